Background: an optimization exercise with open tools, aiming at small area, a short achievable clock period and few clock cycles per item. Do not read the settings as production practice. At most, simulation tests tie the RTL to the original design; equivalence was not proved. Order is by start time. A run may have started before the one above it ended, and the first run may already hold edits. Some runs may be left out. An edit can pass the tests and still lose a function that they never use. Function not checked in runs 3 and 4: the RTL went through the layout flow alone. Power and IR drop assume default switching activity.

### flow/config.mk
export PLATFORM = sky130hd
export DESIGN_NAME = fsk_demod
export DESIGN_NICKNAME = fsk_demod
export VERILOG_FILES = /design/flow/design.v
export SDC_FILE = /design/flow/constraint.sdc
export NUM_CORES = 4
export LEC_CHECK = 0
export CAP_MARGIN = 20
export CORE_MARGIN = 2
export CORE_UTILIZATION = 40
export SLEW_MARGIN = 20
### flow/constraint.sdc
create_clock -name core_clock -period 15.0 [get_ports {clk}]
set_input_delay 3.0000 -clock core_clock [delete_from_list [all_inputs] [get_ports {clk}]]
set_output_delay 3.0000 -clock core_clock [all_outputs]
set_load 0.01 [all_outputs]
### flow/design.v
module fsk_demod (
    input  wire        clk,
    input  wire        rst,           
    input  wire        start,
    input  wire [17:0] cfg_sr,
    input  wire [21:0] cfg_thresh,
    input  wire [16:0] cfg_nsamp,      
    output wire        busy,
    output reg         done,
    output reg  [16:0] bitcount,
    input  wire        s_valid,
    output wire        s_ready,
    input  wire [15:0] s_cur,
    input  wire [15:0] s_del,
    output reg         w_valid,
    input  wire        w_ready,
    output reg  [10:0] w_addr,
    output reg  [31:0] w_data
);
    localparam [2:0] ST_IDLE  = 3'd0,
                     ST_UDIV  = 3'd1,    
                     ST_SAMP  = 3'd2,    
                     ST_RDIV  = 3'd3,    
                     ST_PACK  = 3'd4,    
                     ST_WRITE = 3'd5,    
                     ST_FLUSH = 3'd6,    
                     ST_ROUND = 3'd7;    
    localparam [1:0] LVL_0   = 2'd0,
                     LVL_127 = 2'd1,
                     LVL_254 = 2'd2;
    reg  [2:0]  state;
    reg  [17:0] sr;
    reg  [21:0] thresh;
    reg  [16:0] nsamp;
    reg  [8:0]  unit;
    reg  [16:0] icnt;         
    reg  [8:0]  wcnt;         
    reg  [16:0] win_lo;       
    reg  [16:0] run_start;    
    reg  signed [47:0] acc;   
    reg  [1:0]  prev_lvl;     
    reg         last_seen;    
    reg  [24:0] div_q;        
    reg  [18:0] div_r;        
    reg  [17:0] div_d;        
    reg  [4:0]  div_cnt;
    reg         run_bit;      
    reg  [16:0] krem;         
    reg  [5:0]  wfill;        
    reg  [31:0] w_buf;
    reg         flushing;
    assign busy    = (state != ST_IDLE);
    assign s_ready = (state == ST_SAMP);
    wire signed [31:0] prod   = $signed(s_cur) * $signed(s_del);
    wire signed [47:0] corr   = {{15{prod[31]}}, prod, 1'b0};
    wire signed [47:0] sum    = acc + corr;
    wire signed [47:0] t_pos  = $signed({26'd0, thresh});
    wire signed [47:0] t_neg  = -t_pos;
    wire [1:0]  lvl = (sum > t_pos) ? LVL_254 :
                      (sum < t_neg) ? LVL_0   : LVL_127;
    wire        s_fire     = s_valid && s_ready;
    wire        last_samp  = (icnt == nsamp - 17'd1);
    wire        win_end    = (wcnt == unit - 9'd1) || last_samp;
    wire        first_win  = (win_lo == 17'd0);
    wire        run_ends   = !first_win && (lvl != prev_lvl);
    wire [16:0] rl         = win_lo - run_start;
    wire [24:0] rl_x300    = {8'd0, rl} * 25'd300;
    wire [18:0] div_sh   = {div_r[17:0], div_q[24]};
    wire        div_ge   = (div_sh >= {1'b0, div_d});
    wire [18:0] div_rn   = div_ge ? (div_sh - {1'b0, div_d}) : div_sh;
    wire [24:0] div_qn   = {div_q[23:0], div_ge};
    wire [19:0] rem2     = {div_r, 1'b0};
    wire        round_up = (rem2 > {2'd0, div_d}) ||
                           ((rem2 == {2'd0, div_d}) && div_q[0]);
    wire [16:0] k_bits   = div_q[16:0] + {16'd0, round_up};
    wire [5:0]  space    = 6'd32 - wfill;
    wire [5:0]  take     = (krem < {11'd0, space}) ? krem[5:0] : space;
    wire [31:0] ones     = ~(32'hFFFF_FFFF << take);
    wire [31:0] add_bits = run_bit ? (ones << wfill[4:0]) : 32'd0;
    always @(posedge clk) begin
        if (rst) begin
            state     <= ST_IDLE;
            done      <= 1'b0;
            bitcount  <= 17'd0;
            w_valid   <= 1'b0;
            w_addr    <= 11'd0;
            w_data    <= 32'd0;
            sr        <= 18'd0;
            thresh    <= 22'd0;
            nsamp     <= 17'd0;
            unit      <= 9'd0;
            icnt      <= 17'd0;
            wcnt      <= 9'd0;
            win_lo    <= 17'd0;
            run_start <= 17'd0;
            acc       <= 48'sd0;
            prev_lvl  <= LVL_127;
            last_seen <= 1'b0;
            div_q     <= 25'd0;
            div_r     <= 19'd0;
            div_d     <= 18'd0;
            div_cnt   <= 5'd0;
            run_bit   <= 1'b0;
            krem      <= 17'd0;
            wfill     <= 6'd0;
            w_buf     <= 32'd0;
            flushing  <= 1'b0;
        end else begin
            done <= 1'b0;
            case (state)
            ST_IDLE: begin
                if (start) begin
                    sr        <= cfg_sr;
                    thresh    <= cfg_thresh;
                    nsamp     <= cfg_nsamp;
                    bitcount  <= 17'd0;
                    w_addr    <= 11'd0;
                    icnt      <= 17'd0;
                    wcnt      <= 9'd0;
                    win_lo    <= 17'd0;
                    run_start <= 17'd0;
                    acc       <= 48'sd0;
                    prev_lvl  <= LVL_127;
                    last_seen <= 1'b0;
                    wfill     <= 6'd0;
                    w_buf     <= 32'd0;
                    flushing  <= 1'b0;
                    div_q     <= {7'd0, cfg_sr};
                    div_r     <= 19'd0;
                    div_d     <= 18'd1000;
                    div_cnt   <= 5'd24;
                    state     <= ST_UDIV;
                end
            end
            ST_UDIV: begin
                div_q   <= div_qn;
                div_r   <= div_rn;
                div_cnt <= div_cnt - 5'd1;
                if (div_cnt == 5'd0) begin
                    unit  <= div_qn[8:0];
                    state <= (nsamp == 17'd0) ? ST_FLUSH : ST_SAMP;
                end
            end
            ST_SAMP: begin
                if (s_fire) begin
                    icnt <= icnt + 17'd1;
                    if (win_end) begin
                        acc    <= 48'sd0;
                        wcnt   <= 9'd0;
                        win_lo <= icnt + 17'd1;
                        prev_lvl <= lvl;
                        if (run_ends) begin
                            run_bit   <= (prev_lvl != LVL_0);
                            run_start <= win_lo;
                            div_q     <= rl_x300;
                            div_r     <= 19'd0;
                            div_d     <= sr;
                            div_cnt   <= 5'd24;
                            state     <= ST_RDIV;
                        end else if (last_samp) begin
                            state <= ST_FLUSH;
                        end
                    end else begin
                        acc  <= sum;
                        wcnt <= wcnt + 9'd1;
                    end
                    if (last_samp)
                        last_seen <= 1'b1;
                end
            end
            ST_RDIV: begin
                div_q   <= div_qn;
                div_r   <= div_rn;
                div_cnt <= div_cnt - 5'd1;
                if (div_cnt == 5'd0)
                    state <= ST_ROUND;
            end
            ST_ROUND: begin
                krem  <= k_bits;
                state <= ST_PACK;
            end
            ST_PACK: begin
                if (krem == 17'd0) begin
                    state <= last_seen ? ST_FLUSH : ST_SAMP;
                end else begin
                    w_buf    <= w_buf | add_bits;
                    wfill    <= wfill + take;
                    krem     <= krem - {11'd0, take};
                    bitcount <= bitcount + {11'd0, take};
                    if (wfill + take == 6'd32) begin
                        w_valid <= 1'b1;
                        w_data  <= w_buf | add_bits;
                        state   <= ST_WRITE;
                    end
                end
            end
            ST_WRITE: begin
                if (w_ready) begin
                    w_valid <= 1'b0;
                    w_addr  <= w_addr + 11'd1;
                    w_buf   <= 32'd0;
                    wfill   <= 6'd0;
                    if (flushing) begin
                        done  <= 1'b1;
                        state <= ST_IDLE;
                    end else begin
                        state <= ST_PACK;
                    end
                end
            end
            ST_FLUSH: begin
                if (wfill != 6'd0) begin
                    w_valid  <= 1'b1;
                    w_data   <= w_buf;
                    flushing <= 1'b1;
                    state    <= ST_WRITE;
                end else begin
                    done  <= 1'b1;
                    state <= ST_IDLE;
                end
            end
            default: state <= ST_IDLE;
            endcase
        end
    end
endmodule
### flow/run.sh
#!/bin/bash
# synth_recipe.tcl (not shown) runs the flow's synth.tcl, then flattens the netlist and writes it again
# the make line also repeats each setting of config.mk as NAME=value (left out here)
make -C /OpenROAD-flow-scripts/flow DESIGN_CONFIG=/design/flow/config.mk WORK_HOME=/design/flow/orfs CLKGATE_MAP_FILE= SYNTH_SCRIPT=/design/flow/synth_recipe.tcl finish
==> results of run 1 <==
[cell usage after synthesis (81+ instances only)]
library cell	count
clkbuf_1	194
nand3_1	86
inv_1	550
a21o_1	81
dfxtp_1	365
nor3_1	95
a21oi_1	296
ha_1	324
and2_1	134
xnor2_1	134
nor2_1	408
nand2_1	454
fa_1	294
xor2_1	95
o21ai_0	170
[worst max-delay path, delay by kind of cell]
| family | cells | cell delay [ns] |
|---|---|---|
| adder cells (fa/ha/maj) | 9 | 4.04 |
| AND/OR/NAND/NOR | 12 | 1.85 |
| XOR/XNOR | 2 | 0.42 |
| multiplexers | 1 | 0.25 |
| AO/OA/AOI/OAI | 16 | 3.29 |
| buffers and inverters | 10 | 1.77 |
[area by class of cell]
class / instances / area (sq um) / area share (%)
multi-input combinational: 3385 / 26370 / 63.84
timing repair buffer: 276 / 2549 / 6.171
clock inverter: 17 / 260.3 / 0.6301
clock buffer: 63 / 1255 / 3.039
tap: 1176 / 1471 / 3.563
antenna: 1 / 2.502 / 0.006059
sequential: 365 / 7307 / 17.69
inverter: 557 / 2091 / 5.062
[sequential cells by signal (all words and copies together) (netlist names), 2 cells and up]
register	flops
w_data	32
wfill	6
unit	9
sr	18
nsamp	17
div_d	18
w_buf	32
bitcount	17
thresh	22
prev_lvl	2
state	3
win_lo	17
icnt	17
w_addr	11
acc	47
div_cnt	5
run_start	17
div_r	19
krem	17
wcnt	9
div_q	25
[cells by family (layout without fill, tap and decap cells)]
kind of cell / after synthesis / after routing
AND/OR/NAND/NOR: 1412 / 1412
XOR/XNOR: 230 / 230
multiplexers: 61 / 61
flip-flops: 365 / 365
buffers and inverters: 774 / 913
adder cells (fa/ha/maj): 619 / 619
AO/OA/AOI/OAI: 1063 / 1063
other: 0 / 1
[per-stage QoR]
| stage | utilization, % | instances | cell area, sq um | setup WS (ns) |
|---|---|---|---|---|
| after floorplan | - | 4524 | 36550 | 1.011 |
| after global placement | 44.00 | 5759 | 39720 | 0.1313 |
| after detailed placement | 44.00 | 5759 | 39720 | 0.02179 |
| after CTS | 45.67 | 5839 | 41240 | 0.5717 |
| after global routing | 45.74 | 5839 | 41300 | 0.009219 |
| final | 45.74 | 5840 | 41300 | 0.8729 |
[path summary, 6_finish.rpt]
check | startpoint | endpoint | slack, ns
setup / recovery | s_cur[7] | div_d[17] | 0.87
hold / removal | sr[16] | sr[16] | 0.46
setup reg to reg | run_start[1] | div_q[23] | 7.29
hold reg to reg | sr[16] | sr[16] | 0.46
[per-layer routing]
layer	global-route usage, %	up-vias	wire length (um)
li1	-	15630	-
met2	33.78	807	45400
met4	5.039	0	2140
met1	32.37	15360	50340
met5	0	-	0
met3	3.034	108	6029
==> results.json, run 1 <==
{
  "status": "no timing/DRC/antenna violations",
  "cts.sinks": 365,
  "yosysSeqAreaShare_pct": 19.99,
  "io_buffers": 157,
  "avgViaCountPerCell": 5.462,
  "synth_top_cell_area_share_pct": 19.99,
  "wl_mm": 103.9,
  "final_cell_mix": "548 x inv_1, 453 x nand2_1, 407 x nor2_1",
  "drv_slew": 0,
  "synth.distinct_cells": 97,
  "ctsHoldBuffers": 0,
  "grt_antenna_before_repair": 1,
  "synthTopCellsByArea": "dfxtp_1 20%, fa_1 16%, ha_1 11%",
  "drt-pass1-iter-count": 5,
  "fin_worst_skew_ns": 0.02615,
  "ctsRootBufferMaster": "clkbuf_16",
  "critPathLaunchType": "input pin",
  "place_congestion": 0.9106,
  "postCtsSetupRepairBufs": 0,
  "clock_latency_ns": 0.59,
  "tightestPinTransition_ns": 1.149,
  "avgSynthCellArea_sq_um": 8.080,
  "r2r_cells": 33,
  "grt_usage_pct": 21.94,
  "cts_resized": 0,
  "final_common_cell": "inv_1",
  "num-fill-cells": 8985,
  "cts-htree-levels": 2,
  "setup_viol_count_final": 0,
  "antenna_left": 0,
  "numCtsBuffers": 44,
  "critPathMaxFanout": 29,
  "slowest_delay_ns": 0.56,
  "drtIter0Drc": 2156,
  "synth-edff-count": 0,
  "synth_mux_area_share_pct": 1.831,
  "post-route-drc-count": 0,
  "max_freq_ghz": 0.07079,
  "wl_per_cell_um": 17.79,
  "synthArstFlopShare_pct": 0,
  "hold_ws_ns": 0.4554,
  "cpMaxStageDelayCell": "fa_1",
  "synth.ff_latch_count": 365,
  "die_h_um": 306.3,
  "cp_data_required_time_ns": 15.52,
  "endpoint_kind": "flop",
  "post-dp-hpwl_mm": 81.48,
  "ctsLongestPathBuffers": 3,
  "yosys.area_share.simple_pct": 17.90,
  "final.min_clock_period_ns": 14.13,
  "yosys.area_share.adder_pct": 27.22,
  "slew_headroom_pct": 22.71,
  "synth_compound_area_share_pct": 19.45,
  "cp.arrival_ns": 14.65,
  "grt_max_degree": 96,
  "crit_top_cell": "fa_1",
  "syn_area_sq_um": 36550,
  "cts_tree": "built",
  "whs_path_depth": 2,
  "ys.flop_type": "dfxtp_1",
  "yosys_warnings": 1,
  "layout-drive-gt1-share_pct": 5.812,
  "via_count": 31900,
  "synth_top_cell_by_area": "dfxtp_1",
  "setup-tns-final_ns": 0,
  "maxCapViolations": 0,
  "clk_pin_slew_worst_paths_ns": 0.06,
  "synthXorXnorAreaFrac_pct": 5.549,
  "grt_pass1_wl_mm": 167.7,
  "ios": 158,
  "coreArea_sq_um": 90290,
  "fp.dieW_um": 306.3,
  "hold_viol_final": 0,
  "rows": 110,
  "rsz0062_at_grt": "false",
  "synth_comb_area_leader": "adder cells",
  "syn_to_final_growth_pct": 12.99,
  "layout.nets": 5341,
  "grt_pass1_vias": 30610,
  "start_util_pct": 40.49,
  "synthesis.instances": 4524,
  "critPathKind": "input pin to flop",
  "grt_overflow": 0,
  "min_path_type": "flop to flop",
  "period_share_pct": 94.18,
  "dieArea_sq_um": 93820
}
Testbench counts, summed over its fixed seeds: cycles 143,561, samples 95,084.
Power of run 1 is not shown: default switching activity piles up to over one toggle a cycle in this logic, so the estimate is an artifact.
==> run 2, diff against run 1 <==
==> flow/design.v (replaced) <==
module fsk_demod (
    input  wire        clk,
    input  wire        rst,           
    input  wire        start,
    input  wire [17:0] cfg_sr,
    input  wire [21:0] cfg_thresh,
    input  wire [16:0] cfg_nsamp,      
    output wire        busy,
    output reg         done,
    output wire [16:0] bitcount,
    input  wire        s_valid,
    output wire        s_ready,
    input  wire [15:0] s_cur,
    input  wire [15:0] s_del,
    output reg         w_valid,
    input  wire        w_ready,
    output wire [10:0] w_addr,
    output reg  [31:0] w_data
);
    localparam [1:0] LVL_0    = 2'd0,
                     LVL_127  = 2'd1,
                     LVL_254  = 2'd2,
                     LVL_NONE = 2'd3;
    reg         busy_r;
    reg  [17:0] sr;
    reg  [20:0] tq;           
    reg  [16:0] nrem;         
    reg  [14:0] wc;           
    reg  [14:0] u75;          
    reg         fwin;         
    reg  [15:0] pa, pb;       
    reg         vI, eI;       
    reg  signed [31:0] p;     
    reg         vP, eP;
    reg  signed [39:0] acc;   
    reg         eA;           
    reg         nw;           
    reg  [1:0]  prev_lvl;
    reg  [17:0] r;            
    reg  [14:0] q;            
    reg         em;           
    reg         ebit;
    reg         fin;          
    reg         fl;           
    reg  [10:0] wa;
    reg  [4:0]  wfill;
    assign busy     = busy_r;
    assign w_addr   = wa;
    assign bitcount = {1'b0, wa, wfill};
    wire in_wend  = (wc < 15'd250) || (nrem == 17'd1);
    wire e_flight = eI || eP || eA || em;
    assign s_ready = busy_r && (nrem != 17'd0) && !(in_wend && e_flight);
    wire fire = s_valid && s_ready;
    wire gt = $signed(acc) > $signed({19'd0, tq});
    wire lt = $signed(~acc) >= $signed({19'd0, tq});
    wire [1:0] lvl = gt ? LVL_254 : lt ? LVL_0 : LVL_127;
    wire rend  = (prev_lvl != LVL_NONE) && (lvl != prev_lvl);
    wire last  = (nrem == 17'd0) && !vI && !vP;
    wire [17:0] u300 = {u75, 2'b00};
    wire [18:0] racc = {1'b0, r} + {1'b0, u300};
    wire        rwrap = racc >= {1'b0, sr};
    wire [18:0] rsub = racc - {1'b0, sr};
    wire [18:0] r2   = {r, 1'b0};
    wire        round = (r2 > {1'b0, sr}) || ((r2 == {1'b0, sr}) && q[0]);
    wire take = w_valid && w_ready;
    wire emit = em && (!w_valid || w_ready);
    integer j;
    always @(posedge clk) begin
        pa <= s_cur;
        pb <= fire ? s_del : 16'd0;
        p  <= $signed(pa) * $signed(pb);
        acc <= (nw ? 40'sd0 : acc) + {{8{p[31]}}, p};
        if (rst) begin
            busy_r  <= 1'b0;
            done    <= 1'b0;
            w_valid <= 1'b0;
            vI <= 1'b0; eI <= 1'b0;
            vP <= 1'b0; eP <= 1'b0;
            eA <= 1'b0;
            em  <= 1'b0;
            fin <= 1'b0;
            fl  <= 1'b0;
        end else begin
            done <= 1'b0;
            vI <= fire;
            eI <= fire && in_wend;
            vP <= vI;
            eP <= eI;
            eA <= vP && eP;
            if (vP) nw <= eP;
            if (!busy_r) begin
                if (start) begin
                    busy_r   <= 1'b1;
                    sr       <= cfg_sr;
                    tq       <= cfg_thresh[21:1];
                    nrem     <= cfg_nsamp;
                    wc       <= cfg_sr[17:3];
                    u75      <= 15'd0;
                    fwin     <= 1'b1;
                    nw       <= 1'b1;
                    prev_lvl <= LVL_NONE;
                    r        <= 18'd0;
                    q        <= 15'd0;
                    fin      <= (cfg_nsamp == 17'd0);
                    fl       <= 1'b0;
                    wa       <= 11'd0;
                    wfill    <= 5'd0;
                end
            end else begin
                if (fire) begin
                    nrem <= nrem - 17'd1;
                    wc   <= in_wend ? sr[17:3] : wc - 15'd125;
                    if (fwin) begin
                        u75 <= u75 + 15'd75;
                        if (in_wend) fwin <= 1'b0;
                    end
                end
                if (eA) begin
                    prev_lvl <= lvl;
                    if (rend) begin
                        em   <= (q != 15'd0) || round;
                        ebit <= (prev_lvl != LVL_0);
                        q    <= q + {14'd0, round};
                        r    <= u300;
                    end else if (rwrap) begin
                        r <= rsub[17:0];
                        q <= q + 15'd1;
                    end else begin
                        r <= racc[17:0];
                    end
                    if (last) fin <= 1'b1;
                end
                if (emit) begin
                    for (j = 0; j < 32; j = j + 1)
                        if (wfill == j[4:0])
                            w_data[j] <= ebit;
                        else if (wfill == 5'd0)
                            w_data[j] <= 1'b0;
                    wfill <= wfill + 5'd1;
                    q     <= q - 15'd1;
                    if (q == 15'd1) em <= 1'b0;
                    if (wfill == 5'd31) w_valid <= 1'b1;
                end
                if (take) begin
                    if (!emit || wfill != 5'd31) w_valid <= 1'b0;
                    if (!fl) wa <= wa + 11'd1;
                end
                if (fl) begin
                    if (take) begin
                        done   <= 1'b1;
                        busy_r <= 1'b0;
                    end
                end else if (fin && !em && !w_valid) begin
                    if (wfill != 5'd0) begin
                        w_valid <= 1'b1;
                        fl      <= 1'b1;
                    end else begin
                        done   <= 1'b1;
                        busy_r <= 1'b0;
                    end
                end
            end
        end
    end
endmodule
==> run 2 against run 1 <==
- utilization is 0.099 points higher
- setup slack better by 7.1 ns
- clock skew hardly changed
==> results.json, run 2 <==
{
  "synth_common_cells": "438 x inv_1, 265 x fa_1, 228 x ha_1, 220 x nand2_1, 190 x nor2_1",
  "wl_per_cell_um": 16.17,
  "syn_area_sq_um": 26620,
  "cp-startpoint": "pa[15]",
  "slowest_delay_ns": 0.95,
  "yosysSeqAreaShare_pct": 28.05,
  "cpMaxStageDelayCell": "fa_1",
  "synth_top_cell_area_share_pct": 19.93,
  "p_per_area_nw_per_um2": 102.9,
  "rsz0062_at_grt": "false",
  "tightestPinTransition_ns": 0.8544,
  "highest_layer": "met5",
  "grt_overflow": 0,
  "final.min_clock_period_ns": 7.036,
  "cts.sinks": 287,
  "io_buffers": 155,
  "antenna_left": 0,
  "ctsRootBufferMaster": "clkbuf_16",
  "fin_worst_skew_ns": 0.02624,
  "cts-htree-levels": 2,
  "status": "no timing/DRC/antenna violations",
  "ctsLongestPathBuffers": 3,
  "cts_tree": "built",
  "hold_ws_ns": 0.4678,
  "regMostFlops": "acc",
  "fp.dieW_um": 262.0,
  "final_common_cell": "inv_1",
  "via_count": 19670,
  "start_util_pct": 40.42,
  "drv_slew": 0,
  "critPathMaxFanout": 16,
  "hold_start": "vI",
  "die_h_um": 262.0,
  "synth.distinct_cells": 75,
  "clk_pin_slew_worst_paths_ns": 0.06,
  "num-fill-cells": 6202,
  "clock_latency_ns": 0.57,
  "critPathLaunchType": "flop",
  "period_share_pct": 46.91,
  "grt_max_degree": 57,
  "layout.nets": 3532,
  "grt_antenna_before_repair": 3,
  "synth.ff_latch_count": 287,
  "grt_usage_pct": 18.27,
  "synthArstFlopShare_pct": 0,
  "syn_to_final_growth_pct": 13.42,
  "synth.most_common_cell": "inv_1",
  "dp_slack_ns": 7.961,
  "dieArea_sq_um": 68630,
  "synthTopCellsByArea": "fa_1 20%, edfxtp_1 19%, ha_1 11%",
  "ios": 158,
  "rows": 94,
  "drtIter0Drc": 1145,
  "cp_data_required_time_ns": 15.47,
  "numCtsBuffers": 38,
  "max-vdd-ir-drop_mv": 0.09150,
  "largest_reg_flops": 40,
  "layout-drive-gt1-share_pct": 3.800,
  "rr_startpoint": "pa[15]",
  "p_leak_nw": 13.42,
  "wl_met3_mm": 2.662,
  "coreArea_sq_um": 65860,
  "critPathKind": "flop to flop",
  "drt-pass1-iter-count": 6,
  "layout.cells.non_filler": 3841,
  "avgViaCountPerCell": 5.121,
  "final_cell_mix": "438 x inv_1, 265 x fa_1, 228 x ha_1",
  "cts_resized": 0,
  "reg_top3": "acc (40), p (32), w_data (32)",
  "setup_viol_count_final": 0,
  "postCtsSetupRepairBufs": 0,
  "min_path_type": "flop to flop",
  "grt_pass1_wl_mm": 102.2,
  "ctsHoldBuffers": 0,
  "yosys_warnings": 1,
  "fin_ws_ns": 7.964,
  "post-dp-hpwl_mm": 49.09,
  "max_freq_ghz": 0.1421,
  "dp_cells": 3768,
  "dr_wl_met2_mm": 29.73,
  "hold_viol_final": 0,
  "worstPathCellList": "nand2_1, fa_1, inv_1, fa_1, inv_1, fa_1, fa_1, fa_1, fa_1, inv_1, ha_1, o21a_1, o21a_1, o21ai_0, a21boi_0, o41ai_2, or4b_2, o211ai_1",
  "wl_mm": 62.11,
  "setup-tns-final_ns": 0,
  "slew_headroom_pct": 42.29,
  "avgSynthCellArea_sq_um": 9.390,
  "maxCapViolations": 0,
  "ys.flop_type": "edfxtp_1",
  "grt_pass1_vias": 20570,
  "endpoint_kind": "flop",
  "crit_top_cell": "fa_1",
  "synthesis.instances": 2835,
  "post-route-drc-count": 0,
  "synth_top_cell_by_area": "fa_1",
  "cp.arrival_ns": 7.51,
  "m1WireLength_mm": 28.37,
  "synth-edff-count": 172,
  "place_congestion": 0.9091
}
==> run 2: changes by cell type in the layout (fill, tap and decap cells not counted), moves of 102 or more <==
cell / previous run / this run
a21oi_1: 295 / 155
edfxtp_1: 0 / 172
nand2_1: 453 / 220
inv_1: 548 / 438
nor2_1: 407 / 189
dfxtp_1: 365 / 114
buf_4: 115 / 13
==> run 2: cell type report <==
class	instances	area (sq um)	area share, %
well taps	864	1081	3.580
diodes	3	7.507	0.02486
clock buffers	47	1059	3.506
flip-flops and latches	287	7471	24.74
inverters	438	1644	5.445
repair buffers	169	1677	5.553
multi-input cells	2011	17110	56.67
clock inverters	22	143.9	0.4765
==> run 2: routing by layer <==
| metal | GRT usage, % | vias up |
|---|---|---|
| li1 | - | 9634 |
| met2 | 31.91 | 425 |
| met1 | 23.62 | 9514 |
| met3 | 2.257 | 94 |
| met4 | 5.618 | 2 |
| met5 | 0 | - |
==> run 2: worst max-delay path: cells and delay by family, from the launching register on <==
family | cells | cell delay, ns
AOI/OAI and AO/OA | 6 | 1.21
adders and majority gates | 7 | 3.92
buffers and inverters | 3 | 0.24
DFF | 1 | 0.69
and+or+nand+nor | 2 | 0.88
==> run 2: logic make-up after synthesis <==
group | after synthesis | synth area share (%)
simple gates | 890 | 16.77
buf+inv | 537 | 7.783
fa+ha+maj | 493 | 30.64
compound gates | 454 | 10.85
flops | 287 | 28.05
xor+xnor | 144 | 4.738
mux | 29 | 1.151
other cells | 1 | 0.01409
==> run 2: power by group <==
| part | internal (mW) | total (mW) | leakage (nW) | switching (mW) |
|---|---|---|---|---|
| logic | 0.516 | 1.18 | 10.2 | 0.665 |
| clock network | 0.505 | 0.872 | 0.590 | 0.367 |
| registers | 0.960 | 1.05 | 2.62 | 0.0933 |
| total | 1.98 | 3.11 | 13.4 | 1.13 |
==> run 2: final timing paths <==
path,end,slack (ns),depth (start not counted)
setup / recovery,p[30],7.96,18
hold / removal,vP,0.47,1
setup reg to reg,p[30],7.96,18
hold reg to reg,vP,0.47,1
==> run 2: stage by stage <==
step | instance area, sq um | util, % | total power [mW]
3_5_place_dp | 28960 | 43.96 | 2.244
5_1_grt | 30190 | 45.84 | 3.333
6_report | 30190 | 45.84 | 3.106
2_1_floorplan | 26620 | - | 1.958
4_1_cts | 30160 | 45.79 | 3.140
3_3_place_gp | 28960 | 43.96 | 2.207
Testbench counts for the RTL of run 2, summed over its fixed seeds: cycles 95,459, samples 95,084.
==> run 3, diff against run 2 <==
--- a/flow/design.v
+++ b/flow/design.v
@@ -30,11 +30,11 @@
     reg         fwin;         
     reg  [15:0] pa, pb;       
     reg         vI, eI;       
-    reg  signed [31:0] p;     
-    reg         vP, eP;
-    reg  signed [39:0] acc;   
+    reg  [39:0] as, ac;       
     reg         eA;           
     reg         nw;           
+    reg         gtD, ltD;     
+    reg         eD;
     reg  [1:0]  prev_lvl;
     reg  [17:0] r;            
     reg  [14:0] q;            
@@ -48,35 +48,43 @@
     assign w_addr   = wa;
     assign bitcount = {1'b0, wa, wfill};
     wire in_wend  = (wc < 15'd250) || (nrem == 17'd1);
-    wire e_flight = eI || eP || eA || em;
+    wire e_flight = eI || eA || eD || em;
     assign s_ready = busy_r && (nrem != 17'd0) && !(in_wend && e_flight);
     wire fire = s_valid && s_ready;
-    wire gt = $signed(acc) > $signed({19'd0, tq});
-    wire lt = $signed(~acc) >= $signed({19'd0, tq});
-    wire [1:0] lvl = gt ? LVL_254 : lt ? LVL_0 : LVL_127;
+    wire [39:0] ms, mc;
+    fsk_mac u_mac (
+        .a(pa), .b(pb),
+        .c(nw ? 40'd0 : as), .d(nw ? 40'd0 : ac),
+        .s(ms), .t(mc)
+    );
+    wire [39:0] tot = as + ac;
+    wire [39:0] ntot = ~tot;
+    wire gt = !tot[39] && ((|tot[38:21]) || (tot[20:0] > tq));
+    wire lt = tot[39] && ((|ntot[38:21]) || (ntot[20:0] >= tq));
+    wire [1:0] lvl = gtD ? LVL_254 : ltD ? LVL_0 : LVL_127;
     wire rend  = (prev_lvl != LVL_NONE) && (lvl != prev_lvl);
-    wire last  = (nrem == 17'd0) && !vI && !vP;
+    wire last  = (nrem == 17'd0);
     wire [17:0] u300 = {u75, 2'b00};
     wire [18:0] racc = {1'b0, r} + {1'b0, u300};
-    wire        rwrap = racc >= {1'b0, sr};
-    wire [18:0] rsub = racc - {1'b0, sr};
+    wire [19:0] rsub = {2'b00, r} + {2'b00, u300} - {2'b00, sr};
+    wire        rwrap = !rsub[19];
     wire [18:0] r2   = {r, 1'b0};
     wire        round = (r2 > {1'b0, sr}) || ((r2 == {1'b0, sr}) && q[0]);
     wire take = w_valid && w_ready;
     wire emit = em && (!w_valid || w_ready);
-    integer j;
     always @(posedge clk) begin
-        pa <= s_cur;
-        pb <= fire ? s_del : 16'd0;
-        p  <= $signed(pa) * $signed(pb);
-        acc <= (nw ? 40'sd0 : acc) + {{8{p[31]}}, p};
+        pa  <= s_cur;
+        pb  <= fire ? s_del : 16'd0;
+        as  <= ms;
+        ac  <= mc;
+        gtD <= gt;
+        ltD <= lt;
         if (rst) begin
             busy_r  <= 1'b0;
             done    <= 1'b0;
             w_valid <= 1'b0;
             vI <= 1'b0; eI <= 1'b0;
-            vP <= 1'b0; eP <= 1'b0;
-            eA <= 1'b0;
+            eA <= 1'b0; eD <= 1'b0;
             em  <= 1'b0;
             fin <= 1'b0;
             fl  <= 1'b0;
@@ -84,10 +92,9 @@
             done <= 1'b0;
             vI <= fire;
             eI <= fire && in_wend;
-            vP <= vI;
-            eP <= eI;
-            eA <= vP && eP;
-            if (vP) nw <= eP;
+            eA <= eI;
+            eD <= eA;
+            if (vI) nw <= eI;
             if (!busy_r) begin
                 if (start) begin
                     busy_r   <= 1'b1;
@@ -115,7 +122,7 @@
                         if (in_wend) fwin <= 1'b0;
                     end
                 end
-                if (eA) begin
+                if (eD) begin
                     prev_lvl <= lvl;
                     if (rend) begin
                         em   <= (q != 15'd0) || round;
@@ -131,18 +138,18 @@
                     if (last) fin <= 1'b1;
                 end
                 if (emit) begin
-                    for (j = 0; j < 32; j = j + 1)
-                        if (wfill == j[4:0])
-                            w_data[j] <= ebit;
-                        else if (wfill == 5'd0)
-                            w_data[j] <= 1'b0;
-                    wfill <= wfill + 5'd1;
-                    q     <= q - 15'd1;
+                    w_data <= {ebit, w_data[31:1]};
+                    q      <= q - 15'd1;
                     if (q == 15'd1) em <= 1'b0;
-                    if (wfill == 5'd31) w_valid <= 1'b1;
+                    if (!fl) begin
+                        wfill <= wfill + 5'd1;
+                        if (wfill == 5'd31) w_valid <= 1'b1;
+                    end else if (q == 15'd1) begin
+                        w_valid <= 1'b1;
+                    end
                 end
                 if (take) begin
-                    if (!emit || wfill != 5'd31) w_valid <= 1'b0;
+                    if (!emit || (!fl && wfill != 5'd31)) w_valid <= 1'b0;
                     if (!fl) wa <= wa + 11'd1;
                 end
                 if (fl) begin
@@ -152,8 +159,10 @@
                     end
                 end else if (fin && !em && !w_valid) begin
                     if (wfill != 5'd0) begin
-                        w_valid <= 1'b1;
-                        fl      <= 1'b1;
+                        q    <= {10'd0, 5'd0 - wfill};
+                        ebit <= 1'b0;
+                        em   <= 1'b1;
+                        fl   <= 1'b1;
                     end else begin
                         done   <= 1'b1;
                         busy_r <= 1'b0;
@@ -163,3 +172,850 @@
         end
     end
 endmodule
+module fsk_mac (
+    input  wire [15:0] a,
+    input  wire [15:0] b,
+    input  wire [39:0] c,
+    input  wire [39:0] d,
+    output wire [39:0] s,
+    output wire [39:0] t
+);
+    wire t1 = a[0] & b[0];
+    wire t2 = a[1] & b[0];
+    wire t3 = a[2] & b[0];
+    wire t4 = a[3] & b[0];
+    wire t5 = a[4] & b[0];
+    wire t6 = a[5] & b[0];
+    wire t7 = a[6] & b[0];
+    wire t8 = a[7] & b[0];
+    wire t9 = a[8] & b[0];
+    wire t10 = a[9] & b[0];
+    wire t11 = a[10] & b[0];
+    wire t12 = a[11] & b[0];
+    wire t13 = a[12] & b[0];
+    wire t14 = a[13] & b[0];
+    wire t15 = a[14] & b[0];
+    wire t16 = ~(a[15] & b[0]);
+    wire t17 = a[0] & b[1];
+    wire t18 = a[1] & b[1];
+    wire t19 = a[2] & b[1];
+    wire t20 = a[3] & b[1];
+    wire t21 = a[4] & b[1];
+    wire t22 = a[5] & b[1];
+    wire t23 = a[6] & b[1];
+    wire t24 = a[7] & b[1];
+    wire t25 = a[8] & b[1];
+    wire t26 = a[9] & b[1];
+    wire t27 = a[10] & b[1];
+    wire t28 = a[11] & b[1];
+    wire t29 = a[12] & b[1];
+    wire t30 = a[13] & b[1];
+    wire t31 = a[14] & b[1];
+    wire t32 = ~(a[15] & b[1]);
+    wire t33 = a[0] & b[2];
+    wire t34 = a[1] & b[2];
+    wire t35 = a[2] & b[2];
+    wire t36 = a[3] & b[2];
+    wire t37 = a[4] & b[2];
+    wire t38 = a[5] & b[2];
+    wire t39 = a[6] & b[2];
+    wire t40 = a[7] & b[2];
+    wire t41 = a[8] & b[2];
+    wire t42 = a[9] & b[2];
+    wire t43 = a[10] & b[2];
+    wire t44 = a[11] & b[2];
+    wire t45 = a[12] & b[2];
+    wire t46 = a[13] & b[2];
+    wire t47 = a[14] & b[2];
+    wire t48 = ~(a[15] & b[2]);
+    wire t49 = a[0] & b[3];
+    wire t50 = a[1] & b[3];
+    wire t51 = a[2] & b[3];
+    wire t52 = a[3] & b[3];
+    wire t53 = a[4] & b[3];
+    wire t54 = a[5] & b[3];
+    wire t55 = a[6] & b[3];
+    wire t56 = a[7] & b[3];
+    wire t57 = a[8] & b[3];
+    wire t58 = a[9] & b[3];
+    wire t59 = a[10] & b[3];
+    wire t60 = a[11] & b[3];
+    wire t61 = a[12] & b[3];
+    wire t62 = a[13] & b[3];
+    wire t63 = a[14] & b[3];
+    wire t64 = ~(a[15] & b[3]);
+    wire t65 = a[0] & b[4];
+    wire t66 = a[1] & b[4];
+    wire t67 = a[2] & b[4];
+    wire t68 = a[3] & b[4];
+    wire t69 = a[4] & b[4];
+    wire t70 = a[5] & b[4];
+    wire t71 = a[6] & b[4];
+    wire t72 = a[7] & b[4];
+    wire t73 = a[8] & b[4];
+    wire t74 = a[9] & b[4];
+    wire t75 = a[10] & b[4];
+    wire t76 = a[11] & b[4];
+    wire t77 = a[12] & b[4];
+    wire t78 = a[13] & b[4];
+    wire t79 = a[14] & b[4];
+    wire t80 = ~(a[15] & b[4]);
+    wire t81 = a[0] & b[5];
+    wire t82 = a[1] & b[5];
+    wire t83 = a[2] & b[5];
+    wire t84 = a[3] & b[5];
+    wire t85 = a[4] & b[5];
+    wire t86 = a[5] & b[5];
+    wire t87 = a[6] & b[5];
+    wire t88 = a[7] & b[5];
+    wire t89 = a[8] & b[5];
+    wire t90 = a[9] & b[5];
+    wire t91 = a[10] & b[5];
+    wire t92 = a[11] & b[5];
+    wire t93 = a[12] & b[5];
+    wire t94 = a[13] & b[5];
+    wire t95 = a[14] & b[5];
+    wire t96 = ~(a[15] & b[5]);
+    wire t97 = a[0] & b[6];
+    wire t98 = a[1] & b[6];
+    wire t99 = a[2] & b[6];
+    wire t100 = a[3] & b[6];
+    wire t101 = a[4] & b[6];
+    wire t102 = a[5] & b[6];
+    wire t103 = a[6] & b[6];
+    wire t104 = a[7] & b[6];
+    wire t105 = a[8] & b[6];
+    wire t106 = a[9] & b[6];
+    wire t107 = a[10] & b[6];
+    wire t108 = a[11] & b[6];
+    wire t109 = a[12] & b[6];
+    wire t110 = a[13] & b[6];
+    wire t111 = a[14] & b[6];
+    wire t112 = ~(a[15] & b[6]);
+    wire t113 = a[0] & b[7];
+    wire t114 = a[1] & b[7];
+    wire t115 = a[2] & b[7];
+    wire t116 = a[3] & b[7];
+    wire t117 = a[4] & b[7];
+    wire t118 = a[5] & b[7];
+    wire t119 = a[6] & b[7];
+    wire t120 = a[7] & b[7];
+    wire t121 = a[8] & b[7];
+    wire t122 = a[9] & b[7];
+    wire t123 = a[10] & b[7];
+    wire t124 = a[11] & b[7];
+    wire t125 = a[12] & b[7];
+    wire t126 = a[13] & b[7];
+    wire t127 = a[14] & b[7];
+    wire t128 = ~(a[15] & b[7]);
+    wire t129 = a[0] & b[8];
+    wire t130 = a[1] & b[8];
+    wire t131 = a[2] & b[8];
+    wire t132 = a[3] & b[8];
+    wire t133 = a[4] & b[8];
+    wire t134 = a[5] & b[8];
+    wire t135 = a[6] & b[8];
+    wire t136 = a[7] & b[8];
+    wire t137 = a[8] & b[8];
+    wire t138 = a[9] & b[8];
+    wire t139 = a[10] & b[8];
+    wire t140 = a[11] & b[8];
+    wire t141 = a[12] & b[8];
+    wire t142 = a[13] & b[8];
+    wire t143 = a[14] & b[8];
+    wire t144 = ~(a[15] & b[8]);
+    wire t145 = a[0] & b[9];
+    wire t146 = a[1] & b[9];
+    wire t147 = a[2] & b[9];
+    wire t148 = a[3] & b[9];
+    wire t149 = a[4] & b[9];
+    wire t150 = a[5] & b[9];
+    wire t151 = a[6] & b[9];
+    wire t152 = a[7] & b[9];
+    wire t153 = a[8] & b[9];
+    wire t154 = a[9] & b[9];
+    wire t155 = a[10] & b[9];
+    wire t156 = a[11] & b[9];
+    wire t157 = a[12] & b[9];
+    wire t158 = a[13] & b[9];
+    wire t159 = a[14] & b[9];
+    wire t160 = ~(a[15] & b[9]);
+    wire t161 = a[0] & b[10];
+    wire t162 = a[1] & b[10];
+    wire t163 = a[2] & b[10];
+    wire t164 = a[3] & b[10];
+    wire t165 = a[4] & b[10];
+    wire t166 = a[5] & b[10];
+    wire t167 = a[6] & b[10];
+    wire t168 = a[7] & b[10];
+    wire t169 = a[8] & b[10];
+    wire t170 = a[9] & b[10];
+    wire t171 = a[10] & b[10];
+    wire t172 = a[11] & b[10];
+    wire t173 = a[12] & b[10];
+    wire t174 = a[13] & b[10];
+    wire t175 = a[14] & b[10];
+    wire t176 = ~(a[15] & b[10]);
+    wire t177 = a[0] & b[11];
+    wire t178 = a[1] & b[11];
+    wire t179 = a[2] & b[11];
+    wire t180 = a[3] & b[11];
+    wire t181 = a[4] & b[11];
+    wire t182 = a[5] & b[11];
+    wire t183 = a[6] & b[11];
+    wire t184 = a[7] & b[11];
+    wire t185 = a[8] & b[11];
+    wire t186 = a[9] & b[11];
+    wire t187 = a[10] & b[11];
+    wire t188 = a[11] & b[11];
+    wire t189 = a[12] & b[11];
+    wire t190 = a[13] & b[11];
+    wire t191 = a[14] & b[11];
+    wire t192 = ~(a[15] & b[11]);
+    wire t193 = a[0] & b[12];
+    wire t194 = a[1] & b[12];
+    wire t195 = a[2] & b[12];
+    wire t196 = a[3] & b[12];
+    wire t197 = a[4] & b[12];
+    wire t198 = a[5] & b[12];
+    wire t199 = a[6] & b[12];
+    wire t200 = a[7] & b[12];
+    wire t201 = a[8] & b[12];
+    wire t202 = a[9] & b[12];
+    wire t203 = a[10] & b[12];
+    wire t204 = a[11] & b[12];
+    wire t205 = a[12] & b[12];
+    wire t206 = a[13] & b[12];
+    wire t207 = a[14] & b[12];
+    wire t208 = ~(a[15] & b[12]);
+    wire t209 = a[0] & b[13];
+    wire t210 = a[1] & b[13];
+    wire t211 = a[2] & b[13];
+    wire t212 = a[3] & b[13];
+    wire t213 = a[4] & b[13];
+    wire t214 = a[5] & b[13];
+    wire t215 = a[6] & b[13];
+    wire t216 = a[7] & b[13];
+    wire t217 = a[8] & b[13];
+    wire t218 = a[9] & b[13];
+    wire t219 = a[10] & b[13];
+    wire t220 = a[11] & b[13];
+    wire t221 = a[12] & b[13];
+    wire t222 = a[13] & b[13];
+    wire t223 = a[14] & b[13];
+    wire t224 = ~(a[15] & b[13]);
+    wire t225 = a[0] & b[14];
+    wire t226 = a[1] & b[14];
+    wire t227 = a[2] & b[14];
+    wire t228 = a[3] & b[14];
+    wire t229 = a[4] & b[14];
+    wire t230 = a[5] & b[14];
+    wire t231 = a[6] & b[14];
+    wire t232 = a[7] & b[14];
+    wire t233 = a[8] & b[14];
+    wire t234 = a[9] & b[14];
+    wire t235 = a[10] & b[14];
+    wire t236 = a[11] & b[14];
+    wire t237 = a[12] & b[14];
+    wire t238 = a[13] & b[14];
+    wire t239 = a[14] & b[14];
+    wire t240 = ~(a[15] & b[14]);
+    wire t241 = ~(a[0] & b[15]);
+    wire t242 = ~(a[1] & b[15]);
+    wire t243 = ~(a[2] & b[15]);
+    wire t244 = ~(a[3] & b[15]);
+    wire t245 = ~(a[4] & b[15]);
+    wire t246 = ~(a[5] & b[15]);
+    wire t247 = ~(a[6] & b[15]);
+    wire t248 = ~(a[7] & b[15]);
+    wire t249 = ~(a[8] & b[15]);
+    wire t250 = ~(a[9] & b[15]);
+    wire t251 = ~(a[10] & b[15]);
+    wire t252 = ~(a[11] & b[15]);
+    wire t253 = ~(a[12] & b[15]);
+    wire t254 = ~(a[13] & b[15]);
+    wire t255 = ~(a[14] & b[15]);
+    wire t256 = a[15] & b[15];
+    wire t257 = t12 ^ t27;
+    wire t258 = t12 & t27;
+    wire t259 = t13 ^ t28 ^ t43;
+    wire t260 = (t13 & t28) | (t13 & t43) | (t28 & t43);
+    wire t261 = t58 ^ t73;
+    wire t262 = t58 & t73;
+    wire t263 = t14 ^ t29 ^ t44;
+    wire t264 = (t14 & t29) | (t14 & t44) | (t29 & t44);
+    wire t265 = t59 ^ t74 ^ t89;
+    wire t266 = (t59 & t74) | (t59 & t89) | (t74 & t89);
+    wire t267 = t104 ^ t119;
+    wire t268 = t104 & t119;
+    wire t269 = t15 ^ t30 ^ t45;
+    wire t270 = (t15 & t30) | (t15 & t45) | (t30 & t45);
+    wire t271 = t60 ^ t75 ^ t90;
+    wire t272 = (t60 & t75) | (t60 & t90) | (t75 & t90);
+    wire t273 = t105 ^ t120 ^ t135;
+    wire t274 = (t105 & t120) | (t105 & t135) | (t120 & t135);
+    wire t275 = t150 ^ t165;
+    wire t276 = t150 & t165;
+    wire t277 = t16 ^ t31 ^ t46;
+    wire t278 = (t16 & t31) | (t16 & t46) | (t31 & t46);
+    wire t279 = t61 ^ t76 ^ t91;
+    wire t280 = (t61 & t76) | (t61 & t91) | (t76 & t91);
+    wire t281 = t106 ^ t121 ^ t136;
+    wire t282 = (t106 & t121) | (t106 & t136) | (t121 & t136);
+    wire t283 = t151 ^ t166 ^ t181;
+    wire t284 = (t151 & t166) | (t151 & t181) | (t166 & t181);
+    wire t285 = t196 ^ t211;
+    wire t286 = t196 & t211;
+    wire t287 = t32 ^ t47 ^ t62;
+    wire t288 = (t32 & t47) | (t32 & t62) | (t47 & t62);
+    wire t289 = t77 ^ t92 ^ t107;
+    wire t290 = (t77 & t92) | (t77 & t107) | (t92 & t107);
+    wire t291 = t122 ^ t137 ^ t152;
+    wire t292 = (t122 & t137) | (t122 & t152) | (t137 & t152);
+    wire t293 = t167 ^ t182 ^ t197;
+    wire t294 = (t167 & t182) | (t167 & t197) | (t182 & t197);
+    wire t295 = t212 ^ t227 ^ t242;
+    wire t296 = (t212 & t227) | (t212 & t242) | (t227 & t242);
+    wire t297 = t48 ^ t63 ^ t78;
+    wire t298 = (t48 & t63) | (t48 & t78) | (t63 & t78);
+    wire t299 = t93 ^ t108 ^ t123;
+    wire t300 = (t93 & t108) | (t93 & t123) | (t108 & t123);
+    wire t301 = t138 ^ t153 ^ t168;
+    wire t302 = (t138 & t153) | (t138 & t168) | (t153 & t168);
+    wire t303 = t183 ^ t198 ^ t213;
+    wire t304 = (t183 & t198) | (t183 & t213) | (t198 & t213);
+    wire t305 = t64 ^ t79 ^ t94;
+    wire t306 = (t64 & t79) | (t64 & t94) | (t79 & t94);
+    wire t307 = t109 ^ t124 ^ t139;
+    wire t308 = (t109 & t124) | (t109 & t139) | (t124 & t139);
+    wire t309 = t154 ^ t169 ^ t184;
+    wire t310 = (t154 & t169) | (t154 & t184) | (t169 & t184);
+    wire t311 = t80 ^ t95 ^ t110;
+    wire t312 = (t80 & t95) | (t80 & t110) | (t95 & t110);
+    wire t313 = t125 ^ t140 ^ t155;
+    wire t314 = (t125 & t140) | (t125 & t155) | (t140 & t155);
+    wire t315 = t96 ^ t111 ^ t126;
+    wire t316 = (t96 & t111) | (t96 & t126) | (t111 & t126);
+    wire t317 = t8 ^ t23;
+    wire t318 = t8 & t23;
+    wire t319 = t9 ^ t24 ^ t39;
+    wire t320 = (t9 & t24) | (t9 & t39) | (t24 & t39);
+    wire t321 = t54 ^ t69;
+    wire t322 = t54 & t69;
+    wire t323 = t10 ^ t25 ^ t40;
+    wire t324 = (t10 & t25) | (t10 & t40) | (t25 & t40);
+    wire t325 = t55 ^ t70 ^ t85;
+    wire t326 = (t55 & t70) | (t55 & t85) | (t70 & t85);
+    wire t327 = t100 ^ t115;
+    wire t328 = t100 & t115;
+    wire t329 = t11 ^ t26 ^ t41;
+    wire t330 = (t11 & t26) | (t11 & t41) | (t26 & t41);
+    wire t331 = t56 ^ t71 ^ t86;
+    wire t332 = (t56 & t71) | (t56 & t86) | (t71 & t86);
+    wire t333 = t101 ^ t116 ^ t131;
+    wire t334 = (t101 & t116) | (t101 & t131) | (t116 & t131);
+    wire t335 = t146 ^ t161;
+    wire t336 = t146 & t161;
+    wire t337 = t257 ^ t42 ^ t57;
+    wire t338 = (t257 & t42) | (t257 & t57) | (t42 & t57);
+    wire t339 = t72 ^ t87 ^ t102;
+    wire t340 = (t72 & t87) | (t72 & t102) | (t87 & t102);
+    wire t341 = t117 ^ t132 ^ t147;
+    wire t342 = (t117 & t132) | (t117 & t147) | (t132 & t147);
+    wire t343 = t162 ^ t177 ^ c[11];
+    wire t344 = (t162 & t177) | (t162 & c[11]) | (t177 & c[11]);
+    wire t345 = t258 ^ t259 ^ t261;
+    wire t346 = (t258 & t259) | (t258 & t261) | (t259 & t261);
+    wire t347 = t88 ^ t103 ^ t118;
+    wire t348 = (t88 & t103) | (t88 & t118) | (t103 & t118);
+    wire t349 = t133 ^ t148 ^ t163;
+    wire t350 = (t133 & t148) | (t133 & t163) | (t148 & t163);
+    wire t351 = t178 ^ t193 ^ c[12];
+    wire t352 = (t178 & t193) | (t178 & c[12]) | (t193 & c[12]);
+    wire t353 = t260 ^ t262 ^ t263;
+    wire t354 = (t260 & t262) | (t260 & t263) | (t262 & t263);
+    wire t355 = t265 ^ t267 ^ t134;
+    wire t356 = (t265 & t267) | (t265 & t134) | (t267 & t134);
+    wire t357 = t149 ^ t164 ^ t179;
+    wire t358 = (t149 & t164) | (t149 & t179) | (t164 & t179);
+    wire t359 = t194 ^ t209 ^ c[13];
+    wire t360 = (t194 & t209) | (t194 & c[13]) | (t209 & c[13]);
+    wire t361 = t264 ^ t266 ^ t268;
+    wire t362 = (t264 & t266) | (t264 & t268) | (t266 & t268);
+    wire t363 = t269 ^ t271 ^ t273;
+    wire t364 = (t269 & t271) | (t269 & t273) | (t271 & t273);
+    wire t365 = t275 ^ t180 ^ t195;
+    wire t366 = (t275 & t180) | (t275 & t195) | (t180 & t195);
+    wire t367 = t210 ^ t225 ^ c[14];
+    wire t368 = (t210 & t225) | (t210 & c[14]) | (t225 & c[14]);
+    wire t369 = t270 ^ t272 ^ t274;
+    wire t370 = (t270 & t272) | (t270 & t274) | (t272 & t274);
+    wire t371 = t276 ^ t277 ^ t279;
+    wire t372 = (t276 & t277) | (t276 & t279) | (t277 & t279);
+    wire t373 = t281 ^ t283 ^ t285;
+    wire t374 = (t281 & t283) | (t281 & t285) | (t283 & t285);
+    wire t375 = t226 ^ t241 ^ c[15];
+    wire t376 = (t226 & t241) | (t226 & c[15]) | (t241 & c[15]);
+    wire t377 = t278 ^ t280 ^ t282;
+    wire t378 = (t278 & t280) | (t278 & t282) | (t280 & t282);
+    wire t379 = t284 ^ t286 ^ t287;
+    wire t380 = (t284 & t286) | (t284 & t287) | (t286 & t287);
+    wire t381 = t289 ^ t291 ^ t293;
+    wire t382 = (t289 & t291) | (t289 & t293) | (t291 & t293);
+    wire t383 = t295 ^ c[16] ^ d[16];
+    wire t384 = (t295 & c[16]) | (t295 & d[16]) | (c[16] & d[16]);
+    wire t385 = t288 ^ t290 ^ t292;
+    wire t386 = (t288 & t290) | (t288 & t292) | (t290 & t292);
+    wire t387 = t294 ^ t296 ^ t297;
+    wire t388 = (t294 & t296) | (t294 & t297) | (t296 & t297);
+    wire t389 = t299 ^ t301 ^ t303;
+    wire t390 = (t299 & t301) | (t299 & t303) | (t301 & t303);
+    wire t391 = t228 ^ t243 ^ c[17];
+    wire t392 = (t228 & t243) | (t228 & c[17]) | (t243 & c[17]);
+    wire t393 = t298 ^ t300 ^ t302;
+    wire t394 = (t298 & t300) | (t298 & t302) | (t300 & t302);
+    wire t395 = t304 ^ t305 ^ t307;
+    wire t396 = (t304 & t305) | (t304 & t307) | (t305 & t307);
+    wire t397 = t309 ^ t199 ^ t214;
+    wire t398 = (t309 & t199) | (t309 & t214) | (t199 & t214);
+    wire t399 = t229 ^ t244 ^ c[18];
+    wire t400 = (t229 & t244) | (t229 & c[18]) | (t244 & c[18]);
+    wire t401 = t306 ^ t308 ^ t310;
+    wire t402 = (t306 & t308) | (t306 & t310) | (t308 & t310);
+    wire t403 = t311 ^ t313 ^ t170;
+    wire t404 = (t311 & t313) | (t311 & t170) | (t313 & t170);
+    wire t405 = t185 ^ t200 ^ t215;
+    wire t406 = (t185 & t200) | (t185 & t215) | (t200 & t215);
+    wire t407 = t230 ^ t245 ^ c[19];
+    wire t408 = (t230 & t245) | (t230 & c[19]) | (t245 & c[19]);
+    wire t409 = t312 ^ t314 ^ t315;
+    wire t410 = (t312 & t314) | (t312 & t315) | (t314 & t315);
+    wire t411 = t141 ^ t156 ^ t171;
+    wire t412 = (t141 & t156) | (t141 & t171) | (t156 & t171);
+    wire t413 = t186 ^ t201 ^ t216;
+    wire t414 = (t186 & t201) | (t186 & t216) | (t201 & t216);
+    wire t415 = t231 ^ t246 ^ c[20];
+    wire t416 = (t231 & t246) | (t231 & c[20]) | (t246 & c[20]);
+    wire t417 = t316 ^ t112 ^ t127;
+    wire t418 = (t316 & t112) | (t316 & t127) | (t112 & t127);
+    wire t419 = t142 ^ t157 ^ t172;
+    wire t420 = (t142 & t157) | (t142 & t172) | (t157 & t172);
+    wire t421 = t187 ^ t202 ^ t217;
+    wire t422 = (t187 & t202) | (t187 & t217) | (t202 & t217);
+    wire t423 = t232 ^ t247 ^ c[21];
+    wire t424 = (t232 & t247) | (t232 & c[21]) | (t247 & c[21]);
+    wire t425 = t128 ^ t143 ^ t158;
+    wire t426 = (t128 & t143) | (t128 & t158) | (t143 & t158);
+    wire t427 = t173 ^ t188 ^ t203;
+    wire t428 = (t173 & t188) | (t173 & t203) | (t188 & t203);
+    wire t429 = t218 ^ t233 ^ t248;
+    wire t430 = (t218 & t233) | (t218 & t248) | (t233 & t248);
+    wire t431 = t144 ^ t159 ^ t174;
+    wire t432 = (t144 & t159) | (t144 & t174) | (t159 & t174);
+    wire t433 = t189 ^ t204 ^ t219;
+    wire t434 = (t189 & t204) | (t189 & t219) | (t204 & t219);
+    wire t435 = t160 ^ t175 ^ t190;
+    wire t436 = (t160 & t175) | (t160 & t190) | (t175 & t190);
+    wire t437 = t5 ^ t20;
+    wire t438 = t5 & t20;
+    wire t439 = t6 ^ t21 ^ t36;
+    wire t440 = (t6 & t21) | (t6 & t36) | (t21 & t36);
+    wire t441 = t51 ^ t66;
+    wire t442 = t51 & t66;
+    wire t443 = t7 ^ t22 ^ t37;
+    wire t444 = (t7 & t22) | (t7 & t37) | (t22 & t37);
+    wire t445 = t52 ^ t67 ^ t82;
+    wire t446 = (t52 & t67) | (t52 & t82) | (t67 & t82);
+    wire t447 = t97 ^ c[6];
+    wire t448 = t97 & c[6];
+    wire t449 = t317 ^ t38 ^ t53;
+    wire t450 = (t317 & t38) | (t317 & t53) | (t38 & t53);
+    wire t451 = t68 ^ t83 ^ t98;
+    wire t452 = (t68 & t83) | (t68 & t98) | (t83 & t98);
+    wire t453 = t113 ^ c[7] ^ d[7];
+    wire t454 = (t113 & c[7]) | (t113 & d[7]) | (c[7] & d[7]);
+    wire t455 = t318 ^ t319 ^ t321;
+    wire t456 = (t318 & t319) | (t318 & t321) | (t319 & t321);
+    wire t457 = t84 ^ t99 ^ t114;
+    wire t458 = (t84 & t99) | (t84 & t114) | (t99 & t114);
+    wire t459 = t129 ^ c[8] ^ d[8];
+    wire t460 = (t129 & c[8]) | (t129 & d[8]) | (c[8] & d[8]);
+    wire t461 = t320 ^ t322 ^ t323;
+    wire t462 = (t320 & t322) | (t320 & t323) | (t322 & t323);
+    wire t463 = t325 ^ t327 ^ t130;
+    wire t464 = (t325 & t327) | (t325 & t130) | (t327 & t130);
+    wire t465 = t145 ^ c[9] ^ d[9];
+    wire t466 = (t145 & c[9]) | (t145 & d[9]) | (c[9] & d[9]);
+    wire t467 = t324 ^ t326 ^ t328;
+    wire t468 = (t324 & t326) | (t324 & t328) | (t326 & t328);
+    wire t469 = t329 ^ t331 ^ t333;
+    wire t470 = (t329 & t331) | (t329 & t333) | (t331 & t333);
+    wire t471 = t335 ^ c[10] ^ d[10];
+    wire t472 = (t335 & c[10]) | (t335 & d[10]) | (c[10] & d[10]);
+    wire t473 = t330 ^ t332 ^ t334;
+    wire t474 = (t330 & t332) | (t330 & t334) | (t332 & t334);
+    wire t475 = t336 ^ t337 ^ t339;
+    wire t476 = (t336 & t337) | (t336 & t339) | (t337 & t339);
+    wire t477 = t341 ^ t343 ^ d[11];
+    wire t478 = (t341 & t343) | (t341 & d[11]) | (t343 & d[11]);
+    wire t479 = t338 ^ t340 ^ t342;
+    wire t480 = (t338 & t340) | (t338 & t342) | (t340 & t342);
+    wire t481 = t344 ^ t345 ^ t347;
+    wire t482 = (t344 & t345) | (t344 & t347) | (t345 & t347);
+    wire t483 = t349 ^ t351 ^ d[12];
+    wire t484 = (t349 & t351) | (t349 & d[12]) | (t351 & d[12]);
+    wire t485 = t346 ^ t348 ^ t350;
+    wire t486 = (t346 & t348) | (t346 & t350) | (t348 & t350);
+    wire t487 = t352 ^ t353 ^ t355;
+    wire t488 = (t352 & t353) | (t352 & t355) | (t353 & t355);
+    wire t489 = t357 ^ t359 ^ d[13];
+    wire t490 = (t357 & t359) | (t357 & d[13]) | (t359 & d[13]);
+    wire t491 = t354 ^ t356 ^ t358;
+    wire t492 = (t354 & t356) | (t354 & t358) | (t356 & t358);
+    wire t493 = t360 ^ t361 ^ t363;
+    wire t494 = (t360 & t361) | (t360 & t363) | (t361 & t363);
+    wire t495 = t365 ^ t367 ^ d[14];
+    wire t496 = (t365 & t367) | (t365 & d[14]) | (t367 & d[14]);
+    wire t497 = t362 ^ t364 ^ t366;
+    wire t498 = (t362 & t364) | (t362 & t366) | (t364 & t366);
+    wire t499 = t368 ^ t369 ^ t371;
+    wire t500 = (t368 & t369) | (t368 & t371) | (t369 & t371);
+    wire t501 = t373 ^ t375 ^ d[15];
+    wire t502 = (t373 & t375) | (t373 & d[15]) | (t375 & d[15]);
+    wire t503 = t370 ^ t372 ^ t374;
+    wire t504 = (t370 & t372) | (t370 & t374) | (t372 & t374);
+    wire t505 = t376 ^ t377 ^ t379;
+    wire t506 = (t376 & t377) | (t376 & t379) | (t377 & t379);
+    wire t507 = t381 ^ t383 ^ 1'b1;
+    wire t508 = (t381 & t383) | (t381 & 1'b1) | (t383 & 1'b1);
+    wire t509 = t378 ^ t380 ^ t382;
+    wire t510 = (t378 & t380) | (t378 & t382) | (t380 & t382);
+    wire t511 = t384 ^ t385 ^ t387;
+    wire t512 = (t384 & t385) | (t384 & t387) | (t385 & t387);
+    wire t513 = t389 ^ t391 ^ d[17];
+    wire t514 = (t389 & t391) | (t389 & d[17]) | (t391 & d[17]);
+    wire t515 = t386 ^ t388 ^ t390;
+    wire t516 = (t386 & t388) | (t386 & t390) | (t388 & t390);
+    wire t517 = t392 ^ t393 ^ t395;
+    wire t518 = (t392 & t393) | (t392 & t395) | (t393 & t395);
+    wire t519 = t397 ^ t399 ^ d[18];
+    wire t520 = (t397 & t399) | (t397 & d[18]) | (t399 & d[18]);
+    wire t521 = t394 ^ t396 ^ t398;
+    wire t522 = (t394 & t396) | (t394 & t398) | (t396 & t398);
+    wire t523 = t400 ^ t401 ^ t403;
+    wire t524 = (t400 & t401) | (t400 & t403) | (t401 & t403);
+    wire t525 = t405 ^ t407 ^ d[19];
+    wire t526 = (t405 & t407) | (t405 & d[19]) | (t407 & d[19]);
+    wire t527 = t402 ^ t404 ^ t406;
+    wire t528 = (t402 & t404) | (t402 & t406) | (t404 & t406);
+    wire t529 = t408 ^ t409 ^ t411;
+    wire t530 = (t408 & t409) | (t408 & t411) | (t409 & t411);
+    wire t531 = t413 ^ t415 ^ d[20];
+    wire t532 = (t413 & t415) | (t413 & d[20]) | (t415 & d[20]);
+    wire t533 = t410 ^ t412 ^ t414;
+    wire t534 = (t410 & t412) | (t410 & t414) | (t412 & t414);
+    wire t535 = t416 ^ t417 ^ t419;
+    wire t536 = (t416 & t417) | (t416 & t419) | (t417 & t419);
+    wire t537 = t421 ^ t423 ^ d[21];
+    wire t538 = (t421 & t423) | (t421 & d[21]) | (t423 & d[21]);
+    wire t539 = t418 ^ t420 ^ t422;
+    wire t540 = (t418 & t420) | (t418 & t422) | (t420 & t422);
+    wire t541 = t424 ^ t425 ^ t427;
+    wire t542 = (t424 & t425) | (t424 & t427) | (t425 & t427);
+    wire t543 = t429 ^ c[22] ^ d[22];
+    wire t544 = (t429 & c[22]) | (t429 & d[22]) | (c[22] & d[22]);
+    wire t545 = t426 ^ t428 ^ t430;
+    wire t546 = (t426 & t428) | (t426 & t430) | (t428 & t430);
+    wire t547 = t431 ^ t433 ^ t234;
+    wire t548 = (t431 & t433) | (t431 & t234) | (t433 & t234);
+    wire t549 = t249 ^ c[23] ^ d[23];
+    wire t550 = (t249 & c[23]) | (t249 & d[23]) | (c[23] & d[23]);
+    wire t551 = t432 ^ t434 ^ t435;
+    wire t552 = (t432 & t434) | (t432 & t435) | (t434 & t435);
+    wire t553 = t205 ^ t220 ^ t235;
+    wire t554 = (t205 & t220) | (t205 & t235) | (t220 & t235);
+    wire t555 = t250 ^ c[24] ^ d[24];
+    wire t556 = (t250 & c[24]) | (t250 & d[24]) | (c[24] & d[24]);
+    wire t557 = t436 ^ t176 ^ t191;
+    wire t558 = (t436 & t176) | (t436 & t191) | (t176 & t191);
+    wire t559 = t206 ^ t221 ^ t236;
+    wire t560 = (t206 & t221) | (t206 & t236) | (t221 & t236);
+    wire t561 = t251 ^ c[25] ^ d[25];
+    wire t562 = (t251 & c[25]) | (t251 & d[25]) | (c[25] & d[25]);
+    wire t563 = t192 ^ t207 ^ t222;
+    wire t564 = (t192 & t207) | (t192 & t222) | (t207 & t222);
+    wire t565 = t237 ^ t252 ^ c[26];
+    wire t566 = (t237 & t252) | (t237 & c[26]) | (t252 & c[26]);
+    wire t567 = t208 ^ t223 ^ t238;
+    wire t568 = (t208 & t223) | (t208 & t238) | (t223 & t238);
+    wire t569 = t3 ^ t18;
+    wire t570 = t3 & t18;
+    wire t571 = t4 ^ t19 ^ t34;
+    wire t572 = (t4 & t19) | (t4 & t34) | (t19 & t34);
+    wire t573 = t49 ^ c[3];
+    wire t574 = t49 & c[3];
+    wire t575 = t437 ^ t35 ^ t50;
+    wire t576 = (t437 & t35) | (t437 & t50) | (t35 & t50);
+    wire t577 = t65 ^ c[4] ^ d[4];
+    wire t578 = (t65 & c[4]) | (t65 & d[4]) | (c[4] & d[4]);
+    wire t579 = t438 ^ t439 ^ t441;
+    wire t580 = (t438 & t439) | (t438 & t441) | (t439 & t441);
+    wire t581 = t81 ^ c[5] ^ d[5];
+    wire t582 = (t81 & c[5]) | (t81 & d[5]) | (c[5] & d[5]);
+    wire t583 = t440 ^ t442 ^ t443;
+    wire t584 = (t440 & t442) | (t440 & t443) | (t442 & t443);
+    wire t585 = t445 ^ t447 ^ d[6];
+    wire t586 = (t445 & t447) | (t445 & d[6]) | (t447 & d[6]);
+    wire t587 = t444 ^ t446 ^ t448;
+    wire t588 = (t444 & t446) | (t444 & t448) | (t446 & t448);
+    wire t589 = t449 ^ t451 ^ t453;
+    wire t590 = (t449 & t451) | (t449 & t453) | (t451 & t453);
+    wire t591 = t450 ^ t452 ^ t454;
+    wire t592 = (t450 & t452) | (t450 & t454) | (t452 & t454);
+    wire t593 = t455 ^ t457 ^ t459;
+    wire t594 = (t455 & t457) | (t455 & t459) | (t457 & t459);
+    wire t595 = t456 ^ t458 ^ t460;
+    wire t596 = (t456 & t458) | (t456 & t460) | (t458 & t460);
+    wire t597 = t461 ^ t463 ^ t465;
+    wire t598 = (t461 & t463) | (t461 & t465) | (t463 & t465);
+    wire t599 = t462 ^ t464 ^ t466;
+    wire t600 = (t462 & t464) | (t462 & t466) | (t464 & t466);
+    wire t601 = t467 ^ t469 ^ t471;
+    wire t602 = (t467 & t469) | (t467 & t471) | (t469 & t471);
+    wire t603 = t468 ^ t470 ^ t472;
+    wire t604 = (t468 & t470) | (t468 & t472) | (t470 & t472);
+    wire t605 = t473 ^ t475 ^ t477;
+    wire t606 = (t473 & t475) | (t473 & t477) | (t475 & t477);
+    wire t607 = t474 ^ t476 ^ t478;
+    wire t608 = (t474 & t476) | (t474 & t478) | (t476 & t478);
+    wire t609 = t479 ^ t481 ^ t483;
+    wire t610 = (t479 & t481) | (t479 & t483) | (t481 & t483);
+    wire t611 = t480 ^ t482 ^ t484;
+    wire t612 = (t480 & t482) | (t480 & t484) | (t482 & t484);
+    wire t613 = t485 ^ t487 ^ t489;
+    wire t614 = (t485 & t487) | (t485 & t489) | (t487 & t489);
+    wire t615 = t486 ^ t488 ^ t490;
+    wire t616 = (t486 & t488) | (t486 & t490) | (t488 & t490);
+    wire t617 = t491 ^ t493 ^ t495;
+    wire t618 = (t491 & t493) | (t491 & t495) | (t493 & t495);
+    wire t619 = t492 ^ t494 ^ t496;
+    wire t620 = (t492 & t494) | (t492 & t496) | (t494 & t496);
+    wire t621 = t497 ^ t499 ^ t501;
+    wire t622 = (t497 & t499) | (t497 & t501) | (t499 & t501);
+    wire t623 = t498 ^ t500 ^ t502;
+    wire t624 = (t498 & t500) | (t498 & t502) | (t500 & t502);
+    wire t625 = t503 ^ t505 ^ t507;
+    wire t626 = (t503 & t505) | (t503 & t507) | (t505 & t507);
+    wire t627 = t504 ^ t506 ^ t508;
+    wire t628 = (t504 & t506) | (t504 & t508) | (t506 & t508);
+    wire t629 = t509 ^ t511 ^ t513;
+    wire t630 = (t509 & t511) | (t509 & t513) | (t511 & t513);
+    wire t631 = t510 ^ t512 ^ t514;
+    wire t632 = (t510 & t512) | (t510 & t514) | (t512 & t514);
+    wire t633 = t515 ^ t517 ^ t519;
+    wire t634 = (t515 & t517) | (t515 & t519) | (t517 & t519);
+    wire t635 = t516 ^ t518 ^ t520;
+    wire t636 = (t516 & t518) | (t516 & t520) | (t518 & t520);
+    wire t637 = t521 ^ t523 ^ t525;
+    wire t638 = (t521 & t523) | (t521 & t525) | (t523 & t525);
+    wire t639 = t522 ^ t524 ^ t526;
+    wire t640 = (t522 & t524) | (t522 & t526) | (t524 & t526);
+    wire t641 = t527 ^ t529 ^ t531;
+    wire t642 = (t527 & t529) | (t527 & t531) | (t529 & t531);
+    wire t643 = t528 ^ t530 ^ t532;
+    wire t644 = (t528 & t530) | (t528 & t532) | (t530 & t532);
+    wire t645 = t533 ^ t535 ^ t537;
+    wire t646 = (t533 & t535) | (t533 & t537) | (t535 & t537);
+    wire t647 = t534 ^ t536 ^ t538;
+    wire t648 = (t534 & t536) | (t534 & t538) | (t536 & t538);
+    wire t649 = t539 ^ t541 ^ t543;
+    wire t650 = (t539 & t541) | (t539 & t543) | (t541 & t543);
+    wire t651 = t540 ^ t542 ^ t544;
+    wire t652 = (t540 & t542) | (t540 & t544) | (t542 & t544);
+    wire t653 = t545 ^ t547 ^ t549;
+    wire t654 = (t545 & t547) | (t545 & t549) | (t547 & t549);
+    wire t655 = t546 ^ t548 ^ t550;
+    wire t656 = (t546 & t548) | (t546 & t550) | (t548 & t550);
+    wire t657 = t551 ^ t553 ^ t555;
+    wire t658 = (t551 & t553) | (t551 & t555) | (t553 & t555);
+    wire t659 = t552 ^ t554 ^ t556;
+    wire t660 = (t552 & t554) | (t552 & t556) | (t554 & t556);
+    wire t661 = t557 ^ t559 ^ t561;
+    wire t662 = (t557 & t559) | (t557 & t561) | (t559 & t561);
+    wire t663 = t558 ^ t560 ^ t562;
+    wire t664 = (t558 & t560) | (t558 & t562) | (t560 & t562);
+    wire t665 = t563 ^ t565 ^ d[26];
+    wire t666 = (t563 & t565) | (t563 & d[26]) | (t565 & d[26]);
+    wire t667 = t564 ^ t566 ^ t567;
+    wire t668 = (t564 & t566) | (t564 & t567) | (t566 & t567);
+    wire t669 = t253 ^ c[27] ^ d[27];
+    wire t670 = (t253 & c[27]) | (t253 & d[27]) | (c[27] & d[27]);
+    wire t671 = t568 ^ t224 ^ t239;
+    wire t672 = (t568 & t224) | (t568 & t239) | (t224 & t239);
+    wire t673 = t254 ^ c[28] ^ d[28];
+    wire t674 = (t254 & c[28]) | (t254 & d[28]) | (c[28] & d[28]);
+    wire t675 = t240 ^ t255 ^ c[29];
+    wire t676 = (t240 & t255) | (t240 & c[29]) | (t255 & c[29]);
+    wire t677 = t2 ^ t17;
+    wire t678 = t2 & t17;
+    wire t679 = t569 ^ t33 ^ c[2];
+    wire t680 = (t569 & t33) | (t569 & c[2]) | (t33 & c[2]);
+    wire t681 = t570 ^ t571 ^ t573;
+    wire t682 = (t570 & t571) | (t570 & t573) | (t571 & t573);
+    wire t683 = t572 ^ t574 ^ t575;
+    wire t684 = (t572 & t574) | (t572 & t575) | (t574 & t575);
+    wire t685 = t576 ^ t578 ^ t579;
+    wire t686 = (t576 & t578) | (t576 & t579) | (t578 & t579);
+    wire t687 = t580 ^ t582 ^ t583;
+    wire t688 = (t580 & t582) | (t580 & t583) | (t582 & t583);
+    wire t689 = t584 ^ t586 ^ t587;
+    wire t690 = (t584 & t586) | (t584 & t587) | (t586 & t587);
+    wire t691 = t588 ^ t590 ^ t591;
+    wire t692 = (t588 & t590) | (t588 & t591) | (t590 & t591);
+    wire t693 = t592 ^ t594 ^ t595;
+    wire t694 = (t592 & t594) | (t592 & t595) | (t594 & t595);
+    wire t695 = t596 ^ t598 ^ t599;
+    wire t696 = (t596 & t598) | (t596 & t599) | (t598 & t599);
+    wire t697 = t600 ^ t602 ^ t603;
+    wire t698 = (t600 & t602) | (t600 & t603) | (t602 & t603);
+    wire t699 = t604 ^ t606 ^ t607;
+    wire t700 = (t604 & t606) | (t604 & t607) | (t606 & t607);
+    wire t701 = t608 ^ t610 ^ t611;
+    wire t702 = (t608 & t610) | (t608 & t611) | (t610 & t611);
+    wire t703 = t612 ^ t614 ^ t615;
+    wire t704 = (t612 & t614) | (t612 & t615) | (t614 & t615);
+    wire t705 = t616 ^ t618 ^ t619;
+    wire t706 = (t616 & t618) | (t616 & t619) | (t618 & t619);
+    wire t707 = t620 ^ t622 ^ t623;
+    wire t708 = (t620 & t622) | (t620 & t623) | (t622 & t623);
+    wire t709 = t624 ^ t626 ^ t627;
+    wire t710 = (t624 & t626) | (t624 & t627) | (t626 & t627);
+    wire t711 = t628 ^ t630 ^ t631;
+    wire t712 = (t628 & t630) | (t628 & t631) | (t630 & t631);
+    wire t713 = t632 ^ t634 ^ t635;
+    wire t714 = (t632 & t634) | (t632 & t635) | (t634 & t635);
+    wire t715 = t636 ^ t638 ^ t639;
+    wire t716 = (t636 & t638) | (t636 & t639) | (t638 & t639);
+    wire t717 = t640 ^ t642 ^ t643;
+    wire t718 = (t640 & t642) | (t640 & t643) | (t642 & t643);
+    wire t719 = t644 ^ t646 ^ t647;
+    wire t720 = (t644 & t646) | (t644 & t647) | (t646 & t647);
+    wire t721 = t648 ^ t650 ^ t651;
+    wire t722 = (t648 & t650) | (t648 & t651) | (t650 & t651);
+    wire t723 = t652 ^ t654 ^ t655;
+    wire t724 = (t652 & t654) | (t652 & t655) | (t654 & t655);
+    wire t725 = t656 ^ t658 ^ t659;
+    wire t726 = (t656 & t658) | (t656 & t659) | (t658 & t659);
+    wire t727 = t660 ^ t662 ^ t663;
+    wire t728 = (t660 & t662) | (t660 & t663) | (t662 & t663);
+    wire t729 = t664 ^ t666 ^ t667;
+    wire t730 = (t664 & t666) | (t664 & t667) | (t666 & t667);
+    wire t731 = t668 ^ t670 ^ t671;
+    wire t732 = (t668 & t670) | (t668 & t671) | (t670 & t671);
+    wire t733 = t672 ^ t674 ^ t675;
+    wire t734 = (t672 & t674) | (t672 & t675) | (t674 & t675);
+    wire t735 = t676 ^ t256 ^ c[30];
+    wire t736 = (t676 & t256) | (t676 & c[30]) | (t256 & c[30]);
+    wire t737 = c[31] ^ d[31];
+    wire t738 = c[31] & d[31];
+    wire t739 = c[32] ^ d[32];
+    wire t740 = c[32] & d[32];
+    wire t741 = c[33] ^ d[33];
+    wire t742 = c[33] & d[33];
+    wire t743 = c[34] ^ d[34];
+    wire t744 = c[34] & d[34];
+    wire t745 = c[35] ^ d[35];
+    wire t746 = c[35] & d[35];
+    wire t747 = c[36] ^ d[36];
+    wire t748 = c[36] & d[36];
+    wire t749 = c[37] ^ d[37];
+    wire t750 = c[37] & d[37];
+    wire t751 = c[38] ^ d[38];
+    wire t752 = c[38] & d[38];
+    wire t753 = c[39] ^ d[39];
+    wire t754 = c[39] & d[39];
+    wire t755 = t1 ^ c[0];
+    wire t756 = t1 & c[0];
+    wire t757 = t677 ^ c[1] ^ d[1];
+    wire t758 = (t677 & c[1]) | (t677 & d[1]) | (c[1] & d[1]);
+    wire t759 = t678 ^ t679 ^ d[2];
+    wire t760 = (t678 & t679) | (t678 & d[2]) | (t679 & d[2]);
+    wire t761 = t680 ^ t681 ^ d[3];
+    wire t762 = (t680 & t681) | (t680 & d[3]) | (t681 & d[3]);
+    wire t763 = t682 ^ t683 ^ t577;
+    wire t764 = (t682 & t683) | (t682 & t577) | (t683 & t577);
+    wire t765 = t684 ^ t685 ^ t581;
+    wire t766 = (t684 & t685) | (t684 & t581) | (t685 & t581);
+    wire t767 = t686 ^ t687 ^ t585;
+    wire t768 = (t686 & t687) | (t686 & t585) | (t687 & t585);
+    wire t769 = t688 ^ t689 ^ t589;
+    wire t770 = (t688 & t689) | (t688 & t589) | (t689 & t589);
+    wire t771 = t690 ^ t691 ^ t593;
+    wire t772 = (t690 & t691) | (t690 & t593) | (t691 & t593);
+    wire t773 = t692 ^ t693 ^ t597;
+    wire t774 = (t692 & t693) | (t692 & t597) | (t693 & t597);
+    wire t775 = t694 ^ t695 ^ t601;
+    wire t776 = (t694 & t695) | (t694 & t601) | (t695 & t601);
+    wire t777 = t696 ^ t697 ^ t605;
+    wire t778 = (t696 & t697) | (t696 & t605) | (t697 & t605);
+    wire t779 = t698 ^ t699 ^ t609;
+    wire t780 = (t698 & t699) | (t698 & t609) | (t699 & t609);
+    wire t781 = t700 ^ t701 ^ t613;
+    wire t782 = (t700 & t701) | (t700 & t613) | (t701 & t613);
+    wire t783 = t702 ^ t703 ^ t617;
+    wire t784 = (t702 & t703) | (t702 & t617) | (t703 & t617);
+    wire t785 = t704 ^ t705 ^ t621;
+    wire t786 = (t704 & t705) | (t704 & t621) | (t705 & t621);
+    wire t787 = t706 ^ t707 ^ t625;
+    wire t788 = (t706 & t707) | (t706 & t625) | (t707 & t625);
+    wire t789 = t708 ^ t709 ^ t629;
+    wire t790 = (t708 & t709) | (t708 & t629) | (t709 & t629);
+    wire t791 = t710 ^ t711 ^ t633;
+    wire t792 = (t710 & t711) | (t710 & t633) | (t711 & t633);
+    wire t793 = t712 ^ t713 ^ t637;
+    wire t794 = (t712 & t713) | (t712 & t637) | (t713 & t637);
+    wire t795 = t714 ^ t715 ^ t641;
+    wire t796 = (t714 & t715) | (t714 & t641) | (t715 & t641);
+    wire t797 = t716 ^ t717 ^ t645;
+    wire t798 = (t716 & t717) | (t716 & t645) | (t717 & t645);
+    wire t799 = t718 ^ t719 ^ t649;
+    wire t800 = (t718 & t719) | (t718 & t649) | (t719 & t649);
+    wire t801 = t720 ^ t721 ^ t653;
+    wire t802 = (t720 & t721) | (t720 & t653) | (t721 & t653);
+    wire t803 = t722 ^ t723 ^ t657;
+    wire t804 = (t722 & t723) | (t722 & t657) | (t723 & t657);
+    wire t805 = t724 ^ t725 ^ t661;
+    wire t806 = (t724 & t725) | (t724 & t661) | (t725 & t661);
+    wire t807 = t726 ^ t727 ^ t665;
+    wire t808 = (t726 & t727) | (t726 & t665) | (t727 & t665);
+    wire t809 = t728 ^ t729 ^ t669;
+    wire t810 = (t728 & t729) | (t728 & t669) | (t729 & t669);
+    wire t811 = t730 ^ t731 ^ t673;
+    wire t812 = (t730 & t731) | (t730 & t673) | (t731 & t673);
+    wire t813 = t732 ^ t733 ^ d[29];
+    wire t814 = (t732 & t733) | (t732 & d[29]) | (t733 & d[29]);
+    wire t815 = t734 ^ t735 ^ d[30];
+    wire t816 = (t734 & t735) | (t734 & d[30]) | (t735 & d[30]);
+    wire t817 = t736 ^ t737 ^ 1'b1;
+    wire t818 = (t736 & t737) | (t736 & 1'b1) | (t737 & 1'b1);
+    wire t819 = t738 ^ t739 ^ 1'b1;
+    wire t820 = (t738 & t739) | (t738 & 1'b1) | (t739 & 1'b1);
+    wire t821 = t740 ^ t741 ^ 1'b1;
+    wire t822 = (t740 & t741) | (t740 & 1'b1) | (t741 & 1'b1);
+    wire t823 = t742 ^ t743 ^ 1'b1;
+    wire t824 = (t742 & t743) | (t742 & 1'b1) | (t743 & 1'b1);
+    wire t825 = t744 ^ t745 ^ 1'b1;
+    wire t826 = (t744 & t745) | (t744 & 1'b1) | (t745 & 1'b1);
+    wire t827 = t746 ^ t747 ^ 1'b1;
+    wire t828 = (t746 & t747) | (t746 & 1'b1) | (t747 & 1'b1);
+    wire t829 = t748 ^ t749 ^ 1'b1;
+    wire t830 = (t748 & t749) | (t748 & 1'b1) | (t749 & 1'b1);
+    wire t831 = t750 ^ t751 ^ 1'b1;
+    wire t832 = (t750 & t751) | (t750 & 1'b1) | (t751 & 1'b1);
+    wire t833 = t752 ^ t753 ^ 1'b1;
+    wire t834 = (t752 & t753) | (t752 & 1'b1) | (t753 & 1'b1);
+    wire [39:0] ra = {t832, t830, t828, t826, t824, t822, t820, t818, t816, t814, t812, t810, t808, t806, t804, t802, t800, t798, t796, t794, t792, t790, t788, t786, t784, t782, t780, t778, t776, t774, t772, t770, t768, t766, t764, t762, t760, t758, t756, t755};
+    wire [39:0] rb = {t833, t831, t829, t827, t825, t823, t821, t819, t817, t815, t813, t811, t809, t807, t805, t803, t801, t799, t797, t795, t793, t791, t789, t787, t785, t783, t781, t779, t777, t775, t773, t771, t769, t767, t765, t763, t761, t759, t757, d[0]};
+    assign s = ra;
+    assign t = rb;
+endmodule
==> run 3 against run 2 <==
- highest routed layer unchanged
- cell count decreased by 4.7%
- die area decreased by 3.8%
- routed wire length increased by 0.35%
- synthesized cell count decreased by 5.5%
- clock power increased by 6.9%
- clock skew increased by 0.0032 ns
==> results.json, run 3 <==
{
  "status": "no timing/DRC/antenna violations",
  "ys.flop_type": "edfxtp_1",
  "drt-pass1-iter-count": 5,
  "endpoint_kind": "primary output",
  "crit_top_cell": "nor2_1",
  "postCtsSetupRepairBufs": 0,
  "syn_to_final_growth_pct": 14.32,
  "num-fill-cells": 5938,
  "yosysSeqAreaShare_pct": 29.79,
  "synth_common_cells": "464 x inv_1, 273 x fa_1, 210 x nand2_1, 184 x ha_1, 182 x and2_1",
  "grt_overflow": 0,
  "layout-drive-gt1-share_pct": 4.013,
  "synth.distinct_cells": 84,
  "die_h_um": 257.0,
  "p_per_area_nw_per_um2": 128.2,
  "synth_top_cell_area_share_pct": 21.34,
  "wl_per_cell_um": 17.02,
  "power_mw": 3.753,
  "rrSetupSlack_ns": 9.75,
  "critPathMaxFanout": 31,
  "grt_pass1_wl_mm": 103.1,
  "fin_worst_skew_ns": 0.02949,
  "ctsHoldBuffers": 0,
  "antenna_left": 0,
  "rsz0062_at_grt": "false",
  "post-dp-hpwl_mm": 47.43,
  "cts-htree-levels": 2,
  "utilization_pct": 46.32,
  "r2r_cells": 20,
  "synthArstFlopShare_pct": 0,
  "dp_cells": 3592,
  "num_antenna_cells": 0,
  "io_buffers": 155,
  "tightestPinTransition_ns": 0.9168,
  "place_congestion": 0.8561,
  "drv_slew": 0,
  "grt_antenna_before_repair": 5,
  "start_util_pct": 40.52,
  "maxCapViolations": 0,
  "cp.depth": 10,
  "cts_tree": "built",
  "syn_area_sq_um": 25610,
  "ios": 158,
  "synthesis.instances": 2678,
  "hold_ws_ns": 0.4485,
  "switching_share_pct": 39.68,
  "clock_latency_ns": 0.57,
  "coreArea_sq_um": 63200,
  "r2r_end": "gtD",
  "layout.cells.non_filler": 3662,
  "dieArea_sq_um": 66060,
  "setup_viol_count_final": 0,
  "synth-edff-count": 172,
  "hold_viol_final": 0,
  "period_share_pct": 42.46,
  "fin_ws_ns": 8.631,
  "final_common_cell": "inv_1",
  "final.min_clock_period_ns": 6.369,
  "cpMaxStageDelayCell": "or4_1",
  "synthTopCellsByArea": "fa_1 21%, edfxtp_1 20%, dfxtp_1 9.6%",
  "final_cell_mix": "464 x inv_1, 273 x fa_1, 210 x nand2_1",
  "cp.arrival_ns": 3.37,
  "layout.nets": 3338,
  "drtIter0Drc": 974,
  "p_int_mw": 2.264,
  "placedInstanceArea_sq_um": 27950,
  "regMostFlops": "as",
  "reg_top3": "as (40), ac (39), w_data (32)",
  "synth.most_common_cell": "inv_1",
  "dp_slack_ns": 9.190,
  "grt_usage_pct": 19.17,
  "critPathTopFamily": "simple AND/OR/NAND/NOR gates",
  "grt_pass1_vias": 19900,
  "synth_top_cell_by_area": "fa_1",
  "cp-startpoint": "wc[8]",
  "via_count": 18750,
  "rr_startpoint": "as[7]",
  "grt_max_degree": 88,
  "slew_headroom_pct": 38.80,
  "worstPathCellList": "or4_1, nor3_1, o21ai_0, nor2_1, a31oi_2, buf_4, nor2_1, nor2_1, buf_4, clkdlybuf4s50_1",
  "p_leak_nw": 12.65,
  "wl_mm": 62.33,
  "min_path_type": "flop to flop",
  "largest_reg_flops": 40,
  "hold_start": "w_data[31]",
  "rows": 92,
  "fp.dieW_um": 257.0,
  "post-route-drc-count": 0,
  "ctsLongestPathBuffers": 3,
  "critPathKind": "flop to primary output",
  "p_switching_mw": 1.489,
  "clk_pin_slew_worst_paths_ns": 0.06,
  "cp_data_required_time_ns": 12.00,
  "cts.sinks": 295,
  "slowest_delay_ns": 0.59,
  "max-vdd-ir-drop_mv": 0.08667,
  "ctsRootBufferMaster": "clkbuf_16",
  "combPwrFrac_pct": 46.2,
  "critPathLaunchType": "flop",
  "synth.ff_latch_count": 295,
  "yosys_warnings": 1,
  "setup-tns-final_ns": 0,
  "numCtsBuffers": 38,
  "cp-endpoint": "s_ready",
  "p_seq_share_pct": 29.0,
  "critPathBufInv": 3,
  "pwr-share-clk_pct": 24.8,
  "avgViaCountPerCell": 5.120,
  "avgSynthCellArea_sq_um": 9.562,
  "stdcell_area_sq_um": 29270,
  "cts_resized": 0,
  "max_freq_ghz": 0.1570
}
[run 3: cell type report]
type | instances | area, sq um | area share (%)
clock buffer | 62 | 1226 | 4.189
clock inverter | 7 | 70.07 | 0.2393
inverter | 464 | 1742 | 5.949
multi-input combinational | 1819 | 15870 | 54.21
sequential | 295 | 7631 | 26.07
tap | 846 | 1059 | 3.616
timing repair buffer | 169 | 1677 | 5.727
[run 3: worst min path at each step]
stage	endpoint	depth (start not counted)	slack, ns
after global placement	w_data[1]	0	0.43
after floorplan	w_data[31]	0	0.43
after detailed placement	w_data[6]	0	0.43
after CTS	w_data[30]	0	0.45
final	w_data[30]	0	0.45
after global routing	w_data[30]	0	0.46
[run 3: logic make-up after synthesis]
family | Yosys count | synth area share (%)
and+or+nand+nor | 853 | 17.23
buffers and inverters | 564 | 8.507
adders and majority gates | 457 | 30.33
AOI/OAI and AO/OA | 378 | 9.489
DFF | 295 | 29.79
xor gates and xnor gates | 104 | 3.557
muxes | 26 | 1.080
other | 1 | 0.01464
[run 3: routing by layer]
layer  vias up  global-route usage [%]  part of all wire (%)
li1       8938                       -                     -
met1      9274                   25.16                    45
met2       400                   32.40                    47
met3       128                   3.280                   4.9
met4        10                   5.652                   2.6
met5         -                       0                  0.11
[run 3: power by group through the flow]
stage	Combinational, mW	Clock (mW)	Sequential (mW)
after floorplan	1.32	0	1.05
after global placement	1.66	0	1.10
after detailed placement	1.72	0	1.10
after CTS	1.73	0.962	1.09
after global routing	1.98	0.990	1.10
final	1.73	0.932	1.09
==> run 4, diff against run 3 <==
--- a/flow/design.v
+++ b/flow/design.v
@@ -22,10 +22,13 @@
                      LVL_254  = 2'd2,
                      LVL_NONE = 2'd3;
     reg         busy_r;
+    reg         srdy;
     reg  [17:0] sr;
     reg  [20:0] tq;           
     reg  [16:0] nrem;         
+    reg         nz;           
     reg  [14:0] wc;           
+    reg         iw;           
     reg  [14:0] u75;          
     reg         fwin;         
     reg  [15:0] pa, pb;       
@@ -45,33 +48,39 @@
     reg  [10:0] wa;
     reg  [4:0]  wfill;
     assign busy     = busy_r;
+    assign s_ready  = srdy;
     assign w_addr   = wa;
     assign bitcount = {1'b0, wa, wfill};
-    wire in_wend  = (wc < 15'd250) || (nrem == 17'd1);
-    wire e_flight = eI || eA || eD || em;
-    assign s_ready = busy_r && (nrem != 17'd0) && !(in_wend && e_flight);
-    wire fire = s_valid && s_ready;
+    wire fire   = s_valid && srdy;
+    wire n1     = (nrem == 17'd1);
+    wire n2     = (nrem == 17'd2);
+    wire unit1  = (sr[17:3] < 15'd250);
+    wire iw_f   = (iw ? unit1 : (wc < 15'd375)) || n2;    
+    wire flight = eI || eA || eD || em;
+    wire rdy_f  = !n1 && !(iw_f && (iw || flight));
+    wire rdy_n  = nz && !(iw && flight);
     wire [39:0] ms, mc;
     fsk_mac u_mac (
         .a(pa), .b(pb),
         .c(nw ? 40'd0 : as), .d(nw ? 40'd0 : ac),
         .s(ms), .t(mc)
     );
-    wire [39:0] tot = as + ac;
-    wire [39:0] ntot = ~tot;
-    wire gt = !tot[39] && ((|tot[38:21]) || (tot[20:0] > tq));
-    wire lt = tot[39] && ((|ntot[38:21]) || (ntot[20:0] >= tq));
+    wire [39:0] sgt = as + ac + ~{19'd0, tq};    
+    wire [39:0] slt = as + ac + {19'd0, tq};     
+    wire gt = !sgt[39];
+    wire lt = slt[39];
     wire [1:0] lvl = gtD ? LVL_254 : ltD ? LVL_0 : LVL_127;
     wire rend  = (prev_lvl != LVL_NONE) && (lvl != prev_lvl);
-    wire last  = (nrem == 17'd0);
     wire [17:0] u300 = {u75, 2'b00};
-    wire [18:0] racc = {1'b0, r} + {1'b0, u300};
-    wire [19:0] rsub = {2'b00, r} + {2'b00, u300} - {2'b00, sr};
+    wire [17:0] rin  = rend ? {1'b0, sr[17:1]} : r;
+    wire [18:0] racc = {1'b0, rin} + {1'b0, u300};
+    wire [19:0] rsub = {2'b00, rin} + {2'b00, u300} - {2'b00, sr};
     wire        rwrap = !rsub[19];
-    wire [18:0] r2   = {r, 1'b0};
-    wire        round = (r2 > {1'b0, sr}) || ((r2 == {1'b0, sr}) && q[0]);
+    wire        tie  = !sr[0] && (r == 18'd0) && q[0];
     wire take = w_valid && w_ready;
     wire emit = em && (!w_valid || w_ready);
+    wire q_up = eD && !rend && rwrap;
+    wire [14:0] q_pm = q + (q_up ? 15'd1 : 15'h7fff);
     always @(posedge clk) begin
         pa  <= s_cur;
         pb  <= fire ? s_del : 16'd0;
@@ -81,6 +90,7 @@
         ltD <= lt;
         if (rst) begin
             busy_r  <= 1'b0;
+            srdy    <= 1'b0;
             done    <= 1'b0;
             w_valid <= 1'b0;
             vI <= 1'b0; eI <= 1'b0;
@@ -91,22 +101,25 @@
         end else begin
             done <= 1'b0;
             vI <= fire;
-            eI <= fire && in_wend;
+            eI <= fire && iw;
             eA <= eI;
             eD <= eA;
             if (vI) nw <= eI;
             if (!busy_r) begin
                 if (start) begin
                     busy_r   <= 1'b1;
+                    srdy     <= (cfg_nsamp != 17'd0);
                     sr       <= cfg_sr;
                     tq       <= cfg_thresh[21:1];
                     nrem     <= cfg_nsamp;
+                    nz       <= (cfg_nsamp != 17'd0);
                     wc       <= cfg_sr[17:3];
+                    iw       <= (cfg_sr[17:3] < 15'd250) || (cfg_nsamp == 17'd1);
                     u75      <= 15'd0;
                     fwin     <= 1'b1;
                     nw       <= 1'b1;
                     prev_lvl <= LVL_NONE;
-                    r        <= 18'd0;
+                    r        <= {1'b0, cfg_sr[17:1]};
                     q        <= 15'd0;
                     fin      <= (cfg_nsamp == 17'd0);
                     fl       <= 1'b0;
@@ -114,32 +127,35 @@
                     wfill    <= 5'd0;
                 end
             end else begin
+                srdy <= fire ? rdy_f : rdy_n;
                 if (fire) begin
                     nrem <= nrem - 17'd1;
-                    wc   <= in_wend ? sr[17:3] : wc - 15'd125;
+                    nz   <= !n1;
+                    iw   <= iw_f;
+                    wc   <= iw ? sr[17:3] : wc - 15'd125;
                     if (fwin) begin
                         u75 <= u75 + 15'd75;
-                        if (in_wend) fwin <= 1'b0;
+                        if (iw) fwin <= 1'b0;
                     end
                 end
                 if (eD) begin
                     prev_lvl <= lvl;
                     if (rend) begin
-                        em   <= (q != 15'd0) || round;
+                        em   <= (q != 15'd0) && !(tie && q == 15'd1);
                         ebit <= (prev_lvl != LVL_0);
-                        q    <= q + {14'd0, round};
-                        r    <= u300;
+                        if (tie) q <= q_pm;
+                        r    <= racc[17:0];
                     end else if (rwrap) begin
                         r <= rsub[17:0];
-                        q <= q + 15'd1;
+                        q <= q_pm;
                     end else begin
                         r <= racc[17:0];
                     end
-                    if (last) fin <= 1'b1;
+                    if (!nz) fin <= 1'b1;
                 end
                 if (emit) begin
                     w_data <= {ebit, w_data[31:1]};
-                    q      <= q - 15'd1;
+                    q      <= q_pm;
                     if (q == 15'd1) em <= 1'b0;
                     if (!fl) begin
                         wfill <= wfill + 5'd1;
==> run 4 against run 3 <==
- still clean on timing, DRC and antenna
- final area decreased by 0.20%
- worst hold slack improved by 0.00054 ns
- routed wire length fell by 2.9%
- non-clock buffer count fell by 2
- clock power increased by 6.9%
- power up 2.9%
- clock skew decreased by 0.010 ns
- register-to-register slack worse by 2.2 ns
- sequential power hardly changed
- die area shrank 0.50%
- combinational power up 2%
- critical endpoint is now q[14]
- largest cell class unchanged
- largest power group unchanged
==> results.json, run 4 <==
{
  "ctsRootBufferMaster": "clkbuf_16",
  "drv_slew": 0,
  "syn_area_sq_um": 25480,
  "antenna_left": 0,
  "synth-edff-count": 174,
  "drt-pass1-iter-count": 5,
  "hold_viol_final": 0,
  "largest_reg_flops": 40,
  "stdcell_area_sq_um": 29220,
  "coreArea_sq_um": 62970,
  "ctsHoldBuffers": 0,
  "cp_data_required_time_ns": 15.31,
  "die_h_um": 256.4,
  "final.min_clock_period_ns": 7.425,
  "final_common_cell": "inv_1",
  "period_share_pct": 49.50,
  "synth_common_cells": "452 x inv_1, 274 x fa_1, 217 x and2_1, 174 x edfxtp_1, 172 x nand2_1",
  "cpMaxStageDelayCell": "fa_1",
  "start_util_pct": 40.46,
  "synthTopCellsByArea": "fa_1 22%, edfxtp_1 21%, dfxtp_1 9.7%",
  "synth_top_cell_area_share_pct": 21.53,
  "critPathBufInv": 3,
  "whs_path_depth": 0,
  "cts_tree": "built",
  "synthXorXnorAreaFrac_pct": 4.120,
  "endpoint_kind": "flop",
  "synth_mux_area_share_pct": 1.640,
  "rows": 92,
  "wl_mm": 60.54,
  "reg_top3": "as (40), ac (39), w_data (32)",
  "post-dp-hpwl_mm": 45.45,
  "placedInstanceArea_sq_um": 27830,
  "clock_latency_ns": 0.56,
  "p_per_area_nw_per_um2": 132.1,
  "via_count": 18290,
  "synth_top_cell_by_area": "fa_1",
  "p_leak_nw": 12.76,
  "r2r_end": "q[14]",
  "grt_overflow": 0,
  "slowest_delay_ns": 0.51,
  "status": "no timing/DRC/antenna violations",
  "avgSynthCellArea_sq_um": 9.728,
  "fin_worst_skew_ns": 0.01945,
  "drtIter0Drc": 789,
  "post-route-drc-count": 0,
  "min_path_type": "flop to flop",
  "crit_top_cell": "a21oi_1",
  "yosys.area_share.simple_pct": 16.58,
  "max-vdd-ir-drop_mv": 0.09311,
  "grt_pass1_wl_mm": 100.5,
  "wl_per_cell_um": 16.76,
  "cts_resized": 0,
  "fp.dieW_um": 256.4,
  "setup_viol_count_final": 0,
  "syn_to_final_growth_pct": 14.67,
  "grt_usage_pct": 18.79,
  "ios": 158,
  "avgViaCountPerCell": 5.063,
  "synth.ff_latch_count": 298,
  "grt_antenna_before_repair": 1,
  "yosys.area_share.adder_pct": 29.83,
  "tightestPinTransition_ns": 1.103,
  "maxCapViolations": 0,
  "yosysSeqAreaShare_pct": 30.25,
  "postCtsSetupRepairBufs": 0,
  "synth_compound_area_share_pct": 9.331,
  "dp_slack_ns": 7.601,
  "grt_pass1_vias": 19630,
  "setup-tns-final_ns": 0,
  "critPathTopFamily": "compound AO/OA/AOI/OAI gates",
  "synth.distinct_cells": 83,
  "cp.arrival_ns": 7.74,
  "clk_pin_slew_worst_paths_ns": 0.06,
  "max_freq_ghz": 0.1347,
  "critPathMaxFanout": 23,
  "synthArstFlopShare_pct": 0,
  "synthesis.instances": 2619,
  "num_antenna_cells": 0,
  "rsz0062_at_grt": "false",
  "ctsLongestPathBuffers": 3,
  "hold_ws_ns": 0.4490,
  "synth.most_common_cell": "inv_1",
  "place_congestion": 0.8667,
  "critPathLaunchType": "flop",
  "slew_headroom_pct": 26.46,
  "layout.nets": 3272,
  "rrSetupSlack_ns": 7.58,
  "numCtsBuffers": 40,
  "fin_ws_ns": 7.575,
  "holdPathEnd": "w_data[23]",
  "cts-htree-levels": 2,
  "ys.flop_type": "edfxtp_1",
  "hold_start": "w_data[24]",
  "grt_max_degree": 106,
  "synth_comb_area_leader": "adder cells",
  "dieArea_sq_um": 65730,
  "final_cell_mix": "452 x inv_1, 274 x fa_1, 217 x and2_1",
  "power_mw": 3.860,
  "yosys_warnings": 1,
  "layout-drive-gt1-share_pct": 4.447,
  "rr_startpoint": "prev_lvl[0]",
  "io_buffers": 155,
  "r2r_cells": 28,
  "regMostFlops": "as",
  "critPathKind": "flop to flop",
  "cts.sinks": 298
}
==> run 4: per-layer routing <==
| layer | share of wire (%) | track usage [%] | vias to the layer above |
|---|---|---|---|
| met5 | 0 | 0 | - |
| met4 | 3.5 | 7.171 | 0 |
| met3 | 4.3 | 2.867 | 123 |
| met2 | 49 | 32.64 | 386 |
| met1 | 43 | 23.56 | 9054 |
| li1 | - | - | 8725 |
==> run 4: area by class of cell <==
type	count	area, sq um
inverters	452	1697
fillers	5968	33750
clock inverters	18	180.2
well taps	846	1059
multi-input cells	1776	15740
repair buffers	167	1642
clock buffers	55	1192
flip-flops and latches	298	7711
==> run 4: kinds of logic after synthesis <==
kind of cell / Yosys count
AND/OR/NAND/NOR: 793
buffers and inverters: 545
XOR/XNOR: 119
flip-flops: 298
AO/OA/AOI/OAI: 380
adder cells (fa/ha/maj): 443
other: 1
multiplexers: 40
==> run 4: worst max path at each step <==
stage	from	end	slack (ns)	depth (start not counted)
finish	prev_lvl[0]	q[14]	7.58	28
floorplan	rst	u75[0]	8.27	4
detailed placement	prev_lvl[0]	q[14]	7.60	28
CTS	prev_lvl[0]	q[14]	7.57	28
global placement	prev_lvl[0]	q[14]	7.73	28
global route	prev_lvl[0]	q[14]	6.94	28
==> run 4: stage by stage <==
step	std cells	util (%)
final	3612	46.40
after global routing	3612	46.40
after CTS	3612	46.38
after detailed placement	3539	44.20
after global placement	3539	44.20
after floorplan	2619	-
==> run 4: worst reg2reg max path: cells and delay by family (launching register included) <==
kind / cells / cell delay [ns]
AO/OA/AOI/OAI: 16 / 3.61
adder cells (fa/ha/maj): 3 / 1.40
AND/OR/NAND/NOR: 4 / 0.81
buffers and inverters: 3 / 0.51
flip-flops: 1 / 0.46
multiplexers: 1 / 0.20
XOR/XNOR: 1 / 0.18
==> run 4: power breakdown <==
group,internal [mW],switching (mW)
combinational,0.762,1.00
clock,0.610,0.386
sequential,0.995,0.104
total,2.37,1.49
==> run 5, diff against run 4 <==
--- a/flow/design.v
+++ b/flow/design.v
@@ -36,10 +36,11 @@
     reg  [39:0] as, ac;       
     reg         eA;           
     reg         nw;           
-    reg         gtD, ltD;     
+    reg  [1:0]  lvlD;         
+    reg         rendD;        
     reg         eD;
     reg  [1:0]  prev_lvl;
-    reg  [17:0] r;            
+    reg  [18:0] w;            
     reg  [14:0] q;            
     reg         em;           
     reg         ebit;
@@ -62,32 +63,34 @@
     wire [39:0] ms, mc;
     fsk_mac u_mac (
         .a(pa), .b(pb),
-        .c(nw ? 40'd0 : as), .d(nw ? 40'd0 : ac),
+        .c(nw ? ~{19'd0, tq} : as), .d(nw ? 40'd0 : ac),
         .s(ms), .t(mc)
     );
-    wire [39:0] sgt = as + ac + ~{19'd0, tq};    
-    wire [39:0] slt = as + ac + {19'd0, tq};     
-    wire gt = !sgt[39];
-    wire lt = slt[39];
-    wire [1:0] lvl = gtD ? LVL_254 : ltD ? LVL_0 : LVL_127;
+    wire [39:0] sgt = as + ac;
+    wire [39:0] slt = as + ac + {18'd0, tq, 1'b1};
+    wire gt = !sgt[39];           
+    wire lt = slt[39];            
+    wire [1:0] lvl = gt ? LVL_254 : lt ? LVL_0 : LVL_127;
     wire rend  = (prev_lvl != LVL_NONE) && (lvl != prev_lvl);
-    wire [17:0] u300 = {u75, 2'b00};
-    wire [17:0] rin  = rend ? {1'b0, sr[17:1]} : r;
-    wire [18:0] racc = {1'b0, rin} + {1'b0, u300};
-    wire [19:0] rsub = {2'b00, rin} + {2'b00, u300} - {2'b00, sr};
-    wire        rwrap = !rsub[19];
-    wire        tie  = !sr[0] && (r == 18'd0) && q[0];
+    wire        rnew  = rendD || (prev_lvl == LVL_NONE);   
+    wire        pend  = !w[18];                            
+    wire [18:0] u300  = {1'b0, u75, 2'b00};
+    wire [18:0] win   = rnew ? {2'b00, sr[17:1]} : w;
+    wire [18:0] wsub  = (rnew || pend) ? ~{1'b0, sr} : 19'h7ffff;
+    wire [18:0] wnext = win + u300 + wsub + 19'd1;
+    wire        tie   = !sr[0] && (w == 19'd0) && !q[0];
+    wire        kinc  = pend && !tie;                      
     wire take = w_valid && w_ready;
     wire emit = em && (!w_valid || w_ready);
-    wire q_up = eD && !rend && rwrap;
+    wire q_up = eD && (rendD ? kinc : (pend && prev_lvl != LVL_NONE));
     wire [14:0] q_pm = q + (q_up ? 15'd1 : 15'h7fff);
     always @(posedge clk) begin
         pa  <= s_cur;
         pb  <= fire ? s_del : 16'd0;
         as  <= ms;
         ac  <= mc;
-        gtD <= gt;
-        ltD <= lt;
+        lvlD  <= lvl;
+        rendD <= rend;
         if (rst) begin
             busy_r  <= 1'b0;
             srdy    <= 1'b0;
@@ -119,7 +122,6 @@
                     fwin     <= 1'b1;
                     nw       <= 1'b1;
                     prev_lvl <= LVL_NONE;
-                    r        <= {1'b0, cfg_sr[17:1]};
                     q        <= 15'd0;
                     fin      <= (cfg_nsamp == 17'd0);
                     fl       <= 1'b0;
@@ -139,17 +141,12 @@
                     end
                 end
                 if (eD) begin
-                    prev_lvl <= lvl;
-                    if (rend) begin
-                        em   <= (q != 15'd0) && !(tie && q == 15'd1);
+                    prev_lvl <= lvlD;
+                    w        <= wnext;
+                    if (q_up) q <= q_pm;
+                    if (rendD) begin
+                        em   <= (q != 15'd0) || kinc;
                         ebit <= (prev_lvl != LVL_0);
-                        if (tie) q <= q_pm;
-                        r    <= racc[17:0];
-                    end else if (rwrap) begin
-                        r <= rsub[17:0];
-                        q <= q_pm;
-                    end else begin
-                        r <= racc[17:0];
                     end
                     if (!nz) fin <= 1'b1;
                 end
==> run 5 against run 4 <==
- still clean on timing, DRC and antenna
- final area shrank 2.8%
- non-clock buffer count did not move
- routed wire length decreased by 0.41%
- largest power group unchanged
- highest routed layer unchanged
==> results.json, run 5 <==
{
  "grt_overflow": 0,
  "ios": 158,
  "numCtsBuffers": 40,
  "io_buffers": 155,
  "synth_compound_area_share_pct": 9.154,
  "avgViaCountPerCell": 5.129,
  "final_cell_mix": "371 x inv_1, 272 x fa_1, 227 x and2_1",
  "ctsLongestPathBuffers": 3,
  "fp.dieW_um": 253.2,
  "regMostFlops": "as",
  "status": "no timing/DRC/antenna violations",
  "postCtsSetupRepairBufs": 0,
  "clock_latency_ns": 0.60,
  "rows": 91,
  "synth.distinct_cells": 98,
  "clk_pin_slew_worst_paths_ns": 0.06,
  "grt_usage_pct": 19.39,
  "cts_tree": "built",
  "p_leak_nw": 12.25,
  "die_h_um": 253.2,
  "ctsRootBufferMaster": "clkbuf_16",
  "max-vdd-ir-drop_mv": 0.09468,
  "grt_antenna_before_repair": 0,
  "drv_slew": 0,
  "synthesis.instances": 2510,
  "yosysSeqAreaShare_pct": 31.23,
  "placedInstanceArea_sq_um": 27060,
  "cts-htree-levels": 2,
  "drt-pass1-iter-count": 6,
  "avgSynthCellArea_sq_um": 9.895,
  "layout-drive-gt1-share_pct": 5.251,
  "cts_resized": 0,
  "stdcell_area_sq_um": 28400,
  "wl_per_cell_um": 17.30,
  "layout.nets": 3120,
  "start_util_pct": 40.32,
  "power_mw": 4.187,
  "dp_cells": 3412,
  "reg_top3": "as (40), ac (39), w_data (32)",
  "period_share_pct": 37.78,
  "via_count": 17870,
  "cp_data_required_time_ns": 15.50,
  "multi_input_area_sq_um": 15230,
  "endpoint_kind": "flop",
  "tightestPinTransition_ns": 1.061,
  "p_per_area_nw_per_um2": 147.4,
  "largest_reg_flops": 40,
  "synthArstFlopShare_pct": 0,
  "synth.ff_latch_count": 300,
  "setup_viol_count_final": 0,
  "ys.flop_type": "edfxtp_1",
  "grt_pass1_vias": 19060,
  "grt_pass1_wl_mm": 99.10,
  "yosys_warnings": 1,
  "maxCapViolations": 0,
  "rsz0062_at_grt": "false",
  "critPathMaxFanout": 4,
  "synth_top_cell_by_area": "fa_1",
  "synth-edff-count": 175,
  "fin_worst_skew_ns": 0.02968,
  "drtIter0Drc": 885,
  "coreArea_sq_um": 61600,
  "synth.most_common_cell": "inv_1",
  "synthTopCellsByArea": "fa_1 22%, edfxtp_1 21%, dfxtp_1 10%",
  "final_common_cell": "inv_1",
  "synth_common_cells": "371 x inv_1, 272 x fa_1, 227 x and2_1, 224 x nand2_1, 175 x edfxtp_1",
  "synth_mux_area_share_pct": 1.657,
  "dieArea_sq_um": 64100,
  "post-dp-hpwl_mm": 46.14,
  "min_path_type": "flop to flop",
  "antenna_left": 0,
  "setup-tns-final_ns": 0,
  "hold_viol_final": 0,
  "slew_headroom_pct": 29.24,
  "cts.sinks": 300,
  "critPathLaunchType": "flop",
  "max_freq_ghz": 0.1765,
  "cp.arrival_ns": 6.16,
  "yosys.area_share.simple_pct": 18.23,
  "ctsHoldBuffers": 0,
  "grt_max_degree": 64,
  "place_congestion": 0.8758,
  "synth_comb_area_leader": "adder cells",
  "num-fill-cells": 5796,
  "num_antenna_cells": 0,
  "synth_top_cell_area_share_pct": 21.92,
  "syn_to_final_growth_pct": 14.37,
  "critPathKind": "flop to flop",
  "layout.cells.non_filler": 3484,
  "yosys.area_share.adder_pct": 28.83,
  "regArea_sq_um": 7761,
  "final.min_clock_period_ns": 5.667,
  "synthXorXnorAreaFrac_pct": 3.315,
  "syn_area_sq_um": 24840,
  "post-route-drc-count": 0,
  "wl_mm": 60.29
}
## run 5: changes by cell type in the layout (fill, tap and decap cells not counted), moves of 16 or more
cell,delta
o21ai_0,-21
or2_2,+18
xnor2_1,-22
nand2b_1,-16
ha_1,-32
nor2b_1,-22
nand2_1,+52
a21oi_1,-43
inv_1,-81
## run 5: worst paths after layout
path,start,to,slack [ns],depth (start not counted)
min reg2reg,w_data[21],w_data[20],0.45,0
max,as[1],rendD,9.33,22
min,w_data[21],w_data[20],0.45,0
max reg2reg,as[1],rendD,9.33,22
## run 5: area by class of cell
class,count,share of cell area [%]
clock buffers,50,3.727
clock inverters,22,0.9779
inverters,371,4.903
multi-input cells,1737,53.60
flip-flops and latches,300,27.32
well taps,837,3.687
repair buffers,167,5.779
## run 5: power by group
part	switching, mW	internal [mW]
registers	0.0973	1.02
logic	1.23	0.862
clock network	0.397	0.576
## run 5: per-layer routing
metal  vias up  routed length, um  GRT usage (%)
li1       8465                  -              -
met1      8928              27510          26.22
met2       383              28660          31.99
met3        94               2722          3.022
met4         0               1396          6.002
met5         -                  0              0
## run 5: logic make-up (layout without fill, tap and decap cells)
kind of cell | Yosys count | in the layout
simple gates | 854 | 854
buf+inv | 473 | 610
fa+ha+maj | 409 | 409
compound gates | 340 | 340
flops | 300 | 300
xor+xnor | 94 | 94
mux | 39 | 39
other cells | 1 | 1
## run 5: metrics by stage
step	hold slack, ns	setup slack [ns]	util [%]
global placement	0.4339	9.271	43.94
global route	0.4635	8.982	46.11
CTS	0.4517	9.326	46.11
finish	0.4472	9.333	46.11
detailed placement	0.4343	9.224	43.94
floorplan	0.4273	8.267	-
## run 5: critical path, cell delays in order, from the launching register on
cell	delay (ns)
dfxtp_1	0.31
ha_1	0.24
fa_1	0.45
a211oi_2	0.35
o211ai_4	0.15
a31oi_4	0.24
o21ai_0	0.17
a21o_1	0.22
a21o_1	0.19
a21bo_2	0.24
a21o_1	0.17
a21oi_1	0.16
xnor2_1	0.09
ha_1	0.32
nand2_1	0.05
o21ai_0	0.32
o21bai_1	0.23
and4bb_1	0.24
nand4_2	0.15
nor4_2	0.38
nand4_1	0.21
or4_4	0.55
o211ai_2	0.17
Testbench counts for the RTL of run 5, summed over its fixed seeds: cycles 96,560, samples 95,084.
==> run 6, diff against run 5 <==
--- a/flow/design.v
+++ b/flow/design.v
@@ -5,7 +5,7 @@
     input  wire [17:0] cfg_sr,
     input  wire [21:0] cfg_thresh,
     input  wire [16:0] cfg_nsamp,      
-    output wire        busy,
+    output reg         busy,
     output reg         done,
     output wire [16:0] bitcount,
     input  wire        s_valid,
@@ -21,7 +21,7 @@
                      LVL_127  = 2'd1,
                      LVL_254  = 2'd2,
                      LVL_NONE = 2'd3;
-    reg         busy_r;
+    reg         idle;         
     reg         srdy;
     reg  [17:0] sr;
     reg  [20:0] tq;           
@@ -36,8 +36,7 @@
     reg  [39:0] as, ac;       
     reg         eA;           
     reg         nw;           
-    reg  [1:0]  lvlD;         
-    reg         rendD;        
+    reg         gtD, ltD;     
     reg         eD;
     reg  [1:0]  prev_lvl;
     reg  [18:0] w;            
@@ -48,7 +47,6 @@
     reg         fl;           
     reg  [10:0] wa;
     reg  [4:0]  wfill;
-    assign busy     = busy_r;
     assign s_ready  = srdy;
     assign w_addr   = wa;
     assign bitcount = {1'b0, wa, wfill};
@@ -66,13 +64,17 @@
         .c(nw ? ~{19'd0, tq} : as), .d(nw ? 40'd0 : ac),
         .s(ms), .t(mc)
     );
-    wire [39:0] sgt = as + ac;
-    wire [39:0] slt = as + ac + {18'd0, tq, 1'b1};
-    wire gt = !sgt[39];           
-    wire lt = slt[39];            
-    wire [1:0] lvl = gt ? LVL_254 : lt ? LVL_0 : LVL_127;
-    wire rend  = (prev_lvl != LVL_NONE) && (lvl != prev_lvl);
-    wire        rnew  = rendD || (prev_lvl == LVL_NONE);   
+    wire [39:0] k2 = {18'd0, tq, 1'b1};                   
+    wire [39:0] ls = as ^ ac ^ k2;
+    wire [39:0] lc = {(as[38:0] & ac[38:0]) | (as[38:0] & k2[38:0]) |
+                      (ac[38:0] & k2[38:0]), 1'b0};
+    wire sgn_gt, sgn_lt;
+    fsk_sign40 u_sgt (.x(as), .y(ac), .s(sgn_gt));      
+    fsk_sign40 u_slt (.x(ls), .y(lc), .s(sgn_lt));      
+    wire [1:0]  lvl   = gtD ? LVL_254 : ltD ? LVL_0 : LVL_127;
+    wire        first = (prev_lvl == LVL_NONE);
+    wire        rend  = !first && (lvl != prev_lvl);
+    wire        rnew  = rend || first;                     
     wire        pend  = !w[18];                            
     wire [18:0] u300  = {1'b0, u75, 2'b00};
     wire [18:0] win   = rnew ? {2'b00, sr[17:1]} : w;
@@ -82,103 +84,105 @@
     wire        kinc  = pend && !tie;                      
     wire take = w_valid && w_ready;
     wire emit = em && (!w_valid || w_ready);
-    wire q_up = eD && (rendD ? kinc : (pend && prev_lvl != LVL_NONE));
+    wire q_up = eD && (rend ? kinc : (pend && !first));
     wire [14:0] q_pm = q + (q_up ? 15'd1 : 15'h7fff);
     always @(posedge clk) begin
         pa  <= s_cur;
         pb  <= fire ? s_del : 16'd0;
         as  <= ms;
         ac  <= mc;
-        lvlD  <= lvl;
-        rendD <= rend;
+        gtD <= !sgn_gt;
+        ltD <= sgn_lt;
+        vI  <= fire;
+        if (idle) begin
+            sr       <= cfg_sr;
+            tq       <= cfg_thresh[21:1];
+            nrem     <= cfg_nsamp;
+            nz       <= (cfg_nsamp != 17'd0);
+            wc       <= cfg_sr[17:3];
+            iw       <= (cfg_sr[17:3] < 15'd250) || (cfg_nsamp == 17'd1);
+            u75      <= 15'd0;
+            fwin     <= 1'b1;
+            nw       <= 1'b1;
+            prev_lvl <= LVL_NONE;
+            q        <= 15'd0;
+            fin      <= (cfg_nsamp == 17'd0);
+            fl       <= 1'b0;
+            wa       <= 11'd0;
+            wfill    <= 5'd0;
+        end else begin
+            if (vI) nw <= eI;
+            if (fire) begin
+                nrem <= nrem - 17'd1;
+                nz   <= !n1;
+                iw   <= iw_f;
+                wc   <= iw ? sr[17:3] : wc - 15'd125;
+                if (fwin) begin
+                    u75 <= u75 + 15'd75;
+                    if (iw) fwin <= 1'b0;
+                end
+            end
+            if (eD) begin
+                prev_lvl <= lvl;
+                w        <= wnext;
+                if (q_up) q <= q_pm;
+                if (rend) ebit <= (prev_lvl != LVL_0);
+                if (!nz) fin <= 1'b1;
+            end
+            if (emit) begin
+                w_data <= {ebit, w_data[31:1]};
+                q      <= q_pm;
+                if (!fl) wfill <= wfill + 5'd1;
+            end
+            if (take && !fl) wa <= wa + 11'd1;
+            if (!fl && fin && !em && !w_valid && wfill != 5'd0) begin
+                q    <= {10'd0, 5'd0 - wfill};
+                ebit <= 1'b0;
+                fl   <= 1'b1;
+            end
+        end
         if (rst) begin
-            busy_r  <= 1'b0;
+            busy    <= 1'b0;
+            idle    <= 1'b1;
             srdy    <= 1'b0;
             done    <= 1'b0;
             w_valid <= 1'b0;
-            vI <= 1'b0; eI <= 1'b0;
-            eA <= 1'b0; eD <= 1'b0;
-            em  <= 1'b0;
-            fin <= 1'b0;
-            fl  <= 1'b0;
+            eI <= 1'b0; eA <= 1'b0; eD <= 1'b0;
+            em      <= 1'b0;
         end else begin
             done <= 1'b0;
-            vI <= fire;
             eI <= fire && iw;
             eA <= eI;
             eD <= eA;
-            if (vI) nw <= eI;
-            if (!busy_r) begin
+            if (idle) begin
+                srdy <= start && (cfg_nsamp != 17'd0);
                 if (start) begin
-                    busy_r   <= 1'b1;
-                    srdy     <= (cfg_nsamp != 17'd0);
-                    sr       <= cfg_sr;
-                    tq       <= cfg_thresh[21:1];
-                    nrem     <= cfg_nsamp;
-                    nz       <= (cfg_nsamp != 17'd0);
-                    wc       <= cfg_sr[17:3];
-                    iw       <= (cfg_sr[17:3] < 15'd250) || (cfg_nsamp == 17'd1);
-                    u75      <= 15'd0;
-                    fwin     <= 1'b1;
-                    nw       <= 1'b1;
-                    prev_lvl <= LVL_NONE;
-                    q        <= 15'd0;
-                    fin      <= (cfg_nsamp == 17'd0);
-                    fl       <= 1'b0;
-                    wa       <= 11'd0;
-                    wfill    <= 5'd0;
+                    busy <= 1'b1;
+                    idle <= 1'b0;
                 end
             end else begin
                 srdy <= fire ? rdy_f : rdy_n;
-                if (fire) begin
-                    nrem <= nrem - 17'd1;
-                    nz   <= !n1;
-                    iw   <= iw_f;
-                    wc   <= iw ? sr[17:3] : wc - 15'd125;
-                    if (fwin) begin
-                        u75 <= u75 + 15'd75;
-                        if (iw) fwin <= 1'b0;
-                    end
-                end
-                if (eD) begin
-                    prev_lvl <= lvlD;
-                    w        <= wnext;
-                    if (q_up) q <= q_pm;
-                    if (rendD) begin
-                        em   <= (q != 15'd0) || kinc;
-                        ebit <= (prev_lvl != LVL_0);
-                    end
-                    if (!nz) fin <= 1'b1;
-                end
+                if (eD && rend)
+                    em <= (q != 15'd0) || kinc;
                 if (emit) begin
-                    w_data <= {ebit, w_data[31:1]};
-                    q      <= q_pm;
                     if (q == 15'd1) em <= 1'b0;
-                    if (!fl) begin
-                        wfill <= wfill + 5'd1;
-                        if (wfill == 5'd31) w_valid <= 1'b1;
-                    end else if (q == 15'd1) begin
-                        w_valid <= 1'b1;
-                    end
-                end
-                if (take) begin
-                    if (!emit || (!fl && wfill != 5'd31)) w_valid <= 1'b0;
-                    if (!fl) wa <= wa + 11'd1;
+                    if (fl ? (q == 15'd1) : (wfill == 5'd31)) w_valid <= 1'b1;
                 end
+                if (take && !(emit && (fl ? (q == 15'd1) : (wfill == 5'd31))))
+                    w_valid <= 1'b0;
                 if (fl) begin
                     if (take) begin
-                        done   <= 1'b1;
-                        busy_r <= 1'b0;
+                        done <= 1'b1;
+                        busy <= 1'b0;
+                        idle <= 1'b1;
                     end
                 end else if (fin && !em && !w_valid) begin
                     if (wfill != 5'd0) begin
-                        q    <= {10'd0, 5'd0 - wfill};
-                        ebit <= 1'b0;
-                        em   <= 1'b1;
-                        fl   <= 1'b1;
+                        em <= 1'b1;
                     end else begin
-                        done   <= 1'b1;
-                        busy_r <= 1'b0;
+                        done <= 1'b1;
+                        busy <= 1'b0;
+                        idle <= 1'b1;
                     end
                 end
             end
@@ -1032,3 +1036,82 @@
     assign s = ra;
     assign t = rb;
 endmodule
+module fsk_sign40 (
+    input  wire [39:0] x,
+    input  wire [39:0] y,
+    output wire        s
+);
+    wire [38:0] gb = x[38:0] & y[38:0];
+    wire [38:0] pb = x[38:0] | y[38:0];
+    wire g1 = gb[1] | (pb[1] & gb[0]);
+    wire g2 = gb[2] | (pb[2] & g1);
+    wire g3 = gb[4] | (pb[4] & gb[3]);
+    wire p3 = pb[4] & pb[3];
+    wire g4 = g3 | (p3 & g2);
+    wire g5 = gb[6] | (pb[6] & gb[5]);
+    wire p5 = pb[6] & pb[5];
+    wire g6 = gb[7] | (pb[7] & g5);
+    wire p6 = pb[7] & p5;
+    wire g7 = gb[9] | (pb[9] & gb[8]);
+    wire p7 = pb[9] & pb[8];
+    wire g8 = g7 | (p7 & g6);
+    wire p8 = p7 & p6;
+    wire g9 = g8 | (p8 & g4);
+    wire g10 = gb[11] | (pb[11] & gb[10]);
+    wire p10 = pb[11] & pb[10];
+    wire g11 = gb[12] | (pb[12] & g10);
+    wire p11 = pb[12] & p10;
+    wire g12 = gb[14] | (pb[14] & gb[13]);
+    wire p12 = pb[14] & pb[13];
+    wire g13 = g12 | (p12 & g11);
+    wire p13 = p12 & p11;
+    wire g14 = gb[16] | (pb[16] & gb[15]);
+    wire p14 = pb[16] & pb[15];
+    wire g15 = gb[17] | (pb[17] & g14);
+    wire p15 = pb[17] & p14;
+    wire g16 = gb[19] | (pb[19] & gb[18]);
+    wire p16 = pb[19] & pb[18];
+    wire g17 = g16 | (p16 & g15);
+    wire p17 = p16 & p15;
+    wire g18 = g17 | (p17 & g13);
+    wire p18 = p17 & p13;
+    wire g19 = g18 | (p18 & g9);
+    wire g20 = gb[21] | (pb[21] & gb[20]);
+    wire p20 = pb[21] & pb[20];
+    wire g21 = gb[22] | (pb[22] & g20);
+    wire p21 = pb[22] & p20;
+    wire g22 = gb[24] | (pb[24] & gb[23]);
+    wire p22 = pb[24] & pb[23];
+    wire g23 = g22 | (p22 & g21);
+    wire p23 = p22 & p21;
+    wire g24 = gb[26] | (pb[26] & gb[25]);
+    wire p24 = pb[26] & pb[25];
+    wire g25 = gb[27] | (pb[27] & g24);
+    wire p25 = pb[27] & p24;
+    wire g26 = gb[29] | (pb[29] & gb[28]);
+    wire p26 = pb[29] & pb[28];
+    wire g27 = g26 | (p26 & g25);
+    wire p27 = p26 & p25;
+    wire g28 = g27 | (p27 & g23);
+    wire p28 = p27 & p23;
+    wire g29 = gb[31] | (pb[31] & gb[30]);
+    wire p29 = pb[31] & pb[30];
+    wire g30 = gb[32] | (pb[32] & g29);
+    wire p30 = pb[32] & p29;
+    wire g31 = gb[34] | (pb[34] & gb[33]);
+    wire p31 = pb[34] & pb[33];
+    wire g32 = g31 | (p31 & g30);
+    wire p32 = p31 & p30;
+    wire g33 = gb[36] | (pb[36] & gb[35]);
+    wire p33 = pb[36] & pb[35];
+    wire g34 = gb[38] | (pb[38] & gb[37]);
+    wire p34 = pb[38] & pb[37];
+    wire g35 = g34 | (p34 & g33);
+    wire p35 = p34 & p33;
+    wire g36 = g35 | (p35 & g32);
+    wire p36 = p35 & p32;
+    wire g37 = g36 | (p36 & g28);
+    wire p37 = p36 & p28;
+    wire g38 = g37 | (p37 & g19);
+    assign s = x[39] ^ y[39] ^ g38;
+endmodule
==> run 6 against run 5 <==
- power fell by 33%
- critical path depth is 16 lower
- largest power group is now registers
- routed wire length down 10%
- utilization increased by 0.10 points
- critical endpoint is now srdy
- still clean on timing, DRC and antenna
- register-to-register slack better by 0.95 ns
==> results.json, run 6 <==
{
  "endpoint_kind": "flop",
  "setup_viol_count_final": 0,
  "num-fill-cells": 5515,
  "synth_top_cell_by_area": "fa_1",
  "regMostFlops": "as",
  "coreArea_sq_um": 58690,
  "synth.most_common_cell": "inv_1",
  "wl_per_cell_um": 16.19,
  "via_count": 16450,
  "io_buffers": 155,
  "final.min_clock_period_ns": 4.815,
  "multi_input_area_sq_um": 14270,
  "synthArstFlopShare_pct": 0,
  "antenna_left": 0,
  "cp_data_required_time_ns": 15.44,
  "place_congestion": 0.8452,
  "cts.sinks": 300,
  "slew_headroom_pct": 30.02,
  "maxCapViolations": 0,
  "num_antenna_cells": 0,
  "largest_reg_flops": 40,
  "synth-edff-count": 126,
  "final_common_cell": "inv_1",
  "worstPathCellList": "clkdlybuf4s50_1, and2_1, or2_2, a211oi_1, a21oi_1, a21oi_1",
  "yosys_warnings": 1,
  "synth.ff_latch_count": 300,
  "synthesis.instances": 2413,
  "drtIter0Drc": 782,
  "cts_resized": 0,
  "drv_slew": 0,
  "synth_common_cells": "458 x inv_1, 292 x fa_1, 230 x nand2_1, 174 x dfxtp_1, 154 x and2_1",
  "cp-startpoint": "s_valid",
  "synthTopCellsByArea": "fa_1 25%, edfxtp_1 16%, dfxtp_1 15%",
  "grt_usage_pct": 18.35,
  "rsz0062_at_grt": "false",
  "cts_tree": "built",
  "critPathLaunchType": "input pin",
  "grt_max_degree": 72,
  "ctsHoldBuffers": 0,
  "power_mw": 2.799,
  "grt_antenna_before_repair": 2,
  "hold_start": "w_data[1]",
  "ctsLongestPathBuffers": 3,
  "layout.cells.non_filler": 3340,
  "slowest_delay_ns": 0.81,
  "min_path_type": "flop to flop",
  "final_cell_mix": "458 x inv_1, 292 x fa_1, 230 x nand2_1",
  "start_util_pct": 40.27,
  "avgSynthCellArea_sq_um": 9.793,
  "synth_top_cell_area_share_pct": 24.74,
  "synth.distinct_cells": 69,
  "max_freq_ghz": 0.2077,
  "clock_latency_ns": 0.58,
  "cts-htree-levels": 2,
  "period_share_pct": 32.10,
  "grt_pass1_vias": 17450,
  "drt-pass1-iter-count": 5,
  "max-vdd-ir-drop_mv": 0.09270,
  "grt_pass1_wl_mm": 88.85,
  "syn_to_final_growth_pct": 14.77,
  "fp.dieW_um": 247.1,
  "cp.arrival_ns": 5.26,
  "syn_area_sq_um": 23630,
  "regArea_sq_um": 7272,
  "rr_startpoint": "prev_lvl[1]",
  "status": "no timing/DRC/antenna violations",
  "dp_cells": 3270,
  "rows": 89,
  "die_h_um": 247.1,
  "clk_pin_slew_worst_paths_ns": 0.06,
  "tightestPinTransition_ns": 1.046,
  "fin_worst_skew_ns": 0.02206,
  "dieArea_sq_um": 61040,
  "postCtsSetupRepairBufs": 0,
  "crit_top_cell": "a21oi_1",
  "numCtsBuffers": 38,
  "post-route-drc-count": 0,
  "reg_top3": "as (40), ac (39), w_data (32)",
  "ys.flop_type": "dfxtp_1",
  "grt_overflow": 0,
  "avgViaCountPerCell": 4.926,
  "p_leak_nw": 11.54,
  "p_per_area_nw_per_um2": 103.2,
  "ios": 158,
  "yosysSeqAreaShare_pct": 30.75,
  "dp_slack_ns": 9.493,
  "setup-tns-final_ns": 0,
  "hold_viol_final": 0,
  "cpMaxStageDelayCell": "clkdlybuf4s50_1",
  "fin_ws_ns": 10.18,
  "critPathMaxFanout": 35,
  "layout-drive-gt1-share_pct": 4.519,
  "post-dp-hpwl_mm": 41.56,
  "layout.nets": 3074,
  "ctsRootBufferMaster": "clkbuf_16",
  "wl_mm": 54.06,
  "critPathKind": "input pin to flop"
}
==> run 6: where the power goes <==
group | total (mW) | internal (mW) | switching [mW]
registers | 1.06 | 0.958 | 0.106
clock network | 0.917 | 0.529 | 0.388
logic | 0.818 | 0.362 | 0.456
==> run 6: area by class of cell <==
class                           count  area share (%)
Clock buffer                       53           4.111
Tap cell                          773           3.566
Inverter                          458           6.339
Sequential cell                   300           26.81
Timing Repair Buffer              166           6.025
Clock inverter                     17          0.5167
Multi-Input combinational cell   1573           52.63
==> run 6: cell families after synthesis <==
| kind of cell | after synthesis | share of synthesized area, % |
|---|---|---|
| simple gates | 730 | 15.62 |
| buf+inv | 540 | 8.853 |
| fa+ha+maj | 448 | 32.95 |
| flops | 300 | 30.75 |
| compound gates | 285 | 7.503 |
| xor+xnor | 65 | 2.409 |
| mux | 44 | 1.901 |
| other cells | 1 | 0.01587 |
==> run 6: critical path: cells and delay by family <==
kind | cells | cell delay [ns]
and+or+nand+nor | 2 | 1.10
AOI/OAI and AO/OA | 3 | 0.35
buffers and inverters | 1 | 0.81
==> run 6: through the flow <==
stage	utilization [%]	hold WS, ns	cell area [sq um]
floorplan	-	0.4003	23630
global placement	44.08	0.4288	25870
detailed placement	44.08	0.4355	25870
CTS	46.21	0.4503	27120
global route	46.21	0.4665	27120
finish	46.21	0.4497	27120
==> run 6: path summary, 6_finish.rpt <==
kind               endpoint  slack, ns  depth (start not counted)
setup / recovery       srdy      10.18                          6
hold / removal    w_data[0]       0.45                          0
setup reg to reg      w[15]      10.28                         17
hold reg to reg   w_data[0]       0.45                          0
==> run 6: routing by layer <==
layer,share of wire [%],global-route usage (%),vias up
met5,0.024,0,-
met4,2.5,5.670,2
met3,5.1,3.332,83
met2,49,31.80,349
met1,43,23.18,8131
li1,-,-,7888
Testbench counts for the RTL of run 6, summed over its fixed seeds: cycles 96,560, samples 95,084.
==> run 7, diff against run 6 <==
--- a/flow/config.mk
+++ b/flow/config.mk
@@ -5,7 +5,7 @@
 export SDC_FILE = /design/flow/constraint.sdc
 export NUM_CORES = 4
 export LEC_CHECK = 0
-export CAP_MARGIN = 20
+export CAP_MARGIN = 50
 export CORE_MARGIN = 2
 export CORE_UTILIZATION = 40
-export SLEW_MARGIN = 20
+export SLEW_MARGIN = 70
==> run 7 against run 6 <==
- utilization grew 0.79 points
- via count hardly changed
- final area up 1.7%
- register-to-register slack improved by 0.44 ns
- area after synthesis unchanged
==> results.json, run 7 <==
{
  "final_common_cell": "inv_1",
  "synthArstFlopShare_pct": 0,
  "slowest_delay_ns": 0.64,
  "worstPathCellList": "clkdlybuf4s50_1",
  "synth.most_common_cell": "inv_1",
  "maxCapViolations": 0,
  "place_congestion": 0.8452,
  "rows": 89,
  "grt_overflow": 0,
  "min_path_type": "flop to flop",
  "cts_tree": "built",
  "fin_ws_ns": 10.32,
  "clk_pin_slew_worst_paths_ns": 0.06,
  "critPathKind": "flop to primary output",
  "cp.depth": 1,
  "synthesis.instances": 2413,
  "drtIter0Drc": 768,
  "setup_viol_count_final": 0,
  "numCtsBuffers": 38,
  "critPathMaxFanout": 7,
  "yosysSeqAreaShare_pct": 30.75,
  "die_h_um": 247.1,
  "syn_area_sq_um": 23630,
  "synth-edff-count": 126,
  "synth_top_cell_area_share_pct": 24.74,
  "final.min_clock_period_ns": 4.682,
  "grt_pass1_vias": 17470,
  "io_buffers": 155,
  "r2r_cells": 17,
  "fin_worst_skew_ns": 0.02300,
  "critPathTopFamily": "buffers and inverters",
  "rsz0062_at_grt": "false",
  "cts_resized": 0,
  "cpMaxStageDelayCell": "clkdlybuf4s50_1",
  "hold_start": "w_data[1]",
  "grt_pass1_wl_mm": 89.17,
  "dieArea_sq_um": 61040,
  "critPathBufInv": 1,
  "endpoint_kind": "primary output",
  "syn_to_final_growth_pct": 16.74,
  "max-vdd-ir-drop_mv": 0.08694,
  "num_antenna_cells": 0,
  "synth.distinct_cells": 69,
  "hold_viol_final": 0,
  "period_share_pct": 31.21,
  "regMostFlops": "as",
  "postCtsSetupRepairBufs": 0,
  "cp_data_required_time_ns": 12.00,
  "synth.ff_latch_count": 300,
  "post-route-drc-count": 0,
  "max_freq_ghz": 0.2136,
  "post-dp-hpwl_mm": 41.77,
  "ios": 158,
  "ys.flop_type": "dfxtp_1",
  "p_per_area_nw_per_um2": 103.9,
  "via_count": 16460,
  "grt_max_degree": 72,
  "power_mw": 2.865,
  "drv_slew": 0,
  "whs_path_depth": 0,
  "ctsLongestPathBuffers": 3,
  "wl_per_cell_um": 16.18,
  "wl_mm": 54.27,
  "layout.nets": 3087,
  "synth_top_cell_by_area": "fa_1",
  "cts-htree-levels": 2,
  "cp.arrival_ns": 1.68,
  "fp.dieW_um": 247.1,
  "rr_startpoint": "prev_lvl[1]",
  "clock_latency_ns": 0.57,
  "antenna_left": 0,
  "status": "no timing/DRC/antenna violations",
  "coreArea_sq_um": 58690,
  "avgViaCountPerCell": 4.910,
  "grt_antenna_before_repair": 1,
  "dp_slack_ns": 9.946,
  "grt_usage_pct": 18.37,
  "utilization_pct": 47.01,
  "drt-pass1-iter-count": 5,
  "cp-startpoint": "wfill[2]",
  "synth_common_cells": "458 x inv_1, 292 x fa_1, 230 x nand2_1, 174 x dfxtp_1, 154 x and2_1",
  "largest_reg_flops": 40,
  "synthTopCellsByArea": "fa_1 25%, edfxtp_1 16%, dfxtp_1 15%",
  "ctsRootBufferMaster": "clkbuf_16",
  "layout-drive-gt1-share_pct": 6.938,
  "final_cell_mix": "458 x inv_1, 292 x fa_1, 228 x nand2_1",
  "cts.sinks": 300,
  "critPathLaunchType": "flop",
  "reg_top3": "as (40), ac (39), w_data (32)",
  "start_util_pct": 40.27,
  "hold_ws_ns": 0.4495,
  "p_leak_nw": 11.71,
  "setup-tns-final_ns": 0,
  "yosys_warnings": 1,
  "avgSynthCellArea_sq_um": 9.793,
  "ctsHoldBuffers": 0
}
## run 7: path summary, 6_finish.rpt
kind | endpoint | slack [ns]
setup / recovery | bitcount[2] | 10.32
hold / removal | w_data[0] | 0.45
setup reg to reg | w[15] | 10.72
hold reg to reg | w_data[0] | 0.45
## run 7: report_power, final
group	leakage, nW	internal [mW]	total [mW]	switching (mW)
combinational	8.38	0.374	0.842	0.468
clock	0.665	0.583	0.962	0.379
sequential	2.66	0.958	1.06	0.104
total	11.7	1.91	2.87	0.951
## run 7: cells by family after synthesis
group                    synth area share [%]
XOR/XNOR                                2.409
multiplexers                            1.901
adder cells (fa/ha/maj)                 32.95
AND/OR/NAND/NOR                         15.62
other                                 0.01587
buffers and inverters                   8.853
AO/OA/AOI/OAI                           7.503
flip-flops                              30.75
## run 7: layout make-up
cell class                 instances  area (sq um)
clock inverter                    16         167.7
timing repair buffer             179          1833
fill                            5469         31100
inverter                         458          1719
clock buffer                      54          1169
multi-input combinational       1573         14400
sequential                       300          7327
tap                              773         967.2
## run 7: through the flow
stage          instances  area, sq um
2_1_floorplan       2413        23630
3_3_place_gp        3270        25870
3_5_place_dp        3279        26120
4_1_cts             3349        27460
5_1_grt             3353        27590
6_report            3353        27590
## run 7: layer usage
metal | vias up | global-route usage, % | part of all wire [%]
li1 | 7922 | - | -
met1 | 8192 | 23.42 | 44
met2 | 277 | 32.39 | 50
met3 | 71 | 2.746 | 4.1
met4 | 2 | 4.943 | 2.1
met5 | - | 0 | 0.024
## run 7: worst register-to-register path, stage by stage, from the launching register on
cell and delay, ns:
dfxtp_1 0.35, o31ai_1 0.31, o31a_1 0.18, buf_4 0.30
nand2_2 0.29, and2_1 0.26, ha_1 0.19, inv_1 0.06
ha_1 0.16, inv_1 0.06, fa_1 0.47, nor2b_1 0.12
o21ai_0 0.11, a21boi_0 0.32, o21ai_2 0.15, a21oi_2 0.26
nor4b_1 0.09, a311o_1 0.35
==> run 8, diff against run 7 <==
==> flow/flow/run.sh (new file) <==
#!/bin/bash
# The standard layout (standard.sh: ORFS synthesis through finish, unchanged),
# except that the input and output ports are buffered with plain
# sky130_fd_sc_hd__buf_2 cells instead of the default delay buffers.
# The make output of every step goes to standard_flow.log; each ORFS tool
# writes its own full log under orfs/logs/.
set -euo pipefail
export BUFFER_PORTS_ARGS="-buffer_cell sky130_fd_sc_hd__buf_2"
bash standard.sh > standard_flow.log 2>&1
==> flow/standard.sh (new file) <==
#!/bin/bash
# synth_recipe.tcl (not shown) runs the flow's synth.tcl, then flattens the netlist and writes it again
# the make line also repeats each setting of config.mk as NAME=value (left out here)
make -C /OpenROAD-flow-scripts/flow DESIGN_CONFIG=/design/flow/config.mk WORK_HOME=/design/flow/orfs CLKGATE_MAP_FILE= SYNTH_SCRIPT=/design/flow/synth_recipe.tcl "${@:-finish}"
removed: flow/run.sh
==> run 8 against run 7 <==
- still clean
- fmax is 7.3% higher
- routed wire length is 1.5% lower
- global-route usage is 0.31 points lower
- utilization is 1.5 points lower
- via count is 0.63% higher
- non-clock buffer count is 1 higher
- clock skew is 0.0026 ns higher
- flip-flop and latch count stayed put
- largest cell class unchanged
- highest routed layer unchanged
==> results.json, run 8 <==
{
  "critPathLaunchType": "flop",
  "period_share_pct": 29.09,
  "yosys.area_share.simple_pct": 15.62,
  "grt_usage_pct": 18.06,
  "reg_top3": "as (40), ac (39), w_data (32)",
  "synth_mux_area_share_pct": 1.901,
  "grt_max_degree": 60,
  "drv_slew": 0,
  "place_congestion": 0.8503,
  "synth.ff_latch_count": 300,
  "wl_per_cell_um": 15.93,
  "dp_cells": 3281,
  "setup_viol_count_final": 0,
  "placedInstanceArea_sq_um": 25370,
  "ys.flop_type": "dfxtp_1",
  "ctsHoldBuffers": 0,
  "synth.distinct_cells": 69,
  "cts_tree": "built",
  "synthXorXnorAreaFrac_pct": 2.409,
  "layout-drive-gt1-share_pct": 12.64,
  "max-vdd-ir-drop_mv": 0.08319,
  "clk_pin_slew_worst_paths_ns": 0.06,
  "switching_share_pct": 33.54,
  "grt_pass1_wl_mm": 88.13,
  "yosys.area_share.adder_pct": 32.95,
  "critPathTopFamily": "compound AO/OA/AOI/OAI gates",
  "pwr-share-clk_pct": 32.8,
  "stdcell_area_sq_um": 26730,
  "cts.sinks": 300,
  "cts_resized": 0,
  "drtIter0Drc": 862,
  "final_cell_mix": "458 x inv_1, 292 x fa_1, 228 x nand2_1",
  "min_path_type": "flop to flop",
  "p_per_area_nw_per_um2": 105.1,
  "max_freq_ghz": 0.2292,
  "dieArea_sq_um": 61040,
  "synthArstFlopShare_pct": 0,
  "cp-startpoint": "prev_lvl[1]",
  "post-dp-hpwl_mm": 41.19,
  "wl_mm": 53.43,
  "p_leak_nw": 11.72,
  "grt_antenna_before_repair": 2,
  "ctsLongestPathBuffers": 3,
  "combPwrFrac_pct": 29.5,
  "largest_reg_flops": 40,
  "slowest_delay_ns": 0.46,
  "num_antenna_cells": 0,
  "p_seq_share_pct": 37.7,
  "hold_start": "w_data[10]",
  "drt-pass1-iter-count": 7,
  "start_util_pct": 40.27,
  "synth_top_cell_area_share_pct": 24.74,
  "grt_pass1_vias": 17210,
  "synth-edff-count": 126,
  "yosys_warnings": 1,
  "post-route-drc-count": 0,
  "layout.cells.non_filler": 3353,
  "synth.most_common_cell": "inv_1",
  "final_common_cell": "inv_1",
  "synth_common_cells": "458 x inv_1, 292 x fa_1, 230 x nand2_1, 174 x dfxtp_1, 154 x and2_1",
  "endpoint_kind": "flop",
  "ctsRootBufferMaster": "clkbuf_16",
  "synth_compound_area_share_pct": 7.503,
  "critPathKind": "flop to flop",
  "clock_latency_ns": 0.57,
  "critPathBufInv": 3,
  "status": "no timing/DRC/antenna violations",
  "critPathMaxFanout": 19,
  "ios": 158,
  "setup-tns-final_ns": 0,
  "regMostFlops": "as",
  "cp_data_required_time_ns": 15.32,
  "rr_startpoint": "prev_lvl[1]",
  "layout.nets": 3088,
  "final.min_clock_period_ns": 4.363,
  "fin_worst_skew_ns": 0.02557,
  "cts-htree-levels": 2,
  "grt_overflow": 0,
  "worstPathCellList": "o31ai_1, o31a_1, buf_4, nand2_2, and2_1, ha_1, inv_1, ha_1, inv_1, fa_1, nor2b_1, o21ai_0, a21boi_0, o21ai_2, a21oi_2, nor4b_1, a311o_1",
  "p_switching_uw": 942.6,
  "synthTopCellsByArea": "fa_1 25%, edfxtp_1 16%, dfxtp_1 15%",
  "die_h_um": 247.1,
  "fp.dieW_um": 247.1,
  "numCtsBuffers": 38,
  "avgViaCountPerCell": 4.941,
  "via_count": 16570,
  "power_mw": 2.811,
  "rsz0062_at_grt": "false",
  "synthesis.instances": 2413,
  "antenna_left": 0,
  "hold_viol_final": 0,
  "avgSynthCellArea_sq_um": 9.793,
  "maxCapViolations": 0,
  "synth_top_cell_by_area": "fa_1",
  "cp.arrival_ns": 4.68,
  "synth_comb_area_leader": "adder cells",
  "io_buffers": 155,
  "syn_to_final_growth_pct": 13.12,
  "syn_area_sq_um": 23630,
  "p_int_mw": 1.868,
  "coreArea_sq_um": 58690,
  "postCtsSetupRepairBufs": 0,
  "rows": 89,
  "cpMaxStageDelayCell": "fa_1",
  "yosysSeqAreaShare_pct": 30.75
}
-- run 8: cell counts after synthesis --
No cell type changed its count.
-- run 8: cells by family after synthesis --
group / after synthesis
and+or+nand+nor: 730
buffers and inverters: 540
adders and majority gates: 448
DFF: 300
AOI/OAI and AO/OA: 285
xor gates and xnor gates: 65
muxes: 44
other: 1
-- run 8: layout make-up --
type                            count  area, sq um
Clock buffer                       58         1107
Clock inverter                     11        158.9
Fill cell                        5553        31950
Inverter                          458         1719
Multi-Input combinational cell   1573        14390
Sequential cell                   300         7323
Tap cell                          773        967.2
Timing Repair Buffer              180         1066
-- run 8: through the flow --
| step | hold WS (ns) | utilization (%) | worst slack, ns |
|---|---|---|---|
| after detailed placement | 0.4324 | 43.24 | 10.25 |
| final | 0.4479 | 45.55 | 10.64 |
| after floorplan | 0.4003 | - | 10.07 |
| after CTS | 0.4426 | 45.39 | 10.52 |
| after global placement | 0.4251 | 42.77 | 10.13 |
| after global routing | 0.4535 | 45.55 | 10.24 |
-- run 8: metal layers --
| layer | vias up | global-route usage [%] | wire (um) |
|---|---|---|---|
| li1 | 7909 | - | - |
| met1 | 8227 | 23.60 | 23700 |
| met2 | 339 | 31.00 | 26040 |
| met3 | 90 | 2.724 | 2523 |
| met4 | 2 | 5.156 | 1148 |
| met5 | - | 0 | 13 |
-- run 8: path summary, 6_finish.rpt --
path,to,slack (ns),cells after the start
worst max-delay path,w[15],10.64,17
worst min-delay path,w_data[9],0.45,0
worst max register to register,w[15],10.64,17
worst min register to register,w_data[9],0.45,0
-- run 8: power by group through the flow --
stage	combinational (mW)	sequential [mW]	clock, mW
3_3_place_gp	0.782	1.08	0
4_1_cts	0.835	1.06	0.955
6_report	0.830	1.06	0.921
2_1_floorplan	0.616	1.04	0
5_1_grt	0.966	1.07	0.985
3_5_place_dp	0.830	1.08	0
==> run 9, diff against run 8 <==
==> flow/design.v (replaced) <==
module fsk_demod (
    input  wire        clk,
    input  wire        rst,           
    input  wire        start,
    input  wire [17:0] cfg_sr,
    input  wire [21:0] cfg_thresh,
    input  wire [16:0] cfg_nsamp,      
    output reg         busy,
    output reg         done,
    output wire [16:0] bitcount,
    input  wire        s_valid,
    output wire        s_ready,
    input  wire [15:0] s_cur,
    input  wire [15:0] s_del,
    output reg         w_valid,
    input  wire        w_ready,
    output wire [10:0] w_addr,
    output reg  [31:0] w_data
);
    localparam [1:0] LVL_0    = 2'd0,
                     LVL_127  = 2'd1,
                     LVL_254  = 2'd2,
                     LVL_NONE = 2'd3;
    reg         idle;         
    reg         srdy;
    reg  [17:0] sr;
    reg  [20:0] tq;           
    reg  [16:0] nrem;         
    reg         nz;           
    reg  [14:0] wc;           
    reg         iw;           
    reg  [14:0] u75;          
    reg         fwin;         
    reg  [15:0] pa, pb;       
    reg         vI, eI;       
    reg  [39:0] as, ac;       
    reg         eA;           
    reg         nw;           
    reg         gtD, ltD;     
    reg         eD;
    reg  [1:0]  prev_lvl;
    reg  [18:0] w;            
    reg  [14:0] q;            
    reg         em;           
    reg         ebit;
    reg         fin;          
    reg         fl;           
    reg  [10:0] wa;
    reg  [4:0]  wfill;
    assign s_ready  = srdy;
    assign w_addr   = wa;
    assign bitcount = {1'b0, wa, wfill};
    wire fire   = s_valid && srdy;
    wire n1     = (nrem == 17'd1);
    wire n2     = (nrem == 17'd2);
    wire unit1  = (sr[17:3] < 15'd250);
    wire iw_f   = (iw ? unit1 : (wc < 15'd375)) || n2;    
    wire flight = eI || eA || eD || em;
    wire rdy_f  = !n1 && !(iw_f && (iw || flight));
    wire rdy_n  = nz && !(iw && flight);
    wire [39:0] ms, mc;
    fsk_mac u_mac (
        .a(pa), .b(pb),
        .c(nw ? {19'd0, tq} : as), .d(nw ? {40{1'b1}} : ac),
        .s(ms), .t(mc)
    );
    wire [39:0] sa = ~as;
    wire [39:0] sc = ~ac;
    wire [39:0] k2 = {18'd0, tq, 1'b1};                   
    wire [39:0] ls = sa ^ sc ^ k2;
    wire [39:0] lc = {(sa[38:0] & sc[38:0]) | (sa[38:0] & k2[38:0]) |
                      (sc[38:0] & k2[38:0]), 1'b0};
    wire sgn_gt, sgn_lt;
    fsk_sign40 u_sgt (.x(as), .y(ac), .s(sgn_gt));      
    fsk_sign40 u_slt (.x(~ls), .y(~lc), .s(sgn_lt));    
    wire [1:0]  lvl   = gtD ? LVL_254 : ltD ? LVL_0 : LVL_127;
    wire        first = (prev_lvl == LVL_NONE);
    wire        rend  = !first && (lvl != prev_lvl);
    wire        rnew  = rend || first;                     
    wire        pend  = !w[18];                            
    wire [18:0] u300  = {1'b0, u75, 2'b00};
    wire [18:0] win   = rnew ? {2'b00, sr[17:1]} : w;
    wire [18:0] wsub  = (rnew || pend) ? ~{1'b0, sr} : 19'h7ffff;
    wire [18:0] wnext = win + u300 + wsub + 19'd1;
    wire        tie   = !sr[0] && (w == 19'd0) && !q[0];
    wire        kinc  = pend && !tie;                      
    wire take = w_valid && w_ready;
    wire emit = em && (!w_valid || w_ready);
    wire q_up = eD && (rend ? kinc : (pend && !first));
    wire [14:0] q_pm = q + (q_up ? 15'd1 : 15'h7fff);
    always @(posedge clk) begin
        pa  <= s_cur;
        pb  <= fire ? s_del : 16'd0;
        as  <= ms;
        ac  <= mc;
        gtD <= !sgn_gt;
        ltD <= sgn_lt;
        vI  <= fire;
        if (idle) begin
            sr       <= cfg_sr;
            tq       <= cfg_thresh[21:1];
            nrem     <= cfg_nsamp;
            nz       <= (cfg_nsamp != 17'd0);
            wc       <= cfg_sr[17:3];
            iw       <= (cfg_sr[17:3] < 15'd250) || (cfg_nsamp == 17'd1);
            u75      <= 15'd0;
            fwin     <= 1'b1;
            nw       <= 1'b1;
            prev_lvl <= LVL_NONE;
            q        <= 15'd0;
            fin      <= (cfg_nsamp == 17'd0);
            fl       <= 1'b0;
            wa       <= 11'd0;
            wfill    <= 5'd0;
        end else begin
            if (vI) nw <= eI;
            if (fire) begin
                nrem <= nrem - 17'd1;
                nz   <= !n1;
                iw   <= iw_f;
                wc   <= iw ? sr[17:3] : wc - 15'd125;
                if (fwin) begin
                    u75 <= u75 + 15'd75;
                    if (iw) fwin <= 1'b0;
                end
            end
            if (eD) begin
                prev_lvl <= lvl;
                w        <= wnext;
                if (q_up) q <= q_pm;
                if (rend) ebit <= (prev_lvl != LVL_0);
                if (!nz) fin <= 1'b1;
            end
            if (emit) begin
                w_data <= {ebit, w_data[31:1]};
                q      <= q_pm;
                if (!fl) wfill <= wfill + 5'd1;
            end
            if (take && !fl) wa <= wa + 11'd1;
            if (!fl && fin && !em && !w_valid && wfill != 5'd0) begin
                q    <= {10'd0, 5'd0 - wfill};
                ebit <= 1'b0;
                fl   <= 1'b1;
            end
        end
        if (rst) begin
            busy    <= 1'b0;
            idle    <= 1'b1;
            srdy    <= 1'b0;
            done    <= 1'b0;
            w_valid <= 1'b0;
            eI <= 1'b0; eA <= 1'b0; eD <= 1'b0;
            em      <= 1'b0;
        end else begin
            done <= 1'b0;
            eI <= fire && iw;
            eA <= eI;
            eD <= eA;
            if (idle) begin
                srdy <= start && (cfg_nsamp != 17'd0);
                if (start) begin
                    busy <= 1'b1;
                    idle <= 1'b0;
                end
            end else begin
                srdy <= fire ? rdy_f : rdy_n;
                if (eD && rend)
                    em <= (q != 15'd0) || kinc;
                if (emit) begin
                    if (q == 15'd1) em <= 1'b0;
                    if (fl ? (q == 15'd1) : (wfill == 5'd31)) w_valid <= 1'b1;
                end
                if (take && !(emit && (fl ? (q == 15'd1) : (wfill == 5'd31))))
                    w_valid <= 1'b0;
                if (fl) begin
                    if (take) begin
                        done <= 1'b1;
                        busy <= 1'b0;
                        idle <= 1'b1;
                    end
                end else if (fin && !em && !w_valid) begin
                    if (wfill != 5'd0) begin
                        em <= 1'b1;
                    end else begin
                        done <= 1'b1;
                        busy <= 1'b0;
                        idle <= 1'b1;
                    end
                end
            end
        end
    end
endmodule
module fsk_mac (
    input  wire [15:0] a,
    input  wire [15:0] b,
    input  wire [39:0] c,      
    input  wire [39:0] d,
    output wire [39:0] s,      
    output wire [39:0] t
);
    wire t1;
    fsk_nand u1 (.a(a[0]), .b(b[0]), .y(t1));
    wire t2;
    fsk_nand u2 (.a(a[1]), .b(b[0]), .y(t2));
    wire t3;
    fsk_nand u3 (.a(a[2]), .b(b[0]), .y(t3));
    wire t4;
    fsk_nand u4 (.a(a[3]), .b(b[0]), .y(t4));
    wire t5;
    fsk_nand u5 (.a(a[4]), .b(b[0]), .y(t5));
    wire t6;
    fsk_nand u6 (.a(a[5]), .b(b[0]), .y(t6));
    wire t7;
    fsk_nand u7 (.a(a[6]), .b(b[0]), .y(t7));
    wire t8;
    fsk_nand u8 (.a(a[7]), .b(b[0]), .y(t8));
    wire t9;
    fsk_nand u9 (.a(a[8]), .b(b[0]), .y(t9));
    wire t10;
    fsk_nand u10 (.a(a[9]), .b(b[0]), .y(t10));
    wire t11;
    fsk_nand u11 (.a(a[10]), .b(b[0]), .y(t11));
    wire t12;
    fsk_nand u12 (.a(a[11]), .b(b[0]), .y(t12));
    wire t13;
    fsk_nand u13 (.a(a[12]), .b(b[0]), .y(t13));
    wire t14;
    fsk_nand u14 (.a(a[13]), .b(b[0]), .y(t14));
    wire t15;
    fsk_nand u15 (.a(a[14]), .b(b[0]), .y(t15));
    wire t16;
    fsk_and u16 (.a(a[15]), .b(b[0]), .y(t16));
    wire t17;
    fsk_nand u17 (.a(a[0]), .b(b[1]), .y(t17));
    wire t18;
    fsk_nand u18 (.a(a[1]), .b(b[1]), .y(t18));
    wire t19;
    fsk_nand u19 (.a(a[2]), .b(b[1]), .y(t19));
    wire t20;
    fsk_nand u20 (.a(a[3]), .b(b[1]), .y(t20));
    wire t21;
    fsk_nand u21 (.a(a[4]), .b(b[1]), .y(t21));
    wire t22;
    fsk_nand u22 (.a(a[5]), .b(b[1]), .y(t22));
    wire t23;
    fsk_nand u23 (.a(a[6]), .b(b[1]), .y(t23));
    wire t24;
    fsk_nand u24 (.a(a[7]), .b(b[1]), .y(t24));
    wire t25;
    fsk_nand u25 (.a(a[8]), .b(b[1]), .y(t25));
    wire t26;
    fsk_nand u26 (.a(a[9]), .b(b[1]), .y(t26));
    wire t27;
    fsk_nand u27 (.a(a[10]), .b(b[1]), .y(t27));
    wire t28;
    fsk_nand u28 (.a(a[11]), .b(b[1]), .y(t28));
    wire t29;
    fsk_nand u29 (.a(a[12]), .b(b[1]), .y(t29));
    wire t30;
    fsk_nand u30 (.a(a[13]), .b(b[1]), .y(t30));
    wire t31;
    fsk_nand u31 (.a(a[14]), .b(b[1]), .y(t31));
    wire t32;
    fsk_and u32 (.a(a[15]), .b(b[1]), .y(t32));
    wire t33;
    fsk_nand u33 (.a(a[0]), .b(b[2]), .y(t33));
    wire t34;
    fsk_nand u34 (.a(a[1]), .b(b[2]), .y(t34));
    wire t35;
    fsk_nand u35 (.a(a[2]), .b(b[2]), .y(t35));
    wire t36;
    fsk_nand u36 (.a(a[3]), .b(b[2]), .y(t36));
    wire t37;
    fsk_nand u37 (.a(a[4]), .b(b[2]), .y(t37));
    wire t38;
    fsk_nand u38 (.a(a[5]), .b(b[2]), .y(t38));
    wire t39;
    fsk_nand u39 (.a(a[6]), .b(b[2]), .y(t39));
    wire t40;
    fsk_nand u40 (.a(a[7]), .b(b[2]), .y(t40));
    wire t41;
    fsk_nand u41 (.a(a[8]), .b(b[2]), .y(t41));
    wire t42;
    fsk_nand u42 (.a(a[9]), .b(b[2]), .y(t42));
    wire t43;
    fsk_nand u43 (.a(a[10]), .b(b[2]), .y(t43));
    wire t44;
    fsk_nand u44 (.a(a[11]), .b(b[2]), .y(t44));
    wire t45;
    fsk_nand u45 (.a(a[12]), .b(b[2]), .y(t45));
    wire t46;
    fsk_nand u46 (.a(a[13]), .b(b[2]), .y(t46));
    wire t47;
    fsk_nand u47 (.a(a[14]), .b(b[2]), .y(t47));
    wire t48;
    fsk_and u48 (.a(a[15]), .b(b[2]), .y(t48));
    wire t49;
    fsk_nand u49 (.a(a[0]), .b(b[3]), .y(t49));
    wire t50;
    fsk_nand u50 (.a(a[1]), .b(b[3]), .y(t50));
    wire t51;
    fsk_nand u51 (.a(a[2]), .b(b[3]), .y(t51));
    wire t52;
    fsk_nand u52 (.a(a[3]), .b(b[3]), .y(t52));
    wire t53;
    fsk_nand u53 (.a(a[4]), .b(b[3]), .y(t53));
    wire t54;
    fsk_nand u54 (.a(a[5]), .b(b[3]), .y(t54));
    wire t55;
    fsk_nand u55 (.a(a[6]), .b(b[3]), .y(t55));
    wire t56;
    fsk_nand u56 (.a(a[7]), .b(b[3]), .y(t56));
    wire t57;
    fsk_nand u57 (.a(a[8]), .b(b[3]), .y(t57));
    wire t58;
    fsk_nand u58 (.a(a[9]), .b(b[3]), .y(t58));
    wire t59;
    fsk_nand u59 (.a(a[10]), .b(b[3]), .y(t59));
    wire t60;
    fsk_nand u60 (.a(a[11]), .b(b[3]), .y(t60));
    wire t61;
    fsk_nand u61 (.a(a[12]), .b(b[3]), .y(t61));
    wire t62;
    fsk_nand u62 (.a(a[13]), .b(b[3]), .y(t62));
    wire t63;
    fsk_nand u63 (.a(a[14]), .b(b[3]), .y(t63));
    wire t64;
    fsk_and u64 (.a(a[15]), .b(b[3]), .y(t64));
    wire t65;
    fsk_nand u65 (.a(a[0]), .b(b[4]), .y(t65));
    wire t66;
    fsk_nand u66 (.a(a[1]), .b(b[4]), .y(t66));
    wire t67;
    fsk_nand u67 (.a(a[2]), .b(b[4]), .y(t67));
    wire t68;
    fsk_nand u68 (.a(a[3]), .b(b[4]), .y(t68));
    wire t69;
    fsk_nand u69 (.a(a[4]), .b(b[4]), .y(t69));
    wire t70;
    fsk_nand u70 (.a(a[5]), .b(b[4]), .y(t70));
    wire t71;
    fsk_nand u71 (.a(a[6]), .b(b[4]), .y(t71));
    wire t72;
    fsk_nand u72 (.a(a[7]), .b(b[4]), .y(t72));
    wire t73;
    fsk_nand u73 (.a(a[8]), .b(b[4]), .y(t73));
    wire t74;
    fsk_nand u74 (.a(a[9]), .b(b[4]), .y(t74));
    wire t75;
    fsk_nand u75 (.a(a[10]), .b(b[4]), .y(t75));
    wire t76;
    fsk_nand u76 (.a(a[11]), .b(b[4]), .y(t76));
    wire t77;
    fsk_nand u77 (.a(a[12]), .b(b[4]), .y(t77));
    wire t78;
    fsk_nand u78 (.a(a[13]), .b(b[4]), .y(t78));
    wire t79;
    fsk_nand u79 (.a(a[14]), .b(b[4]), .y(t79));
    wire t80;
    fsk_and u80 (.a(a[15]), .b(b[4]), .y(t80));
    wire t81;
    fsk_nand u81 (.a(a[0]), .b(b[5]), .y(t81));
    wire t82;
    fsk_nand u82 (.a(a[1]), .b(b[5]), .y(t82));
    wire t83;
    fsk_nand u83 (.a(a[2]), .b(b[5]), .y(t83));
    wire t84;
    fsk_nand u84 (.a(a[3]), .b(b[5]), .y(t84));
    wire t85;
    fsk_nand u85 (.a(a[4]), .b(b[5]), .y(t85));
    wire t86;
    fsk_nand u86 (.a(a[5]), .b(b[5]), .y(t86));
    wire t87;
    fsk_nand u87 (.a(a[6]), .b(b[5]), .y(t87));
    wire t88;
    fsk_nand u88 (.a(a[7]), .b(b[5]), .y(t88));
    wire t89;
    fsk_nand u89 (.a(a[8]), .b(b[5]), .y(t89));
    wire t90;
    fsk_nand u90 (.a(a[9]), .b(b[5]), .y(t90));
    wire t91;
    fsk_nand u91 (.a(a[10]), .b(b[5]), .y(t91));
    wire t92;
    fsk_nand u92 (.a(a[11]), .b(b[5]), .y(t92));
    wire t93;
    fsk_nand u93 (.a(a[12]), .b(b[5]), .y(t93));
    wire t94;
    fsk_nand u94 (.a(a[13]), .b(b[5]), .y(t94));
    wire t95;
    fsk_nand u95 (.a(a[14]), .b(b[5]), .y(t95));
    wire t96;
    fsk_and u96 (.a(a[15]), .b(b[5]), .y(t96));
    wire t97;
    fsk_nand u97 (.a(a[0]), .b(b[6]), .y(t97));
    wire t98;
    fsk_nand u98 (.a(a[1]), .b(b[6]), .y(t98));
    wire t99;
    fsk_nand u99 (.a(a[2]), .b(b[6]), .y(t99));
    wire t100;
    fsk_nand u100 (.a(a[3]), .b(b[6]), .y(t100));
    wire t101;
    fsk_nand u101 (.a(a[4]), .b(b[6]), .y(t101));
    wire t102;
    fsk_nand u102 (.a(a[5]), .b(b[6]), .y(t102));
    wire t103;
    fsk_nand u103 (.a(a[6]), .b(b[6]), .y(t103));
    wire t104;
    fsk_nand u104 (.a(a[7]), .b(b[6]), .y(t104));
    wire t105;
    fsk_nand u105 (.a(a[8]), .b(b[6]), .y(t105));
    wire t106;
    fsk_nand u106 (.a(a[9]), .b(b[6]), .y(t106));
    wire t107;
    fsk_nand u107 (.a(a[10]), .b(b[6]), .y(t107));
    wire t108;
    fsk_nand u108 (.a(a[11]), .b(b[6]), .y(t108));
    wire t109;
    fsk_nand u109 (.a(a[12]), .b(b[6]), .y(t109));
    wire t110;
    fsk_nand u110 (.a(a[13]), .b(b[6]), .y(t110));
    wire t111;
    fsk_nand u111 (.a(a[14]), .b(b[6]), .y(t111));
    wire t112;
    fsk_and u112 (.a(a[15]), .b(b[6]), .y(t112));
    wire t113;
    fsk_nand u113 (.a(a[0]), .b(b[7]), .y(t113));
    wire t114;
    fsk_nand u114 (.a(a[1]), .b(b[7]), .y(t114));
    wire t115;
    fsk_nand u115 (.a(a[2]), .b(b[7]), .y(t115));
    wire t116;
    fsk_nand u116 (.a(a[3]), .b(b[7]), .y(t116));
    wire t117;
    fsk_nand u117 (.a(a[4]), .b(b[7]), .y(t117));
    wire t118;
    fsk_nand u118 (.a(a[5]), .b(b[7]), .y(t118));
    wire t119;
    fsk_nand u119 (.a(a[6]), .b(b[7]), .y(t119));
    wire t120;
    fsk_nand u120 (.a(a[7]), .b(b[7]), .y(t120));
    wire t121;
    fsk_nand u121 (.a(a[8]), .b(b[7]), .y(t121));
    wire t122;
    fsk_nand u122 (.a(a[9]), .b(b[7]), .y(t122));
    wire t123;
    fsk_nand u123 (.a(a[10]), .b(b[7]), .y(t123));
    wire t124;
    fsk_nand u124 (.a(a[11]), .b(b[7]), .y(t124));
    wire t125;
    fsk_nand u125 (.a(a[12]), .b(b[7]), .y(t125));
    wire t126;
    fsk_nand u126 (.a(a[13]), .b(b[7]), .y(t126));
    wire t127;
    fsk_nand u127 (.a(a[14]), .b(b[7]), .y(t127));
    wire t128;
    fsk_and u128 (.a(a[15]), .b(b[7]), .y(t128));
    wire t129;
    fsk_nand u129 (.a(a[0]), .b(b[8]), .y(t129));
    wire t130;
    fsk_nand u130 (.a(a[1]), .b(b[8]), .y(t130));
    wire t131;
    fsk_nand u131 (.a(a[2]), .b(b[8]), .y(t131));
    wire t132;
    fsk_nand u132 (.a(a[3]), .b(b[8]), .y(t132));
    wire t133;
    fsk_nand u133 (.a(a[4]), .b(b[8]), .y(t133));
    wire t134;
    fsk_nand u134 (.a(a[5]), .b(b[8]), .y(t134));
    wire t135;
    fsk_nand u135 (.a(a[6]), .b(b[8]), .y(t135));
    wire t136;
    fsk_nand u136 (.a(a[7]), .b(b[8]), .y(t136));
    wire t137;
    fsk_nand u137 (.a(a[8]), .b(b[8]), .y(t137));
    wire t138;
    fsk_nand u138 (.a(a[9]), .b(b[8]), .y(t138));
    wire t139;
    fsk_nand u139 (.a(a[10]), .b(b[8]), .y(t139));
    wire t140;
    fsk_nand u140 (.a(a[11]), .b(b[8]), .y(t140));
    wire t141;
    fsk_nand u141 (.a(a[12]), .b(b[8]), .y(t141));
    wire t142;
    fsk_nand u142 (.a(a[13]), .b(b[8]), .y(t142));
    wire t143;
    fsk_nand u143 (.a(a[14]), .b(b[8]), .y(t143));
    wire t144;
    fsk_and u144 (.a(a[15]), .b(b[8]), .y(t144));
    wire t145;
    fsk_nand u145 (.a(a[0]), .b(b[9]), .y(t145));
    wire t146;
    fsk_nand u146 (.a(a[1]), .b(b[9]), .y(t146));
    wire t147;
    fsk_nand u147 (.a(a[2]), .b(b[9]), .y(t147));
    wire t148;
    fsk_nand u148 (.a(a[3]), .b(b[9]), .y(t148));
    wire t149;
    fsk_nand u149 (.a(a[4]), .b(b[9]), .y(t149));
    wire t150;
    fsk_nand u150 (.a(a[5]), .b(b[9]), .y(t150));
    wire t151;
    fsk_nand u151 (.a(a[6]), .b(b[9]), .y(t151));
    wire t152;
    fsk_nand u152 (.a(a[7]), .b(b[9]), .y(t152));
    wire t153;
    fsk_nand u153 (.a(a[8]), .b(b[9]), .y(t153));
    wire t154;
    fsk_nand u154 (.a(a[9]), .b(b[9]), .y(t154));
    wire t155;
    fsk_nand u155 (.a(a[10]), .b(b[9]), .y(t155));
    wire t156;
    fsk_nand u156 (.a(a[11]), .b(b[9]), .y(t156));
    wire t157;
    fsk_nand u157 (.a(a[12]), .b(b[9]), .y(t157));
    wire t158;
    fsk_nand u158 (.a(a[13]), .b(b[9]), .y(t158));
    wire t159;
    fsk_nand u159 (.a(a[14]), .b(b[9]), .y(t159));
    wire t160;
    fsk_and u160 (.a(a[15]), .b(b[9]), .y(t160));
    wire t161;
    fsk_nand u161 (.a(a[0]), .b(b[10]), .y(t161));
    wire t162;
    fsk_nand u162 (.a(a[1]), .b(b[10]), .y(t162));
    wire t163;
    fsk_nand u163 (.a(a[2]), .b(b[10]), .y(t163));
    wire t164;
    fsk_nand u164 (.a(a[3]), .b(b[10]), .y(t164));
    wire t165;
    fsk_nand u165 (.a(a[4]), .b(b[10]), .y(t165));
    wire t166;
    fsk_nand u166 (.a(a[5]), .b(b[10]), .y(t166));
    wire t167;
    fsk_nand u167 (.a(a[6]), .b(b[10]), .y(t167));
    wire t168;
    fsk_nand u168 (.a(a[7]), .b(b[10]), .y(t168));
    wire t169;
    fsk_nand u169 (.a(a[8]), .b(b[10]), .y(t169));
    wire t170;
    fsk_nand u170 (.a(a[9]), .b(b[10]), .y(t170));
    wire t171;
    fsk_nand u171 (.a(a[10]), .b(b[10]), .y(t171));
    wire t172;
    fsk_nand u172 (.a(a[11]), .b(b[10]), .y(t172));
    wire t173;
    fsk_nand u173 (.a(a[12]), .b(b[10]), .y(t173));
    wire t174;
    fsk_nand u174 (.a(a[13]), .b(b[10]), .y(t174));
    wire t175;
    fsk_nand u175 (.a(a[14]), .b(b[10]), .y(t175));
    wire t176;
    fsk_and u176 (.a(a[15]), .b(b[10]), .y(t176));
    wire t177;
    fsk_nand u177 (.a(a[0]), .b(b[11]), .y(t177));
    wire t178;
    fsk_nand u178 (.a(a[1]), .b(b[11]), .y(t178));
    wire t179;
    fsk_nand u179 (.a(a[2]), .b(b[11]), .y(t179));
    wire t180;
    fsk_nand u180 (.a(a[3]), .b(b[11]), .y(t180));
    wire t181;
    fsk_nand u181 (.a(a[4]), .b(b[11]), .y(t181));
    wire t182;
    fsk_nand u182 (.a(a[5]), .b(b[11]), .y(t182));
    wire t183;
    fsk_nand u183 (.a(a[6]), .b(b[11]), .y(t183));
    wire t184;
    fsk_nand u184 (.a(a[7]), .b(b[11]), .y(t184));
    wire t185;
    fsk_nand u185 (.a(a[8]), .b(b[11]), .y(t185));
    wire t186;
    fsk_nand u186 (.a(a[9]), .b(b[11]), .y(t186));
    wire t187;
    fsk_nand u187 (.a(a[10]), .b(b[11]), .y(t187));
    wire t188;
    fsk_nand u188 (.a(a[11]), .b(b[11]), .y(t188));
    wire t189;
    fsk_nand u189 (.a(a[12]), .b(b[11]), .y(t189));
    wire t190;
    fsk_nand u190 (.a(a[13]), .b(b[11]), .y(t190));
    wire t191;
    fsk_nand u191 (.a(a[14]), .b(b[11]), .y(t191));
    wire t192;
    fsk_and u192 (.a(a[15]), .b(b[11]), .y(t192));
    wire t193;
    fsk_nand u193 (.a(a[0]), .b(b[12]), .y(t193));
    wire t194;
    fsk_nand u194 (.a(a[1]), .b(b[12]), .y(t194));
    wire t195;
    fsk_nand u195 (.a(a[2]), .b(b[12]), .y(t195));
    wire t196;
    fsk_nand u196 (.a(a[3]), .b(b[12]), .y(t196));
    wire t197;
    fsk_nand u197 (.a(a[4]), .b(b[12]), .y(t197));
    wire t198;
    fsk_nand u198 (.a(a[5]), .b(b[12]), .y(t198));
    wire t199;
    fsk_nand u199 (.a(a[6]), .b(b[12]), .y(t199));
    wire t200;
    fsk_nand u200 (.a(a[7]), .b(b[12]), .y(t200));
    wire t201;
    fsk_nand u201 (.a(a[8]), .b(b[12]), .y(t201));
    wire t202;
    fsk_nand u202 (.a(a[9]), .b(b[12]), .y(t202));
    wire t203;
    fsk_nand u203 (.a(a[10]), .b(b[12]), .y(t203));
    wire t204;
    fsk_nand u204 (.a(a[11]), .b(b[12]), .y(t204));
    wire t205;
    fsk_nand u205 (.a(a[12]), .b(b[12]), .y(t205));
    wire t206;
    fsk_nand u206 (.a(a[13]), .b(b[12]), .y(t206));
    wire t207;
    fsk_nand u207 (.a(a[14]), .b(b[12]), .y(t207));
    wire t208;
    fsk_and u208 (.a(a[15]), .b(b[12]), .y(t208));
    wire t209;
    fsk_nand u209 (.a(a[0]), .b(b[13]), .y(t209));
    wire t210;
    fsk_nand u210 (.a(a[1]), .b(b[13]), .y(t210));
    wire t211;
    fsk_nand u211 (.a(a[2]), .b(b[13]), .y(t211));
    wire t212;
    fsk_nand u212 (.a(a[3]), .b(b[13]), .y(t212));
    wire t213;
    fsk_nand u213 (.a(a[4]), .b(b[13]), .y(t213));
    wire t214;
    fsk_nand u214 (.a(a[5]), .b(b[13]), .y(t214));
    wire t215;
    fsk_nand u215 (.a(a[6]), .b(b[13]), .y(t215));
    wire t216;
    fsk_nand u216 (.a(a[7]), .b(b[13]), .y(t216));
    wire t217;
    fsk_nand u217 (.a(a[8]), .b(b[13]), .y(t217));
    wire t218;
    fsk_nand u218 (.a(a[9]), .b(b[13]), .y(t218));
    wire t219;
    fsk_nand u219 (.a(a[10]), .b(b[13]), .y(t219));
    wire t220;
    fsk_nand u220 (.a(a[11]), .b(b[13]), .y(t220));
    wire t221;
    fsk_nand u221 (.a(a[12]), .b(b[13]), .y(t221));
    wire t222;
    fsk_nand u222 (.a(a[13]), .b(b[13]), .y(t222));
    wire t223;
    fsk_nand u223 (.a(a[14]), .b(b[13]), .y(t223));
    wire t224;
    fsk_and u224 (.a(a[15]), .b(b[13]), .y(t224));
    wire t225;
    fsk_nand u225 (.a(a[0]), .b(b[14]), .y(t225));
    wire t226;
    fsk_nand u226 (.a(a[1]), .b(b[14]), .y(t226));
    wire t227;
    fsk_nand u227 (.a(a[2]), .b(b[14]), .y(t227));
    wire t228;
    fsk_nand u228 (.a(a[3]), .b(b[14]), .y(t228));
    wire t229;
    fsk_nand u229 (.a(a[4]), .b(b[14]), .y(t229));
    wire t230;
    fsk_nand u230 (.a(a[5]), .b(b[14]), .y(t230));
    wire t231;
    fsk_nand u231 (.a(a[6]), .b(b[14]), .y(t231));
    wire t232;
    fsk_nand u232 (.a(a[7]), .b(b[14]), .y(t232));
    wire t233;
    fsk_nand u233 (.a(a[8]), .b(b[14]), .y(t233));
    wire t234;
    fsk_nand u234 (.a(a[9]), .b(b[14]), .y(t234));
    wire t235;
    fsk_nand u235 (.a(a[10]), .b(b[14]), .y(t235));
    wire t236;
    fsk_nand u236 (.a(a[11]), .b(b[14]), .y(t236));
    wire t237;
    fsk_nand u237 (.a(a[12]), .b(b[14]), .y(t237));
    wire t238;
    fsk_nand u238 (.a(a[13]), .b(b[14]), .y(t238));
    wire t239;
    fsk_nand u239 (.a(a[14]), .b(b[14]), .y(t239));
    wire t240;
    fsk_and u240 (.a(a[15]), .b(b[14]), .y(t240));
    wire t241;
    fsk_and u241 (.a(a[0]), .b(b[15]), .y(t241));
    wire t242;
    fsk_and u242 (.a(a[1]), .b(b[15]), .y(t242));
    wire t243;
    fsk_and u243 (.a(a[2]), .b(b[15]), .y(t243));
    wire t244;
    fsk_and u244 (.a(a[3]), .b(b[15]), .y(t244));
    wire t245;
    fsk_and u245 (.a(a[4]), .b(b[15]), .y(t245));
    wire t246;
    fsk_and u246 (.a(a[5]), .b(b[15]), .y(t246));
    wire t247;
    fsk_and u247 (.a(a[6]), .b(b[15]), .y(t247));
    wire t248;
    fsk_and u248 (.a(a[7]), .b(b[15]), .y(t248));
    wire t249;
    fsk_and u249 (.a(a[8]), .b(b[15]), .y(t249));
    wire t250;
    fsk_and u250 (.a(a[9]), .b(b[15]), .y(t250));
    wire t251;
    fsk_and u251 (.a(a[10]), .b(b[15]), .y(t251));
    wire t252;
    fsk_and u252 (.a(a[11]), .b(b[15]), .y(t252));
    wire t253;
    fsk_and u253 (.a(a[12]), .b(b[15]), .y(t253));
    wire t254;
    fsk_and u254 (.a(a[13]), .b(b[15]), .y(t254));
    wire t255;
    fsk_and u255 (.a(a[14]), .b(b[15]), .y(t255));
    wire t256;
    fsk_nand u256 (.a(a[15]), .b(b[15]), .y(t256));
    wire t257, t258;
    fsk_hai u258 (.a(t12), .b(t27), .s(t257), .co(t258));
    wire t259, t260;
    fsk_fa u260 (.a(t13), .b(t28), .c(t43), .s(t259), .co(t260));
    wire t261, t262;
    fsk_hai u262 (.a(t58), .b(t73), .s(t261), .co(t262));
    wire t263, t264;
    fsk_fa u264 (.a(t14), .b(t29), .c(t44), .s(t263), .co(t264));
    wire t265, t266;
    fsk_fa u266 (.a(t59), .b(t74), .c(t89), .s(t265), .co(t266));
    wire t267, t268;
    fsk_hai u268 (.a(t104), .b(t119), .s(t267), .co(t268));
    wire t269, t270;
    fsk_fa u270 (.a(t15), .b(t30), .c(t45), .s(t269), .co(t270));
    wire t271, t272;
    fsk_fa u272 (.a(t60), .b(t75), .c(t90), .s(t271), .co(t272));
    wire t273, t274;
    fsk_fa u274 (.a(t105), .b(t120), .c(t135), .s(t273), .co(t274));
    wire t275, t276;
    fsk_hai u276 (.a(t150), .b(t165), .s(t275), .co(t276));
    wire t277, t278;
    fsk_fa u278 (.a(t16), .b(t31), .c(t46), .s(t277), .co(t278));
    wire t279, t280;
    fsk_fa u280 (.a(t61), .b(t76), .c(t91), .s(t279), .co(t280));
    wire t281, t282;
    fsk_fa u282 (.a(t106), .b(t121), .c(t136), .s(t281), .co(t282));
    wire t283, t284;
    fsk_fa u284 (.a(t151), .b(t166), .c(t181), .s(t283), .co(t284));
    wire t285, t286;
    fsk_hai u286 (.a(t196), .b(t211), .s(t285), .co(t286));
    wire t287, t288;
    fsk_ha u288 (.a(t32), .b(t47), .s(t287), .co(t288));
    wire t289, t290;
    fsk_fa u290 (.a(t62), .b(t77), .c(t92), .s(t289), .co(t290));
    wire t291, t292;
    fsk_fa u292 (.a(t107), .b(t122), .c(t137), .s(t291), .co(t292));
    wire t293, t294;
    fsk_fa u294 (.a(t152), .b(t167), .c(t182), .s(t293), .co(t294));
    wire t295, t296;
    fsk_fa u296 (.a(t197), .b(t212), .c(t227), .s(t295), .co(t296));
    wire t297, t298;
    fsk_fa u298 (.a(t48), .b(t63), .c(t78), .s(t297), .co(t298));
    wire t299, t300;
    fsk_fa u300 (.a(t93), .b(t108), .c(t123), .s(t299), .co(t300));
    wire t301, t302;
    fsk_fa u302 (.a(t138), .b(t153), .c(t168), .s(t301), .co(t302));
    wire t303, t304;
    fsk_fa u304 (.a(t183), .b(t198), .c(t213), .s(t303), .co(t304));
    wire t305, t306;
    fsk_fa u306 (.a(t64), .b(t79), .c(t94), .s(t305), .co(t306));
    wire t307, t308;
    fsk_fa u308 (.a(t109), .b(t124), .c(t139), .s(t307), .co(t308));
    wire t309, t310;
    fsk_fa u310 (.a(t154), .b(t169), .c(t184), .s(t309), .co(t310));
    wire t311, t312;
    fsk_fa u312 (.a(t80), .b(t95), .c(t110), .s(t311), .co(t312));
    wire t313, t314;
    fsk_fa u314 (.a(t125), .b(t140), .c(t155), .s(t313), .co(t314));
    wire t315, t316;
    fsk_fa u316 (.a(t96), .b(t111), .c(t126), .s(t315), .co(t316));
    wire t317, t318;
    fsk_hai u318 (.a(t8), .b(t23), .s(t317), .co(t318));
    wire t319, t320;
    fsk_fa u320 (.a(t9), .b(t24), .c(t39), .s(t319), .co(t320));
    wire t321, t322;
    fsk_hai u322 (.a(t54), .b(t69), .s(t321), .co(t322));
    wire t323, t324;
    fsk_fa u324 (.a(t10), .b(t25), .c(t40), .s(t323), .co(t324));
    wire t325, t326;
    fsk_fa u326 (.a(t55), .b(t70), .c(t85), .s(t325), .co(t326));
    wire t327, t328;
    fsk_hai u328 (.a(t100), .b(t115), .s(t327), .co(t328));
    wire t329, t330;
    fsk_fa u330 (.a(t11), .b(t26), .c(t41), .s(t329), .co(t330));
    wire t331, t332;
    fsk_fa u332 (.a(t56), .b(t71), .c(t86), .s(t331), .co(t332));
    wire t333, t334;
    fsk_fa u334 (.a(t101), .b(t116), .c(t131), .s(t333), .co(t334));
    wire t335, t336;
    fsk_hai u336 (.a(t146), .b(t161), .s(t335), .co(t336));
    wire t337, t338;
    fsk_fa u338 (.a(t257), .b(t42), .c(t57), .s(t337), .co(t338));
    wire t339, t340;
    fsk_fa u340 (.a(t72), .b(t87), .c(t102), .s(t339), .co(t340));
    wire t341, t342;
    fsk_fa u342 (.a(t117), .b(t132), .c(t147), .s(t341), .co(t342));
    wire t343, t344;
    fsk_fa u344 (.a(t162), .b(t177), .c(c[11]), .s(t343), .co(t344));
    wire t345, t346;
    fsk_fa u346 (.a(t258), .b(t259), .c(t261), .s(t345), .co(t346));
    wire t347, t348;
    fsk_fa u348 (.a(t88), .b(t103), .c(t118), .s(t347), .co(t348));
    wire t349, t350;
    fsk_fa u350 (.a(t133), .b(t148), .c(t163), .s(t349), .co(t350));
    wire t351, t352;
    fsk_fa u352 (.a(t178), .b(t193), .c(c[12]), .s(t351), .co(t352));
    wire t353, t354;
    fsk_fa u354 (.a(t260), .b(t262), .c(t263), .s(t353), .co(t354));
    wire t355, t356;
    fsk_fa u356 (.a(t265), .b(t267), .c(t134), .s(t355), .co(t356));
    wire t357, t358;
    fsk_fa u358 (.a(t149), .b(t164), .c(t179), .s(t357), .co(t358));
    wire t359, t360;
    fsk_fa u360 (.a(t194), .b(t209), .c(c[13]), .s(t359), .co(t360));
    wire t361, t362;
    fsk_fa u362 (.a(t264), .b(t266), .c(t268), .s(t361), .co(t362));
    wire t363, t364;
    fsk_fa u364 (.a(t269), .b(t271), .c(t273), .s(t363), .co(t364));
    wire t365, t366;
    fsk_fa u366 (.a(t275), .b(t180), .c(t195), .s(t365), .co(t366));
    wire t367, t368;
    fsk_fa u368 (.a(t210), .b(t225), .c(c[14]), .s(t367), .co(t368));
    wire t369, t370;
    fsk_fa u370 (.a(t270), .b(t272), .c(t274), .s(t369), .co(t370));
    wire t371, t372;
    fsk_fa u372 (.a(t276), .b(t277), .c(t279), .s(t371), .co(t372));
    wire t373, t374;
    fsk_fa u374 (.a(t281), .b(t283), .c(t285), .s(t373), .co(t374));
    wire t375, t376;
    fsk_fa u376 (.a(t226), .b(t241), .c(c[15]), .s(t375), .co(t376));
    wire t377, t378;
    fsk_fa u378 (.a(t278), .b(t280), .c(t282), .s(t377), .co(t378));
    wire t379, t380;
    fsk_fa u380 (.a(t284), .b(t286), .c(t287), .s(t379), .co(t380));
    wire t381, t382;
    fsk_fa u382 (.a(t289), .b(t291), .c(t293), .s(t381), .co(t382));
    wire t383, t384;
    fsk_fa u384 (.a(t295), .b(t242), .c(c[16]), .s(t383), .co(t384));
    wire t385, t386;
    fsk_fa u386 (.a(t288), .b(t290), .c(t292), .s(t385), .co(t386));
    wire t387, t388;
    fsk_fa u388 (.a(t294), .b(t296), .c(t297), .s(t387), .co(t388));
    wire t389, t390;
    fsk_fa u390 (.a(t299), .b(t301), .c(t303), .s(t389), .co(t390));
    wire t391, t392;
    fsk_fa u392 (.a(t228), .b(t243), .c(c[17]), .s(t391), .co(t392));
    wire t393, t394;
    fsk_fa u394 (.a(t298), .b(t300), .c(t302), .s(t393), .co(t394));
    wire t395, t396;
    fsk_fa u396 (.a(t304), .b(t305), .c(t307), .s(t395), .co(t396));
    wire t397, t398;
    fsk_fa u398 (.a(t309), .b(t199), .c(t214), .s(t397), .co(t398));
    wire t399, t400;
    fsk_fa u400 (.a(t229), .b(t244), .c(c[18]), .s(t399), .co(t400));
    wire t401, t402;
    fsk_fa u402 (.a(t306), .b(t308), .c(t310), .s(t401), .co(t402));
    wire t403, t404;
    fsk_fa u404 (.a(t311), .b(t313), .c(t170), .s(t403), .co(t404));
    wire t405, t406;
    fsk_fa u406 (.a(t185), .b(t200), .c(t215), .s(t405), .co(t406));
    wire t407, t408;
    fsk_fa u408 (.a(t230), .b(t245), .c(c[19]), .s(t407), .co(t408));
    wire t409, t410;
    fsk_fa u410 (.a(t312), .b(t314), .c(t315), .s(t409), .co(t410));
    wire t411, t412;
    fsk_fa u412 (.a(t141), .b(t156), .c(t171), .s(t411), .co(t412));
    wire t413, t414;
    fsk_fa u414 (.a(t186), .b(t201), .c(t216), .s(t413), .co(t414));
    wire t415, t416;
    fsk_fa u416 (.a(t231), .b(t246), .c(c[20]), .s(t415), .co(t416));
    wire t417, t418;
    fsk_fa u418 (.a(t316), .b(t112), .c(t127), .s(t417), .co(t418));
    wire t419, t420;
    fsk_fa u420 (.a(t142), .b(t157), .c(t172), .s(t419), .co(t420));
    wire t421, t422;
    fsk_fa u422 (.a(t187), .b(t202), .c(t217), .s(t421), .co(t422));
    wire t423, t424;
    fsk_fa u424 (.a(t232), .b(t247), .c(c[21]), .s(t423), .co(t424));
    wire t425, t426;
    fsk_fa u426 (.a(t128), .b(t143), .c(t158), .s(t425), .co(t426));
    wire t427, t428;
    fsk_fa u428 (.a(t173), .b(t188), .c(t203), .s(t427), .co(t428));
    wire t429, t430;
    fsk_fa u430 (.a(t218), .b(t233), .c(t248), .s(t429), .co(t430));
    wire t431, t432;
    fsk_fa u432 (.a(t144), .b(t159), .c(t174), .s(t431), .co(t432));
    wire t433, t434;
    fsk_fa u434 (.a(t189), .b(t204), .c(t219), .s(t433), .co(t434));
    wire t435, t436;
    fsk_fa u436 (.a(t160), .b(t175), .c(t190), .s(t435), .co(t436));
    wire t437, t438;
    fsk_hai u438 (.a(t5), .b(t20), .s(t437), .co(t438));
    wire t439, t440;
    fsk_fa u440 (.a(t6), .b(t21), .c(t36), .s(t439), .co(t440));
    wire t441, t442;
    fsk_hai u442 (.a(t51), .b(t66), .s(t441), .co(t442));
    wire t443, t444;
    fsk_fa u444 (.a(t7), .b(t22), .c(t37), .s(t443), .co(t444));
    wire t445, t446;
    fsk_fa u446 (.a(t52), .b(t67), .c(t82), .s(t445), .co(t446));
    wire t447, t448;
    fsk_hai u448 (.a(t97), .b(c[6]), .s(t447), .co(t448));
    wire t449, t450;
    fsk_fa u450 (.a(t317), .b(t38), .c(t53), .s(t449), .co(t450));
    wire t451, t452;
    fsk_fa u452 (.a(t68), .b(t83), .c(t98), .s(t451), .co(t452));
    wire t453, t454;
    fsk_fa u454 (.a(t113), .b(c[7]), .c(d[7]), .s(t453), .co(t454));
    wire t455, t456;
    fsk_fa u456 (.a(t318), .b(t319), .c(t321), .s(t455), .co(t456));
    wire t457, t458;
    fsk_fa u458 (.a(t84), .b(t99), .c(t114), .s(t457), .co(t458));
    wire t459, t460;
    fsk_fa u460 (.a(t129), .b(c[8]), .c(d[8]), .s(t459), .co(t460));
    wire t461, t462;
    fsk_fa u462 (.a(t320), .b(t322), .c(t323), .s(t461), .co(t462));
    wire t463, t464;
    fsk_fa u464 (.a(t325), .b(t327), .c(t130), .s(t463), .co(t464));
    wire t465, t466;
    fsk_fa u466 (.a(t145), .b(c[9]), .c(d[9]), .s(t465), .co(t466));
    wire t467, t468;
    fsk_fa u468 (.a(t324), .b(t326), .c(t328), .s(t467), .co(t468));
    wire t469, t470;
    fsk_fa u470 (.a(t329), .b(t331), .c(t333), .s(t469), .co(t470));
    wire t471, t472;
    fsk_fa u472 (.a(t335), .b(c[10]), .c(d[10]), .s(t471), .co(t472));
    wire t473, t474;
    fsk_fa u474 (.a(t330), .b(t332), .c(t334), .s(t473), .co(t474));
    wire t475, t476;
    fsk_fa u476 (.a(t336), .b(t337), .c(t339), .s(t475), .co(t476));
    wire t477, t478;
    fsk_fa u478 (.a(t341), .b(t343), .c(d[11]), .s(t477), .co(t478));
    wire t479, t480;
    fsk_fa u480 (.a(t338), .b(t340), .c(t342), .s(t479), .co(t480));
    wire t481, t482;
    fsk_fa u482 (.a(t344), .b(t345), .c(t347), .s(t481), .co(t482));
    wire t483, t484;
    fsk_fa u484 (.a(t349), .b(t351), .c(d[12]), .s(t483), .co(t484));
    wire t485, t486;
    fsk_fa u486 (.a(t346), .b(t348), .c(t350), .s(t485), .co(t486));
    wire t487, t488;
    fsk_fa u488 (.a(t352), .b(t353), .c(t355), .s(t487), .co(t488));
    wire t489, t490;
    fsk_fa u490 (.a(t357), .b(t359), .c(d[13]), .s(t489), .co(t490));
    wire t491, t492;
    fsk_fa u492 (.a(t354), .b(t356), .c(t358), .s(t491), .co(t492));
    wire t493, t494;
    fsk_fa u494 (.a(t360), .b(t361), .c(t363), .s(t493), .co(t494));
    wire t495, t496;
    fsk_fa u496 (.a(t365), .b(t367), .c(d[14]), .s(t495), .co(t496));
    wire t497, t498;
    fsk_fa u498 (.a(t362), .b(t364), .c(t366), .s(t497), .co(t498));
    wire t499, t500;
    fsk_fa u500 (.a(t368), .b(t369), .c(t371), .s(t499), .co(t500));
    wire t501, t502;
    fsk_fa u502 (.a(t373), .b(t375), .c(d[15]), .s(t501), .co(t502));
    wire t503, t504;
    fsk_fa u504 (.a(t370), .b(t372), .c(t374), .s(t503), .co(t504));
    wire t505, t506;
    fsk_fa u506 (.a(t376), .b(t377), .c(t379), .s(t505), .co(t506));
    wire t507, t508;
    fsk_fa u508 (.a(t381), .b(t383), .c(d[16]), .s(t507), .co(t508));
    wire t509, t510;
    fsk_fa u510 (.a(t378), .b(t380), .c(t382), .s(t509), .co(t510));
    wire t511, t512;
    fsk_fa u512 (.a(t384), .b(t385), .c(t387), .s(t511), .co(t512));
    wire t513, t514;
    fsk_fa u514 (.a(t389), .b(t391), .c(d[17]), .s(t513), .co(t514));
    wire t515, t516;
    fsk_fa u516 (.a(t386), .b(t388), .c(t390), .s(t515), .co(t516));
    wire t517, t518;
    fsk_fa u518 (.a(t392), .b(t393), .c(t395), .s(t517), .co(t518));
    wire t519, t520;
    fsk_fa u520 (.a(t397), .b(t399), .c(d[18]), .s(t519), .co(t520));
    wire t521, t522;
    fsk_fa u522 (.a(t394), .b(t396), .c(t398), .s(t521), .co(t522));
    wire t523, t524;
    fsk_fa u524 (.a(t400), .b(t401), .c(t403), .s(t523), .co(t524));
    wire t525, t526;
    fsk_fa u526 (.a(t405), .b(t407), .c(d[19]), .s(t525), .co(t526));
    wire t527, t528;
    fsk_fa u528 (.a(t402), .b(t404), .c(t406), .s(t527), .co(t528));
    wire t529, t530;
    fsk_fa u530 (.a(t408), .b(t409), .c(t411), .s(t529), .co(t530));
    wire t531, t532;
    fsk_fa u532 (.a(t413), .b(t415), .c(d[20]), .s(t531), .co(t532));
    wire t533, t534;
    fsk_fa u534 (.a(t410), .b(t412), .c(t414), .s(t533), .co(t534));
    wire t535, t536;
    fsk_fa u536 (.a(t416), .b(t417), .c(t419), .s(t535), .co(t536));
    wire t537, t538;
    fsk_fa u538 (.a(t421), .b(t423), .c(d[21]), .s(t537), .co(t538));
    wire t539, t540;
    fsk_fa u540 (.a(t418), .b(t420), .c(t422), .s(t539), .co(t540));
    wire t541, t542;
    fsk_fa u542 (.a(t424), .b(t425), .c(t427), .s(t541), .co(t542));
    wire t543, t544;
    fsk_fa u544 (.a(t429), .b(c[22]), .c(d[22]), .s(t543), .co(t544));
    wire t545, t546;
    fsk_fa u546 (.a(t426), .b(t428), .c(t430), .s(t545), .co(t546));
    wire t547, t548;
    fsk_fa u548 (.a(t431), .b(t433), .c(t234), .s(t547), .co(t548));
    wire t549, t550;
    fsk_fa u550 (.a(t249), .b(c[23]), .c(d[23]), .s(t549), .co(t550));
    wire t551, t552;
    fsk_fa u552 (.a(t432), .b(t434), .c(t435), .s(t551), .co(t552));
    wire t553, t554;
    fsk_fa u554 (.a(t205), .b(t220), .c(t235), .s(t553), .co(t554));
    wire t555, t556;
    fsk_fa u556 (.a(t250), .b(c[24]), .c(d[24]), .s(t555), .co(t556));
    wire t557, t558;
    fsk_fa u558 (.a(t436), .b(t176), .c(t191), .s(t557), .co(t558));
    wire t559, t560;
    fsk_fa u560 (.a(t206), .b(t221), .c(t236), .s(t559), .co(t560));
    wire t561, t562;
    fsk_fa u562 (.a(t251), .b(c[25]), .c(d[25]), .s(t561), .co(t562));
    wire t563, t564;
    fsk_fa u564 (.a(t192), .b(t207), .c(t222), .s(t563), .co(t564));
    wire t565, t566;
    fsk_fa u566 (.a(t237), .b(t252), .c(c[26]), .s(t565), .co(t566));
    wire t567, t568;
    fsk_fa u568 (.a(t208), .b(t223), .c(t238), .s(t567), .co(t568));
    wire t569, t570;
    fsk_hai u570 (.a(t3), .b(t18), .s(t569), .co(t570));
    wire t571, t572;
    fsk_fa u572 (.a(t4), .b(t19), .c(t34), .s(t571), .co(t572));
    wire t573, t574;
    fsk_hai u574 (.a(t49), .b(c[3]), .s(t573), .co(t574));
    wire t575, t576;
    fsk_fa u576 (.a(t437), .b(t35), .c(t50), .s(t575), .co(t576));
    wire t577, t578;
    fsk_fa u578 (.a(t65), .b(c[4]), .c(d[4]), .s(t577), .co(t578));
    wire t579, t580;
    fsk_fa u580 (.a(t438), .b(t439), .c(t441), .s(t579), .co(t580));
    wire t581, t582;
    fsk_fa u582 (.a(t81), .b(c[5]), .c(d[5]), .s(t581), .co(t582));
    wire t583, t584;
    fsk_fa u584 (.a(t440), .b(t442), .c(t443), .s(t583), .co(t584));
    wire t585, t586;
    fsk_fa u586 (.a(t445), .b(t447), .c(d[6]), .s(t585), .co(t586));
    wire t587, t588;
    fsk_fa u588 (.a(t444), .b(t446), .c(t448), .s(t587), .co(t588));
    wire t589, t590;
    fsk_fa u590 (.a(t449), .b(t451), .c(t453), .s(t589), .co(t590));
    wire t591, t592;
    fsk_fa u592 (.a(t450), .b(t452), .c(t454), .s(t591), .co(t592));
    wire t593, t594;
    fsk_fa u594 (.a(t455), .b(t457), .c(t459), .s(t593), .co(t594));
    wire t595, t596;
    fsk_fa u596 (.a(t456), .b(t458), .c(t460), .s(t595), .co(t596));
    wire t597, t598;
    fsk_fa u598 (.a(t461), .b(t463), .c(t465), .s(t597), .co(t598));
    wire t599, t600;
    fsk_fa u600 (.a(t462), .b(t464), .c(t466), .s(t599), .co(t600));
    wire t601, t602;
    fsk_fa u602 (.a(t467), .b(t469), .c(t471), .s(t601), .co(t602));
    wire t603, t604;
    fsk_fa u604 (.a(t468), .b(t470), .c(t472), .s(t603), .co(t604));
    wire t605, t606;
    fsk_fa u606 (.a(t473), .b(t475), .c(t477), .s(t605), .co(t606));
    wire t607, t608;
    fsk_fa u608 (.a(t474), .b(t476), .c(t478), .s(t607), .co(t608));
    wire t609, t610;
    fsk_fa u610 (.a(t479), .b(t481), .c(t483), .s(t609), .co(t610));
    wire t611, t612;
    fsk_fa u612 (.a(t480), .b(t482), .c(t484), .s(t611), .co(t612));
    wire t613, t614;
    fsk_fa u614 (.a(t485), .b(t487), .c(t489), .s(t613), .co(t614));
    wire t615, t616;
    fsk_fa u616 (.a(t486), .b(t488), .c(t490), .s(t615), .co(t616));
    wire t617, t618;
    fsk_fa u618 (.a(t491), .b(t493), .c(t495), .s(t617), .co(t618));
    wire t619, t620;
    fsk_fa u620 (.a(t492), .b(t494), .c(t496), .s(t619), .co(t620));
    wire t621, t622;
    fsk_fa u622 (.a(t497), .b(t499), .c(t501), .s(t621), .co(t622));
    wire t623, t624;
    fsk_fa u624 (.a(t498), .b(t500), .c(t502), .s(t623), .co(t624));
    wire t625, t626;
    fsk_fa u626 (.a(t503), .b(t505), .c(t507), .s(t625), .co(t626));
    wire t627, t628;
    fsk_fa u628 (.a(t504), .b(t506), .c(t508), .s(t627), .co(t628));
    wire t629, t630;
    fsk_fa u630 (.a(t509), .b(t511), .c(t513), .s(t629), .co(t630));
    wire t631, t632;
    fsk_fa u632 (.a(t510), .b(t512), .c(t514), .s(t631), .co(t632));
    wire t633, t634;
    fsk_fa u634 (.a(t515), .b(t517), .c(t519), .s(t633), .co(t634));
    wire t635, t636;
    fsk_fa u636 (.a(t516), .b(t518), .c(t520), .s(t635), .co(t636));
    wire t637, t638;
    fsk_fa u638 (.a(t521), .b(t523), .c(t525), .s(t637), .co(t638));
    wire t639, t640;
    fsk_fa u640 (.a(t522), .b(t524), .c(t526), .s(t639), .co(t640));
    wire t641, t642;
    fsk_fa u642 (.a(t527), .b(t529), .c(t531), .s(t641), .co(t642));
    wire t643, t644;
    fsk_fa u644 (.a(t528), .b(t530), .c(t532), .s(t643), .co(t644));
    wire t645, t646;
    fsk_fa u646 (.a(t533), .b(t535), .c(t537), .s(t645), .co(t646));
    wire t647, t648;
    fsk_fa u648 (.a(t534), .b(t536), .c(t538), .s(t647), .co(t648));
    wire t649, t650;
    fsk_fa u650 (.a(t539), .b(t541), .c(t543), .s(t649), .co(t650));
    wire t651, t652;
    fsk_fa u652 (.a(t540), .b(t542), .c(t544), .s(t651), .co(t652));
    wire t653, t654;
    fsk_fa u654 (.a(t545), .b(t547), .c(t549), .s(t653), .co(t654));
    wire t655, t656;
    fsk_fa u656 (.a(t546), .b(t548), .c(t550), .s(t655), .co(t656));
    wire t657, t658;
    fsk_fa u658 (.a(t551), .b(t553), .c(t555), .s(t657), .co(t658));
    wire t659, t660;
    fsk_fa u660 (.a(t552), .b(t554), .c(t556), .s(t659), .co(t660));
    wire t661, t662;
    fsk_fa u662 (.a(t557), .b(t559), .c(t561), .s(t661), .co(t662));
    wire t663, t664;
    fsk_fa u664 (.a(t558), .b(t560), .c(t562), .s(t663), .co(t664));
    wire t665, t666;
    fsk_fa u666 (.a(t563), .b(t565), .c(d[26]), .s(t665), .co(t666));
    wire t667, t668;
    fsk_fa u668 (.a(t564), .b(t566), .c(t567), .s(t667), .co(t668));
    wire t669, t670;
    fsk_fa u670 (.a(t253), .b(c[27]), .c(d[27]), .s(t669), .co(t670));
    wire t671, t672;
    fsk_fa u672 (.a(t568), .b(t224), .c(t239), .s(t671), .co(t672));
    wire t673, t674;
    fsk_fa u674 (.a(t254), .b(c[28]), .c(d[28]), .s(t673), .co(t674));
    wire t675, t676;
    fsk_fa u676 (.a(t240), .b(t255), .c(c[29]), .s(t675), .co(t676));
    wire t677, t678;
    fsk_hai u678 (.a(t2), .b(t17), .s(t677), .co(t678));
    wire t679, t680;
    fsk_fa u680 (.a(t569), .b(t33), .c(c[2]), .s(t679), .co(t680));
    wire t681, t682;
    fsk_fa u682 (.a(t570), .b(t571), .c(t573), .s(t681), .co(t682));
    wire t683, t684;
    fsk_fa u684 (.a(t572), .b(t574), .c(t575), .s(t683), .co(t684));
    wire t685, t686;
    fsk_fa u686 (.a(t576), .b(t578), .c(t579), .s(t685), .co(t686));
    wire t687, t688;
    fsk_fa u688 (.a(t580), .b(t582), .c(t583), .s(t687), .co(t688));
    wire t689, t690;
    fsk_fa u690 (.a(t584), .b(t586), .c(t587), .s(t689), .co(t690));
    wire t691, t692;
    fsk_fa u692 (.a(t588), .b(t590), .c(t591), .s(t691), .co(t692));
    wire t693, t694;
    fsk_fa u694 (.a(t592), .b(t594), .c(t595), .s(t693), .co(t694));
    wire t695, t696;
    fsk_fa u696 (.a(t596), .b(t598), .c(t599), .s(t695), .co(t696));
    wire t697, t698;
    fsk_fa u698 (.a(t600), .b(t602), .c(t603), .s(t697), .co(t698));
    wire t699, t700;
    fsk_fa u700 (.a(t604), .b(t606), .c(t607), .s(t699), .co(t700));
    wire t701, t702;
    fsk_fa u702 (.a(t608), .b(t610), .c(t611), .s(t701), .co(t702));
    wire t703, t704;
    fsk_fa u704 (.a(t612), .b(t614), .c(t615), .s(t703), .co(t704));
    wire t705, t706;
    fsk_fa u706 (.a(t616), .b(t618), .c(t619), .s(t705), .co(t706));
    wire t707, t708;
    fsk_fa u708 (.a(t620), .b(t622), .c(t623), .s(t707), .co(t708));
    wire t709, t710;
    fsk_fa u710 (.a(t624), .b(t626), .c(t627), .s(t709), .co(t710));
    wire t711, t712;
    fsk_fa u712 (.a(t628), .b(t630), .c(t631), .s(t711), .co(t712));
    wire t713, t714;
    fsk_fa u714 (.a(t632), .b(t634), .c(t635), .s(t713), .co(t714));
    wire t715, t716;
    fsk_fa u716 (.a(t636), .b(t638), .c(t639), .s(t715), .co(t716));
    wire t717, t718;
    fsk_fa u718 (.a(t640), .b(t642), .c(t643), .s(t717), .co(t718));
    wire t719, t720;
    fsk_fa u720 (.a(t644), .b(t646), .c(t647), .s(t719), .co(t720));
    wire t721, t722;
    fsk_fa u722 (.a(t648), .b(t650), .c(t651), .s(t721), .co(t722));
    wire t723, t724;
    fsk_fa u724 (.a(t652), .b(t654), .c(t655), .s(t723), .co(t724));
    wire t725, t726;
    fsk_fa u726 (.a(t656), .b(t658), .c(t659), .s(t725), .co(t726));
    wire t727, t728;
    fsk_fa u728 (.a(t660), .b(t662), .c(t663), .s(t727), .co(t728));
    wire t729, t730;
    fsk_fa u730 (.a(t664), .b(t666), .c(t667), .s(t729), .co(t730));
    wire t731, t732;
    fsk_fa u732 (.a(t668), .b(t670), .c(t671), .s(t731), .co(t732));
    wire t733, t734;
    fsk_fa u734 (.a(t672), .b(t674), .c(t675), .s(t733), .co(t734));
    wire t735, t736;
    fsk_fa u736 (.a(t676), .b(t256), .c(c[30]), .s(t735), .co(t736));
    wire t737 = ~c[31];
    wire t738 = ~c[32];
    wire t739 = ~c[33];
    wire t740 = ~c[34];
    wire t741 = ~c[35];
    wire t742 = ~c[36];
    wire t743 = ~c[37];
    wire t744 = ~c[38];
    wire t745 = ~c[39];
    wire t746, t747;
    fsk_hai u747 (.a(t1), .b(c[0]), .s(t746), .co(t747));
    wire t748, t749;
    fsk_fa u749 (.a(t677), .b(c[1]), .c(d[1]), .s(t748), .co(t749));
    wire t750, t751;
    fsk_fa u751 (.a(t678), .b(t679), .c(d[2]), .s(t750), .co(t751));
    wire t752, t753;
    fsk_fa u753 (.a(t680), .b(t681), .c(d[3]), .s(t752), .co(t753));
    wire t754, t755;
    fsk_fa u755 (.a(t682), .b(t683), .c(t577), .s(t754), .co(t755));
    wire t756, t757;
    fsk_fa u757 (.a(t684), .b(t685), .c(t581), .s(t756), .co(t757));
    wire t758, t759;
    fsk_fa u759 (.a(t686), .b(t687), .c(t585), .s(t758), .co(t759));
    wire t760, t761;
    fsk_fa u761 (.a(t688), .b(t689), .c(t589), .s(t760), .co(t761));
    wire t762, t763;
    fsk_fa u763 (.a(t690), .b(t691), .c(t593), .s(t762), .co(t763));
    wire t764, t765;
    fsk_fa u765 (.a(t692), .b(t693), .c(t597), .s(t764), .co(t765));
    wire t766, t767;
    fsk_fa u767 (.a(t694), .b(t695), .c(t601), .s(t766), .co(t767));
    wire t768, t769;
    fsk_fa u769 (.a(t696), .b(t697), .c(t605), .s(t768), .co(t769));
    wire t770, t771;
    fsk_fa u771 (.a(t698), .b(t699), .c(t609), .s(t770), .co(t771));
    wire t772, t773;
    fsk_fa u773 (.a(t700), .b(t701), .c(t613), .s(t772), .co(t773));
    wire t774, t775;
    fsk_fa u775 (.a(t702), .b(t703), .c(t617), .s(t774), .co(t775));
    wire t776, t777;
    fsk_fa u777 (.a(t704), .b(t705), .c(t621), .s(t776), .co(t777));
    wire t778, t779;
    fsk_fa u779 (.a(t706), .b(t707), .c(t625), .s(t778), .co(t779));
    wire t780, t781;
    fsk_fa u781 (.a(t708), .b(t709), .c(t629), .s(t780), .co(t781));
    wire t782, t783;
    fsk_fa u783 (.a(t710), .b(t711), .c(t633), .s(t782), .co(t783));
    wire t784, t785;
    fsk_fa u785 (.a(t712), .b(t713), .c(t637), .s(t784), .co(t785));
    wire t786, t787;
    fsk_fa u787 (.a(t714), .b(t715), .c(t641), .s(t786), .co(t787));
    wire t788, t789;
    fsk_fa u789 (.a(t716), .b(t717), .c(t645), .s(t788), .co(t789));
    wire t790, t791;
    fsk_fa u791 (.a(t718), .b(t719), .c(t649), .s(t790), .co(t791));
    wire t792, t793;
    fsk_fa u793 (.a(t720), .b(t721), .c(t653), .s(t792), .co(t793));
    wire t794, t795;
    fsk_fa u795 (.a(t722), .b(t723), .c(t657), .s(t794), .co(t795));
    wire t796, t797;
    fsk_fa u797 (.a(t724), .b(t725), .c(t661), .s(t796), .co(t797));
    wire t798, t799;
    fsk_fa u799 (.a(t726), .b(t727), .c(t665), .s(t798), .co(t799));
    wire t800, t801;
    fsk_fa u801 (.a(t728), .b(t729), .c(t669), .s(t800), .co(t801));
    wire t802, t803;
    fsk_fa u803 (.a(t730), .b(t731), .c(t673), .s(t802), .co(t803));
    wire t804, t805;
    fsk_fa u805 (.a(t732), .b(t733), .c(d[29]), .s(t804), .co(t805));
    wire t806, t807;
    fsk_fa u807 (.a(t734), .b(t735), .c(d[30]), .s(t806), .co(t807));
    wire t808, t809;
    fsk_fa u809 (.a(t736), .b(t737), .c(d[31]), .s(t808), .co(t809));
    wire t810, t811;
    fsk_fa u811 (.a(c[31]), .b(t738), .c(d[32]), .s(t810), .co(t811));
    wire t812, t813;
    fsk_fa u813 (.a(c[32]), .b(t739), .c(d[33]), .s(t812), .co(t813));
    wire t814, t815;
    fsk_fa u815 (.a(c[33]), .b(t740), .c(d[34]), .s(t814), .co(t815));
    wire t816, t817;
    fsk_fa u817 (.a(c[34]), .b(t741), .c(d[35]), .s(t816), .co(t817));
    wire t818, t819;
    fsk_fa u819 (.a(c[35]), .b(t742), .c(d[36]), .s(t818), .co(t819));
    wire t820, t821;
    fsk_fa u821 (.a(c[36]), .b(t743), .c(d[37]), .s(t820), .co(t821));
    wire t822, t823;
    fsk_fa u823 (.a(c[37]), .b(t744), .c(d[38]), .s(t822), .co(t823));
    wire t824, t825;
    fsk_fa u825 (.a(c[38]), .b(t745), .c(d[39]), .s(t824), .co(t825));
    assign s = {t823, t821, t819, t817, t815, t813, t811, t809, t807, t805, t803, t801, t799, t797, t795, t793, t791, t789, t787, t785, t783, t781, t779, t777, t775, t773, t771, t769, t767, t765, t763, t761, t759, t757, t755, t753, t751, t749, t747, t746};
    assign t = {t824, t822, t820, t818, t816, t814, t812, t810, t808, t806, t804, t802, t800, t798, t796, t794, t792, t790, t788, t786, t784, t782, t780, t778, t776, t774, t772, t770, t768, t766, t764, t762, t760, t758, t756, t754, t752, t750, t748, d[0]};
endmodule
module fsk_fa (input wire a, input wire b, input wire c, output wire s, output wire co);
    assign s  = a ^ b ^ c;
    assign co = (a & b) | (a & c) | (b & c);
endmodule
module fsk_ha (input wire a, input wire b, output wire s, output wire co);
    assign s  = a ^ b;
    assign co = a & b;
endmodule
module fsk_hai (input wire a, input wire b, output wire s, output wire co);
    assign s  = ~(a ^ b);
    assign co = a | b;
endmodule
module fsk_and (input wire a, input wire b, output wire y);
    assign y = a & b;
endmodule
module fsk_nand (input wire a, input wire b, output wire y);
    assign y = ~(a & b);
endmodule
module fsk_sign40 (
    input  wire [39:0] x,
    input  wire [39:0] y,
    output wire        s
);
    wire [38:0] gb = ~(x[38:0] | y[38:0]);
    wire [38:0] pb = ~(x[38:0] & y[38:0]);
    wire g1 = gb[1] | (pb[1] & gb[0]);
    wire g2 = gb[2] | (pb[2] & g1);
    wire g3 = gb[4] | (pb[4] & gb[3]);
    wire p3 = pb[4] & pb[3];
    wire g4 = g3 | (p3 & g2);
    wire g5 = gb[6] | (pb[6] & gb[5]);
    wire p5 = pb[6] & pb[5];
    wire g6 = gb[7] | (pb[7] & g5);
    wire p6 = pb[7] & p5;
    wire g7 = gb[9] | (pb[9] & gb[8]);
    wire p7 = pb[9] & pb[8];
    wire g8 = g7 | (p7 & g6);
    wire p8 = p7 & p6;
    wire g9 = g8 | (p8 & g4);
    wire g10 = gb[11] | (pb[11] & gb[10]);
    wire p10 = pb[11] & pb[10];
    wire g11 = gb[12] | (pb[12] & g10);
    wire p11 = pb[12] & p10;
    wire g12 = gb[14] | (pb[14] & gb[13]);
    wire p12 = pb[14] & pb[13];
    wire g13 = g12 | (p12 & g11);
    wire p13 = p12 & p11;
    wire g14 = gb[16] | (pb[16] & gb[15]);
    wire p14 = pb[16] & pb[15];
    wire g15 = gb[17] | (pb[17] & g14);
    wire p15 = pb[17] & p14;
    wire g16 = gb[19] | (pb[19] & gb[18]);
    wire p16 = pb[19] & pb[18];
    wire g17 = g16 | (p16 & g15);
    wire p17 = p16 & p15;
    wire g18 = g17 | (p17 & g13);
    wire p18 = p17 & p13;
    wire g19 = g18 | (p18 & g9);
    wire g20 = gb[21] | (pb[21] & gb[20]);
    wire p20 = pb[21] & pb[20];
    wire g21 = gb[22] | (pb[22] & g20);
    wire p21 = pb[22] & p20;
    wire g22 = gb[24] | (pb[24] & gb[23]);
    wire p22 = pb[24] & pb[23];
    wire g23 = g22 | (p22 & g21);
    wire p23 = p22 & p21;
    wire g24 = gb[26] | (pb[26] & gb[25]);
    wire p24 = pb[26] & pb[25];
    wire g25 = gb[27] | (pb[27] & g24);
    wire p25 = pb[27] & p24;
    wire g26 = gb[29] | (pb[29] & gb[28]);
    wire p26 = pb[29] & pb[28];
    wire g27 = g26 | (p26 & g25);
    wire p27 = p26 & p25;
    wire g28 = g27 | (p27 & g23);
    wire p28 = p27 & p23;
    wire g29 = gb[31] | (pb[31] & gb[30]);
    wire p29 = pb[31] & pb[30];
    wire g30 = gb[32] | (pb[32] & g29);
    wire p30 = pb[32] & p29;
    wire g31 = gb[34] | (pb[34] & gb[33]);
    wire p31 = pb[34] & pb[33];
    wire g32 = g31 | (p31 & g30);
    wire p32 = p31 & p30;
    wire g33 = gb[36] | (pb[36] & gb[35]);
    wire p33 = pb[36] & pb[35];
    wire g34 = gb[38] | (pb[38] & gb[37]);
    wire p34 = pb[38] & pb[37];
    wire g35 = g34 | (p34 & g33);
    wire p35 = p34 & p33;
    wire g36 = g35 | (p35 & g32);
    wire p36 = p35 & p32;
    wire g37 = g36 | (p36 & g28);
    wire p37 = p36 & p28;
    wire g38 = g37 | (p37 & g19);
    assign s = x[39] ^ y[39] ^ g38;
endmodule
--- a/flow/config.mk
+++ b/flow/config.mk
@@ -8,4 +8,8 @@
 export CAP_MARGIN = 50
 export CORE_MARGIN = 2
 export CORE_UTILIZATION = 40
+export CTS_BUF_LIST = sky130_fd_sc_hd__clkbuf_8
+export CTS_CLUSTER_DIAMETER = 80
+export CTS_CLUSTER_SIZE = 30
 export SLEW_MARGIN = 70
+export SYNTH_HIERARCHICAL = 1
==> run 9 against run 8 <==
- sequential power hardly changed
- still clean on timing, DRC and antenna
- clock skew is 0.00079 ns lower
- global-route usage is 0.18 points higher
- largest power group unchanged
- sequential share of layout area is 2.5 points higher
- die area is 4.1% lower
- critical path type is now flop to primary output
- critical endpoint is now s_ready
==> results.json, run 9 <==
{
  "status": "no timing/DRC/antenna violations",
  "die_h_um": 241.9,
  "syn_area_sq_um": 22640,
  "synth_top_cell_by_area": "fa_1",
  "avgSynthCellArea_sq_um": 10.01,
  "hold_viol_final": 0,
  "ios": 158,
  "min_path_type": "flop to flop",
  "final_cell_mix": "348 x nand2_1, 301 x fa_1, 299 x inv_1",
  "critPathBufInv": 1,
  "utilization_pct": 43.94,
  "synth_comb_area_leader": "adder cells",
  "start_util_pct": 40.30,
  "synthTopCellsByArea": "fa_1 27%, edfxtp_1 17%, dfxtp_1 15%",
  "drt-pass1-iter-count": 8,
  "drtIter0Drc": 1048,
  "hold_start": "w_data[15]",
  "cp_data_required_time_ns": 12.00,
  "synth.ff_latch_count": 301,
  "rsz0062_at_grt": "false",
  "synth_top_cell_area_share_pct": 26.62,
  "layout-drive-gt1-share_pct": 14.12,
  "cts_resized": 0,
  "p_per_area_nw_per_um2": 103.0,
  "dieArea_sq_um": 58510,
  "grt_pass1_vias": 16820,
  "wl_mm": 53.15,
  "avgViaCountPerCell": 5.136,
  "final_common_cell": "nand2_1",
  "max_freq_ghz": 0.2257,
  "place_congestion": 0.8429,
  "endpoint_kind": "primary output",
  "critPathKind": "flop to primary output",
  "synthArstFlopShare_pct": 0,
  "coreArea_sq_um": 56170,
  "cp-startpoint": "srdy",
  "maxCapViolations": 0,
  "max-vdd-ir-drop_mv": 0.07413,
  "ys.flop_type": "dfxtp_1",
  "grt_overflow": 0,
  "yosys_warnings": 7,
  "critPathMaxFanout": 19,
  "rr_startpoint": "prev_lvl[0]",
  "final.min_clock_period_ns": 4.431,
  "io_buffers": 155,
  "grt_antenna_before_repair": 2,
  "numCtsBuffers": 27,
  "post-dp-hpwl_mm": 40.63,
  "cts.sinks": 301,
  "syn_to_final_growth_pct": 9.026,
  "p_leak_nw": 9.607,
  "ctsHoldBuffers": 0,
  "post-route-drc-count": 0,
  "wl_per_cell_um": 17.03,
  "grt_pass1_wl_mm": 86.99,
  "cp.arrival_ns": 1.43,
  "antenna_left": 0,
  "period_share_pct": 29.54,
  "grt_usage_pct": 18.25,
  "yosysSeqAreaShare_pct": 32.19,
  "reg_top3": "ac (40), as (40), w_data (32)",
  "synthXorXnorAreaFrac_pct": 2.979,
  "fp.dieW_um": 241.9,
  "synthesis.instances": 2262,
  "synth_common_cells": "351 x nand2_1, 301 x fa_1, 300 x inv_1, 175 x dfxtp_1, 126 x edfxtp_1",
  "ctsLongestPathBuffers": 3,
  "synth_mux_area_share_pct": 1.155,
  "slowest_delay_ns": 0.56,
  "yosys.area_share.adder_pct": 30.99,
  "postCtsSetupRepairBufs": 0,
  "layout.nets": 2818,
  "rows": 87,
  "fin_worst_skew_ns": 0.02478,
  "synth-edff-count": 126,
  "critPathTopFamily": "flip-flops",
  "clock_latency_ns": 0.65,
  "num_antenna_cells": 0,
  "cts_tree": "built",
  "setup_viol_count_final": 0,
  "synth.most_common_cell": "nand2_1",
  "synth.distinct_cells": 64,
  "via_count": 16030,
  "worstPathCellList": "buf_2",
  "grt_max_degree": 59,
  "hold_ws_ns": 0.4536,
  "critPathLaunchType": "flop",
  "synth_compound_area_share_pct": 9.319,
  "setup-tns-final_ns": 0,
  "drv_slew": 0,
  "clk_pin_slew_worst_paths_ns": 0.12,
  "cpMaxStageDelayCell": "dfxtp_2",
  "ctsRootBufferMaster": "clkbuf_8",
  "cts-htree-levels": 1,
  "yosys.area_share.simple_pct": 14.61
}
-- run 9: worst paths after layout --
kind                                   end  slack, ns  cells past startpoint
worst max-delay path               s_ready      10.57                      1
worst min-delay path            w_data[14]       0.45                      0
worst max register to register       w[18]      10.69                     14
worst min register to register  w_data[14]       0.45                      0
-- run 9: kinds of logic (layout without fill, tap and decap cells) --
family | count (synthesis) | after routing
AOI/OAI and AO/OA | 323 | 323
xor gates and xnor gates | 77 | 77
adders and majority gates | 380 | 380
buffers and inverters | 433 | 535
DFF | 301 | 301
muxes | 26 | 26
other | 2 | 3
and+or+nand+nor | 720 | 720
-- run 9: metrics by stage --
step	worst slack, ns	cell area [sq um]	cells	power [mW]
final	10.57	24680	3121	2.543
after global routing	10.44	24680	3121	2.740
after CTS	10.47	24620	3121	2.574
after detailed placement	10.20	23920	3071	1.942
after global placement	9.880	23610	3051	1.889
after floorplan	10.02	22640	2263	1.804
-- run 9: final cells by class --
| class | instances | area (sq um) |
|---|---|---|
| flip-flops and latches | 301 | 7367 |
| inverters | 300 | 1129 |
| clock inverters | 23 | 334.1 |
| multi-input cells | 1529 | 13460 |
| well taps | 756 | 945.9 |
| repair buffers | 185 | 1071 |
| fillers | 5417 | 31490 |
| clock buffers | 27 | 371.6 |
-- run 9: modules after synthesis (local to each module, per instance) --
module | cell area (sq um) | cells inside | flip-flops and latches | times used
fsk_and | 6.256 | 1 | 0 | 30
fsk_demod | 14130 | 1401 | 301 | 1
fsk_fa | 20.02 | 1 | 0 | 263
fsk_ha | 12.51 | 1 | 0 | 1
fsk_hai | 27.53 | 5 | 0 | 16
fsk_mac | 634.4 | 89 | 0 | 1
fsk_nand | 3.754 | 1 | 0 | 226
fsk_sign40 | 560.5 | 86 | 0 | 2
-- run 9: power breakdown --
part           internal (mW)  leakage (nW)  switching (mW)
clock                  0.276         0.343           0.344
combinational          0.354          6.59           0.475
sequential             0.966          2.68           0.128
-- run 9: routing by layer --
layer	track usage, %	up-vias	wire (um)
li1	-	7514	-
met3	2.603	59	2868
met5	0	-	0
met2	31.69	407	26200
met4	4.775	0	959
met1	23.92	8051	23120
Testbench counts for the RTL of run 9, summed over its fixed seeds: cycles 96,560, samples 95,084.
==> run 10, diff against run 9 <==
--- a/flow/design.v
+++ b/flow/design.v
@@ -64,15 +64,14 @@
         .c(nw ? {19'd0, tq} : as), .d(nw ? {40{1'b1}} : ac),
         .s(ms), .t(mc)
     );
-    wire [39:0] sa = ~as;
-    wire [39:0] sc = ~ac;
     wire [39:0] k2 = {18'd0, tq, 1'b1};                   
-    wire [39:0] ls = sa ^ sc ^ k2;
-    wire [39:0] lc = {(sa[38:0] & sc[38:0]) | (sa[38:0] & k2[38:0]) |
-                      (sc[38:0] & k2[38:0]), 1'b0};
+    wire [39:0] nk2 = ~k2;
+    wire [39:0] lsn = as ^ ac ^ nk2;
+    wire [39:0] lcn = {(as[38:0] & ac[38:0]) | (as[38:0] & nk2[38:0]) |
+                       (ac[38:0] & nk2[38:0]), 1'b1};
     wire sgn_gt, sgn_lt;
     fsk_sign40 u_sgt (.x(as), .y(ac), .s(sgn_gt));      
-    fsk_sign40 u_slt (.x(~ls), .y(~lc), .s(sgn_lt));    
+    fsk_sign40 u_slt (.x(lsn), .y(lcn), .s(sgn_lt));    
     wire [1:0]  lvl   = gtD ? LVL_254 : ltD ? LVL_0 : LVL_127;
     wire        first = (prev_lvl == LVL_NONE);
     wire        rend  = !first && (lvl != prev_lvl);
--- a/flow/config.mk
+++ b/flow/config.mk
@@ -8,7 +8,6 @@
 export CAP_MARGIN = 50
 export CORE_MARGIN = 2
 export CORE_UTILIZATION = 40
-export CTS_BUF_LIST = sky130_fd_sc_hd__clkbuf_8
 export CTS_CLUSTER_DIAMETER = 80
 export CTS_CLUSTER_SIZE = 30
 export SLEW_MARGIN = 70
==> run 10 against run 9 <==
- still clean
- clock power up 19%
- critical path depth up 16
- cell count down 1.1%
- largest cell class unchanged
- highest routed layer unchanged
==> results.json, run 10 <==
{
  "status": "no timing/DRC/antenna violations",
  "p_per_area_nw_per_um2": 106.2,
  "avgSynthCellArea_sq_um": 10.09,
  "syn_area_sq_um": 22560,
  "yosysSeqAreaShare_pct": 32.30,
  "critPathTopFamily": "compound AO/OA/AOI/OAI gates",
  "setup-tns-final_ns": 0,
  "final_cell_mix": "341 x nand2_1, 301 x fa_1, 298 x inv_1",
  "endpoint_kind": "flop",
  "fp.dieW_um": 241.5,
  "critPathMaxFanout": 20,
  "cts_resized": 0,
  "ctsHoldBuffers": 0,
  "critPathLaunchType": "flop",
  "via_count": 15750,
  "max_freq_ghz": 0.2179,
  "syn_to_final_growth_pct": 9.639,
  "cpMaxStageDelayCell": "fa_1",
  "synth.distinct_cells": 65,
  "clock_latency_ns": 0.58,
  "drtIter0Drc": 844,
  "critPathKind": "flop to flop",
  "grt_antenna_before_repair": 1,
  "grt_max_degree": 66,
  "post-dp-hpwl_mm": 39.62,
  "placedInstanceArea_sq_um": 23700,
  "final.min_clock_period_ns": 4.589,
  "period_share_pct": 30.59,
  "cts_tree": "built",
  "coreArea_sq_um": 56060,
  "layout-drive-gt1-share_pct": 14.03,
  "rsz0062_at_grt": "false",
  "p_leak_nw": 9.595,
  "setup_viol_count_final": 0,
  "synthesis.instances": 2236,
  "synth.most_common_cell": "nand2_1",
  "p_int_mw": 1.677,
  "cts.sinks": 301,
  "avgViaCountPerCell": 5.103,
  "post-route-drc-count": 0,
  "place_congestion": 0.8742,
  "synth-edff-count": 126,
  "p_switching_uw": 949.9,
  "numCtsBuffers": 27,
  "ctsLongestPathBuffers": 3,
  "maxCapViolations": 0,
  "final_common_cell": "nand2_1",
  "slowest_delay_ns": 0.51,
  "io_buffers": 155,
  "die_h_um": 241.5,
  "wl_mm": 52.36,
  "cp.arrival_ns": 4.91,
  "synth_top_cell_by_area": "fa_1",
  "reg_top3": "ac (40), as (40), w_data (32)",
  "min_path_type": "flop to flop",
  "critPathBufInv": 2,
  "grt_usage_pct": 18.17,
  "synth_common_cells": "343 x nand2_1, 301 x fa_1, 299 x inv_1, 175 x dfxtp_1, 126 x edfxtp_1",
  "num-fill-cells": 5320,
  "rows": 87,
  "crit_top_cell": "fa_1",
  "combPwrFrac_pct": 30.6,
  "switching_share_pct": 36.16,
  "synth_top_cell_area_share_pct": 26.71,
  "ios": 158,
  "postCtsSetupRepairBufs": 0,
  "drt-pass1-iter-count": 5,
  "synthTopCellsByArea": "fa_1 27%, edfxtp_1 17%, dfxtp_1 16%",
  "ctsRootBufferMaster": "clkbuf_16",
  "grt_pass1_wl_mm": 83.94,
  "cp_data_required_time_ns": 15.32,
  "p_seq_share_pct": 41.4,
  "cts-htree-levels": 1,
  "fin_ws_ns": 10.41,
  "synth.ff_latch_count": 301,
  "stdcell_area_sq_um": 24730,
  "grt_pass1_vias": 16250,
  "drv_slew": 0,
  "layout.nets": 2784,
  "power_mw": 2.627,
  "start_util_pct": 40.24,
  "dp_slack_ns": 10.34,
  "clk_pin_slew_worst_paths_ns": 0.09,
  "fin_worst_skew_ns": 0.02200,
  "num_antenna_cells": 0,
  "synthArstFlopShare_pct": 0,
  "utilization_pct": 44.12,
  "worstPathCellList": "nand2b_1, o21ai_0, o21ai_2, buf_4, inv_1, nand2_2, nand2_1, fa_1, fa_1, a211oi_1, o21bai_1, a21oi_2, nand3_1, a31o_2, or4_1, o311ai_1, xnor2_1",
  "grt_overflow": 0,
  "max-vdd-ir-drop_mv": 0.08094,
  "yosys_warnings": 7,
  "hold_viol_final": 0,
  "wl_per_cell_um": 16.97,
  "antenna_left": 0,
  "pwr-share-clk_pct": 28.0,
  "ys.flop_type": "dfxtp_1",
  "dieArea_sq_um": 58310
}
==> run 10: changes by cell type after synthesis, sizes merged, moves of 4 or more <==
cell	delta
nor2	-14
nor3	-8
a21oi	+4
mux2i	+8
a31oi	-5
nand2	-7
o21ai	+15
==> run 10: cells by family (layout without fill, tap and decap cells) <==
group,Yosys count,count (layout),synth area share [%]
xor+xnor,79,79,3.067
buf+inv,430,523,8.841
flops,301,301,32.30
other cells,2,3,0.03329
simple gates,687,687,14.08
mux,36,36,1.614
fa+ha+maj,380,380,31.09
compound gates,321,321,8.968
==> run 10: path summary, 6_finish.rpt <==
check             startpoint  cells past startpoint    endpoint  slack (ns)
hold / removal    w_data[28]                      0  w_data[27]        0.44
hold reg to reg   w_data[28]                      0  w_data[27]        0.44
setup / recovery         gtD                     17       w[15]       10.41
setup reg to reg         gtD                     17       w[15]       10.41
==> run 10: modules after synthesis (local to each module, per instance) <==
module | area, sq um | copies in the design | cells inside | flip-flops and latches
fsk_and | 6.256 | 30 | 1 | 0
fsk_demod | 14050 | 1 | 1375 | 301
fsk_fa | 20.02 | 263 | 1 | 0
fsk_ha | 12.51 | 1 | 1 | 0
fsk_hai | 27.53 | 16 | 5 | 0
fsk_mac | 634.4 | 1 | 89 | 0
fsk_nand | 3.754 | 226 | 1 | 0
fsk_sign40 | 560.5 | 2 | 86 | 0
==> run 10: cell type report <==
| type | count | area [sq um] | share of cell area (%) |
|---|---|---|---|
| inverter | 299 | 1124 | 4.543 |
| timing repair buffer | 175 | 1001 | 4.047 |
| tap | 756 | 945.9 | 3.824 |
| clock inverter | 21 | 251.5 | 1.017 |
| multi-input combinational | 1506 | 13370 | 54.04 |
| clock buffer | 28 | 679.4 | 2.747 |
| sequential | 301 | 7367 | 29.79 |
==> run 10: through the flow <==
stage          hold WS, ns  instances
6_report            0.4421       3086
4_1_cts             0.4488       3083
3_3_place_gp        0.4254       3027
2_1_floorplan       0.4003       2237
5_1_grt             0.4575       3086
3_5_place_dp        0.4285       3034
==> run 10: power by group through the flow <==
| stage | combinational [mW] | sequential (mW) | clock (mW) |
|---|---|---|---|
| final | 0.803 | 1.09 | 0.735 |
| after global routing | 0.932 | 1.11 | 0.792 |
| after CTS | 0.803 | 1.09 | 0.764 |
| after detailed placement | 0.799 | 1.11 | 0 |
| after global placement | 0.754 | 1.11 | 0 |
| after floorplan | 0.723 | 1.06 | 0 |
==> run 10: per-layer routing <==
metal	share of wire, %	up-vias	wire [um]	GRT usage, %
li1	-	7387	-	-
met1	45	7899	23400	24.59
met2	48	386	25310	31.00
met3	4.9	77	2542	2.051
met4	2.1	0	1100	4.826
met5	0	-	0	0
Testbench counts for the RTL of run 10, summed over its fixed seeds: cycles 96,560, samples 95,084.
==> run 11, diff against run 10 <==
--- a/flow/config.mk
+++ b/flow/config.mk
@@ -8,7 +8,8 @@
 export CAP_MARGIN = 50
 export CORE_MARGIN = 2
 export CORE_UTILIZATION = 40
-export CTS_CLUSTER_DIAMETER = 80
-export CTS_CLUSTER_SIZE = 30
+export CTS_BUF_LIST = sky130_fd_sc_hd__clkbuf_8
+export CTS_CLUSTER_DIAMETER = 60
+export CTS_CLUSTER_SIZE = 20
 export SLEW_MARGIN = 70
 export SYNTH_HIERARCHICAL = 1
==> run 11 against run 10 <==
- still clean on timing, DRC and antenna
- global-route usage increased by 0.28 points
- utilization is 0.17 points lower
- via count rose by 0.51%
- highest routed layer unchanged
==> results.json, run 11 <==
{
  "status": "no timing/DRC/antenna violations",
  "stdcell_area_sq_um": 24640,
  "synth.distinct_cells": 65,
  "crit_top_cell": "fa_1",
  "layout-drive-gt1-share_pct": 14.69,
  "dieArea_sq_um": 58310,
  "ys.flop_type": "dfxtp_1",
  "numCtsBuffers": 37,
  "grt_usage_pct": 18.45,
  "num_antenna_cells": 0,
  "max-vdd-ir-drop_mv": 0.07456,
  "rows": 87,
  "slowest_delay_ns": 0.51,
  "via_count": 15830,
  "yosysSeqAreaShare_pct": 32.30,
  "critPathLaunchType": "flop",
  "ctsRootBufferMaster": "clkbuf_8",
  "critPathKind": "flop to flop",
  "wl_per_cell_um": 16.98,
  "synth_top_cell_by_area": "fa_1",
  "clock_latency_ns": 0.63,
  "setup_viol_count_final": 0,
  "critPathMaxFanout": 20,
  "dp_slack_ns": 10.34,
  "setup-tns-final_ns": 0,
  "cts.sinks": 301,
  "placedInstanceArea_sq_um": 23700,
  "final_cell_mix": "341 x nand2_1, 301 x fa_1, 300 x inv_1",
  "hold_ws_ns": 0.4506,
  "coreArea_sq_um": 56060,
  "synthesis.instances": 2236,
  "synth-edff-count": 126,
  "synth.most_common_cell": "nand2_1",
  "reg_top3": "ac (40), as (40), w_data (32)",
  "synthTopCellsByArea": "fa_1 27%, edfxtp_1 17%, dfxtp_1 16%",
  "cp.arrival_ns": 4.97,
  "fp.dieW_um": 241.5,
  "wl_mm": 52.71,
  "final.min_clock_period_ns": 4.619,
  "num-fill-cells": 5342,
  "io_buffers": 155,
  "r2r_cells": 17,
  "grt_overflow": 0,
  "p_leak_nw": 9.573,
  "rr_startpoint": "gtD",
  "hold_viol_final": 0,
  "fin_ws_ns": 10.38,
  "final_common_cell": "nand2_1",
  "rsz0062_at_grt": "false",
  "multi_input_area_sq_um": 13370,
  "grt_max_degree": 66,
  "cp_data_required_time_ns": 15.35,
  "regArea_sq_um": 7367,
  "syn_area_sq_um": 22560,
  "cp-endpoint": "w[15]",
  "ctsLongestPathBuffers": 3,
  "endpoint_kind": "flop",
  "avgSynthCellArea_sq_um": 10.09,
  "synth.ff_latch_count": 301,
  "p_per_area_nw_per_um2": 104.0,
  "rrSetupSlack_ns": 10.38,
  "max_freq_ghz": 0.2165,
  "r2r_end": "w[15]",
  "postCtsSetupRepairBufs": 0,
  "post-dp-hpwl_mm": 39.62,
  "cts_tree": "built",
  "dp_cells": 3034,
  "layout.cells.non_filler": 3105,
  "antenna_left": 0,
  "period_share_pct": 30.79,
  "cp-startpoint": "gtD",
  "cts-htree-levels": 2,
  "worstPathCellList": "nand2b_1, o21ai_0, o21ai_2, buf_4, inv_1, nand2_2, nand2_1, fa_1, fa_1, a211oi_1, o21bai_1, a21oi_2, nand3_1, a31o_2, or4_1, o311ai_1, xnor2_1",
  "place_congestion": 0.8742,
  "yosys_warnings": 7,
  "cts_resized": 0,
  "grt_antenna_before_repair": 1,
  "layout.nets": 2794,
  "start_util_pct": 40.24,
  "ctsHoldBuffers": 0,
  "clk_pin_slew_worst_paths_ns": 0.10,
  "maxCapViolations": 0,
  "ios": 158,
  "fin_worst_skew_ns": 0.05604,
  "cpMaxStageDelayCell": "fa_1",
  "grt_pass1_wl_mm": 84.71,
  "whs_path_depth": 0,
  "synth_common_cells": "343 x nand2_1, 301 x fa_1, 299 x inv_1, 175 x dfxtp_1, 126 x edfxtp_1",
  "drv_slew": 0,
  "grt_pass1_vias": 16400,
  "syn_to_final_growth_pct": 9.229,
  "min_path_type": "flop to flop",
  "synthArstFlopShare_pct": 0,
  "post-route-drc-count": 0,
  "drt-pass1-iter-count": 5,
  "die_h_um": 241.5,
  "avgViaCountPerCell": 5.098,
  "synth_top_cell_area_share_pct": 26.71,
  "drtIter0Drc": 959
}
==> run 11: power breakdown <==
| group | internal [mW] | total [mW] | switching, mW |
|---|---|---|---|
| clock | 0.293 | 0.671 | 0.378 |
| sequential | 0.965 | 1.09 | 0.124 |
| combinational | 0.343 | 0.802 | 0.460 |
| total | 1.60 | 2.56 | 0.962 |
==> run 11: per-stage QoR <==
step                util (%)  power, mW
finish                 43.95      2.563
global route           43.95      2.768
CTS                    43.78      2.594
detailed placement     42.28      1.905
global placement       41.92      1.860
floorplan                  -      1.786
==> run 11: worst min-delay path by stage <==
| stage | start | to |
|---|---|---|
| 2_1_floorplan | ebit | w_data[31] |
| 3_3_place_gp | w_data[29] | w_data[28] |
| 3_5_place_dp | w_data[26] | w_data[25] |
| 4_1_cts | w_data[26] | w_data[25] |
| 5_1_grt | w_data[26] | w_data[25] |
| 6_report | w_data[10] | w_data[9] |
==> run 11: modules after synthesis (local to each module, per instance), excerpt <==
module / area, sq um / times used
fsk_demod: 14050 / 1
fsk_sign40: 560.5 / 2
fsk_hai: 27.53 / 16
fsk_ha: 12.51 / 1
fsk_and: 6.256 / 30
fsk_nand: 3.754 / 226
==> run 11: cell type report <==
cell class	instances	area share (%)
multi-input cells	1506	54.24
flip-flops and latches	301	29.90
inverters	299	4.560
repair buffers	175	4.062
well taps	756	3.839
clock buffers	40	2.234
clock inverters	28	1.168
==> run 11: per-layer routing <==
metal	part of all wire [%]	vias to the layer above	GRT usage, %
li1	-	7421	-
met1	45	7902	24.51
met2	48	419	31.03
met3	5.2	88	2.780
met4	2.3	0	5.892
met5	0	-	0
==> run 11: worst max-delay path: cells and delay by family (launching register included) <==
kind | cells | cell delay, ns
buffers and inverters | 2 | 0.46
xor gates and xnor gates | 1 | 0.13
DFF | 1 | 0.41
adders and majority gates | 2 | 1.01
and+or+nand+nor | 5 | 1.10
AOI/OAI and AO/OA | 7 | 1.20
==> run 11: kinds of logic (layout without fill, tap and decap cells) <==
logic type | after synthesis | count (layout) | synth area share, %
xor gates and xnor gates | 79 | 79 | 3.067
adders and majority gates | 380 | 380 | 31.09
and+or+nand+nor | 687 | 687 | 14.08
muxes | 36 | 36 | 1.614
AOI/OAI and AO/OA | 321 | 321 | 8.968
other | 2 | 3 | 0.03329
DFF | 301 | 301 | 32.30
buffers and inverters | 430 | 542 | 8.841
==> run 12, diff against run 11 <==
--- a/flow/design.v
+++ b/flow/design.v
@@ -22,7 +22,8 @@
                      LVL_254  = 2'd2,
                      LVL_NONE = 2'd3;
     reg         idle;         
-    reg         srdy;
+    reg         srdy;         
+    reg         nrdy;         
     reg  [17:0] sr;
     reg  [20:0] tq;           
     reg  [16:0] nrem;         
@@ -36,7 +37,9 @@
     reg  [39:0] as, ac;       
     reg         eA;           
     reg         nw;           
-    reg         gtD, ltD;     
+    reg  [1:0]  lvlD;         
+    reg         rendD;        
+    reg         rnewD;        
     reg         eD;
     reg  [1:0]  prev_lvl;
     reg  [18:0] w;            
@@ -50,7 +53,7 @@
     assign s_ready  = srdy;
     assign w_addr   = wa;
     assign bitcount = {1'b0, wa, wfill};
-    wire fire   = s_valid && srdy;
+    wire fire   = s_valid && !nrdy;
     wire n1     = (nrem == 17'd1);
     wire n2     = (nrem == 17'd2);
     wire unit1  = (sr[17:3] < 15'd250);
@@ -72,10 +75,10 @@
     wire sgn_gt, sgn_lt;
     fsk_sign40 u_sgt (.x(as), .y(ac), .s(sgn_gt));      
     fsk_sign40 u_slt (.x(lsn), .y(lcn), .s(sgn_lt));    
-    wire [1:0]  lvl   = gtD ? LVL_254 : ltD ? LVL_0 : LVL_127;
+    wire [1:0]  lvl   = !sgn_gt ? LVL_254 : sgn_lt ? LVL_0 : LVL_127;
     wire        first = (prev_lvl == LVL_NONE);
-    wire        rend  = !first && (lvl != prev_lvl);
-    wire        rnew  = rend || first;                     
+    wire        rend  = rendD;
+    wire        rnew  = rnewD;
     wire        pend  = !w[18];                            
     wire [18:0] u300  = {1'b0, u75, 2'b00};
     wire [18:0] win   = rnew ? {2'b00, sr[17:1]} : w;
@@ -92,8 +95,9 @@
         pb  <= fire ? s_del : 16'd0;
         as  <= ms;
         ac  <= mc;
-        gtD <= !sgn_gt;
-        ltD <= sgn_lt;
+        lvlD  <= lvl;
+        rendD <= !first && (lvl != prev_lvl);
+        rnewD <= first || (lvl != prev_lvl);
         vI  <= fire;
         if (idle) begin
             sr       <= cfg_sr;
@@ -124,7 +128,7 @@
                 end
             end
             if (eD) begin
-                prev_lvl <= lvl;
+                prev_lvl <= lvlD;
                 w        <= wnext;
                 if (q_up) q <= q_pm;
                 if (rend) ebit <= (prev_lvl != LVL_0);
@@ -146,6 +150,7 @@
             busy    <= 1'b0;
             idle    <= 1'b1;
             srdy    <= 1'b0;
+            nrdy    <= 1'b1;
             done    <= 1'b0;
             w_valid <= 1'b0;
             eI <= 1'b0; eA <= 1'b0; eD <= 1'b0;
@@ -157,12 +162,14 @@
             eD <= eA;
             if (idle) begin
                 srdy <= start && (cfg_nsamp != 17'd0);
+                nrdy <= !(start && (cfg_nsamp != 17'd0));
                 if (start) begin
                     busy <= 1'b1;
                     idle <= 1'b0;
                 end
             end else begin
                 srdy <= fire ? rdy_f : rdy_n;
+                nrdy <= !(fire ? rdy_f : rdy_n);
                 if (eD && rend)
                     em <= (q != 15'd0) || kinc;
                 if (emit) begin
--- a/flow/config.mk
+++ b/flow/config.mk
@@ -8,8 +8,7 @@
 export CAP_MARGIN = 50
 export CORE_MARGIN = 2
 export CORE_UTILIZATION = 40
-export CTS_BUF_LIST = sky130_fd_sc_hd__clkbuf_8
-export CTS_CLUSTER_DIAMETER = 60
-export CTS_CLUSTER_SIZE = 20
+export CTS_CLUSTER_DIAMETER = 80
+export CTS_CLUSTER_SIZE = 30
 export SLEW_MARGIN = 70
 export SYNTH_HIERARCHICAL = 1
==> run 12 against run 11 <==
- non-clock buffer count grew 11
- highest routed layer unchanged
- combinational power rose by 7.6%
- critical endpoint is now bitcount[2]
- power up 3.7%
==> results.json, run 12 <==
{
  "fin_worst_skew_ns": 0.03357,
  "synth-edff-count": 126,
  "p_per_area_nw_per_um2": 106.4,
  "wl_mm": 53.76,
  "holdPathEnd": "w_data[28]",
  "synthTopCellsByArea": "fa_1 26%, edfxtp_1 17%, dfxtp_1 16%",
  "drtIter0Drc": 931,
  "rsz0062_at_grt": "false",
  "syn_area_sq_um": 22750,
  "die_h_um": 242.5,
  "synth.most_common_cell": "nand2_1",
  "worstPathCellList": "buf_2",
  "avgSynthCellArea_sq_um": 10.05,
  "cts_tree": "built",
  "coreArea_sq_um": 56280,
  "start_util_pct": 40.43,
  "numCtsBuffers": 24,
  "cts.sinks": 304,
  "maxCapViolations": 0,
  "hold_start": "w_data[29]",
  "synthArstFlopShare_pct": 0,
  "grt_usage_pct": 18.22,
  "cpMaxStageDelayCell": "dfxtp_1",
  "cts_resized": 0,
  "grt_overflow": 0,
  "rrSetupSlack_ns": 11.15,
  "cts-htree-levels": 1,
  "critPathLaunchType": "flop",
  "slowest_delay_ns": 0.50,
  "regArea_sq_um": 7425,
  "postCtsSetupRepairBufs": 0,
  "post-route-drc-count": 0,
  "ctsLongestPathBuffers": 3,
  "max_freq_ghz": 0.2340,
  "rows": 87,
  "critPathBufInv": 1,
  "reg_top3": "ac (40), as (40), w_data (32)",
  "max-vdd-ir-drop_mv": 0.08958,
  "period_share_pct": 28.49,
  "wl_per_cell_um": 17.24,
  "yosys_warnings": 7,
  "via_count": 16030,
  "grt_antenna_before_repair": 1,
  "r2r_end": "ac[18]",
  "layout-drive-gt1-share_pct": 14.01,
  "drv_slew": 0,
  "post-dp-hpwl_mm": 40.59,
  "hold_viol_final": 0,
  "critPathKind": "flop to primary output",
  "final_cell_mix": "357 x nand2_1, 301 x fa_1, 298 x inv_1",
  "p_leak_nw": 9.697,
  "num-fill-cells": 5329,
  "fp.dieW_um": 242.5,
  "io_buffers": 155,
  "synth.distinct_cells": 74,
  "final.min_clock_period_ns": 4.274,
  "drt-pass1-iter-count": 5,
  "clock_latency_ns": 0.58,
  "critPathMaxFanout": 7,
  "cp.arrival_ns": 1.27,
  "cp_data_required_time_ns": 12.00,
  "whs_path_depth": 0,
  "multi_input_area_sq_um": 13540,
  "clk_pin_slew_worst_paths_ns": 0.09,
  "critPathTopFamily": "flip-flops",
  "utilization_pct": 44.40,
  "dp_slack_ns": 10.34,
  "grt_pass1_vias": 16630,
  "endpoint_kind": "primary output",
  "final_common_cell": "nand2_1",
  "synth.ff_latch_count": 304,
  "ios": 158,
  "setup-tns-final_ns": 0,
  "grt_max_degree": 55,
  "fin_ws_ns": 10.73,
  "dieArea_sq_um": 58810,
  "yosysSeqAreaShare_pct": 32.29,
  "synth_common_cells": "358 x nand2_1, 301 x fa_1, 300 x inv_1, 178 x dfxtp_1, 126 x edfxtp_1",
  "r2r_cells": 7,
  "ctsHoldBuffers": 0,
  "layout.nets": 2818,
  "setup_viol_count_final": 0,
  "syn_to_final_growth_pct": 9.810,
  "min_path_type": "flop to flop",
  "ys.flop_type": "dfxtp_1",
  "antenna_left": 0,
  "place_congestion": 0.8569,
  "synthesis.instances": 2264,
  "ctsRootBufferMaster": "clkbuf_16",
  "synth_top_cell_by_area": "fa_1",
  "rr_startpoint": "pb[6]",
  "synth_top_cell_area_share_pct": 26.48,
  "grt_pass1_wl_mm": 86.88,
  "avgViaCountPerCell": 5.139,
  "status": "no timing/DRC/antenna violations"
}
run 12: cells by family after synthesis:
family | Yosys count | share of synthesized area, %
AND/OR/NAND/NOR | 699 | 14.40
other | 2 | 0.03301
multiplexers | 29 | 1.292
flip-flops | 304 | 32.29
buffers and inverters | 434 | 8.688
XOR/XNOR | 70 | 2.695
AO/OA/AOI/OAI | 346 | 9.777
adder cells (fa/ha/maj) | 380 | 30.83
run 12: cell type report:
| type | instances | area share [%] |
|---|---|---|
| Tap cell | 756 | 3.786 |
| Clock inverter | 19 | 0.9865 |
| Sequential cell | 304 | 29.72 |
| Multi-Input combinational cell | 1527 | 54.17 |
| Timing Repair Buffer | 186 | 4.372 |
| Antenna cell | 1 | 0.01002 |
| Inverter | 301 | 4.537 |
| Clock buffer | 25 | 2.419 |
run 12: where the power goes:
part / internal (mW) / leakage, nW / switching [mW] / total (mW)
registers: 0.978 / 2.70 / 0.126 / 1.10
logic: 0.367 / 6.59 / 0.496 / 0.863
clock network: 0.324 / 0.409 / 0.368 / 0.692
total: 1.67 / 9.70 / 0.990 / 2.66
run 12: worst reg2reg max path: stages (launching register included):
cell and delay [ns]:
dfxtp_2 0.61, nand2_1 0.14, fa_1 0.51, fa_1 0.55, fa_1 0.51, fa_1 0.42
fa_1 0.56, fa_1 0.43
run 12: through the flow:
stage / cells / hold WS (ns) / total power [mW] / instance area (sq um)
4_1_cts: 3116 / 0.4527 / 2.688 / 24910
5_1_grt: 3119 / 0.4674 / 2.863 / 24990
2_1_floorplan: 2265 / 0.4003 / 1.837 / 22760
6_report: 3119 / 0.4521 / 2.658 / 24990
3_5_place_dp: 3072 / 0.4272 / 1.979 / 24060
3_3_place_gp: 3055 / 0.4233 / 1.933 / 23730
run 12: routing by layer:
metal  vias up  global-route usage [%]  part of all wire, %  routed length (um)
li1       7550                       -                    -                   -
met1      8010                   23.92                   44               23760
met2       394                   31.54                   49               26120
met3        73                   2.659                  5.3                2834
met4         0                   4.648                  2.0                1057
met5         -                       0                    0                   0
run 12: modules after synthesis, one instance, submodules excluded:
module      cell area (sq um)  cells inside  times used
fsk_ha                  12.51             1           1
fsk_mac                 634.4            89           1
fsk_demod               14240          1403           1
fsk_and                 6.256             1          30
fsk_sign40              560.5            86           2
fsk_fa                  20.02             1         263
fsk_hai                 27.53             5          16
fsk_nand                3.754             1         226
run 12: how the worst max path moves through the flow:
stage	depth (start not counted)	end	start	slack, ns
after CTS	1	bitcount[2]	wfill[2]	10.69
after floorplan	2	w_data[0]	w_ready	10.02
after global routing	1	bitcount[2]	wfill[2]	10.68
final	1	bitcount[2]	wfill[2]	10.73
after global placement	5	q[9]	w_ready	10.18
after detailed placement	7	u75[13]	s_valid	10.34
Testbench counts for the RTL of run 12, summed over its fixed seeds: cycles 96,560, samples 95,084.
==> run 13, diff against run 12 <==
--- a/flow/design.v
+++ b/flow/design.v
@@ -49,7 +49,9 @@
     reg         fin;          
     reg         fl;           
     reg  [10:0] wa;
-    reg  [4:0]  wfill;
+    reg  [4:0]  wfill;        
+    reg  [4:0]  nwf;          
+    wire [4:0]  wf = ~nwf;
     assign s_ready  = srdy;
     assign w_addr   = wa;
     assign bitcount = {1'b0, wa, wfill};
@@ -115,6 +117,7 @@
             fl       <= 1'b0;
             wa       <= 11'd0;
             wfill    <= 5'd0;
+            nwf      <= 5'h1f;
         end else begin
             if (vI) nw <= eI;
             if (fire) begin
@@ -137,11 +140,14 @@
             if (emit) begin
                 w_data <= {ebit, w_data[31:1]};
                 q      <= q_pm;
-                if (!fl) wfill <= wfill + 5'd1;
+                if (!fl) begin
+                    wfill <= wfill + 5'd1;
+                    nwf   <= ~(wf + 5'd1);
+                end
             end
             if (take && !fl) wa <= wa + 11'd1;
-            if (!fl && fin && !em && !w_valid && wfill != 5'd0) begin
-                q    <= {10'd0, 5'd0 - wfill};
+            if (!fl && fin && !em && !w_valid && wf != 5'd0) begin
+                q    <= {10'd0, 5'd0 - wf};
                 ebit <= 1'b0;
                 fl   <= 1'b1;
             end
@@ -174,9 +180,9 @@
                     em <= (q != 15'd0) || kinc;
                 if (emit) begin
                     if (q == 15'd1) em <= 1'b0;
-                    if (fl ? (q == 15'd1) : (wfill == 5'd31)) w_valid <= 1'b1;
+                    if (fl ? (q == 15'd1) : (wf == 5'd31)) w_valid <= 1'b1;
                 end
-                if (take && !(emit && (fl ? (q == 15'd1) : (wfill == 5'd31))))
+                if (take && !(emit && (fl ? (q == 15'd1) : (wf == 5'd31))))
                     w_valid <= 1'b0;
                 if (fl) begin
                     if (take) begin
@@ -185,7 +191,7 @@
                         idle <= 1'b1;
                     end
                 end else if (fin && !em && !w_valid) begin
-                    if (wfill != 5'd0) begin
+                    if (wf != 5'd0) begin
                         em <= 1'b1;
                     end else begin
                         done <= 1'b1;
==> run 13 against run 12 <==
- flip-flop and latch count up 5
- sequential share of layout area down 0.061 points
- routed wire length up 3.2%
- area after synthesis up 1.0%
==> results.json, run 13 <==
{
  "status": "no timing/DRC/antenna violations",
  "grt_usage_pct": 18.80,
  "layout-drive-gt1-share_pct": 14.48,
  "use_met2_pct": 32.03,
  "whs_path_depth": 0,
  "p_per_area_nw_per_um2": 106.5,
  "wl_mm": 55.47,
  "fp.dieW_um": 243.7,
  "min_path_type": "flop to flop",
  "cts_resized": 0,
  "drtIter0Drc": 1067,
  "avgSynthCellArea_sq_um": 10.11,
  "fin_ws_ns": 10.79,
  "p_switching_uw": 986.4,
  "p_int_mw": 1.713,
  "io_buffers": 155,
  "period_share_pct": 28.07,
  "critPathLaunchType": "flop",
  "p_leak_nw": 9.883,
  "fin_worst_skew_ns": 0.02316,
  "clk_pin_slew_worst_paths_ns": 0.08,
  "final_common_cell": "nand2_1",
  "critPathBufInv": 1,
  "synth-edff-count": 126,
  "synth_top_cell_by_area": "fa_1",
  "hold_ws_ns": 0.4517,
  "grt_max_degree": 64,
  "dieArea_sq_um": 59390,
  "cts_tree": "built",
  "hold_viol_final": 0,
  "setup_viol_count_final": 0,
  "grt_antenna_before_repair": 5,
  "busiest_layer": "met2",
  "grt_overflow": 0,
  "critPathKind": "flop to primary output",
  "wl_per_cell_um": 17.71,
  "synthArstFlopShare_pct": 0,
  "max-vdd-ir-drop_mv": 0.07219,
  "tightestPinTransition_ns": 0.5047,
  "combPwrFrac_pct": 30.2,
  "drt-pass1-iter-count": 5,
  "place_congestion": 0.8405,
  "grt_pass1_vias": 17080,
  "grt_pass1_wl_mm": 89.57,
  "slowest_delay_ns": 0.44,
  "avgViaCountPerCell": 5.161,
  "num_antenna_cells": 0,
  "numCtsBuffers": 28,
  "die_h_um": 243.7,
  "endpoint_kind": "primary output",
  "cp.arrival_ns": 1.21,
  "rsz0062_at_grt": "false",
  "setup-tns-final_ns": 0,
  "slew_headroom_pct": 65.99,
  "cts.sinks": 309,
  "yosys_warnings": 7,
  "cp_data_required_time_ns": 12.00,
  "switching_share_pct": 36.54,
  "grtUsageMet3_pct": 3.261,
  "dp_slack_ns": 10.14,
  "coreArea_sq_um": 56600,
  "post-route-drc-count": 0,
  "layout.nets": 2829,
  "critPathTopFamily": "flip-flops",
  "drv_slew": 0,
  "start_util_pct": 40.60,
  "post-dp-hpwl_mm": 42.41,
  "max_freq_ghz": 0.2375,
  "clock_latency_ns": 0.59,
  "reg_top3": "ac (40), as (40), w_data (32)",
  "synthTopCellsByArea": "fa_1 26%, edfxtp_1 16%, dfxtp_1 16%",
  "p_seq_share_pct": 40.9,
  "ys.flop_type": "dfxtp_1",
  "r2r_cells": 7,
  "grt_util_met1_pct": 24.61,
  "maxCapViolations": 0,
  "synth.distinct_cells": 73,
  "via_count": 16160,
  "synth.ff_latch_count": 309,
  "pwr-share-clk_pct": 29.0,
  "synth_common_cells": "341 x nand2_1, 301 x fa_1, 299 x inv_1, 183 x dfxtp_1, 126 x edfxtp_1",
  "critPathMaxFanout": 5,
  "ios": 158,
  "ctsHoldBuffers": 0,
  "final_cell_mix": "340 x nand2_1, 301 x fa_1, 297 x inv_1",
  "synth.most_common_cell": "nand2_1",
  "cpMaxStageDelayCell": "dfxtp_1",
  "final.min_clock_period_ns": 4.211,
  "cts-htree-levels": 1,
  "cp.depth": 1,
  "syn_to_final_growth_pct": 10.32,
  "utilization_pct": 44.79,
  "yosysSeqAreaShare_pct": 32.40,
  "ctsLongestPathBuffers": 3,
  "antenna_left": 0,
  "ctsRootBufferMaster": "clkbuf_16",
  "syn_area_sq_um": 22980,
  "synth_top_cell_area_share_pct": 26.22,
  "worstPathCellList": "buf_2",
  "synthesis.instances": 2274,
  "postCtsSetupRepairBufs": 0,
  "rows": 87
}
run 13: power by group through the flow:
stage | Sequential [mW] | Clock (mW) | Combinational [mW]
after global placement | 1.12 | 0 | 0.755
final | 1.10 | 0.782 | 0.814
after detailed placement | 1.12 | 0 | 0.816
after floorplan | 1.08 | 0 | 0.716
after CTS | 1.10 | 0.808 | 0.820
after global routing | 1.12 | 0.837 | 0.944
run 13: stage by stage:
step / std cells / instance area, sq um / power (mW)
after global routing: 3132 / 25350 / 2.901
after CTS: 3131 / 25270 / 2.731
after floorplan: 2275 / 22990 / 1.794
final: 3132 / 25350 / 2.699
after global placement: 3061 / 23930 / 1.878
after detailed placement: 3079 / 24270 / 1.936
run 13: per-module statistics from Yosys (local to each module, per instance), a selection:
module | cell area (sq um) | flip-flops and latches
fsk_nand | 3.754 | 0
fsk_hai | 27.53 | 0
fsk_sign40 | 560.5 | 0
fsk_demod | 14470 | 309
fsk_fa | 20.02 | 0
fsk_and | 6.256 | 0
fsk_ha | 12.51 | 0
run 13: cell type report:
| class | count | area (sq um) |
|---|---|---|
| inverter | 299 | 1125 |
| fill | 5406 | 31250 |
| tap | 756 | 945.9 |
| multi-input combinational | 1533 | 13680 |
| sequential | 309 | 7518 |
| timing repair buffer | 183 | 1086 |
| clock buffer | 30 | 729.5 |
| clock inverter | 22 | 267.8 |
run 13: metal layers:
layer	vias up	share of wire [%]
li1	7563	-
met3	85	6.3
met1	8047	43
met2	466	48
met4	2	2.2
met5	-	0.020
run 13: cells by family after synthesis:
logic type,after synthesis,synth area share [%]
xor gates and xnor gates,82,3.125
other,2,0.03268
adders and majority gates,381,30.57
muxes,28,1.247
and+or+nand+nor,699,14.17
DFF,309,32.40
buffers and inverters,433,8.613
AOI/OAI and AO/OA,340,9.832
run 13: worst paths after layout:
path                                start         to  slack [ns]
worst max-delay path                wa[2]  w_addr[2]       10.79
worst min-delay path            w_data[7]  w_data[6]        0.45
worst max register to register      pb[5]     ac[19]       11.09
worst min register to register  w_data[7]  w_data[6]        0.45
Testbench counts for the RTL of run 13, summed over its fixed seeds: cycles 96,560, samples 95,084.
==> run 14, diff against run 13 <==
--- a/flow/config.mk
+++ b/flow/config.mk
@@ -7,7 +7,7 @@
 export LEC_CHECK = 0
 export CAP_MARGIN = 50
 export CORE_MARGIN = 2
-export CORE_UTILIZATION = 40
+export CORE_UTILIZATION = 55
 export CTS_CLUSTER_DIAMETER = 80
 export CTS_CLUSTER_SIZE = 30
 export SLEW_MARGIN = 70
==> run 14 against run 13 <==
- die area fell by 27%
- via count down 1.3%
- critical path depth unchanged
- non-clock buffer count up 4
- global-route usage increased by 6.0 points
- routed wire length shrank 4.6%
- largest cell class unchanged
- largest power group unchanged
- highest routed layer unchanged
==> results.json, run 14 <==
{
  "max-vdd-ir-drop_mv": 0.08692,
  "rr_startpoint": "pa[9]",
  "fin_ws_ns": 10.80,
  "period_share_pct": 27.99,
  "hold_viol_final": 0,
  "hold_start": "w_data[12]",
  "ys.flop_type": "dfxtp_1",
  "setup-tns-final_ns": 0,
  "cts_resized": 0,
  "final_common_cell": "nand2_1",
  "start_util_pct": 56.03,
  "cts-htree-levels": 1,
  "setup_viol_count_final": 0,
  "layout.cells.non_filler": 2913,
  "synth_top_cell_area_share_pct": 26.22,
  "drv_slew": 0,
  "yosys_warnings": 7,
  "ctsRootBufferMaster": "clkbuf_16",
  "layout-drive-gt1-share_pct": 14.41,
  "final.min_clock_period_ns": 4.199,
  "fin_worst_skew_ns": 0.03030,
  "dp_slack_ns": 10.23,
  "grt_pass1_vias": 16540,
  "fp.dieW_um": 208.4,
  "hold_ws_ns": 0.4503,
  "holdPathEnd": "w_data[11]",
  "critPathKind": "flop to primary output",
  "cts.sinks": 309,
  "critPathTopFamily": "flip-flops",
  "synth_common_cells": "341 x nand2_1, 301 x fa_1, 299 x inv_1, 183 x dfxtp_1, 126 x edfxtp_1",
  "p_leak_nw": 9.881,
  "drtIter0Drc": 947,
  "maxCapViolations": 0,
  "ios": 158,
  "grt_overflow": 0,
  "cp.arrival_ns": 1.20,
  "rows": 74,
  "slowest_delay_ns": 0.43,
  "synthArstFlopShare_pct": 0,
  "synth.ff_latch_count": 309,
  "worstPathCellList": "buf_2",
  "grt_usage_pct": 24.77,
  "antenna_left": 0,
  "min_path_type": "flop to flop",
  "grt_antenna_before_repair": 13,
  "rsz0062_at_grt": "false",
  "power_mw": 2.688,
  "ctsLongestPathBuffers": 3,
  "critPathLaunchType": "flop",
  "dp_cells": 2858,
  "status": "no timing/DRC/antenna violations",
  "synthTopCellsByArea": "fa_1 26%, edfxtp_1 16%, dfxtp_1 16%",
  "post-dp-hpwl_mm": 40.75,
  "synth.distinct_cells": 73,
  "die_h_um": 208.4,
  "synth_top_cell_by_area": "fa_1",
  "cpMaxStageDelayCell": "dfxtp_1",
  "coreArea_sq_um": 41020,
  "grt_max_degree": 64,
  "via_count": 15950,
  "stdcell_area_sq_um": 25100,
  "synth-edff-count": 126,
  "cts_tree": "built",
  "final_cell_mix": "340 x nand2_1, 301 x fa_1, 297 x inv_1",
  "cp_data_required_time_ns": 12.00,
  "utilization_pct": 61.20,
  "syn_to_final_growth_pct": 9.234,
  "synth.most_common_cell": "nand2_1",
  "endpoint_kind": "primary output",
  "ctsHoldBuffers": 0,
  "max_freq_ghz": 0.2382,
  "post-route-drc-count": 0,
  "reg_top3": "ac (40), as (40), w_data (32)",
  "syn_area_sq_um": 22980,
  "layout.nets": 2830,
  "synthesis.instances": 2274,
  "wl_per_cell_um": 18.17,
  "yosysSeqAreaShare_pct": 32.40,
  "place_congestion": 0.8396,
  "r2r_end": "ac[19]",
  "avgSynthCellArea_sq_um": 10.11,
  "p_per_area_nw_per_um2": 107.1,
  "rrSetupSlack_ns": 11.11,
  "clock_latency_ns": 0.60,
  "whs_path_depth": 0,
  "critPathBufInv": 1,
  "critPathMaxFanout": 6,
  "num-fill-cells": 3543,
  "grt_pass1_wl_mm": 85.95,
  "postCtsSetupRepairBufs": 0,
  "avgViaCountPerCell": 5.474,
  "placedInstanceArea_sq_um": 24020,
  "dieArea_sq_um": 43440,
  "wl_mm": 52.93,
  "clk_pin_slew_worst_paths_ns": 0.10,
  "drt-pass1-iter-count": 5,
  "r2r_cells": 7,
  "io_buffers": 155,
  "numCtsBuffers": 25
}
run 14: cell counts after synthesis:
No cell type changed its count.
run 14: layout make-up:
cell class	count	area [sq um]	area share, %
Clock buffer	26	629.4	2.507
Tap cell	532	665.6	2.652
Inverter	299	1125	4.481
Multi-Input combinational cell	1533	13690	54.55
Antenna cell	7	17.52	0.06978
Sequential cell	309	7513	29.93
Clock inverter	20	345.3	1.376
Timing Repair Buffer	187	1114	4.436
run 14: cells by family after synthesis:
logic type,synth area share (%)
fa+ha+maj,30.57
other cells,0.03268
simple gates,14.17
xor+xnor,3.125
mux,1.247
buf+inv,8.613
compound gates,9.832
flops,32.40
run 14: worst max-delay path by stage:
stage | from | end | slack (ns) | cells after the start
5_1_grt | s_valid | u75[14] | 10.72 | 8
6_report | wa[3] | bitcount[8] | 10.80 | 1
3_5_place_dp | s_valid | u75[14] | 10.23 | 8
2_1_floorplan | w_ready | w_data[0] | 10.03 | 2
4_1_cts | wa[3] | bitcount[8] | 10.78 | 1
3_3_place_gp | s_valid | u75[14] | 10.05 | 8
run 14: power breakdown:
part	leakage [nW]	switching, mW	internal (mW)
Sequential	2.74	0.118	0.984
Combinational	6.68	0.469	0.349
Clock	0.465	0.413	0.354
run 14: modules after synthesis, one instance, submodules excluded:
module / area (sq um) / cells inside / flip-flops and latches
fsk_fa: 20.02 / 1 / 0
fsk_ha: 12.51 / 1 / 0
fsk_and: 6.256 / 1 / 0
fsk_mac: 634.4 / 89 / 0
fsk_nand: 3.754 / 1 / 0
fsk_hai: 27.53 / 5 / 0
fsk_demod: 14470 / 1413 / 309
fsk_sign40: 560.5 / 86 / 0
run 14: per-layer routing:
metal / vias up / routed length, um / track usage [%]
met3: 89 / 3160 / 4.860
met1: 7873 / 23430 / 33.70
met2: 405 / 24890 / 40.84
li1: 7570 / - / -
met4: 10 / 1378 / 6.524
met5: - / 65 / 0

[port drivers added, routing unchanged]
No port has a modelled driver above. Below, the same layouts with a new extraction and two added sets of constraints.
Step 1 assumes that a clkbuf_16 drives the clock port and a buf_2 every other input.
Step 2 adds t to the input delays and takes it off the output delays; t is the mean of the earliest and latest rising clock arrival at the registers after step 1. Input paths then give back, and output paths get back, about the clock's delay inside the block.
a / b / c = ideal ports / drivers / drivers and shift; a / b = the first two.
run	t, ns	slack for setup (ns)	worst setup path after step 2	worst slew at a driven data input, ns
run 1	0.643	0.873 / 0.916 / 0.273	input to register	0.12
run 2	0.613	7.964 / 7.964 / 7.964	register to register	0.11
run 3	0.617	8.631 / 8.570 / 9.187	register to output	0.11
run 4	0.619	7.575 / 7.575 / 7.575	register to register	0.07
run 5	0.643	9.333 / 9.333 / 9.193	input to register	0.05
run 6	0.625	10.185 / 10.223 / 9.598	input to register	0.08
run 7	0.617	10.318 / 10.257 / 9.972	input to register	0.07
run 8	0.617	10.637 / 10.637 / 10.259	input to register	0.08
run 9	0.691	10.569 / 10.517 / 10.233	input to register	0.05
run 10	0.621	10.411 / 10.411 / 10.367	input to register	0.06
run 11	0.659	10.381 / 10.381 / 10.368	input to register	0.06
run 12	0.627	10.726 / 10.662 / 10.267	input to register	0.08
run 13	0.639	10.789 / 10.734 / 10.293	input to register	0.09
run 14	0.648	10.801 / 10.742 / 10.208	input to register	0.10
After both steps every run listed still meets setup and hold. The setup slack of run 1, which loses most, moves by +0.043 ns with the drivers and by -0.600 ns with both steps.
